Background: an optimization exercise with open tools, aiming at small area, a short achievable clock period and few clock cycles. Do not read the settings as production practice. Function was checked by simulation only, so behaviour that the tests miss may differ from the original. Runs are listed by start time; runs that overlapped did not see each other's results, and the first one shown may already differ from the original design. Not every run is shown, and edits may drop behaviour that the tests do not exercise. Power and IR drop assume default switching activity.

[design/flow/config.mk]
export PLATFORM = sky130hd
export DESIGN_NAME = lc3_core
export DESIGN_NICKNAME = lc3_core
export VERILOG_FILES = /design/flow/design.v
export SDC_FILE = /design/flow/constraint.sdc
export NUM_CORES = 4
export LEC_CHECK = 0
export CAP_MARGIN = 20
export CORE_MARGIN = 2
export CORE_UTILIZATION = 40
export PLACE_DENSITY = 0.6
export SLEW_MARGIN = 20
[design/flow/constraint.sdc]
create_clock -name core_clock -period 8.0 [get_ports {clk}]
set_input_delay 1.6000 -clock core_clock [delete_from_list [all_inputs] [get_ports {clk}]]
set_output_delay 1.6000 -clock core_clock [all_outputs]
set_load 0.01 [all_outputs]
[design/flow/design.v]
module lc3_core (
    input  wire        clk,
    input  wire        rst,
    input  wire [15:0] start_pc,
    output reg         mem_req,
    output reg         mem_we,
    output reg  [15:0] mem_addr,
    output reg  [15:0] mem_wdata,
    input  wire        mem_gnt,
    input  wire [15:0] mem_rdata,
    output reg         out_vld,
    output reg  [7:0]  out_data,
    input  wire        out_rdy,
    input  wire        out_fail,
    output reg         in_rdy,
    input  wire        in_vld,
    input  wire [7:0]  in_data,
    input  wire        in_fail,
    output wire [1:0]  status,
    output wire [15:0] stop_pc,
    output wire [15:0] stop_ir,
    output wire        stop_dev
);
    localparam ST_RUN  = 2'd0;
    localparam ST_HALT = 2'd1;
    localparam ST_FLT  = 2'd2;
    localparam ST_IOF  = 2'd3;
    localparam S_FETCH = 4'd0;    
    localparam S_FWAIT = 4'd1;    
    localparam S_EXEC  = 4'd2;    
    localparam S_MEM   = 4'd3;    
    localparam S_MWAIT = 4'd4;    
    localparam S_IN    = 4'd5;    
    localparam S_OUT   = 4'd6;    
    localparam S_SRD   = 4'd7;    
    localparam S_SWAIT = 4'd8;    
    localparam S_STOP  = 4'd9;    
    localparam OP_BR   = 4'd0,  OP_ADD = 4'd1,  OP_LD  = 4'd2,  OP_ST  = 4'd3;
    localparam OP_JSR  = 4'd4,  OP_AND = 4'd5,  OP_LDR = 4'd6,  OP_STR = 4'd7;
    localparam OP_RTI  = 4'd8,  OP_NOT = 4'd9,  OP_LDI = 4'd10, OP_STI = 4'd11;
    localparam OP_JMP  = 4'd12, OP_RES = 4'd13, OP_LEA = 4'd14, OP_TRAP = 4'd15;
    reg [3:0]  state;
    reg [1:0]  run_st;
    reg [15:0] pc;
    reg [15:0] ia;           
    reg [15:0] ir;
    reg [2:0]  cond;         
    reg [15:0] regs [0:7];
    reg [15:0] ea;           
    reg        indir;        
    reg [15:0] sword;        
    reg        shigh;        
    reg        echo;         
    reg        iodev;        
    wire [3:0]  op   = ir[15:12];
    wire [2:0]  dr   = ir[11:9];
    wire [2:0]  sr1  = ir[8:6];
    wire [2:0]  sr2  = ir[2:0];
    wire [7:0]  vec  = ir[7:0];
    wire [15:0] rs1  = regs[sr1];
    wire [15:0] rs2  = regs[sr2];
    wire [15:0] rdr  = regs[dr];
    wire [15:0] r0   = regs[0];
    wire [15:0] imm5  = {{11{ir[4]}}, ir[4:0]};
    wire [15:0] off6  = {{10{ir[5]}}, ir[5:0]};
    wire [15:0] off9  = {{7{ir[8]}},  ir[8:0]};
    wire [15:0] off11 = {{5{ir[10]}}, ir[10:0]};
    wire [15:0] opb     = ir[5] ? imm5 : rs2;
    wire [15:0] add_res = rs1 + opb;
    wire [15:0] and_res = rs1 & opb;
    wire [15:0] not_res = ~rs1;
    wire [15:0] pc_off9 = pc + off9;
    assign status   = run_st;
    assign stop_pc  = ia;
    assign stop_ir  = ir;
    assign stop_dev = iodev;
    function [2:0] cc_of;
        input [15:0] v;
        begin
            if (v == 16'h0000)  cc_of = 3'b010;
            else if (v[15])     cc_of = 3'b100;
            else                cc_of = 3'b001;
        end
    endfunction
    always @(*) begin
        mem_req   = 1'b0;
        mem_we    = 1'b0;
        mem_addr  = pc;
        mem_wdata = rdr;
        out_vld   = 1'b0;
        out_data  = r0[7:0];
        in_rdy    = 1'b0;
        case (state)
            S_FETCH: begin
                mem_req  = 1'b1;
                mem_addr = pc;
            end
            S_MEM: begin
                mem_req  = 1'b1;
                mem_addr = ea;
                mem_we   = (op == OP_ST || op == OP_STR || op == OP_STI) && !indir;
            end
            S_SRD: begin
                mem_req  = 1'b1;
                mem_addr = ea;
            end
            S_OUT: begin
                out_vld = 1'b1;
                if (op == OP_TRAP && vec == 8'h22)
                    out_data = sword[7:0];
                else if (op == OP_TRAP && vec == 8'h24)
                    out_data = shigh ? sword[15:8] : sword[7:0];
                else if (echo)
                    out_data = sword[7:0];
                else
                    out_data = r0[7:0];
            end
            S_IN: in_rdy = 1'b1;
            default: ;
        endcase
    end
    integer i;
    always @(posedge clk) begin
        if (rst) begin
            state  <= S_FETCH;
            run_st <= ST_RUN;
            pc     <= start_pc;
            ia     <= 16'h0000;
            ir     <= 16'h0000;
            cond   <= 3'b010;
            ea     <= 16'h0000;
            indir  <= 1'b0;
            sword  <= 16'h0000;
            shigh  <= 1'b0;
            echo   <= 1'b0;
            iodev  <= 1'b0;
            for (i = 0; i < 8; i = i + 1)
                regs[i] <= 16'h0000;
        end else begin
            case (state)
                S_FETCH: begin
                    if (mem_gnt) begin
                        ia    <= pc;
                        pc    <= pc + 16'd1;
                        state <= S_FWAIT;
                    end
                end
                S_FWAIT: begin
                    ir    <= mem_rdata;
                    state <= S_EXEC;
                end
                S_EXEC: begin
                    state <= S_FETCH;
                    indir <= 1'b0;
                    echo  <= 1'b0;
                    shigh <= 1'b0;
                    case (op)
                        OP_ADD: begin
                            regs[dr] <= add_res;
                            cond     <= cc_of(add_res);
                        end
                        OP_AND: begin
                            regs[dr] <= and_res;
                            cond     <= cc_of(and_res);
                        end
                        OP_NOT: begin
                            regs[dr] <= not_res;
                            cond     <= cc_of(not_res);
                        end
                        OP_LEA: begin
                            regs[dr] <= pc_off9;
                            cond     <= cc_of(pc_off9);
                        end
                        OP_BR: begin
                            if ((ir[11:9] & cond) != 3'b000)
                                pc <= pc_off9;
                        end
                        OP_JMP: pc <= rs1;
                        OP_JSR: begin
                            regs[7] <= pc;
                            if (ir[11])
                                pc <= pc + off11;
                            else if (sr1 == 3'd7)
                                pc <= pc;        
                            else
                                pc <= rs1;
                        end
                        OP_LD, OP_ST: begin
                            ea    <= pc_off9;
                            state <= S_MEM;
                        end
                        OP_LDI, OP_STI: begin
                            ea    <= pc_off9;
                            indir <= 1'b1;
                            state <= S_MEM;
                        end
                        OP_LDR, OP_STR: begin
                            ea    <= rs1 + off6;
                            state <= S_MEM;
                        end
                        OP_RTI, OP_RES: begin
                            run_st <= ST_FLT;
                            state  <= S_STOP;
                        end
                        OP_TRAP: begin
                            case (vec)
                                8'h20: state <= S_IN;
                                8'h21: state <= S_OUT;
                                8'h22, 8'h24: begin
                                    ea    <= r0;
                                    state <= S_SRD;
                                end
                                8'h23: state <= S_IN;
                                8'h25: begin
                                    run_st <= ST_HALT;
                                    state  <= S_STOP;
                                end
                                default: begin
                                    run_st <= ST_FLT;
                                    state  <= S_STOP;
                                end
                            endcase
                        end
                        default: ;
                    endcase
                end
                S_MEM: begin
                    if (mem_gnt) begin
                        if (mem_we)
                            state <= S_FETCH;
                        else
                            state <= S_MWAIT;
                    end
                end
                S_MWAIT: begin
                    if (indir) begin
                        ea    <= mem_rdata;
                        indir <= 1'b0;
                        state <= S_MEM;
                    end else begin
                        regs[dr] <= mem_rdata;
                        cond     <= cc_of(mem_rdata);
                        state    <= S_FETCH;
                    end
                end
                S_IN: begin
                    if (in_vld) begin
                        if (in_fail) begin
                            iodev  <= 1'b0;
                            run_st <= ST_IOF;
                            state  <= S_STOP;
                        end else if (vec == 8'h23) begin
                            sword <= {8'h00, in_data};
                            echo  <= 1'b1;
                            state <= S_OUT;
                        end else begin
                            regs[0] <= {8'h00, in_data};
                            state   <= S_FETCH;
                        end
                    end
                end
                S_OUT: begin
                    if (out_rdy) begin
                        if (out_fail) begin
                            iodev  <= 1'b1;
                            run_st <= ST_IOF;
                            state  <= S_STOP;
                        end else if (vec == 8'h22) begin
                            ea    <= ea + 16'd1;
                            state <= S_SRD;
                        end else if (vec == 8'h24) begin
                            if (!shigh && sword[15:8] != 8'h00) begin
                                shigh <= 1'b1;
                            end else begin
                                shigh <= 1'b0;
                                if (shigh) begin
                                    ea    <= ea + 16'd1;
                                    state <= S_SRD;
                                end else begin
                                    state <= S_FETCH;
                                end
                            end
                        end else if (echo) begin
                            regs[0] <= sword;
                            echo    <= 1'b0;
                            state   <= S_FETCH;
                        end else begin
                            state <= S_FETCH;
                        end
                    end
                end
                S_SRD: begin
                    if (mem_gnt)
                        state <= S_SWAIT;
                end
                S_SWAIT: begin
                    sword <= mem_rdata;
                    if (vec == 8'h22) begin
                        if (mem_rdata == 16'h0000)
                            state <= S_FETCH;
                        else
                            state <= S_OUT;
                    end else begin
                        if (mem_rdata[7:0] == 8'h00)
                            state <= S_FETCH;
                        else
                            state <= S_OUT;
                    end
                end
                S_STOP: ;
                default: state <= S_FETCH;
            endcase
        end
    end
endmodule
[design/flow/run.sh]
#!/bin/bash
# synth_recipe.tcl (not shown) runs the flow's synth.tcl, then flattens the netlist and writes it again
# the make line also repeats each setting of config.mk as NAME=value (left out here)
make -C /OpenROAD-flow-scripts/flow DESIGN_CONFIG=/design/flow/config.mk WORK_HOME=/design/flow/orfs CLKGATE_MAP_FILE= SYNTH_SCRIPT=/design/flow/synth_recipe.tcl finish
==> run summary, run 1 <==
worst path arrival time=4.64 ns; highest routed layer=met5; maximum vdd ir drop=175 uV; total detailed-routing wirelength=71,000 um; number of top-level design ports=126; Die H=211 um; clk buf depth=3; Worst setup SP type=register; number of antenna violations at the first check in global routing=3; Seq/Total Area, Yosys=35.2%; initial standard-cell utilization of the core=40.8%; clock tree sinks=230; Synthesized Nets=1,919; Power Total=7.64 mW; met2 wire length=31,800 um; number of vias per cell after detailed routing=6.61; number of inserted filler cells in the final layout=3,960; number of pins exceeding their max-slew limit in the final report=0; most common cell after layout, fill and taps aside=nor2_1; postcts setup bufs=0; number of placed instances, taps included=2,399; Synth cell types=91; row count=75; NumNets Final=1,994; post-synthesis instance area=17,200 um2; share of async-settable or async-resettable flops after synthesis=0%; final setup violating endpoints=0; die width=211 um; total routing usage reported by global routing=31.3%; Leak Pwr=6.95 nW; placer's final routability congestion estimate=1.02; Die Outline Area=44,600 um2; cts repair resizes=0; first-pass GRT wire length=103,000 um; share of final-layout standard cells stronger than drive strength 1=13.9%; Area growth, synth to finish=15.5%; Slew Limit Headroom=18.0%; launch point of the worst hold path=ia[12]$_SDFFE_PP0P_; total via count in the routed design=16,200; Total Negative Setup Slacks=0 ns; H-tree levels=1; most used cells in the layout excluding fill and tap cells=nor2_1, nand2_1, edfxtp_1; core region area=42,100 um2; Clock Pin Slew Worst Setup and Hold Paths=0.06 ns; register-to-register setup slack=2.09 ns; number of enable flip-flop cells after synthesis=144; cell area power density=385 nW/um2; maximum number of pins on one net before global-route repair=60; most instantiated flip-flop cell in the synthesis netlist=edfxtp_1; Root Buffer=clkbuf_16; DRT antenna net count=0; 1st-iter DRT viols=2,078; FF/Latch Area=6050 um2; Final Instance Count excl. Fillers=2,453; crit path capture type=primary output; clock period minus final worst setup slack=6.24 ns; clock tree from TritonCTS=done; Max Fanout on Critical Path=13; Setup crit start=ir[4]$_SDFFE_PP0P_; syn_area_per_cell=9.47 um2; worst min path class=register to register; wire length per cell=29.0 um; setup repair after global routing missed its margin=no; number of iterations in the first detailed-routing pass=8; reported max-cap violation count=0; number of warnings issued by yosys=1; total congestion overflow=0; vias in the first global route=15,500; post-route fraction of the period consumed by the critical path=78.0%; number of remaining DRC errors=0; outcome=finished clean; multi-input combinational cell area=10,600 um2; final setup skew=0.0283 ns; Fin. Hold Viols=0; Port-buffer cells=125; hold buffer count at CTS=0; required time at the endpoint of the critical path=6.40 ns; Worst-Skew Late Latency=0.59 ns; gate count after technology mapping=1,815; Finished Core Util=47.1%; number of clock buffers inserted by TritonCTS=28; dpl cell area=18,900 um2; slew at the pin closest to its max-slew limit=1.23 ns; final HPWL from detailed placement=50,900 um; Non-Filler Cell Area, Final=19,800 um2; number of storage elements in the synthesis netlist=230; kind of critical path=register to primary output; length of routed met3 wiring=7610 um; Max Fclk=0.160 GHz; detailed-routing wirelength on met1=28,300 um
==> synth_stat cells (5+ instances only) <==
cell type | instances | area share, %
and4_1 | 5 | 0.25
or3_1 | 9 | 0.33
mux2_2 | 39 | 2.6
mux4_2 | 96 | 13
nand2b_1 | 20 | 0.73
a22o_1 | 7 | 0.36
dfxtp_1 | 86 | 10
buf_1 | 12 | 0.26
ha_1 | 54 | 3.9
inv_1 | 29 | 0.63
a221oi_1 | 7 | 0.36
a41oi_1 | 5 | 0.25
nand4_1 | 16 | 0.58
nor3_1 | 39 | 1.1
a22oi_1 | 24 | 1.0
o22a_1 | 9 | 0.46
o21a_1 | 6 | 0.26
a21oi_2 | 5 | 0.25
a21oi_1 | 121 | 3.5
a31oi_1 | 18 | 0.66
xor2_1 | 31 | 1.6
clkbuf_1 | 78 | 1.7
and2_1 | 5 | 0.18
nand3b_1 | 8 | 0.35
nor3b_1 | 5 | 0.22
nor4_1 | 11 | 0.40
and3_1 | 12 | 0.44
o21ai_0 | 96 | 2.8
a221o_1 | 5 | 0.29
nor2_1 | 238 | 5.2
mux2i_1 | 36 | 2.1
xnor2_1 | 38 | 1.9
buf_2 | 18 | 0.52
o21bai_1 | 9 | 0.39
o22ai_1 | 22 | 0.80
nor2b_1 | 29 | 1.1
nand2_1 | 210 | 4.6
a211oi_1 | 52 | 2.3
o211ai_1 | 21 | 0.92
o21ai_1 | 7 | 0.20
a222oi_1 | 10 | 0.58
edfxtp_1 | 144 | 25
nand3_1 | 32 | 0.93
a21o_1 | 13 | 0.57
==> power breakdown <==
group	internal, mW	switching (mW)
sequential	1.46	0.393
clock	0.766	0.555
combinational	1.69	2.77
total	3.92	3.72
==> path summary, 6_finish.rpt <==
kind,cells after the start,endpoint
max,8,out_data[7]
min reg2reg,2,ia[12]$_SDFFE_PP0P_
min,2,ia[12]$_SDFFE_PP0P_
max reg2reg,15,regs[0][10]$_DFFE_PP_
==> routing by layer <==
layer  track usage, %  vias to the layer above
met1             42.7                     7915
li1                 -                     7082
met5                0                        -
met4             13.5                        4
met3             6.11                      195
met2             48.6                     1007
==> sequential cells by signal, summed over array words and instances, names as in the netlist, named ones only <==
signal,count
cond,3
ea,16
echo,1
ia,16
indir,1
iodev,1
ir,16
pc,16
regs,128
run_st,2
shigh,1
state,4
sword,16
==> logic make-up after synthesis <==
kind of cell    share of synthesized area [%]
compound gates                           18.6
fa+ha+maj                                4.28
simple gates                             17.6
buf+inv                                  3.61
xor+xnor                                 3.52
mux                                      17.2
flops                                    35.2
==> critical path, cell delays in order (launching register included) <==
cell and delay, ns:
dfxtp_1 0.43, and2b_1 0.63, nand2_1 0.37, nor3b_1 0.58, nand3_1 0.37, a21oi_1 0.64
o22ai_1 0.14, o21ai_0 0.28, clkdlybuf4s50_1 0.61
==> area by class of cell <==
| type | instances | area share, % |
|---|---|---|
| antenna | 2 | 0.0252 |
| clock buffer | 38 | 4.04 |
| clock inverter | 14 | 0.656 |
| inverter | 30 | 0.567 |
| multi-input combinational | 1440 | 53.2 |
| sequential | 230 | 30.5 |
| tap | 539 | 3.40 |
| timing repair buffer | 160 | 7.62 |
==> per-stage QoR <==
step / setup WS, ns / hold WS [ns]
after detailed placement: 2.15 / 0.453
after global routing: 1.50 / 0.481
after floorplan: 3.34 / 0.432
final: 1.76 / 0.456
after CTS: 1.85 / 0.461
after global placement: 2.20 / 0.445
Testbench counts, summed over its fixed seeds: cycles 86,580.
==> run 2, diff against run 1 <==
==> design/flow/design.v (replaced) <==
module lc3_core (
    input  wire        clk,
    input  wire        rst,
    input  wire [15:0] start_pc,
    output reg         mem_req,
    output reg         mem_we,
    output reg  [15:0] mem_addr,
    output wire [15:0] mem_wdata,
    input  wire        mem_gnt,
    input  wire [15:0] mem_rdata,
    output reg         out_vld,
    output reg  [7:0]  out_data,
    input  wire        out_rdy,
    input  wire        out_fail,
    output reg         in_rdy,
    input  wire        in_vld,
    input  wire [7:0]  in_data,
    input  wire        in_fail,
    output wire [1:0]  status,
    output wire [15:0] stop_pc,
    output wire [15:0] stop_ir,
    output wire        stop_dev
);
    localparam ST_RUN  = 2'd0;
    localparam ST_HALT = 2'd1;
    localparam ST_FLT  = 2'd2;
    localparam ST_IOF  = 2'd3;
    localparam S_FETCH = 4'd0;    
    localparam S_DEC   = 4'd1;    
    localparam S_LW    = 4'd2;    
    localparam S_PW    = 4'd3;    
    localparam S_MEM   = 4'd4;    
    localparam S_IN    = 4'd5;    
    localparam S_OUT   = 4'd6;    
    localparam S_SRD   = 4'd7;    
    localparam S_SW    = 4'd8;    
    localparam S_STOP  = 4'd9;    
    reg [3:0]  state;
    reg [1:0]  run_st;
    reg [15:0] fpc;          
    reg [15:0] ir;           
    reg [2:0]  cond;         
    reg [15:0] regs [0:7];
    reg [15:0] ea;           
    reg        indir;        
    reg [7:0]  sword;        
    reg        hi;           
    reg        iodev;        
    assign status   = run_st;
    assign stop_pc  = fpc;
    assign stop_ir  = ir;
    assign stop_dev = iodev;
    wire dec = (state == S_DEC);
    wire [15:0] inst = mem_rdata;
    wire [3:0]  iop  = inst[15:12];
    wire i_br   = (iop == 4'd0);
    wire i_add  = (iop == 4'd1);
    wire i_ld   = (iop == 4'd2);
    wire i_st   = (iop == 4'd3);
    wire i_jsr  = (iop == 4'd4);
    wire i_and  = (iop == 4'd5);
    wire i_ldr  = (iop == 4'd6);
    wire i_str  = (iop == 4'd7);
    wire i_not  = (iop == 4'd9);
    wire i_ldi  = (iop == 4'd10);
    wire i_sti  = (iop == 4'd11);
    wire i_jmp  = (iop == 4'd12);
    wire i_lea  = (iop == 4'd14);
    wire i_trap = (iop == 4'd15);
    wire i_bad  = (iop == 4'd8) || (iop == 4'd13);
    wire [7:0] ivec = inst[7:0];
    wire t_getc  = i_trap && (ivec == 8'h20);
    wire t_out   = i_trap && (ivec == 8'h21);
    wire t_in    = i_trap && (ivec == 8'h23);
    wire t_str   = i_trap && (ivec == 8'h22 || ivec == 8'h24);
    wire t_halt  = i_trap && (ivec == 8'h25);
    wire t_badv  = i_trap && !(ivec[7:3] == 5'b00100 && (ivec[2:0] <= 3'd5));
    wire [3:0] rop   = ir[15:12];
    wire r_store = (rop == 4'd3) || (rop == 4'd7) || (rop == 4'd11);
    wire r_sti   = (rop == 4'd11);
    wire [2:0]  ra  = inst[8:6];
    wire [2:0]  rb  = dec ? ((i_st || i_str) ? inst[11:9] : inst[2:0]) : ir[11:9];
    wire [15:0] rs1 = regs[ra];
    wire [15:0] rs2 = regs[rb];
    wire [15:0] r0  = regs[0];
    wire        immsel = (i_add || i_and) ? inst[5] : 1'b1;
    wire [15:0] imm    = (i_ldr || i_str) ? {{10{inst[5]}}, inst[5:0]}
                                          : {{11{inst[4]}}, inst[4:0]};
    wire [15:0] opb    = immsel ? imm : rs2;
    wire [15:0] sum    = rs1 + opb;
    wire [15:0] alu    = i_and ? (rs1 & opb) : i_not ? ~rs1 : sum;
    wire [15:0] pc1   = fpc + 16'd1;
    wire [15:0] poff  = i_jsr ? {{5{inst[10]}}, inst[10:0]} : {{7{inst[8]}}, inst[8:0]};
    wire [15:0] pcadd = pc1 + poff;
    wire        taken = |(inst[11:9] & cond);
    reg [15:0] daddr;
    always @(*) begin
        if ((i_br && taken) || (i_jsr && inst[11]) || i_ld || i_st || i_ldi || i_sti)
            daddr = pcadd;
        else if (i_ldr || i_str)
            daddr = sum;
        else if (i_jmp || (i_jsr && ra != 3'd7))
            daddr = rs1;
        else if (t_str)
            daddr = r0;
        else
            daddr = pc1;
    end
    wire        s_putsp = ir[2];
    wire [7:0]  sbyte   = hi ? mem_rdata[15:8] : mem_rdata[7:0];
    wire        s_end   = s_putsp ? (sbyte == 8'h00) : (mem_rdata == 16'h0000);
    wire [15:0] ea1     = ea + 16'd1;
    wire [15:0] s_next  = (!s_putsp || hi) ? ea1 : ea;
    function [2:0] cc_of;
        input [15:0] v;
        begin
            if (v == 16'h0000)  cc_of = 3'b010;
            else if (v[15])     cc_of = 3'b100;
            else                cc_of = 3'b001;
        end
    endfunction
    assign mem_wdata = rs2;
    always @(*) begin
        mem_req  = 1'b0;
        mem_we   = 1'b0;
        mem_addr = pc1;
        out_vld  = 1'b0;
        out_data = sword;
        in_rdy   = 1'b0;
        case (state)
            S_FETCH: begin
                mem_req  = 1'b1;
                mem_addr = fpc;
            end
            S_DEC: begin
                mem_addr = daddr;
                mem_we   = i_st || i_str;
                if (t_out) begin
                    out_vld  = 1'b1;
                    out_data = r0[7:0];
                    mem_req  = out_rdy;
                end else if (t_getc) begin
                    in_rdy   = 1'b1;
                    mem_req  = in_vld;
                end else if (t_in) begin
                    in_rdy   = 1'b1;
                end else begin
                    mem_req  = !(i_bad || t_halt || t_badv);
                end
            end
            S_LW: begin
                mem_req  = 1'b1;
                mem_addr = fpc;
            end
            S_PW: begin
                mem_req  = 1'b1;
                mem_addr = mem_rdata;
                mem_we   = r_sti;
            end
            S_MEM: begin
                mem_req  = 1'b1;
                mem_addr = ea;
                mem_we   = r_store && !indir;
            end
            S_IN: begin
                in_rdy   = 1'b1;
                mem_req  = in_vld && !ir[0];
            end
            S_OUT: begin
                out_vld  = 1'b1;
                mem_req  = out_rdy && ir[0];
            end
            S_SRD: begin
                mem_req  = 1'b1;
                mem_addr = ea;
            end
            S_SW: begin
                if (s_end) begin
                    mem_req  = 1'b1;
                end else begin
                    out_vld  = 1'b1;
                    out_data = sbyte;
                    mem_req  = out_rdy;
                    mem_addr = s_next;
                end
            end
            default: ;
        endcase
    end
    reg        rf_we;
    reg [2:0]  rf_wa;
    reg [15:0] rf_wd;
    reg        cc_we;
    reg [15:0] cc_v;
    always @(*) begin
        rf_we = 1'b0;
        rf_wa = inst[11:9];
        rf_wd = alu;
        cc_we = 1'b0;
        cc_v  = alu;
        case (state)
            S_DEC: begin
                if (i_add || i_and || i_not) begin
                    rf_we = 1'b1;
                    cc_we = 1'b1;
                end else if (i_lea) begin
                    rf_we = 1'b1;
                    rf_wd = pcadd;
                    cc_we = 1'b1;
                    cc_v  = pcadd;
                end else if (i_jsr) begin
                    rf_we = 1'b1;
                    rf_wa = 3'd7;
                    rf_wd = pc1;
                end else if (t_getc) begin
                    rf_we = in_vld && !in_fail;
                    rf_wa = 3'd0;
                    rf_wd = {8'h00, in_data};
                end
            end
            S_LW: begin
                rf_we = 1'b1;
                rf_wa = ir[11:9];
                rf_wd = mem_rdata;
                cc_we = 1'b1;
                cc_v  = mem_rdata;
            end
            S_IN: begin
                rf_we = in_vld && !in_fail && !ir[0];
                rf_wa = 3'd0;
                rf_wd = {8'h00, in_data};
            end
            S_OUT: begin
                rf_we = out_rdy && !out_fail && ir[0] && ir[1];
                rf_wa = 3'd0;
                rf_wd = {8'h00, sword};
            end
            default: ;
        endcase
    end
    wire [15:0] rf_wd_r = rst ? 16'h0000 : rf_wd;
    genvar g;
    generate
        for (g = 0; g < 8; g = g + 1) begin : rf
            always @(posedge clk)
                if (rst || (rf_we && rf_wa == g))
                    regs[g] <= rf_wd_r;
        end
    endgenerate
    always @(posedge clk) begin
        if (rst)
            cond <= 3'b010;
        else if (cc_we)
            cond <= cc_of(cc_v);
    end
    always @(posedge clk) begin
        if (rst) begin
            state  <= S_FETCH;
            run_st <= ST_RUN;
            fpc    <= start_pc;
        end else begin
            case (state)
                S_FETCH: begin
                    if (mem_gnt)
                        state <= S_DEC;
                end
                S_DEC: begin
                    ir <= inst;
                    if (i_bad || t_badv) begin
                        run_st <= ST_FLT;
                        state  <= S_STOP;
                    end else if (t_halt) begin
                        run_st <= ST_HALT;
                        state  <= S_STOP;
                    end else if (t_out) begin
                        if (out_rdy) begin
                            if (out_fail) begin
                                iodev  <= 1'b1;
                                run_st <= ST_IOF;
                                state  <= S_STOP;
                            end else begin
                                fpc   <= pc1;
                                state <= mem_gnt ? S_DEC : S_FETCH;
                            end
                        end else begin
                            sword <= r0[7:0];
                            state <= S_OUT;
                        end
                    end else if (t_getc || t_in) begin
                        if (in_vld) begin
                            if (in_fail) begin
                                iodev  <= 1'b0;
                                run_st <= ST_IOF;
                                state  <= S_STOP;
                            end else if (t_getc) begin
                                fpc   <= pc1;
                                state <= mem_gnt ? S_DEC : S_FETCH;
                            end else begin
                                sword <= in_data;
                                state <= S_OUT;
                            end
                        end else begin
                            state <= S_IN;
                        end
                    end else if (t_str) begin
                        ea    <= r0;
                        hi    <= 1'b0;
                        state <= mem_gnt ? S_SW : S_SRD;
                    end else if (i_ld || i_ldr) begin
                        fpc   <= pc1;
                        ea    <= daddr;
                        indir <= 1'b0;
                        state <= mem_gnt ? S_LW : S_MEM;
                    end else if (i_ldi || i_sti) begin
                        fpc   <= pc1;
                        ea    <= daddr;
                        indir <= 1'b1;
                        state <= mem_gnt ? S_PW : S_MEM;
                    end else if (i_st || i_str) begin
                        fpc   <= pc1;
                        ea    <= daddr;
                        indir <= 1'b0;
                        state <= mem_gnt ? S_FETCH : S_MEM;
                    end else begin
                        fpc   <= daddr;
                        state <= mem_gnt ? S_DEC : S_FETCH;
                    end
                end
                S_LW: begin
                    state <= mem_gnt ? S_DEC : S_FETCH;
                end
                S_PW: begin
                    ea    <= mem_rdata;
                    indir <= 1'b0;
                    if (mem_gnt)
                        state <= r_sti ? S_FETCH : S_LW;
                    else
                        state <= S_MEM;
                end
                S_MEM: begin
                    if (mem_gnt) begin
                        if (indir)
                            state <= S_PW;
                        else if (r_store)
                            state <= S_FETCH;
                        else
                            state <= S_LW;
                    end
                end
                S_IN: begin
                    if (in_vld) begin
                        if (in_fail) begin
                            iodev  <= 1'b0;
                            run_st <= ST_IOF;
                            state  <= S_STOP;
                        end else if (!ir[0]) begin
                            fpc   <= pc1;
                            state <= mem_gnt ? S_DEC : S_FETCH;
                        end else begin
                            sword <= in_data;
                            state <= S_OUT;
                        end
                    end
                end
                S_OUT: begin
                    if (out_rdy) begin
                        if (out_fail) begin
                            iodev  <= 1'b1;
                            run_st <= ST_IOF;
                            state  <= S_STOP;
                        end else if (ir[0]) begin
                            fpc   <= pc1;
                            state <= mem_gnt ? S_DEC : S_FETCH;
                        end else begin
                            ea    <= s_next;
                            hi    <= s_putsp && !hi;
                            state <= S_SRD;
                        end
                    end
                end
                S_SRD: begin
                    if (mem_gnt)
                        state <= S_SW;
                end
                S_SW: begin
                    if (s_end) begin
                        fpc   <= pc1;
                        state <= mem_gnt ? S_DEC : S_FETCH;
                    end else if (out_rdy) begin
                        if (out_fail) begin
                            iodev  <= 1'b1;
                            run_st <= ST_IOF;
                            state  <= S_STOP;
                        end else begin
                            ea    <= s_next;
                            hi    <= s_putsp && !hi;
                            state <= mem_gnt ? S_SW : S_SRD;
                        end
                    end else begin
                        sword <= sbyte;
                        state <= S_OUT;
                    end
                end
                S_STOP: ;
                default: state <= S_FETCH;
            endcase
        end
    end
endmodule
==> run 2 against run 1 <==
Effect of this change: still clean; synthesized cell count decreased by 0.99%; worst setup slack got worse by 1.5 ns; register-to-register slack improved by 0.18 ns; area after synthesis decreased by 9.0%; sequential power decreased by 18%; clock skew decreased by 0.0095 ns; fmax decreased by 19%; flip-flop and latch count decreased by 34; routed wire length decreased by 2.8%; die area decreased by 8.8%; core utilization increased by 2.7 points; critical path type is now input pin to primary output; largest power group unchanged; highest routed layer is now met4.
==> run summary, run 2 <==
dominant cell type by area after synthesis=edfxtp_1; H-tree levels=4; syn_area_per_cell=8.70 um2; first-pass GRT wire length=103,000 um; worst hold slack=0.529 ns; core region area=38,600 um2; area share of the leading cell type in the synthesized netlist=35.9%; post-route fraction of the period consumed by the critical path=96.7%; most common cell after layout, fill and taps aside=nand2_1; vias in the first global route=15,900; share of async-settable or async-resettable flops after synthesis=0%; hold buffer count at CTS=0; Fin. Hold Viols=0; Clock Pin Slew Worst Setup and Hold Paths=0.09 ns; Power Total=4.80 mW; simple-gate share of the synthesized area=18.4%; busiest layer in global routing=met2; clk buf depth=2; initial standard-cell utilization of the core=40.5%; NumNets Final=2,084; XOR/XNOR Fraction of Synth Area=3.30%; required time at the endpoint of the critical path=6.40 ns; most instantiated flip-flop cell in the synthesis netlist=edfxtp_1; crit path capture type=primary output; multiplexer share of the synthesized area=5.79%; placer's final routability congestion estimate=0.982; final HPWL from detailed placement=51,800 um; reported max-cap violation count=0; synth top area cells=edfxtp_1, nor2_1, a21oi_1, nand2_1, o21ai_0; slew at the pin closest to its max-slew limit=1.11 ns; number of inserted filler cells in the final layout=3,689; number of vias per cell after detailed routing=6.48; Finished Core Util=49.8%; setup repair after global routing missed its margin=no; cell area power density=249 nW/um2; post-synthesis adder-cell area fraction=2.90%; met1 layer usage reported by global route=44.6%; number of warnings issued by yosys=2; total detailed-routing wirelength=69,100 um; Root Buffer=clkbuf_16; fraction of the mapped netlist area in compound gates=27.5%; Worst setup SP type=input pin; number of remaining DRC errors=0; Most flops, register=regs; number of flip-flops in the largest register=128; Register-to-Register Path Depth=24; worst min path class=register to register; maximum number of pins on one net before global-route repair=40; worst path arrival time=6.13 ns; total routing usage reported by global routing=33.7%; FF/Latch Area=5800 um2; kind of critical path=input pin to primary output; Diodes inserted=0; number of pins exceeding their max-slew limit in the final report=0; die width=202 um; Max Fclk=0.129 GHz; total via count in the routed design=16,400; outcome=finished clean; clock tree from TritonCTS=done; Area growth, synth to finish=23.2%; maximum vdd ir drop=212 uV; Port-buffer cells=125; Synth cell types=97; post-synthesis instance area=15,600 um2; most frequent cell after synthesis=nor2_1; multi-input combinational cell area=9270 um2; wire length per cell=27.3 um; Slew Limit Headroom=26.3%; met3 Track Usage GR=5.56%; DRT antenna net count=0; Global Route met2 Usage=54.0%; Worst-Skew Late Latency=0.53 ns; clock period minus final worst setup slack=7.73 ns; final setup violating endpoints=0; largest family of logic cells by synthesized area=compound AO/OA/AOI/OAI gates; Leak Pwr=7.40 nW; 1st-iter DRT viols=2,026; Max Fanout on Critical Path=7; gate count after technology mapping=1,797; number of iterations in the first detailed-routing pass=8; number of storage elements in the synthesis netlist=196; most common library cells after synthesis=nor2_1, nand2_1, edfxtp_1; row count=72; final setup skew=0.0188 ns; total congestion overflow=0; number of enable flip-flop cells after synthesis=187; number of antenna violations at the first check in global routing=0; number of clock buffers inserted by TritonCTS=17; number of top-level design ports=126; share of final-layout standard cells stronger than drive strength 1=16.6%; Synthesized Nets=1,879; Hold Path Stages=2; Die H=202 um; most used cells in the layout excluding fill and tap cells=nand2_1, nor2_1, buf_4; clock tree sinks=196; Seq/Total Area, Yosys=37.1%; Die Outline Area=40,700 um2
-- run 2: cell families (layout without fill, tap and decap cells) --
kind of cell,count (synthesis),in the layout
buf+inv,185,402
xor+xnor,59,59
fa+ha+maj,35,35
simple gates,621,621
compound gates,627,627
flops,196,196
mux,74,74
-- run 2: routing by layer --
metal	routed length, um	part of all wire [%]	vias up
met2	32000	46	958
li1	-	-	7302
met1	28500	41	7951
met3	5800	8.4	198
met4	2810	4.1	0
met5	0	0	-
-- run 2: cell type report --
| cell class | count | share of cell area [%] |
|---|---|---|
| repair buffers | 327 | 14.5 |
| flip-flops and latches | 196 | 30.1 |
| clock inverters | 14 | 0.877 |
| multi-input cells | 1416 | 48.1 |
| clock buffers | 17 | 2.21 |
| inverters | 44 | 0.857 |
| well taps | 518 | 3.36 |
-- run 2: final timing paths --
path / startpoint / to / slack, ns
min reg2reg: cond[0]$_SDFFE_PP0P_ / cond[0]$_SDFFE_PP0P_ / 0.53
max reg2reg: state[0]$_SDFFE_PP0P_ / regs[7][14]$_DFFE_PP_ / 2.27
max: mem_rdata[9] / mem_addr[13] / 0.27
min: cond[0]$_SDFFE_PP0P_ / cond[0]$_SDFFE_PP0P_ / 0.53
-- run 2: through the flow --
step                      instances  cell area (um2)  TNS (ns)  setup slack, ns
after floorplan                1797            15600         0            0.453
after global placement         2494            18400     -2.98           -0.438
after detailed placement       2494            18400     -3.73           -0.550
after CTS                      2528            19100  -0.00367         -0.00367
after global routing           2532            19300         0           0.0692
final                          2532            19300         0            0.266
-- run 2: critical path: stages --
cell	delay, ns
clkdlybuf4s50_1	0.52
mux2i_2	0.10
o21a_1	0.19
buf_4	0.13
buf_4	0.15
nand2_1	0.07
a21oi_1	0.06
a311oi_1	0.27
a31oi_1	0.07
o22a_1	0.25
mux2_4	0.32
ha_4	0.26
a211oi_2	0.29
o211ai_1	0.17
a21o_1	0.24
a31oi_2	0.21
buf_4	0.14
xnor2_1	0.11
nor2_1	0.09
o31ai_2	0.31
buf_4	0.18
nor2_1	0.03
a2bb2oi_1	0.17
buf_2	0.20
-- run 2: timing repair --
action | 4_1_cts | 5_1_grt
pin swaps | 6 | 19
gates resized for setup | 36 | 35
setup buffers | 3 | 4
endpoints found under the setup margin | 11 | 14
-- run 2: where the power goes --
part	switching, mW	internal (mW)
Clock	0.465	0.444
Combinational	1.35	1.02
Sequential	0.153	1.37
Testbench counts for the RTL of run 2, summed over its fixed seeds: cycles 32,956.
==> run 3, diff against run 2 <==
--- a/design/flow/config.mk
+++ b/design/flow/config.mk
@@ -10,3 +10,4 @@
 export CORE_UTILIZATION = 40
 export PLACE_DENSITY = 0.6
+export SETUP_SLACK_MARGIN = 1.5
 export SLEW_MARGIN = 20
==> run 3 against run 2 <==
Effect of this change: critical endpoint is now mem_addr[15]; core utilization up 1.5 points; design area rose by 3.1%; sequential power barely moved; highest routed layer unchanged; power is 3.3% higher; fmax increased by 4.7%; area after synthesis unchanged; critical path type unchanged.
==> run summary, run 3 <==
outcome=finished clean; final setup skew=0.0235 ns; Die H=202 um; Setup crit start=mem_rdata[13]; share of final-layout standard cells stronger than drive strength 1=20.7%; die width=202 um; Worst setup SP type=input pin; most common library cells after synthesis=nor2_1, nand2_1, edfxtp_1; Synth cell types=97; total via count in the routed design=16,600; syn_area_per_cell=8.70 um2; row count=72; Power Total=4.96 mW; Leak Pwr=7.60 nW; most instantiated flip-flop cell in the synthesis netlist=edfxtp_1; number of top-level design ports=126; DRT antenna net count=0; Max Fclk=0.135 GHz; Setup crit end=mem_addr[15]; 1st-iter DRT viols=2,223; crit path setup slack, layout=0.611 ns; wire length per cell=26.5 um; number of storage elements in the synthesis netlist=196; Register-to-Register Path Depth=22; reported max-cap violation count=0; placer's final routability congestion estimate=0.982; gate count after technology mapping=1,797; initial standard-cell utilization of the core=40.5%; Worst-Skew Late Latency=0.48 ns; number of warnings issued by yosys=2; synth top area cells=edfxtp_1, nor2_1, a21oi_1, nand2_1, o21ai_0; slew at the pin closest to its max-slew limit=1.12 ns; Final Instance Count excl. Fillers=2,562; number of clock buffers inserted by TritonCTS=17; share of async-settable or async-resettable flops after synthesis=0%; first-pass GRT wire length=100,000 um; total routing usage reported by global routing=32.5%; worst path arrival time=5.79 ns; post-synthesis instance area=15,600 um2; Area growth, synth to finish=27.0%; number of pins exceeding their max-slew limit in the final report=0; Max Fanout on Critical Path=8; core region area=38,600 um2; Port-buffer cells=125; simple-gate share of the synthesized area=18.4%; most common cell after layout, fill and taps aside=buf_4; Most flops, register=regs; Root Buffer=clkbuf_16; number of iterations in the first detailed-routing pass=9; total congestion overflow=0; clock tree from TritonCTS=done; Finished Core Util=51.4%; Clock Pin Slew Worst Setup and Hold Paths=0.09 ns; area share of the leading cell type in the synthesized netlist=35.9%; dominant cell type by area after synthesis=edfxtp_1; launch point of the worst hold path=cond[0]$_SDFFE_PP0P_; worst hold slack=0.520 ns; clock tree sinks=196; fraction of the mapped netlist area in compound gates=27.5%; number of placed instances, taps included=2,488; vias in the first global route=15,800; crit path capture type=primary output; Slew Limit Headroom=25.3%; number of enable flip-flop cells after synthesis=187; clock period minus final worst setup slack=7.39 ns; hold buffer count at CTS=0; maximum vdd ir drop=187 uV; most frequent cell after synthesis=nor2_1; setup repair after global routing missed its margin=yes; number of antenna violations at the first check in global routing=0; cell area power density=250 nW/um2; NumNets Final=2,113; maximum number of pins on one net before global-route repair=40; register-to-register setup slack=2.10 ns; Fin. Hold Viols=0; XOR/XNOR Fraction of Synth Area=3.30%; Crit Reg-Reg Endpoint=regs[3][15]$_DFFE_PP_; launching point of the worst reg2reg path=state[0]$_SDFFE_PP0P_; kind of critical path=input pin to primary output; H-tree levels=4; total detailed-routing wirelength=67,900 um; Seq/Total Area, Yosys=37.1%; dpl ws=-0.331 ns; required time at the endpoint of the critical path=6.40 ns; post-route fraction of the period consumed by the critical path=92.4%; multiplexer share of the synthesized area=5.79%; largest family of logic cells by synthesized area=compound AO/OA/AOI/OAI gates; final setup violating endpoints=0; post-synthesis adder-cell area fraction=2.90%; Synthesized Nets=1,879; number of vias per cell after detailed routing=6.49; number of remaining DRC errors=0; Die Outline Area=40,700 um2; final HPWL from detailed placement=49,700 um; clk buf depth=2; most used cells in the layout excluding fill and tap cells=buf_4, nor2_1, nand2_1; number of flip-flops in the largest register=128; worst min path class=register to register
run 3: worst min-delay path by stage:
stage | to | slack [ns] | cells after the start
after CTS | cond[0]$_SDFFE_PP0P_ | 0.51 | 2
after detailed placement | cond[0]$_SDFFE_PP0P_ | 0.50 | 2
after floorplan | cond[0]$_SDFFE_PP0P_ | 0.48 | 2
after global placement | cond[0]$_SDFFE_PP0P_ | 0.49 | 2
after global routing | cond[0]$_SDFFE_PP0P_ | 0.56 | 2
final | cond[0]$_SDFFE_PP0P_ | 0.52 | 2
run 3: cells by family after synthesis:
family,Yosys count
buffers and inverters,185
adder cells (fa/ha/maj),35
multiplexers,74
XOR/XNOR,59
AND/OR/NAND/NOR,621
flip-flops,196
AO/OA/AOI/OAI,627
run 3: through the flow:
step                      setup TNS [ns]  instance area [um2]
final                                  0                19900
after floorplan                        0                15900
after CTS                              0                19500
after detailed placement           -2.14                18600
after global routing                   0                19900
after global placement             -1.43                18600
run 3: final cells by class:
type | instances | area [um2]
sequential | 196 | 5800
multi-input combinational | 1417 | 9690
clock buffer | 17 | 425
clock inverter | 14 | 120
tap | 518 | 648
antenna | 1 | 2.50
fill | 3627 | 18800
timing repair buffer | 355 | 3020
inverter | 44 | 165
run 3: report_power, final:
group / internal, mW / switching (mW)
clock: 0.408 / 0.463
combinational: 1.14 / 1.43
sequential: 1.37 / 0.148
total: 2.92 / 2.04
run 3: timing repair:
action	in CTS	in global routing
gates cloned	0	1
setup buffers	22	18
pin swaps	49	47
resized for setup	134	44
endpoints found under the setup margin	90	51
run 3: critical path, cell delays in order:
cell      delay [ns]
buf_6           0.07
nor2b_4         0.16
nand2_4         0.11
mux2i_4         0.20
o21a_1          0.20
buf_6           0.14
buf_6           0.12
a311oi_2        0.27
a31oi_1         0.09
o22a_1          0.24
mux2_4          0.31
ha_4            0.26
a211oi_4        0.27
o211ai_1        0.12
buf_4           0.16
a21o_1          0.20
a31oi_4         0.19
o21ai_2         0.10
a21oi_2         0.15
xnor2_1         0.14
a21oi_1         0.11
mux2_4          0.32
o21ai_4         0.14
buf_6           0.12
run 3: per-layer routing:
metal / track usage (%) / part of all wire (%) / vias up
li1: - / - / 7364
met1: 43.7 / 41 / 7971
met2: 51.3 / 45 / 1057
met3: 5.52 / 9.3 / 227
met4: 14.6 / 4.6 / 0
met5: 0 / 0 / -
==> run 4, diff against run 3 <==
--- a/design/flow/design.v
+++ b/design/flow/design.v
@@ -80,31 +80,30 @@
     wire r_sti   = (rop == 4'd11);
     wire [2:0]  ra  = inst[8:6];
-    wire [2:0]  rb  = dec ? ((i_st || i_str) ? inst[11:9] : inst[2:0]) : ir[11:9];
+    wire [2:0]  rb  = dec ? (inst[13] ? inst[11:9] : inst[2:0]) : ir[11:9];
     wire [15:0] rs1 = regs[ra];
     wire [15:0] rs2 = regs[rb];
     wire [15:0] r0  = regs[0];
-    wire        immsel = (i_add || i_and) ? inst[5] : 1'b1;
-    wire [15:0] imm    = (i_ldr || i_str) ? {{10{inst[5]}}, inst[5:0]}
-                                          : {{11{inst[4]}}, inst[4:0]};
+    wire        immsel = inst[5] | inst[13];
+    wire [15:0] imm    = inst[13] ? {{10{inst[5]}}, inst[5:0]}
+                                  : {{11{inst[4]}}, inst[4:0]};
     wire [15:0] opb    = immsel ? imm : rs2;
     wire [15:0] sum    = rs1 + opb;
-    wire [15:0] alu    = i_and ? (rs1 & opb) : i_not ? ~rs1 : sum;
+    wire [15:0] andv   = rs1 & opb;
+    wire [15:0] notv   = ~rs1;
+    wire        sum_z  = &(~((rs1 ^ opb) ^ {(rs1[14:0] | opb[14:0]), 1'b0}));
+    wire        and_z  = ~|andv;
+    wire        not_z  = &rs1;
+    wire [15:0] alu    = i_and ? andv : i_not ? notv : sum;
+    wire        alu_z  = i_and ? and_z : i_not ? not_z : sum_z;
     wire [15:0] pc1   = fpc + 16'd1;
-    wire [15:0] poff  = i_jsr ? {{5{inst[10]}}, inst[10:0]} : {{7{inst[8]}}, inst[8:0]};
+    wire [15:0] poff  = {{5{i_jsr ? inst[10] : inst[8]}}, i_jsr ? inst[10:9] : {2{inst[8]}}, inst[8:0]};
     wire [15:0] pcadd = pc1 + poff;
     wire        taken = |(inst[11:9] & cond);
-    reg [15:0] daddr;
-    always @(*) begin
-        if ((i_br && taken) || (i_jsr && inst[11]) || i_ld || i_st || i_ldi || i_sti)
-            daddr = pcadd;
-        else if (i_ldr || i_str)
-            daddr = sum;
-        else if (i_jmp || (i_jsr && ra != 3'd7))
-            daddr = rs1;
-        else if (t_str)
-            daddr = r0;
-        else
-            daddr = pc1;
-    end
+    wire sel_pcadd = (i_br && taken) || (i_jsr && inst[11]) || i_ld || i_st || i_ldi || i_sti;
+    wire sel_rs1   = i_jmp || (i_jsr && !inst[11] && ra != 3'd7);
+    wire sel_r0    = t_str;
+    wire sel_pc1   = !(sel_pcadd || sel_rs1 || sel_r0);
+    wire [15:0] daddr = ({16{sel_pcadd}} & pcadd) | ({16{sel_rs1}} & rs1) |
+                        ({16{sel_r0}} & r0) | ({16{sel_pc1}} & pc1);
     wire        s_putsp = ir[2];
     wire [7:0]  sbyte   = hi ? mem_rdata[15:8] : mem_rdata[7:0];
@@ -135,5 +134,5 @@
             S_DEC: begin
                 mem_addr = daddr;
-                mem_we   = i_st || i_str;
+                mem_we   = i_st;
                 if (t_out) begin
                     out_vld  = 1'b1;
@@ -146,5 +145,5 @@
                     in_rdy   = 1'b1;
                 end else begin
-                    mem_req  = !(i_bad || t_halt || t_badv);
+                    mem_req  = !(i_bad || t_halt || t_badv || i_ldr || i_str);
                 end
             end
@@ -192,5 +191,5 @@
     reg [15:0] rf_wd;
     reg        cc_we;
-    reg [15:0] cc_v;
+    reg [2:0]  cc_n;
     always @(*) begin
         rf_we = 1'b0;
@@ -198,5 +197,5 @@
         rf_wd = alu;
         cc_we = 1'b0;
-        cc_v  = alu;
+        cc_n  = {alu[15], alu_z, !alu[15] && !alu_z};
         case (state)
             S_DEC: begin
@@ -208,5 +207,5 @@
                     rf_wd = pcadd;
                     cc_we = 1'b1;
-                    cc_v  = pcadd;
+                    cc_n  = cc_of(pcadd);
                 end else if (i_jsr) begin
                     rf_we = 1'b1;
@@ -224,5 +223,5 @@
                 rf_wd = mem_rdata;
                 cc_we = 1'b1;
-                cc_v  = mem_rdata;
+                cc_n  = cc_of(mem_rdata);
             end
             S_IN: begin
@@ -252,5 +251,5 @@
             cond <= 3'b010;
         else if (cc_we)
-            cond <= cc_of(cc_v);
+            cond <= cc_n;
     end
     always @(posedge clk) begin
@@ -307,5 +306,10 @@
                         hi    <= 1'b0;
                         state <= mem_gnt ? S_SW : S_SRD;
-                    end else if (i_ld || i_ldr) begin
+                    end else if (i_ldr || i_str) begin
+                        fpc   <= pc1;
+                        ea    <= sum;
+                        indir <= 1'b0;
+                        state <= S_MEM;
+                    end else if (i_ld) begin
                         fpc   <= pc1;
                         ea    <= daddr;
@@ -317,5 +321,5 @@
                         indir <= 1'b1;
                         state <= mem_gnt ? S_PW : S_MEM;
-                    end else if (i_st || i_str) begin
+                    end else if (i_st) begin
                         fpc   <= pc1;
                         ea    <= daddr;
--- a/design/flow/config.mk
+++ b/design/flow/config.mk
@@ -10,4 +10,3 @@
 export CORE_UTILIZATION = 40
 export PLACE_DENSITY = 0.6
-export SETUP_SLACK_MARGIN = 1.5
 export SLEW_MARGIN = 20
==> run 4 against run 3 <==
Effect of this change: routed wire length up 7.3%; clock-buffer cell count is the same; final cell count decreased by 5.2%; core utilization down 3.5 points; clock power rose by 6.1%; combinational power up 84%; non-clock buffer count decreased by 118; worst setup slack got worse by 0.25 ns; largest cell class unchanged; area after synthesis increased by 1.1%; critical path depth down 8; via count shrank 0.53%; flip-flop and latch count unchanged; still clean on timing, DRC and antenna.
==> run summary, run 4 <==
Total Negative Setup Slacks=0 ns; total via count in the routed design=16,500; Worst setup SP type=input pin; DRT antenna net count=0; Most flops, register=regs; Seq/Total Area, Yosys=36.7%; number of top-level design ports=126; number of clock buffers inserted by TritonCTS=17; final HPWL from detailed placement=54,700 um; H-tree levels=4; postcts setup bufs=0; first-pass GRT wire length=106,000 um; wire length per cell=30.0 um; worst min path class=register to register; Max Fclk=0.131 GHz; clock tree from TritonCTS=done; dominant cell type by area after synthesis=edfxtp_1; total routing usage reported by global routing=34.9%; most instantiated flip-flop cell in the synthesis netlist=edfxtp_1; required time at the endpoint of the critical path=6.40 ns; most common library cells after synthesis=nand2_1, edfxtp_1, o21ai_0; share of async-settable or async-resettable flops after synthesis=0%; register-to-register setup slack=1.51 ns; clk buf depth=2; CP Cell Sequence=clkdlybuf4s50_1 -> nor2_1 -> nand2_1 -> a21boi_1 -> buf_4 -> inv_1 -> ha_1 -> and4_1 -> o221ai_1 -> o21ai_0 -> mux2i_1 -> a221oi_1 -> o21ai_0 -> nand2_1 -> a32oi_1 -> clkdlybuf4s50_1; Slew Limit Headroom=19.7%; Leak Pwr=6.83 nW; number of placed instances, taps included=2,395; dpl cell area=18,000 um2; maximum number of pins on one net before global-route repair=57; Max Fanout on Critical Path=7; final setup skew=0.0259 ns; core region area=38,800 um2; share of final-layout standard cells stronger than drive strength 1=10.4%; crit path capture type=primary output; placer's final routability congestion estimate=1.01; Fin. Hold Viols=0; post-synthesis instance area=15,800 um2; reported max-cap violation count=0; slew at the pin closest to its max-slew limit=1.19 ns; number of flip-flops in the largest register=128; row count=72; initial standard-cell utilization of the core=40.7%; number of storage elements in the synthesis netlist=196; vias in the first global route=15,500; final setup violating endpoints=0; Synthesized Nets=1,876; gate count after technology mapping=1,779; Worst-Skew Late Latency=0.48 ns; total detailed-routing wirelength=72,800 um; outcome=finished clean; number of vias per cell after detailed routing=6.81; kind of critical path=input pin to primary output; longest individual stage delay on the worst path=0.60 ns; number of iterations in the first detailed-routing pass=7; NumNets Final=1,993; total congestion overflow=0; worst path arrival time=6.04 ns; setup repair after global routing missed its margin=no; most used cells in the layout excluding fill and tap cells=nand2_1, edfxtp_1, o21ai_0; synth top area cells=edfxtp_1, o21ai_0, nand2_1, mux2i_1, a21oi_1; cell area power density=413 nW/um2; Die H=203 um; clock period minus final worst setup slack=7.64 ns; Non-Filler Cell Area, Final=18,600 um2; Clock Pin Slew Worst Setup and Hold Paths=0.07 ns; Final Instance Count excl. Fillers=2,428; number of warnings issued by yosys=2; Synth cell types=89; area share of the leading cell type in the synthesized netlist=35.5%; number of antenna violations at the first check in global routing=2; number of pins exceeding their max-slew limit in the final report=0; hold buffer count at CTS=0; dominant delay contributor by cell family on the critical path=buffers and inverters; die width=203 um; Bufs and invs on worst path=4; most frequent cell after synthesis=nand2_1; 1st-iter DRT viols=2,293; number of remaining DRC errors=0; Die Outline Area=41,100 um2; Area growth, synth to finish=17.7%; syn_area_per_cell=8.89 um2; Port-buffer cells=125; maximum vdd ir drop=206 uV; clock tree sinks=196; number of enable flip-flop cells after synthesis=187; most common cell after layout, fill and taps aside=nand2_1; Root Buffer=clkbuf_16; post-route fraction of the period consumed by the critical path=95.5%; Crit-path slowest cell=clkdlybuf4s50_1
==> run 4: cell count changes in the layout (fill, tap and decap cells not counted), sizes merged, moves of 11 or more <==
cell,delta
a21oi,-17
nand3,-16
inv,+16
o21ai,+39
nor2,-92
buf,-134
a21o,-11
mux2i,+19
clkdlybuf4s50,+22
o211ai,-11
ha,+15
==> run 4: cell families (layout without fill, tap and decap cells) <==
group                    after synthesis  count (layout)  synth area share [%]
other                                  0               1                     0
flip-flops                           196             196                  36.7
buffers and inverters                201             331                  5.35
AO/OA/AOI/OAI                        643             643                  27.5
AND/OR/NAND/NOR                      529             529                  16.1
multiplexers                          89              89                  6.36
adder cells (fa/ha/maj)               50              50                  4.05
XOR/XNOR                              71              71                  3.93
==> run 4: final timing paths <==
path,from,endpoint,depth (start not counted)
worst max register to register,state[0]$_SDFFE_PP0P_,regs[5][5]$_DFFE_PP_,20
worst min-delay path,cond[2]$_SDFFE_PP0P_,cond[2]$_SDFFE_PP0P_,2
worst min register to register,cond[2]$_SDFFE_PP0P_,cond[2]$_SDFFE_PP0P_,2
worst max-delay path,mem_rdata[13],mem_addr[14],16
==> run 4: power by group <==
group          switching, mW  internal, mW  total [mW]
logic                   2.90          1.80        4.71
clock network          0.448         0.476       0.924
registers              0.355          1.70        2.05
total                   3.71          3.98        7.68
==> run 4: layout make-up <==
| type | count | area [um2] |
|---|---|---|
| multi-input cells | 1382 | 9200 |
| well taps | 518 | 648 |
| clock inverters | 15 | 191 |
| fillers | 3733 | 20200 |
| inverters | 62 | 233 |
| clock buffers | 17 | 425 |
| flip-flops and latches | 196 | 5800 |
| diodes | 1 | 2.50 |
| repair buffers | 237 | 2110 |
==> run 4: timing repair <==
action	in CTS	in global routing
endpoints found under the hold margin	0	0
setup endpoints to repair	0	2
gates resized for setup	0	1
==> run 4: worst min-delay path: stages, from the launching register on <==
cell      delay (ns)
dfxtp_1         0.31
inv_1           0.05
a211oi_1        0.06
==> run 4: per-stage QoR <==
| step | hold WS (ns) | worst slack (ns) | utilization (%) | power (mW) |
|---|---|---|---|---|
| after floorplan | 0.434 | 1.93 | - | 4.53 |
| after global placement | 0.445 | 0.208 | 46.3 | 6.57 |
| after detailed placement | 0.446 | 0.261 | 46.3 | 6.57 |
| after CTS | 0.461 | 0.233 | 47.9 | 7.52 |
| after global routing | 0.475 | 0.138 | 47.9 | 8.01 |
| final | 0.474 | 0.362 | 47.9 | 7.68 |
==> run 4: per-layer routing <==
layer | global-route usage (%) | share of wire (%) | up-vias
li1 | - | - | 7094
met1 | 47.5 | 40 | 8050
met2 | 53.0 | 44 | 1166
met3 | 6.42 | 10 | 217
met4 | 18.2 | 5.7 | 4
met5 | 0 | 0.036 | -
Testbench counts for the RTL of run 4, summed over its fixed seeds: cycles 38,067.
==> run 5, diff against run 4 <==
--- a/design/flow/design.v
+++ b/design/flow/design.v
@@ -97,13 +97,17 @@
     wire        alu_z  = i_and ? and_z : i_not ? not_z : sum_z;
     wire [15:0] pc1   = fpc + 16'd1;
-    wire [15:0] poff  = {{5{i_jsr ? inst[10] : inst[8]}}, i_jsr ? inst[10:9] : {2{inst[8]}}, inst[8:0]};
-    wire [15:0] pcadd = pc1 + poff;
+    wire [15:0] off9  = {{7{inst[8]}}, inst[8:0]};
+    wire [15:0] off11 = {{5{inst[10]}}, inst[10:0]};
+    wire [15:0] pcadd = pc1 + off9;      
+    wire [15:0] pcjsr = pc1 + off11;     
     wire        taken = |(inst[11:9] & cond);
-    wire sel_pcadd = (i_br && taken) || (i_jsr && inst[11]) || i_ld || i_st || i_ldi || i_sti;
+    wire sel_pcadd = (i_br && taken) || i_ld || i_st || i_ldi || i_sti;
+    wire sel_pcjsr = i_jsr && inst[11];
     wire sel_rs1   = i_jmp || (i_jsr && !inst[11] && ra != 3'd7);
     wire sel_r0    = t_str;
-    wire sel_pc1   = !(sel_pcadd || sel_rs1 || sel_r0);
-    wire [15:0] daddr = ({16{sel_pcadd}} & pcadd) | ({16{sel_rs1}} & rs1) |
-                        ({16{sel_r0}} & r0) | ({16{sel_pc1}} & pc1);
+    wire sel_pc1   = !(sel_pcadd || sel_pcjsr || sel_rs1 || sel_r0);
+    wire [15:0] daddr = ({16{sel_pcadd}} & pcadd) | ({16{sel_pcjsr}} & pcjsr) |
+                        ({16{sel_rs1}} & rs1) | ({16{sel_r0}} & r0) |
+                        ({16{sel_pc1}} & pc1);
     wire        s_putsp = ir[2];
     wire [7:0]  sbyte   = hi ? mem_rdata[15:8] : mem_rdata[7:0];
==> run 5 against run 4 <==
Effect of this change: clock skew grew 0.010 ns; hold slack gained 0.034 ns; final cell count grew 3.8%; flip-flop and latch count is the same; via count grew 3.2%; fmax grew 3.1%; largest power group unchanged.
==> run summary, run 5 <==
outcome=finished clean; postcts setup bufs=0; cell area power density=295 nW/um2; synth top area cells=edfxtp_1, nand2_1, o21ai_0, a21oi_1, ha_1; number of enable flip-flop cells after synthesis=187; Worst setup SP type=register; total congestion overflow=0; gate count after technology mapping=1,863; dpl cell area=18,400 um2; register-to-register setup slack=1.32 ns; reported max-cap violation count=0; hold buffer count at CTS=0; Total Negative Setup Slacks=0 ns; first-pass GRT wire length=113,000 um; total via count in the routed design=17,100; most common library cells after synthesis=nand2_1, edfxtp_1, nor2_1; initial standard-cell utilization of the core=40.5%; clock tree sinks=196; most instantiated flip-flop cell in the synthesis netlist=edfxtp_1; cts repair resizes=0; Max Fanout on Critical Path=9; final setup skew=0.0364 ns; slew at the pin closest to its max-slew limit=1.02 ns; Crit-path slowest cell=a211oi_1; number of vias per cell after detailed routing=6.76; die width=205 um; Non-Filler Cell Area, Final=19,000 um2; met2 wire length=34,400 um; Synth cell types=84; setup repair after global routing missed its margin=no; final setup violating endpoints=0; most frequent cell after synthesis=nand2_1; NumNets Final=2,084; Crit Reg-Reg Endpoint=regs[6][11]$_DFFE_PP_; most used cells in the layout excluding fill and tap cells=nand2_1, edfxtp_1, nor2_1; length of routed met3 wiring=7620 um; Slew Limit Headroom=31.4%; number of storage elements in the synthesis netlist=196; Fin. Hold Viols=0; required time at the endpoint of the critical path=6.40 ns; post-synthesis instance area=16,100 um2; number of inserted filler cells in the final layout=3,860; number of antenna violations at the first check in global routing=1; Register-to-Register Path Depth=22; final HPWL from detailed placement=59,500 um; crit path capture type=primary output; share of final-layout standard cells stronger than drive strength 1=10.6%; number of placed instances, taps included=2,487; crit path setup slack, layout=0.592 ns; Seq/Total Area, Yosys=35.9%; number of top-level design ports=126; number of pins exceeding their max-slew limit in the final report=0; Synthesized Nets=1,966; Worst-Skew Late Latency=0.50 ns; number of flip-flops in the largest register=128; kind of critical path=register to primary output; Clock Pin Slew Worst Setup and Hold Paths=0.08 ns; placer's final routability congestion estimate=1.09; total detailed-routing wirelength=78,400 um; worst path arrival time=5.81 ns; Leak Pwr=7.05 nW; highest routed layer=met4; row count=73; launching point of the worst reg2reg path=state[0]$_SDFFE_PP0P_; H-tree levels=4; dominant cell type by area after synthesis=edfxtp_1; number of remaining DRC errors=0; clk buf depth=2; number of clock buffers inserted by TritonCTS=17; Setup crit start=fpc[0]$_DFFE_PP_; maximum vdd ir drop=263 uV; maximum number of pins on one net before global-route repair=39; detailed-routing wirelength on met1=30,900 um; DRT antenna net count=0; Root Buffer=clkbuf_16; worst min path class=register to register; post-route fraction of the period consumed by the critical path=92.6%; clock tree from TritonCTS=done; core region area=39,800 um2; vias in the first global route=16,200; worst hold slack=0.508 ns; wire length per cell=31.1 um; Max Fclk=0.135 GHz; number of warnings issued by yosys=2; 1st-iter DRT viols=2,454; FF/Latch Area=5800 um2; Most flops, register=regs; longest individual stage delay on the worst path=0.77 ns; share of async-settable or async-resettable flops after synthesis=0%; Area growth, synth to finish=17.9%; Port-buffer cells=125; number of iterations in the first detailed-routing pass=6; Die Outline Area=42,000 um2; dpl ws=0.392 ns; multi-input combinational cell area=9680 um2; Final Instance Count excl. Fillers=2,521; Setup crit end=mem_addr[9]; Die H=205 um; area share of the leading cell type in the synthesized netlist=34.8%; total routing usage reported by global routing=37.4%; most common cell after layout, fill and taps aside=nand2_1; clock period minus final worst setup slack=7.41 ns; CP Cell Sequence=ha_1 -> nand3_1 -> xor2_1 -> inv_1 -> ha_1 -> o211ai_1 -> o21ai_0 -> o211ai_1 -> a211oi_1 -> a221oi_1 -> o21ai_0 -> nand2_1 -> nand3_1 -> clkdlybuf4s50_1; syn_area_per_cell=8.66 um2
## run 5: area by class of cell
cell class / instances / share of cell area, %
multi-input combinational: 1476 / 50.9
clock buffer: 17 / 2.23
antenna: 2 / 0.0263
inverter: 53 / 1.05
sequential: 196 / 30.4
timing repair buffer: 237 / 10.9
tap: 525 / 3.45
clock inverter: 15 / 0.993
## run 5: worst max-delay path, delay by kind of cell, from the launching register on
family	cells	cell delay, ns
adders and majority gates	2	0.74
buffers and inverters	2	0.91
DFF	1	0.65
xor gates and xnor gates	1	0.46
and+or+nand+nor	3	0.34
AOI/OAI and AO/OA	6	2.22
## run 5: worst min-delay path by stage
stage,slack (ns),startpoint,end,cells after the start
final,0.51,cond[2]$_SDFFE_PP0P_,cond[2]$_SDFFE_PP0P_,2
after global routing,0.56,cond[2]$_SDFFE_PP0P_,cond[2]$_SDFFE_PP0P_,2
after CTS,0.51,cond[2]$_SDFFE_PP0P_,cond[2]$_SDFFE_PP0P_,2
after detailed placement,0.50,cond[2]$_SDFFE_PP0P_,cond[2]$_SDFFE_PP0P_,2
after global placement,0.48,cond[2]$_SDFFE_PP0P_,cond[2]$_SDFFE_PP0P_,2
after floorplan,0.47,cond[2]$_SDFFE_PP0P_,cond[2]$_SDFFE_PP0P_,2
## run 5: through the flow
step	util (%)	total power [mW]
3_5_place_dp	46.2	4.59
6_report	47.8	5.62
3_3_place_gp	46.2	4.59
2_1_floorplan	-	3.25
5_1_grt	47.8	5.84
4_1_cts	47.8	5.52
## run 5: cell families after synthesis
group / count (synthesis) / share of synthesized area [%]
AND/OR/NAND/NOR: 626 / 18.1
AO/OA/AOI/OAI: 648 / 27.3
XOR/XNOR: 77 / 4.18
flip-flops: 196 / 35.9
adder cells (fa/ha/maj): 56 / 4.43
buffers and inverters: 191 / 4.59
multiplexers: 69 / 5.44
## run 5: power breakdown
part	leakage, nW	switching (mW)	internal, mW
combinational	4.82	1.88	1.13
sequential	1.94	0.231	1.47
clock	0.293	0.459	0.450
## run 5: layer usage
| metal | global-route usage [%] | vias to the layer above |
|---|---|---|
| li1 | - | 7389 |
| met1 | 47.8 | 8187 |
| met2 | 57.0 | 1215 |
| met3 | 7.52 | 262 |
| met4 | 25.1 | 0 |
| met5 | 0 | - |
Testbench counts for the RTL of run 5, summed over its fixed seeds: cycles 38,067.
==> run 6, diff against run 5 <==
==> design/flow/design.v (replaced) <==
module lc3_core (
    input  wire        clk,
    input  wire        rst,
    input  wire [15:0] start_pc,
    output reg         mem_req,
    output reg         mem_we,
    output reg  [15:0] mem_addr,
    output wire [15:0] mem_wdata,
    input  wire        mem_gnt,
    input  wire [15:0] mem_rdata,
    output reg         out_vld,
    output reg  [7:0]  out_data,
    input  wire        out_rdy,
    input  wire        out_fail,
    output reg         in_rdy,
    input  wire        in_vld,
    input  wire [7:0]  in_data,
    input  wire        in_fail,
    output wire [1:0]  status,
    output wire [15:0] stop_pc,
    output wire [15:0] stop_ir,
    output wire        stop_dev
);
    localparam ST_RUN  = 2'd0;
    localparam ST_HALT = 2'd1;
    localparam ST_FLT  = 2'd2;
    localparam ST_IOF  = 2'd3;
    localparam S_RUN   = 4'd0;    
    localparam S_LW    = 4'd1;    
    localparam S_FIX   = 4'd2;    
    localparam S_JMP   = 4'd3;    
    localparam S_MEM   = 4'd4;    
    localparam S_PW    = 4'd5;    
    localparam S_SLW   = 4'd6;    
    localparam S_REDIR = 4'd7;    
    localparam S_IN    = 4'd8;    
    localparam S_OUT   = 4'd9;    
    localparam S_SRD   = 4'd10;   
    localparam S_SW    = 4'd11;   
    localparam S_STOP  = 4'd12;   
    reg [3:0]  state;
    reg [1:0]  run_st;
    reg [15:0] nf;           
    reg        dv;           
    reg [15:0] ir;           
    reg        iv;           
    reg [15:0] ipc1;         
    reg [15:0] ea;           
    reg        stale;        
    reg [2:0]  p2;           
    reg [2:0]  ld_dr;        
    reg [2:0]  cond;         
    reg [15:0] regs [0:7];
    reg        indir;        
    reg [7:0]  sword;        
    reg        hi;           
    reg        iodev;        
    assign status   = run_st;
    assign stop_pc  = ipc1 - 16'd1;
    assign stop_ir  = ir;
    assign stop_dev = iodev;
    function [2:0] cc_of;
        input [15:0] v;
        begin
            if (v == 16'h0000)  cc_of = 3'b010;
            else if (v[15])     cc_of = 3'b100;
            else                cc_of = 3'b001;
        end
    endfunction
    wire [15:0] dw   = mem_rdata;
    wire [3:0]  dop  = dw[15:12];
    wire [15:0] dbase = regs[dw[8:6]];
    wire d_is_jsr  = (dop == 4'd4);
    wire d_is_b6   = (dop == 4'd6) || (dop == 4'd7);
    wire d_is_jmp  = (dop == 4'd12) || (d_is_jsr && !dw[11] && dw[8:6] != 3'd7);
    wire d_is_jr7  = d_is_jsr && !dw[11] && dw[8:6] == 3'd7;
    wire d_is_j11  = d_is_jsr && dw[11];
    wire [15:0] d_off = d_is_jr7 ? 16'h0000 :
                        d_is_j11 ? {{5{dw[10]}}, dw[10:0]} :
                                   {{7{dw[8]}}, dw[8:0]};
    wire [15:0] d_pc;
    lc3_add16 u_dpc (.a(nf), .b(d_off), .ci(1'b0), .s(d_pc));
    wire [15:0] d_b6;
    lc3_add16 u_db6 (.a(dbase), .b({{10{dw[5]}}, dw[5:0]}), .ci(1'b0), .s(d_b6));
    wire [15:0] d_ea  = d_is_b6 ? d_b6 : d_is_jmp ? dbase : d_pc;
    wire [2:0]  d_p2 = dw[13] ? dw[11:9] : dw[2:0];
    wire [3:0] op   = ir[15:12];
    wire e_br   = (op == 4'd0);
    wire e_add  = (op == 4'd1);
    wire e_ld   = (op == 4'd2);
    wire e_st   = (op == 4'd3);
    wire e_jsr  = (op == 4'd4);
    wire e_and  = (op == 4'd5);
    wire e_ldr  = (op == 4'd6);
    wire e_str  = (op == 4'd7);
    wire e_not  = (op == 4'd9);
    wire e_ldi  = (op == 4'd10);
    wire e_sti  = (op == 4'd11);
    wire e_jmp  = (op == 4'd12);
    wire e_lea  = (op == 4'd14);
    wire e_trap = (op == 4'd15);
    wire e_bad  = (op == 4'd8) || (op == 4'd13);
    wire [7:0] vec = ir[7:0];
    wire t_getc = e_trap && (vec == 8'h20);
    wire t_out  = e_trap && (vec == 8'h21);
    wire t_in   = e_trap && (vec == 8'h23);
    wire t_str  = e_trap && (vec == 8'h22 || vec == 8'h24);
    wire t_halt = e_trap && (vec == 8'h25);
    wire t_badv = e_trap && !(vec[7:3] == 5'b00100 && (vec[2:0] <= 3'd5));
    wire e_store = e_st || e_str || e_sti;
    wire e_base  = e_ldr || e_str || e_jmp || (e_jsr && !ir[11] && ir[8:6] != 3'd7);
    wire e_fixit = e_base && stale;
    wire [15:0] rs1 = regs[ir[8:6]];
    wire [15:0] rs2 = regs[p2];
    wire [15:0] r0  = regs[0];
    wire [15:0] imm  = ir[13] ? {{10{ir[5]}}, ir[5:0]} : {{11{ir[4]}}, ir[4:0]};
    wire [15:0] opb  = (ir[5] || ir[13]) ? imm : rs2;
    wire [15:0] sum;
    lc3_add16 u_alu (.a(rs1), .b(opb), .ci(1'b0), .s(sum));
    wire [15:0] andv = rs1 & opb;
    wire [15:0] notv = ~rs1;
    wire        sum_z = &(~((rs1 ^ opb) ^ {(rs1[14:0] | opb[14:0]), 1'b0}));
    wire [15:0] alu   = e_and ? andv : e_not ? notv : sum;
    wire        alu_z = e_and ? ~|andv : e_not ? &rs1 : sum_z;
    wire taken = |(ir[11:9] & cond);
    wire        s_putsp = ir[2];
    wire [7:0]  sbyte   = hi ? mem_rdata[15:8] : mem_rdata[7:0];
    wire        s_end   = s_putsp ? (sbyte == 8'h00) : (mem_rdata == 16'h0000);
    wire [15:0] s_next  = (!s_putsp || hi) ? ea + 16'd1 : ea;
    assign mem_wdata = rs2;
    reg        e_fin;        
    reg        e_redir;      
    reg [15:0] e_tgt;
    reg        pf;           
    reg        e_rr;         
    always @(*) begin
        mem_req  = 1'b0;
        mem_we   = 1'b0;
        mem_addr = ea;
        out_vld  = 1'b0;
        out_data = sword;
        in_rdy   = 1'b0;
        e_fin    = 1'b0;
        e_redir  = 1'b0;
        e_tgt    = ea;
        pf       = 1'b0;
        e_rr     = 1'b0;
        case (state)
            S_RUN: begin
                if (!iv) begin
                    pf    = 1'b1;
                    e_fin = 1'b1;
                end else if (e_add || e_and || e_not || e_lea || (e_br && !taken)) begin
                    pf    = 1'b1;
                    e_fin = 1'b1;
                end else if (e_br || ((e_jsr || e_jmp) && !e_fixit)) begin
                    e_redir = 1'b1;
                    e_rr    = 1'b1;
                    e_fin   = 1'b1;
                end else if ((e_ld || (e_ldr && !stale))) begin
                    mem_req = 1'b1;
                    e_fin   = mem_gnt;
                end else if ((e_st || (e_str && !stale))) begin
                    mem_req = 1'b1;
                    mem_we  = 1'b1;
                    e_fin   = mem_gnt && (ea != ipc1);
                end else if (e_ldi || e_sti) begin
                    mem_req = 1'b1;
                end else if (t_out) begin
                    out_vld  = 1'b1;
                    out_data = r0[7:0];
                    pf       = 1'b1;
                    e_fin    = out_rdy && !out_fail;
                end else if (t_getc) begin
                    in_rdy   = 1'b1;
                    pf       = 1'b1;
                    e_fin    = in_vld && !in_fail;
                end else if (t_in) begin
                    in_rdy   = 1'b1;
                end else if (t_str) begin
                    mem_req  = 1'b1;
                    mem_addr = r0;
                end
            end
            S_LW: begin
                pf = 1'b1;
            end
            S_JMP: begin
                e_redir = 1'b1;
            end
            S_MEM: begin
                mem_req = 1'b1;
                mem_we  = e_store && !indir;
            end
            S_PW: begin
                mem_req  = 1'b1;
                mem_addr = mem_rdata;
                mem_we   = e_sti;
            end
            S_SLW, S_REDIR: begin
                e_redir = 1'b1;
                e_tgt   = ipc1;
            end
            S_IN: begin
                in_rdy  = 1'b1;
                if (in_vld && !in_fail && !ir[0]) begin
                    e_redir = 1'b1;
                    e_tgt   = ipc1;
                end
            end
            S_OUT: begin
                out_vld = 1'b1;
                if (out_rdy && !out_fail && ir[0]) begin
                    e_redir = 1'b1;
                    e_tgt   = ipc1;
                end
            end
            S_SRD: begin
                mem_req = 1'b1;
            end
            S_SW: begin
                out_vld  = !s_end;
                out_data = sbyte;
                mem_req  = 1'b1;
                mem_addr = s_next;
            end
            default: ;
        endcase
        if (e_redir) begin
            mem_req  = 1'b1;
            mem_addr = e_tgt;
        end else if (pf) begin
            mem_req  = 1'b1;
            mem_addr = nf;
        end
    end
    wire       e_wr   = iv && (state == S_RUN) &&
                        (e_add || e_and || e_not || e_lea || e_ld || e_ldr || e_jsr || e_trap);
    wire [2:0] e_wdst = e_jsr ? 3'd7 : e_trap ? 3'd0 : ir[11:9];
    wire       take   = e_fin && !e_rr && dv;
    reg        rf_we;
    reg [2:0]  rf_wa;
    reg [15:0] rf_wd;
    reg        cc_we;
    reg [2:0]  cc_n;
    always @(*) begin
        rf_we = 1'b0;
        rf_wa = ir[11:9];
        rf_wd = alu;
        cc_we = 1'b0;
        cc_n  = {alu[15], alu_z, !alu[15] && !alu_z};
        case (state)
            S_RUN: begin
                if (iv) begin
                    if (e_add || e_and || e_not) begin
                        rf_we = 1'b1;
                        cc_we = 1'b1;
                    end else if (e_lea) begin
                        rf_we = 1'b1;
                        rf_wd = ea;
                        cc_we = 1'b1;
                        cc_n  = cc_of(ea);
                    end else if (e_jsr && !e_fixit) begin
                        rf_we = 1'b1;
                        rf_wa = 3'd7;
                        rf_wd = ipc1;
                    end else if (t_getc) begin
                        rf_we = in_vld && !in_fail;
                        rf_wa = 3'd0;
                        rf_wd = {8'h00, in_data};
                    end
                end
            end
            S_JMP: begin
                rf_we = e_jsr;
                rf_wa = 3'd7;
                rf_wd = ipc1;
            end
            S_LW: begin
                rf_we = 1'b1;
                rf_wa = ld_dr;
                rf_wd = mem_rdata;
                cc_we = 1'b1;
                cc_n  = cc_of(mem_rdata);
            end
            S_SLW: begin
                rf_we = 1'b1;
                rf_wd = mem_rdata;
                cc_we = 1'b1;
                cc_n  = cc_of(mem_rdata);
            end
            S_IN: begin
                rf_we = in_vld && !in_fail && !ir[0];
                rf_wa = 3'd0;
                rf_wd = {8'h00, in_data};
            end
            S_OUT: begin
                rf_we = out_rdy && !out_fail && ir[0] && ir[1];
                rf_wa = 3'd0;
                rf_wd = {8'h00, sword};
            end
            default: ;
        endcase
    end
    wire [15:0] rf_wd_r = rst ? 16'h0000 : rf_wd;
    genvar g;
    generate
        for (g = 0; g < 8; g = g + 1) begin : rf
            always @(posedge clk)
                if (rst || (rf_we && rf_wa == g))
                    regs[g] <= rf_wd_r;
        end
    endgenerate
    always @(posedge clk) begin
        if (rst)
            cond <= 3'b010;
        else if (cc_we)
            cond <= cc_n;
    end
    wire fetch = (e_redir || pf) && mem_gnt;
    always @(posedge clk) begin
        if (rst) begin
            nf <= start_pc;
            dv <= 1'b0;
            iv <= 1'b0;
        end else begin
            dv <= fetch;
            if (fetch)
                nf <= mem_addr + 16'd1;
            else if (e_redir)
                nf <= e_tgt;
            if (e_fin || e_redir)
                iv <= take;
            if (take) begin
                ir    <= dw;
                ipc1  <= nf;
                p2    <= d_p2;
                stale <= e_wr && (dw[8:6] == e_wdst);
            end
        end
    end
    always @(posedge clk) begin
        if (rst) begin
            state  <= S_RUN;
            run_st <= ST_RUN;
        end else begin
            case (state)
                S_RUN: begin
                    if (iv) begin
                        if (e_bad || t_badv) begin
                            run_st <= ST_FLT;
                            state  <= S_STOP;
                        end else if (t_halt) begin
                            run_st <= ST_HALT;
                            state  <= S_STOP;
                        end else if (e_fixit) begin
                            state <= S_FIX;
                        end else if (e_ld || e_ldr) begin
                            ld_dr <= ir[11:9];
                            indir <= 1'b0;
                            state <= mem_gnt ? S_LW : S_MEM;
                        end else if (e_st || e_str) begin
                            indir <= 1'b0;
                            if (!mem_gnt)
                                state <= S_MEM;
                            else if (ea == ipc1)
                                state <= S_REDIR;
                        end else if (e_ldi || e_sti) begin
                            indir <= 1'b1;
                            state <= mem_gnt ? S_PW : S_MEM;
                        end else if (t_out) begin
                            if (out_rdy) begin
                                if (out_fail) begin
                                    iodev  <= 1'b1;
                                    run_st <= ST_IOF;
                                    state  <= S_STOP;
                                end
                            end else begin
                                sword <= r0[7:0];
                                state <= S_OUT;
                            end
                        end else if (t_getc || t_in) begin
                            if (in_vld) begin
                                if (in_fail) begin
                                    iodev  <= 1'b0;
                                    run_st <= ST_IOF;
                                    state  <= S_STOP;
                                end else if (t_in) begin
                                    sword <= in_data;
                                    state <= S_OUT;
                                end
                            end else begin
                                state <= S_IN;
                            end
                        end else if (t_str) begin
                            ea    <= r0;
                            hi    <= 1'b0;
                            state <= mem_gnt ? S_SW : S_SRD;
                        end
                    end
                end
                S_LW: state <= S_RUN;
                S_FIX: begin
                    ea    <= (e_ldr || e_str) ? sum : rs1;
                    indir <= 1'b0;
                    state <= (e_ldr || e_str) ? S_MEM : S_JMP;
                end
                S_JMP: state <= S_RUN;
                S_MEM: begin
                    if (mem_gnt) begin
                        if (indir)
                            state <= S_PW;
                        else if (e_store)
                            state <= S_REDIR;
                        else
                            state <= S_SLW;
                    end
                end
                S_PW: begin
                    ea    <= mem_rdata;
                    indir <= 1'b0;
                    if (mem_gnt)
                        state <= e_sti ? S_REDIR : S_SLW;
                    else
                        state <= S_MEM;
                end
                S_SLW, S_REDIR: state <= S_RUN;
                S_IN: begin
                    if (in_vld) begin
                        if (in_fail) begin
                            iodev  <= 1'b0;
                            run_st <= ST_IOF;
                            state  <= S_STOP;
                        end else if (!ir[0]) begin
                            state <= S_RUN;
                        end else begin
                            sword <= in_data;
                            state <= S_OUT;
                        end
                    end
                end
                S_OUT: begin
                    if (out_rdy) begin
                        if (out_fail) begin
                            iodev  <= 1'b1;
                            run_st <= ST_IOF;
                            state  <= S_STOP;
                        end else if (ir[0]) begin
                            state <= S_RUN;
                        end else begin
                            ea    <= s_next;
                            hi    <= s_putsp && !hi;
                            state <= S_SRD;
                        end
                    end
                end
                S_SRD: begin
                    if (mem_gnt)
                        state <= S_SW;
                end
                S_SW: begin
                    if (s_end) begin
                        state <= S_REDIR;
                    end else if (out_rdy) begin
                        if (out_fail) begin
                            iodev  <= 1'b1;
                            run_st <= ST_IOF;
                            state  <= S_STOP;
                        end else begin
                            ea    <= s_next;
                            hi    <= s_putsp && !hi;
                            state <= mem_gnt ? S_SW : S_SRD;
                        end
                    end else begin
                        sword <= sbyte;
                        state <= S_OUT;
                    end
                end
                S_STOP: ;
                default: state <= S_RUN;
            endcase
            if (take)
                ea <= d_ea;
        end
    end
endmodule
module lc3_add16 (
    input  wire [15:0] a,
    input  wire [15:0] b,
    input  wire        ci,
    output wire [15:0] s
);
    wire [15:0] p  = a ^ b;
    wire [15:0] g0 = {a[15:1] & b[15:1], (a[0] & b[0]) | (p[0] & ci)};
    wire [15:0] q0 = {p[15:1], 1'b0};
    wire [15:0] g1 = {g0[15:1] | (q0[15:1] & g0[14:0]), g0[0]};
    wire [15:0] q1 = {q0[15:1] & q0[14:0], q0[0]};
    wire [15:0] g2 = {g1[15:2] | (q1[15:2] & g1[13:0]), g1[1:0]};
    wire [15:0] q2 = {q1[15:2] & q1[13:0], q1[1:0]};
    wire [15:0] g3 = {g2[15:4] | (q2[15:4] & g2[11:0]), g2[3:0]};
    wire [15:0] q3 = {q2[15:4] & q2[11:0], q2[3:0]};
    wire [15:0] g4 = {g3[15:8] | (q3[15:8] & g3[7:0]), g3[7:0]};
    assign s = p ^ {g4[14:0], ci};
endmodule
--- a/design/flow/config.mk
+++ b/design/flow/config.mk
@@ -10,3 +10,4 @@
 export CORE_UTILIZATION = 40
 export PLACE_DENSITY = 0.6
+export SETUP_SLACK_MARGIN = 2
 export SLEW_MARGIN = 20
==> run 6 against run 5 <==
Effect of this change: hold slack worse by 0.0072 ns; critical path depth is 7 lower; via count is 25% higher; flip-flop and latch count is 25 higher; clock power is about 40% higher; clock-buffer cell count is 15 higher; area after synthesis is 23% higher; critical endpoint is now out_vld; largest cell class unchanged.
==> run summary, run 6 <==
number of antenna violations at the first check in global routing=6; most instantiated flip-flop cell in the synthesis netlist=edfxtp_1; H-tree levels=1; total via count in the routed design=21,300; switching share of power=47.4%; multi-input combinational cell area=12,600 um2; part of the total power dissipated in the clock network=15.8%; FF/Latch Area=6530 um2; clock tree sinks=221; kind of critical path=input pin to primary output; number of enable flip-flop cells after synthesis=210; most frequent cell after synthesis=nor2_1; core region area=49,100 um2; DRT antenna net count=0; most common cell after layout, fill and taps aside=nor2_1; Max Fclk=0.165 GHz; Slew Limit Headroom=18.4%; initial standard-cell utilization of the core=40.6%; number of flip-flops in the largest register=128; Non-Filler Cell Area, Final=23,400 um2; Die H=227 um; sequential group share of total power=28.7%; final HPWL from detailed placement=71,500 um; Fin. Hold Viols=0; setup repair after global routing missed its margin=yes; number of iterations in the first detailed-routing pass=9; 1st-iter DRT viols=2,785; final setup skew=0.0123 ns; Worst setup SP type=input pin; Clock Pin Slew Worst Setup and Hold Paths=0.06 ns; first-pass GRT wire length=139,000 um; internal power summed over all cells=4.22 mW; number of clock buffers inserted by TritonCTS=28; cell area power density=342 nW/um2; dpl cell area=22,000 um2; die width=227 um; clock period minus final worst setup slack=6.04 ns; outcome=finished clean; maximum vdd ir drop=198 uV; Port-buffer cells=125; worst min path class=register to register; CP dominant cell by count=clkdlybuf4s50_1; number of top-level design ports=126; net switching power of the design=3.80 mW; crit path capture type=primary output; worst hold slack=0.501 ns; worst path arrival time=4.44 ns; Most flops, register=regs; share of total power in combinational logic=55.5%; most used cells in the layout excluding fill and tap cells=nor2_1, nand2_1, edfxtp_1; maximum number of pins on one net before global-route repair=54; post-route fraction of the period consumed by the critical path=75.6%; Area growth, synth to finish=17.8%; clock tree from TritonCTS=done; Seq/Total Area, Yosys=32.8%; share of final-layout standard cells stronger than drive strength 1=12.0%; total routing usage reported by global routing=37.1%; Crit Reg-Reg Endpoint=regs[7][14]$_DFFE_PP_; placer's final routability congestion estimate=1.01; register-to-register setup slack=2.21 ns; Die Outline Area=51,500 um2; Register-to-Register Path Depth=19; Max Fanout on Critical Path=6; Setup crit start=mem_rdata[5]; gate count after technology mapping=2,335; Root Buffer=clkbuf_16; Power Total=8.03 mW; Finished Core Util=47.8%; Setup crit end=out_vld; hold buffer count at CTS=0; number of pins exceeding their max-slew limit in the final report=0; NumNets Final=2,538; Synth cell types=94; Total Negative Setup Slacks=0 ns; number of remaining DRC errors=0; reported max-cap violation count=0; number of vias per cell after detailed routing=6.84; syn_area_per_cell=8.52 um2; total detailed-routing wirelength=97,200 um; area share of the leading cell type in the synthesized netlist=31.7%; share of async-settable or async-resettable flops after synthesis=0%; total congestion overflow=0; number of storage elements in the synthesis netlist=221; synth top area cells=edfxtp_1, a21oi_1, nor2_1, o21ai_0, nand2_1; CP Cell Sequence=clkdlybuf4s50_1 -> mux2i_1 -> nand2_1 -> nor3_1 -> mux2i_2 -> a211o_1 -> clkdlybuf4s50_1; longest individual stage delay on the worst path=0.78 ns; clk buf depth=3; post-synthesis instance area=19,900 um2; row count=81; dominant cell type by area after synthesis=edfxtp_1; launching point of the worst reg2reg path=ir[8]$_DFFE_PP_; number of warnings issued by yosys=2; wire length per cell=31.3 um; vias in the first global route=19,900; slew at the pin closest to its max-slew limit=1.22 ns; final setup violating endpoints=0; number of inserted filler cells in the final layout=4,720; Synthesized Nets=2,450; required time at the endpoint of the critical path=6.40 ns; Leak Pwr=8.71 nW; Crit-path slowest cell=clkdlybuf4s50_1; most common library cells after synthesis=nor2_1, nand2_1, edfxtp_1; Worst-Skew Late Latency=0.60 ns
## run 6: cell families after synthesis
group / after synthesis / share of synthesized area (%)
xor+xnor: 109 / 4.80
buf+inv: 269 / 5.18
simple gates: 780 / 18.7
mux: 124 / 8.23
fa+ha+maj: 68 / 4.39
compound gates: 764 / 25.9
flops: 221 / 32.8
## run 6: what timing repair did
item                       4_1_cts  5_1_grt
gates cloned                     0        1
setup buffers                   16       14
hold endpoints to repair         0        0
setup endpoints to repair       51       59
resized for setup               27       36
pin swaps                        3        3
## run 6: routing by layer
metal / GRT usage (%) / vias up / part of all wire (%)
li1: - / 9038 / -
met5: 0 / - / 0.095
met1: 48.4 / 10300 / 38
met4: 23.1 / 8 / 7.5
met3: 7.58 / 391 / 11
met2: 56.4 / 1546 / 43
## run 6: critical path: cells and delay by family
family	cells	cell delay, ns
and+or+nand+nor	2	0.53
buffers and inverters	2	1.26
muxes	2	0.68
AOI/OAI and AO/OA	1	0.36
## run 6: how the worst min path moves through the flow
stage                               startpoint              endpoint  slack (ns)  cells past startpoint
after floorplan           cond[0]$_SDFFE_PP0P_  cond[0]$_SDFFE_PP0P_        0.45                      2
after global placement    cond[0]$_SDFFE_PP0P_  cond[0]$_SDFFE_PP0P_        0.48                      2
after detailed placement  cond[0]$_SDFFE_PP0P_  cond[0]$_SDFFE_PP0P_        0.48                      2
after CTS                 cond[0]$_SDFFE_PP0P_  cond[0]$_SDFFE_PP0P_        0.49                      2
after global routing          nf[15]$_DFFE_PP_    ipc1[15]$_DFFE_PP_        0.52                      0
final                     cond[0]$_SDFFE_PP0P_  cond[0]$_SDFFE_PP0P_        0.50                      2
## run 6: area by class of cell
type	instances	area share [%]
Multi-Input combinational cell	1845	53.9
Sequential cell	221	27.8
Timing Repair Buffer	244	9.43
Tap cell	664	3.54
Clock buffer	32	3.05
Inverter	83	1.38
Clock inverter	18	0.811
Antenna cell	1	0.0107
## run 6: power by group through the flow
| stage | clock network (mW) | registers, mW | logic (mW) |
|---|---|---|---|
| 2_1_floorplan | 0 | 2.00 | 2.73 |
| 3_3_place_gp | 0 | 2.29 | 4.14 |
| 3_5_place_dp | 0 | 2.29 | 4.16 |
| 4_1_cts | 1.28 | 2.27 | 4.25 |
| 5_1_grt | 1.33 | 2.32 | 4.74 |
| 6_report | 1.27 | 2.30 | 4.45 |
## run 6: per-stage QoR
stage / worst slack (ns) / std cells
2_1_floorplan: 2.32 / 2335
3_3_place_gp: 0.477 / 3025
3_5_place_dp: 1.27 / 3026
4_1_cts: 2.00 / 3092
5_1_grt: 1.95 / 3107
6_report: 1.96 / 3108
Testbench counts for the RTL of run 6, summed over its fixed seeds: cycles 37,151.
==> run 7, diff against run 6 <==
--- a/design/flow/config.mk
+++ b/design/flow/config.mk
@@ -10,4 +10,4 @@
 export CORE_UTILIZATION = 40
 export PLACE_DENSITY = 0.6
-export SETUP_SLACK_MARGIN = 2
+export SETUP_SLACK_MARGIN = 3
 export SLEW_MARGIN = 20
==> run 7 against run 6 <==
Effect of this change: critical endpoint is now mem_addr[12]; still clean; clock-buffer cell count decreased by 2; combinational power up 11%; area after synthesis did not move; flip-flop and latch count is the same; global-route usage is 0.48 points higher; final cell count up 3.8%; synthesized cell count unchanged; worst setup slack improved by 0.86 ns; largest cell class unchanged.
==> run summary, run 7 <==
row count=81; net switching power of the design=4.01 mW; number of pins exceeding their max-slew limit in the final report=0; Slew Limit Headroom=20.0%; Die Outline Area=51,500 um2; number of iterations in the first detailed-routing pass=9; Area growth, synth to finish=27.3%; most frequent cell after synthesis=nor2_1; synth top area cells=edfxtp_1, a21oi_1, nor2_1, o21ai_0, nand2_1; post-route fraction of the period consumed by the critical path=64.9%; number of antenna violations at the first check in global routing=1; number of storage elements in the synthesis netlist=221; multi-input combinational cell area=13,400 um2; maximum number of pins on one net before global-route repair=44; Seq/Total Area, Yosys=32.8%; kind of critical path=register to primary output; total via count in the routed design=22,000; final HPWL from detailed placement=69,100 um; Max Fanout on Critical Path=5; number of inserted filler cells in the final layout=4,619; reported max-cap violation count=0; clock tree from TritonCTS=done; Port-buffer cells=125; number of vias per cell after detailed routing=6.81; H-tree levels=1; number of warnings issued by yosys=2; most common cell after layout, fill and taps aside=nor2_1; number of clock buffers inserted by TritonCTS=28; final setup skew=0.0307 ns; dpl cell area=22,000 um2; share of async-settable or async-resettable flops after synthesis=0%; worst path arrival time=3.59 ns; most instantiated flip-flop cell in the synthesis netlist=edfxtp_1; total routing usage reported by global routing=37.6%; part of the total power dissipated in the clock network=14.9%; number of top-level design ports=126; Max Fclk=0.193 GHz; placer's final routability congestion estimate=1.02; clock period minus final worst setup slack=5.19 ns; share of total power in combinational logic=58.1%; gate count after technology mapping=2,335; worst hold slack=0.502 ns; core region area=49,100 um2; outcome=finished clean; sequential group share of total power=27.1%; most common library cells after synthesis=nor2_1, nand2_1, edfxtp_1; internal power summed over all cells=4.46 mW; setup repair after global routing missed its margin=yes; share of final-layout standard cells stronger than drive strength 1=21.5%; switching share of power=47.4%; post-synthesis instance area=19,900 um2; first-pass GRT wire length=142,000 um; Leak Pwr=9.53 nW; crit path setup slack, layout=2.81 ns; Power Total=8.48 mW; final setup violating endpoints=0; Root Buffer=clkbuf_16; crit path capture type=primary output; Fin. Hold Viols=0; clk buf depth=3; number of flip-flops in the largest register=128; area share of the leading cell type in the synthesized netlist=31.7%; Clock Pin Slew Worst Setup and Hold Paths=0.05 ns; vias in the first global route=20,700; Most flops, register=regs; FF/Latch Area=6530 um2; wire length per cell=30.8 um; cell area power density=335 nW/um2; Synth cell types=94; number of enable flip-flop cells after synthesis=210; dpl ws=1.33 ns; Worst-Skew Late Latency=0.61 ns; DRT antenna net count=0; 1st-iter DRT viols=3,239; syn_area_per_cell=8.52 um2; slew at the pin closest to its max-slew limit=1.18 ns; Non-Filler Cell Area, Final=25,300 um2; Synthesized Nets=2,450; total congestion overflow=0; die width=227 um; maximum vdd ir drop=217 uV; initial standard-cell utilization of the core=40.6%; worst min path class=register to register; total detailed-routing wirelength=99,400 um; Die H=227 um; Worst setup SP type=register; most used cells in the layout excluding fill and tap cells=nor2_1, nand2_1, edfxtp_1; NumNets Final=2,657; clock tree sinks=221; required time at the endpoint of the critical path=6.40 ns; dominant cell type by area after synthesis=edfxtp_1; Total Negative Setup Slacks=0 ns; number of remaining DRC errors=0
==> run 7: path summary, 6_finish.rpt <==
path	slack, ns	cells after the start	startpoint	endpoint
max	2.81	10	ir[6]$_DFFE_PP_	mem_addr[12]
min	0.50	2	cond[0]$_SDFFE_PP0P_	cond[0]$_SDFFE_PP0P_
max reg2reg	2.94	19	ir[6]$_DFFE_PP_	regs[5][15]$_DFFE_PP_
min reg2reg	0.50	2	cond[0]$_SDFFE_PP0P_	cond[0]$_SDFFE_PP0P_
==> run 7: final cells by class <==
type                            count  share of cell area [%]
Sequential cell                   221                    25.8
Clock inverter                     19                   0.727
Timing Repair Buffer              362                    13.2
Multi-Input combinational cell   1846                    52.9
Inverter                           83                    1.30
Antenna cell                        1                 0.00988
Clock buffer                       30                    2.80
Tap cell                          664                    3.28
==> run 7: what timing repair did <==
action                     CTS  global route
setup buffers              119            31
pin swaps                   52            37
gates resized for setup    295            98
cloned                       4             3
hold endpoints to repair     0             0
setup endpoints to repair  159           123
hold buffers                 0             0
==> run 7: cell families after synthesis <==
group / after synthesis / share of synthesized area (%)
simple gates: 780 / 18.7
compound gates: 764 / 25.9
buf+inv: 269 / 5.18
flops: 221 / 32.8
mux: 124 / 8.23
xor+xnor: 109 / 4.80
fa+ha+maj: 68 / 4.39
==> run 7: power by group through the flow <==
stage | Sequential, mW | Clock (mW) | Combinational, mW
floorplan | 1.99 | 0 | 2.76
global placement | 2.28 | 0 | 4.11
detailed placement | 2.28 | 0 | 4.15
CTS | 2.25 | 1.26 | 4.55
global route | 2.30 | 1.31 | 5.18
finish | 2.29 | 1.26 | 4.92
==> run 7: layer usage <==
layer / vias to the layer above / GRT usage, % / share of wire [%]
li1: 9296 / - / -
met1: 10500 / 48.0 / 37
met2: 1759 / 55.5 / 42
met3: 413 / 11.2 / 13
met4: 0 / 24.0 / 7.8
met5: - / 0 / 0
==> run 7: per-stage QoR <==
stage | std cells | util [%]
floorplan | 2335 | -
CTS | 3191 | 50.2
finish | 3226 | 51.6
detailed placement | 3019 | 44.8
global placement | 3019 | 44.8
global route | 3225 | 51.6
==> run 7: worst max-delay path, cell delays in order (launching register included) <==
cell,delay (ns)
edfxtp_1,0.45
buf_12,0.17
or3_1,0.34
or4_4,0.55
buf_12,0.16
buf_12,0.13
mux2i_2,0.18
or4_4,0.48
o211a_4,0.18
a31oi_2,0.19
buf_2,0.17
==> run 8, diff against run 7 <==
==> design/flow/design.v: back to that of run 5 <==
--- a/design/flow/config.mk
+++ b/design/flow/config.mk
@@ -10,4 +10,4 @@
 export CORE_UTILIZATION = 40
 export PLACE_DENSITY = 0.6
-export SETUP_SLACK_MARGIN = 3
+export SETUP_SLACK_MARGIN = 2
 export SLEW_MARGIN = 20
==> run 8 against run 7 <==
Effect of this change: still clean; clock power shrank 24%; global-route usage grew 1.6 points; routed wire length shrank 16%; hold slack gained 0.015 ns; final cell count shrank 19%; clock skew shrank 0.013 ns; critical path type is now input pin to primary output.
==> run summary, run 8 <==
Worst setup SP type=input pin; required time at the endpoint of the critical path=6.40 ns; final setup skew=0.0173 ns; number of antenna violations at the first check in global routing=0; number of vias per cell after detailed routing=6.80; die width=205 um; 1st-iter DRT viols=2,074; total congestion overflow=0; worst path arrival time=4.52 ns; NumNets Final=2,188; setup repair after global routing missed its margin=yes; Leak Pwr=7.83 nW; Fin. Hold Viols=0; Most flops, register=regs; H-tree levels=4; switching share of power=45.6%; Die H=205 um; DRT antenna net count=0; sequential group share of total power=27.7%; number of storage elements in the synthesis netlist=196; most common cell after layout, fill and taps aside=nand2_1; worst min path class=register to register; number of enable flip-flop cells after synthesis=187; total via count in the routed design=17,800; total detailed-routing wirelength=83,200 um; dpl ws=0.690 ns; Seq/Total Area, Yosys=35.9%; Setup crit start=mem_rdata[1]; synth top area cells=edfxtp_1, nand2_1, o21ai_0, a21oi_1, ha_1; number of flip-flops in the largest register=128; Max Fclk=0.163 GHz; final setup violating endpoints=0; syn_area_per_cell=8.66 um2; number of top-level design ports=126; share of final-layout standard cells stronger than drive strength 1=23.3%; most used cells in the layout excluding fill and tap cells=nand2_1, edfxtp_1, buf_4; part of the total power dissipated in the clock network=15.6%; kind of critical path=input pin to primary output; area share of the leading cell type in the synthesized netlist=34.8%; row count=73; Diodes inserted=0; crit path capture type=primary output; placer's final routability congestion estimate=1.08; final HPWL from detailed placement=61,100 um; Max Fanout on Critical Path=8; net switching power of the design=2.79 mW; most frequent cell after synthesis=nand2_1; outcome=finished clean; hold buffer count at CTS=0; clock tree from TritonCTS=done; number of pins exceeding their max-slew limit in the final report=0; internal power summed over all cells=3.33 mW; Clock Pin Slew Worst Setup and Hold Paths=0.08 ns; number of clock buffers inserted by TritonCTS=17; maximum number of pins on one net before global-route repair=70; most common library cells after synthesis=nand2_1, edfxtp_1, nor2_1; post-synthesis instance area=16,100 um2; Die Outline Area=42,000 um2; number of iterations in the first detailed-routing pass=12; cell area power density=290 nW/um2; share of async-settable or async-resettable flops after synthesis=0%; reported max-cap violation count=0; Worst-Skew Late Latency=0.49 ns; slew at the pin closest to its max-slew limit=0.991 ns; Finished Core Util=52.8%; total routing usage reported by global routing=39.2%; clk buf depth=2; wire length per cell=31.7 um; Synth cell types=84; gate count after technology mapping=1,863; first-pass GRT wire length=119,000 um; share of total power in combinational logic=56.7%; Slew Limit Headroom=33.7%; crit path setup slack, layout=1.88 ns; launching point of the worst reg2reg path=state[0]$_SDFFE_PP0P_; launch point of the worst hold path=cond[2]$_SDFFE_PP0P_; Area growth, synth to finish=30.4%; dominant cell type by area after synthesis=edfxtp_1; core region area=39,800 um2; Total Negative Setup Slacks=0 ns; post-route fraction of the period consumed by the critical path=76.5%; initial standard-cell utilization of the core=40.5%; Synthesized Nets=1,966; clock period minus final worst setup slack=6.12 ns; number of warnings issued by yosys=2; Port-buffer cells=125; Root Buffer=clkbuf_16; maximum vdd ir drop=181 uV; clock tree sinks=196; vias in the first global route=16,900; number of remaining DRC errors=0; most instantiated flip-flop cell in the synthesis netlist=edfxtp_1
==> run 8: critical path, cell delays in order <==
cell,delay (ns)
buf_4,0.19
inv_1,0.09
fa_2,0.42
nor2b_4,0.12
o31a_1,0.26
o22a_2,0.26
a41o_1,0.24
o41ai_2,0.08
mux2i_1,0.15
or4_4,0.60
a221oi_2,0.25
a21oi_1,0.07
buf_2,0.17
==> run 8: what timing repair did <==
item / 4_1_cts / 5_1_grt
setup buffers: 77 / 21
endpoints found under the setup margin: 141 / 111
pin swaps: 38 / 44
cloned: 1 / 2
gates resized for setup: 243 / 104
==> run 8: logic make-up after synthesis <==
kind of cell | Yosys count | synth area share (%)
flops | 196 | 35.9
xor+xnor | 77 | 4.18
mux | 69 | 5.44
buf+inv | 191 | 4.59
simple gates | 626 | 18.1
fa+ha+maj | 56 | 4.43
compound gates | 648 | 27.3
==> run 8: final cells by class <==
cell class	count	area, um2
fillers	3739	18800
multi-input cells	1476	10700
flip-flops and latches	196	5800
repair buffers	341	3000
well taps	525	657
clock buffers	17	425
clock inverters	15	213
inverters	53	213
==> run 8: worst paths after layout <==
check | to | slack [ns] | depth (start not counted)
setup / recovery | mem_addr[14] | 1.88 | 13
setup reg to reg | regs[1][15]$_DFFE_PP_ | 2.24 | 21
hold reg to reg | cond[2]$_SDFFE_PP0P_ | 0.52 | 2
hold / removal | cond[2]$_SDFFE_PP0P_ | 0.52 | 2
==> run 8: through the flow <==
stage / cell area, um2 / std cells / power, mW / hold slack, ns
after floorplan: 16200 / 1863 / 3.26 / 0.471
after global placement: 18500 / 2488 / 4.64 / 0.489
after detailed placement: 18500 / 2489 / 4.66 / 0.505
after CTS: 20500 / 2599 / 5.87 / 0.512
after global routing: 21000 / 2623 / 6.32 / 0.543
final: 21000 / 2623 / 6.11 / 0.516
==> run 8: power by group through the flow <==
stage               logic (mW)  clock network [mW]  registers [mW]
floorplan                 1.66                   0            1.60
global placement          2.96                   0            1.69
detailed placement        2.96                   0            1.70
CTS                       3.23               0.961            1.67
global route              3.61               0.996            1.71
finish                    3.46               0.954            1.70
==> run 8: layer usage <==
layer	GRT usage, %	part of all wire, %
met1	48.7	38
met2	61.9	45
met3	8.10	10
met4	25.0	7.6
met5	0	0
Testbench counts for the RTL of run 8, summed over its fixed seeds: cycles 38,067.
==> run 9, diff against run 8 <==
--- a/design/flow/config.mk
+++ b/design/flow/config.mk
@@ -10,4 +10,4 @@
 export CORE_UTILIZATION = 40
 export PLACE_DENSITY = 0.6
-export SETUP_SLACK_MARGIN = 2
+export SETUP_SLACK_MARGIN = 2.7
 export SLEW_MARGIN = 20
==> run 9 against run 8 <==
Effect of this change: critical path depth is 3 higher; via count is 2.6% higher; synthesized cell count stayed put; clock power is 2.3% lower; routed wire length is 0.54% lower; worst setup slack worse by 0.027 ns; core utilization is 4.4 points higher; critical endpoint unchanged; die area stayed put.
==> run summary, run 9 <==
post-route fraction of the period consumed by the critical path=76.8%; Synth cell types=84; worst path arrival time=4.55 ns; setup repair after global routing missed its margin=yes; initial standard-cell utilization of the core=40.5%; Port-buffer cells=125; Register-to-Register Path Depth=25; Die H=205 um; Slew Limit Headroom=28.9%; post-synthesis instance area=16,100 um2; Root Buffer=clkbuf_16; share of async-settable or async-resettable flops after synthesis=0%; maximum number of pins on one net before global-route repair=42; launch point of the worst hold path=cond[2]$_SDFFE_PP0P_; clock tree sinks=196; total via count in the routed design=18,300; Power Total=6.39 mW; most used cells in the layout excluding fill and tap cells=buf_4, nand2_1, edfxtp_1; total routing usage reported by global routing=38.9%; number of pins exceeding their max-slew limit in the final report=0; 1st-iter DRT viols=2,505; first-pass GRT wire length=118,000 um; clock period minus final worst setup slack=6.15 ns; syn_area_per_cell=8.66 um2; dpl ws=0.730 ns; number of vias per cell after detailed routing=6.67; number of clock buffers inserted by TritonCTS=17; reported max-cap violation count=0; die width=205 um; share of final-layout standard cells stronger than drive strength 1=30.9%; final setup violating endpoints=0; gate count after technology mapping=1,863; wire length per cell=30.1 um; cell area power density=280 nW/um2; slew at the pin closest to its max-slew limit=1.06 ns; clk buf depth=2; Synthesized Nets=1,966; vias in the first global route=17,400; kind of critical path=register to primary output; outcome=finished clean; number of enable flip-flop cells after synthesis=187; crit path capture type=primary output; number of antenna violations at the first check in global routing=2; number of placed instances, taps included=2,476; final setup skew=0.0251 ns; Diodes inserted=0; area share of the leading cell type in the synthesized netlist=34.8%; total detailed-routing wirelength=82,700 um; Worst setup SP type=register; most frequent cell after synthesis=nand2_1; most instantiated flip-flop cell in the synthesis netlist=edfxtp_1; Max Fanout on Critical Path=5; Area growth, synth to finish=41.3%; most common library cells after synthesis=nand2_1, edfxtp_1, nor2_1; DRT antenna net count=0; number of warnings issued by yosys=2; Die Outline Area=42,000 um2; core region area=39,800 um2; worst hold slack=0.508 ns; final HPWL from detailed placement=57,900 um; Clock Pin Slew Worst Setup and Hold Paths=0.09 ns; synth top area cells=edfxtp_1, nand2_1, o21ai_0, a21oi_1, ha_1; total congestion overflow=0; Total Negative Setup Slacks=0 ns; number of flip-flops in the largest register=128; Worst-Skew Late Latency=0.49 ns; NumNets Final=2,310; placer's final routability congestion estimate=1.00; number of iterations in the first detailed-routing pass=10; worst min path class=register to register; row count=73; launching point of the worst reg2reg path=state[2]$_SDFFE_PP0P_; Setup crit start=fpc[1]$_DFFE_PP_; Max Fclk=0.163 GHz; clock tree from TritonCTS=done; maximum vdd ir drop=225 uV; Hold Path Stages=2; number of remaining DRC errors=0; crit path setup slack, layout=1.85 ns; Fin. Hold Viols=0; dominant cell type by area after synthesis=edfxtp_1; Final Instance Count excl. Fillers=2,744; Most flops, register=regs; Leak Pwr=8.78 nW; number of storage elements in the synthesis netlist=196; required time at the endpoint of the critical path=6.40 ns; Seq/Total Area, Yosys=35.9%; most common cell after layout, fill and taps aside=buf_4; number of top-level design ports=126; H-tree levels=4
-- run 9: cell counts after synthesis --
Identical to the previous run, type by type.
-- run 9: path summary, 6_finish.rpt --
path	to	slack, ns
setup / recovery	mem_addr[14]	1.85
hold reg to reg	cond[2]$_SDFFE_PP0P_	0.51
hold / removal	cond[2]$_SDFFE_PP0P_	0.51
setup reg to reg	regs[6][12]$_DFFE_PP_	2.46
-- run 9: timing repair --
| item | CTS | global route |
|---|---|---|
| endpoints found under the setup margin | 189 | 162 |
| pin swaps | 118 | 53 |
| setup buffers | 182 | 46 |
| gates resized for setup | 536 | 67 |
| gates cloned | 7 | 1 |
| hold buffers | 0 | 0 |
-- run 9: routing by layer --
layer  GRT usage (%)  vias up  share of wire (%)
met5               0        -              0.034
met4            24.0        4                7.1
met3            7.73      304                 11
met2            60.1     1341                 44
met1            50.2     8833                 38
li1                -     7828                  -
-- run 9: metrics by stage --
stage               utilization [%]  cell area, um2
finish                         57.2           22800
global route                   57.2           22800
CTS                            55.5           22100
detailed placement             46.4           18500
global placement               46.4           18500
floorplan                         -           16400
-- run 9: cell families (layout without fill, tap and decap cells) --
kind of cell,count (synthesis),in the layout,synth area share [%]
xor+xnor,77,77,4.18
simple gates,626,627,18.1
compound gates,648,648,27.3
fa+ha+maj,56,56,4.43
mux,69,69,5.44
flops,196,196,35.9
buf+inv,191,546,4.59
-- run 9: where the power goes --
part	internal [mW]	switching (mW)
combinational	1.59	2.19
clock	0.472	0.460
sequential	1.46	0.206
-- run 9: area by class of cell --
cell class / instances / area (um2)
Inverter: 53 / 216
Clock buffer: 18 / 429
Timing Repair Buffer: 462 / 4250
Fill cell: 3570 / 17000
Tap cell: 525 / 657
Clock inverter: 13 / 170
Multi-Input combinational cell: 1477 / 11300
Sequential cell: 196 / 5800
-- run 9: worst max-delay path, cell delays in order (launching register included) --
cell and delay, ns:
edfxtp_1 0.49, ha_2 0.25, and4_4 0.27, nand2_4 0.08, xor2_2 0.17, inv_2 0.14
ha_4 0.21, a21o_1 0.19, or3_1 0.31, o22a_2 0.25, a41o_1 0.33, o41ai_2 0.27
mux2i_1 0.13, or4_4 0.47, a221oi_2 0.27, a21oi_2 0.04, buf_4 0.17
==> run 10, diff against run 9 <==
==> design/flow/design.v (replaced) <==
module lc3_core (
    input  wire        clk,
    input  wire        rst,
    input  wire [15:0] start_pc,
    output reg         mem_req,
    output reg         mem_we,
    output reg  [15:0] mem_addr,
    output wire [15:0] mem_wdata,
    input  wire        mem_gnt,
    input  wire [15:0] mem_rdata,
    output reg         out_vld,
    output reg  [7:0]  out_data,
    input  wire        out_rdy,
    input  wire        out_fail,
    output reg         in_rdy,
    input  wire        in_vld,
    input  wire [7:0]  in_data,
    input  wire        in_fail,
    output wire [1:0]  status,
    output wire [15:0] stop_pc,
    output wire [15:0] stop_ir,
    output wire        stop_dev
);
    localparam ST_RUN  = 2'd0;
    localparam ST_HALT = 2'd1;
    localparam ST_FLT  = 2'd2;
    localparam ST_IOF  = 2'd3;
    localparam S_RUN   = 4'd0;    
    localparam S_LW    = 4'd1;    
    localparam S_FIX   = 4'd2;    
    localparam S_JMP   = 4'd3;    
    localparam S_MEM   = 4'd4;    
    localparam S_PW    = 4'd5;    
    localparam S_SLW   = 4'd6;    
    localparam S_REDIR = 4'd7;    
    localparam S_IN    = 4'd8;    
    localparam S_OUT   = 4'd9;    
    localparam S_SRD   = 4'd10;   
    localparam S_SW    = 4'd11;   
    localparam S_STOP  = 4'd12;   
    reg [3:0]  state;
    reg [1:0]  run_st;
    reg [15:0] nf;           
    reg        dv;           
    reg [15:0] ir;           
    reg        iv;           
    reg [15:0] ipc1;         
    reg [15:0] ea;           
    reg        stale;        
    reg [2:0]  p2;           
    reg        k_alu;        
    reg        k_br;         
    reg        k_jump;       
    reg        k_ld;         
    reg        k_st;         
    reg        k_ind;        
    reg        k_out;        
    reg        k_getc;       
    reg        k_in;         
    reg        k_puts;       
    reg [2:0]  ld_dr;        
    reg [2:0]  cond;         
    reg [15:0] regs [0:7];
    reg        indir;        
    reg [7:0]  sword;        
    reg        hi;           
    reg        iodev;        
    assign status   = run_st;
    assign stop_pc  = ipc1 - 16'd1;
    assign stop_ir  = ir;
    assign stop_dev = iodev;
    function [2:0] cc_of;
        input [15:0] v;
        begin
            if (v == 16'h0000)  cc_of = 3'b010;
            else if (v[15])     cc_of = 3'b100;
            else                cc_of = 3'b001;
        end
    endfunction
    wire [15:0] dw   = mem_rdata;
    wire [3:0]  dop  = dw[15:12];
    wire [15:0] dbase = regs[dw[8:6]];
    wire d_is_jsr  = (dop == 4'd4);
    wire d_is_b6   = (dop == 4'd6) || (dop == 4'd7);
    wire d_is_jmp  = (dop == 4'd12) || (d_is_jsr && !dw[11] && dw[8:6] != 3'd7);
    wire d_is_jr7  = d_is_jsr && !dw[11] && dw[8:6] == 3'd7;
    wire d_is_j11  = d_is_jsr && dw[11];
    wire [15:0] d_off = d_is_jr7 ? 16'h0000 :
                        d_is_j11 ? {{5{dw[10]}}, dw[10:0]} :
                                   {{7{dw[8]}}, dw[8:0]};
    wire [15:0] d_pc;
    lc3_add16 u_dpc (.a(nf), .b(d_off), .ci(1'b0), .s(d_pc));
    wire [15:0] d_b6;
    lc3_add16 u_db6 (.a(dbase), .b({{10{dw[5]}}, dw[5:0]}), .ci(1'b0), .s(d_b6));
    wire [15:0] d_ea  = d_is_b6 ? d_b6 : d_is_jmp ? dbase : d_pc;
    wire [2:0]  d_p2 = dw[13] ? dw[11:9] : dw[2:0];
    wire [3:0] op   = ir[15:12];
    wire e_br   = (op == 4'd0);
    wire e_add  = (op == 4'd1);
    wire e_ld   = (op == 4'd2);
    wire e_st   = (op == 4'd3);
    wire e_jsr  = (op == 4'd4);
    wire e_and  = (op == 4'd5);
    wire e_ldr  = (op == 4'd6);
    wire e_str  = (op == 4'd7);
    wire e_not  = (op == 4'd9);
    wire e_ldi  = (op == 4'd10);
    wire e_sti  = (op == 4'd11);
    wire e_jmp  = (op == 4'd12);
    wire e_lea  = (op == 4'd14);
    wire e_trap = (op == 4'd15);
    wire e_bad  = (op == 4'd8) || (op == 4'd13);
    wire [7:0] vec = ir[7:0];
    wire t_getc = e_trap && (vec == 8'h20);
    wire t_out  = e_trap && (vec == 8'h21);
    wire t_in   = e_trap && (vec == 8'h23);
    wire t_str  = e_trap && (vec == 8'h22 || vec == 8'h24);
    wire t_halt = e_trap && (vec == 8'h25);
    wire t_badv = e_trap && !(vec[7:3] == 5'b00100 && (vec[2:0] <= 3'd5));
    wire e_store = e_st || e_str || e_sti;
    wire e_base  = e_ldr || e_str || e_jmp || (e_jsr && !ir[11] && ir[8:6] != 3'd7);
    wire e_fixit = e_base && stale;
    wire [15:0] rs1 = regs[ir[8:6]];
    wire [15:0] rs2 = regs[p2];
    wire [15:0] r0  = regs[0];
    wire [15:0] imm  = ir[13] ? {{10{ir[5]}}, ir[5:0]} : {{11{ir[4]}}, ir[4:0]};
    wire [15:0] opb  = (ir[5] || ir[13]) ? imm : rs2;
    wire [15:0] sum;
    lc3_add16 u_alu (.a(rs1), .b(opb), .ci(1'b0), .s(sum));
    wire [15:0] andv = rs1 & opb;
    wire [15:0] notv = ~rs1;
    wire        sum_z = &(~((rs1 ^ opb) ^ {(rs1[14:0] | opb[14:0]), 1'b0}));
    wire [15:0] alu   = e_and ? andv : e_not ? notv : sum;
    wire        alu_z = e_and ? ~|andv : e_not ? &rs1 : sum_z;
    wire taken = |(ir[11:9] & cond);
    wire        s_putsp = ir[2];
    wire [7:0]  sbyte   = hi ? mem_rdata[15:8] : mem_rdata[7:0];
    wire        s_end   = s_putsp ? (sbyte == 8'h00) : (mem_rdata == 16'h0000);
    wire [15:0] s_next  = (!s_putsp || hi) ? ea + 16'd1 : ea;
    assign mem_wdata = rs2;
    reg        e_fin;        
    reg        e_redir;      
    reg [15:0] e_tgt;
    reg        pf;           
    reg        e_rr;         
    always @(*) begin
        mem_req  = 1'b0;
        mem_we   = 1'b0;
        mem_addr = ea;
        out_vld  = 1'b0;
        out_data = sword;
        in_rdy   = 1'b0;
        e_fin    = 1'b0;
        e_redir  = 1'b0;
        e_tgt    = ea;
        pf       = 1'b0;
        e_rr     = 1'b0;
        case (state)
            S_RUN: begin
                if (!iv || k_alu || (k_br && !taken)) begin
                    pf    = 1'b1;
                    e_fin = 1'b1;
                end else if (k_br || k_jump) begin
                    e_redir = 1'b1;
                    e_rr    = 1'b1;
                    e_fin   = 1'b1;
                end else if (k_ld) begin
                    mem_req = 1'b1;
                    e_fin   = mem_gnt;
                end else if (k_st) begin
                    mem_req = 1'b1;
                    mem_we  = 1'b1;
                    e_fin   = mem_gnt && (ea != ipc1);
                end else if (k_ind) begin
                    mem_req = 1'b1;
                end else if (k_out) begin
                    out_vld  = 1'b1;
                    out_data = r0[7:0];
                    pf       = 1'b1;
                    e_fin    = out_rdy && !out_fail;
                end else if (k_getc) begin
                    in_rdy   = 1'b1;
                    pf       = 1'b1;
                    e_fin    = in_vld && !in_fail;
                end else if (k_in) begin
                    in_rdy   = 1'b1;
                end else if (k_puts) begin
                    mem_req  = 1'b1;
                    mem_addr = r0;
                end
            end
            S_LW: begin
                pf = 1'b1;
            end
            S_JMP: begin
                e_redir = 1'b1;
            end
            S_MEM: begin
                mem_req = 1'b1;
                mem_we  = e_store && !indir;
            end
            S_PW: begin
                mem_req  = 1'b1;
                mem_addr = mem_rdata;
                mem_we   = e_sti;
            end
            S_SLW, S_REDIR: begin
                e_redir = 1'b1;
                e_tgt   = ipc1;
            end
            S_IN: begin
                in_rdy  = 1'b1;
            end
            S_OUT: begin
                out_vld  = 1'b1;
                mem_req  = !ir[0];
                mem_addr = s_next;
            end
            S_SRD: begin
                mem_req = 1'b1;
            end
            default: ;
        endcase
        if (e_redir) begin
            mem_req  = 1'b1;
            mem_addr = e_tgt;
        end else if (pf) begin
            mem_req  = 1'b1;
            mem_addr = nf;
        end
    end
    wire       e_wr   = iv && (state == S_RUN) &&
                        (e_add || e_and || e_not || e_lea || e_ld || e_ldr || e_jsr || e_trap);
    wire [2:0] e_wdst = e_jsr ? 3'd7 : e_trap ? 3'd0 : ir[11:9];
    wire       take   = e_fin && !e_rr && dv;
    wire       d_stale = e_wr && (dw[8:6] == e_wdst);
    reg        rf_we;
    reg [2:0]  rf_wa;
    reg [15:0] rf_wd;
    reg        cc_we;
    reg [2:0]  cc_n;
    always @(*) begin
        rf_we = 1'b0;
        rf_wa = ir[11:9];
        rf_wd = alu;
        cc_we = 1'b0;
        cc_n  = {alu[15], alu_z, !alu[15] && !alu_z};
        case (state)
            S_RUN: begin
                if (iv) begin
                    if (e_add || e_and || e_not) begin
                        rf_we = 1'b1;
                        cc_we = 1'b1;
                    end else if (e_lea) begin
                        rf_we = 1'b1;
                        rf_wd = ea;
                        cc_we = 1'b1;
                        cc_n  = cc_of(ea);
                    end else if (e_jsr && !e_fixit) begin
                        rf_we = 1'b1;
                        rf_wa = 3'd7;
                        rf_wd = ipc1;
                    end else if (k_getc) begin
                        rf_we = in_vld && !in_fail;
                        rf_wa = 3'd0;
                        rf_wd = {8'h00, in_data};
                    end
                end
            end
            S_JMP: begin
                rf_we = e_jsr;
                rf_wa = 3'd7;
                rf_wd = ipc1;
            end
            S_LW: begin
                rf_we = 1'b1;
                rf_wa = ld_dr;
                rf_wd = mem_rdata;
                cc_we = 1'b1;
                cc_n  = cc_of(mem_rdata);
            end
            S_SLW: begin
                rf_we = 1'b1;
                rf_wd = mem_rdata;
                cc_we = 1'b1;
                cc_n  = cc_of(mem_rdata);
            end
            S_IN: begin
                rf_we = in_vld && !in_fail && !ir[0];
                rf_wa = 3'd0;
                rf_wd = {8'h00, in_data};
            end
            S_OUT: begin
                rf_we = out_rdy && !out_fail && ir[0] && ir[1];
                rf_wa = 3'd0;
                rf_wd = {8'h00, sword};
            end
            default: ;
        endcase
    end
    wire [15:0] rf_wd_r = rst ? 16'h0000 : rf_wd;
    genvar g;
    generate
        for (g = 0; g < 8; g = g + 1) begin : rf
            always @(posedge clk)
                if (rst || (rf_we && rf_wa == g))
                    regs[g] <= rf_wd_r;
        end
    endgenerate
    always @(posedge clk) begin
        if (rst)
            cond <= 3'b010;
        else if (cc_we)
            cond <= cc_n;
    end
    wire fetch = (e_redir || pf) && mem_gnt;
    always @(posedge clk) begin
        if (rst) begin
            nf <= start_pc;
            dv <= 1'b0;
            iv <= 1'b0;
        end else begin
            dv <= fetch;
            if (fetch)
                nf <= mem_addr + 16'd1;
            else if (e_redir)
                nf <= e_tgt;
            if (e_fin || e_redir)
                iv <= take;
            if (take) begin
                ir    <= dw;
                ipc1  <= nf;
                p2    <= d_p2;
                stale  <= d_stale;
                k_alu  <= (dop == 4'd1) || (dop == 4'd5) || (dop == 4'd9) || (dop == 4'd14);
                k_br   <= (dop == 4'd0);
                k_jump <= d_is_j11 || d_is_jr7 || (d_is_jmp && !d_stale);
                k_ld   <= (dop == 4'd2) || ((dop == 4'd6) && !d_stale);
                k_st   <= (dop == 4'd3) || ((dop == 4'd7) && !d_stale);
                k_ind  <= (dop == 4'd10) || (dop == 4'd11);
                k_out  <= (dop == 4'd15) && (dw[7:0] == 8'h21);
                k_getc <= (dop == 4'd15) && (dw[7:0] == 8'h20);
                k_in   <= (dop == 4'd15) && (dw[7:0] == 8'h23);
                k_puts <= (dop == 4'd15) && (dw[7:0] == 8'h22 || dw[7:0] == 8'h24);
            end
        end
    end
    always @(posedge clk) begin
        if (rst) begin
            state  <= S_RUN;
            run_st <= ST_RUN;
        end else begin
            case (state)
                S_RUN: begin
                    if (iv) begin
                        if (e_bad || t_badv) begin
                            run_st <= ST_FLT;
                            state  <= S_STOP;
                        end else if (t_halt) begin
                            run_st <= ST_HALT;
                            state  <= S_STOP;
                        end else if (e_fixit) begin
                            state <= S_FIX;
                        end else if (e_ld || e_ldr) begin
                            ld_dr <= ir[11:9];
                            indir <= 1'b0;
                            state <= mem_gnt ? S_LW : S_MEM;
                        end else if (e_st || e_str) begin
                            indir <= 1'b0;
                            if (!mem_gnt)
                                state <= S_MEM;
                            else if (ea == ipc1)
                                state <= S_REDIR;
                        end else if (e_ldi || e_sti) begin
                            indir <= 1'b1;
                            state <= mem_gnt ? S_PW : S_MEM;
                        end else if (k_out) begin
                            if (out_rdy) begin
                                if (out_fail) begin
                                    iodev  <= 1'b1;
                                    run_st <= ST_IOF;
                                    state  <= S_STOP;
                                end
                            end else begin
                                sword <= r0[7:0];
                                state <= S_OUT;
                            end
                        end else if (k_getc || k_in) begin
                            if (in_vld) begin
                                if (in_fail) begin
                                    iodev  <= 1'b0;
                                    run_st <= ST_IOF;
                                    state  <= S_STOP;
                                end else if (k_in) begin
                                    sword <= in_data;
                                    state <= S_OUT;
                                end
                            end else begin
                                state <= S_IN;
                            end
                        end else if (k_puts) begin
                            ea    <= r0;
                            hi    <= 1'b0;
                            state <= mem_gnt ? S_SW : S_SRD;
                        end
                    end
                end
                S_LW: state <= S_RUN;
                S_FIX: begin
                    ea    <= (e_ldr || e_str) ? sum : rs1;
                    indir <= 1'b0;
                    state <= (e_ldr || e_str) ? S_MEM : S_JMP;
                end
                S_JMP: state <= S_RUN;
                S_MEM: begin
                    if (mem_gnt) begin
                        if (indir)
                            state <= S_PW;
                        else if (e_store)
                            state <= S_REDIR;
                        else
                            state <= S_SLW;
                    end
                end
                S_PW: begin
                    ea    <= mem_rdata;
                    indir <= 1'b0;
                    if (mem_gnt)
                        state <= e_sti ? S_REDIR : S_SLW;
                    else
                        state <= S_MEM;
                end
                S_SLW, S_REDIR: state <= S_RUN;
                S_IN: begin
                    if (in_vld) begin
                        if (in_fail) begin
                            iodev  <= 1'b0;
                            run_st <= ST_IOF;
                            state  <= S_STOP;
                        end else if (!ir[0]) begin
                            state <= S_REDIR;
                        end else begin
                            sword <= in_data;
                            state <= S_OUT;
                        end
                    end
                end
                S_OUT: begin
                    if (out_rdy) begin
                        if (out_fail) begin
                            iodev  <= 1'b1;
                            run_st <= ST_IOF;
                            state  <= S_STOP;
                        end else if (ir[0]) begin
                            state <= S_REDIR;
                        end else begin
                            ea    <= s_next;
                            hi    <= s_putsp && !hi;
                            state <= mem_gnt ? S_SW : S_SRD;
                        end
                    end
                end
                S_SRD: begin
                    if (mem_gnt)
                        state <= S_SW;
                end
                S_SW: begin
                    sword <= sbyte;
                    state <= s_end ? S_REDIR : S_OUT;
                end
                S_STOP: ;
                default: state <= S_RUN;
            endcase
            if (take)
                ea <= d_ea;
        end
    end
endmodule
module lc3_add16 (
    input  wire [15:0] a,
    input  wire [15:0] b,
    input  wire        ci,
    output wire [15:0] s
);
    wire [15:0] p  = a ^ b;
    wire [15:0] g0 = {a[15:1] & b[15:1], (a[0] & b[0]) | (p[0] & ci)};
    wire [15:0] q0 = {p[15:1], 1'b0};
    wire [15:0] g1 = {g0[15:1] | (q0[15:1] & g0[14:0]), g0[0]};
    wire [15:0] q1 = {q0[15:1] & q0[14:0], q0[0]};
    wire [15:0] g2 = {g1[15:2] | (q1[15:2] & g1[13:0]), g1[1:0]};
    wire [15:0] q2 = {q1[15:2] & q1[13:0], q1[1:0]};
    wire [15:0] g3 = {g2[15:4] | (q2[15:4] & g2[11:0]), g2[3:0]};
    wire [15:0] q3 = {q2[15:4] & q2[11:0], q2[3:0]};
    wire [15:0] g4 = {g3[15:8] | (q3[15:8] & g3[7:0]), g3[7:0]};
    assign s = p ^ {g4[14:0], ci};
endmodule
==> design/flow/flow/run.sh (new file) <==
#!/bin/bash
# Layout flow: the standard ORFS flow (standard.sh, unchanged synthesis,
# floorplan, power grid, placement, CTS and routing), with the port buffers
# that global placement inserts taken as sky130_fd_sc_hd__buf_2 cells instead
# of the default delay-buffer cell.  Each port still gets its own buffer.
set -euo pipefail
export BUFFER_PORTS_ARGS="-buffer_cell sky130_fd_sc_hd__buf_2"
bash standard.sh > standard_flow.log 2>&1
==> design/flow/standard.sh (new file) <==
#!/bin/bash
# synth_recipe.tcl (not shown) runs the flow's synth.tcl, then flattens the netlist and writes it again
# the make line also repeats each setting of config.mk as NAME=value (left out here)
make -C /OpenROAD-flow-scripts/flow DESIGN_CONFIG=/design/flow/config.mk WORK_HOME=/design/flow/orfs CLKGATE_MAP_FILE= SYNTH_SCRIPT=/design/flow/synth_recipe.tcl "${@:-finish}"
--- a/design/flow/config.mk
+++ b/design/flow/config.mk
@@ -10,4 +10,5 @@
 export CORE_UTILIZATION = 40
 export PLACE_DENSITY = 0.6
-export SETUP_SLACK_MARGIN = 2.7
+export SETUP_SLACK_MARGIN = 3.5
 export SLEW_MARGIN = 20
+export TNS_END_PERCENT = 5
removed: design/flow/run.sh
==> run 10 against run 9 <==
Effect of this change: critical path depth is 7 lower; flip-flop and latch count is 35 higher; die area is 22% higher; core utilization is 7.4 points lower; fmax is 28% higher; clock-buffer cell count is 17 higher; final cell count is 15% higher; area after synthesis is 22% higher; hold slack worse by 0.018 ns; global-route usage is 2.3 points lower; design area is 6.8% higher; largest power group unchanged.
==> run summary, run 10 <==
outcome=finished clean; required time at the endpoint of the critical path=6.40 ns; number of warnings issued by yosys=2; Worst setup SP type=register; clk buf depth=3; crit path setup slack, layout=3.20 ns; Synthesized Nets=2,431; H-tree levels=1; initial standard-cell utilization of the core=40.4%; final HPWL from detailed placement=68,000 um; Root Buffer=clkbuf_16; Clock Pin Slew Worst Setup and Hold Paths=0.07 ns; Die H=226 um; Leak Pwr=9.32 nW; share of async-settable or async-resettable flops after synthesis=0%; number of enable flip-flop cells after synthesis=220; Max Fanout on Critical Path=3; Port-buffer cells=125; worst min path class=register to register; syn_area_per_cell=8.53 um2; Max Fclk=0.209 GHz; launch point of the worst hold path=cond[2]$_SDFFE_PP0P_; area share of the leading cell type in the synthesized netlist=33.4%; row count=81; most common library cells after synthesis=nor2_1, edfxtp_1, nand2_1; most instantiated flip-flop cell in the synthesis netlist=edfxtp_1; Seq/Total Area, Yosys=34.6%; hold buffer count at CTS=0; maximum number of pins on one net before global-route repair=47; final setup violating endpoints=0; number of pins exceeding their max-slew limit in the final report=0; total congestion overflow=0; launching point of the worst reg2reg path=p2[0]$_DFFE_PP_; wire length per cell=30.9 um; number of storage elements in the synthesis netlist=231; kind of critical path=register to primary output; dominant cell type by area after synthesis=edfxtp_1; setup repair after global routing missed its margin=yes; final setup skew=0.0411 ns; crit path capture type=primary output; Total Negative Setup Slacks=0 ns; number of iterations in the first detailed-routing pass=7; number of top-level design ports=126; dpl ws=1.85 ns; core region area=48,800 um2; synth top area cells=edfxtp_1, a21oi_1, nor2_1, o21ai_0, mux2i_1; cell area power density=367 nW/um2; number of clock buffers inserted by TritonCTS=29; Die Outline Area=51,200 um2; vias in the first global route=19,800; total via count in the routed design=21,300; gate count after technology mapping=2,316; total detailed-routing wirelength=97,800 um; worst path arrival time=3.20 ns; register-to-register setup slack=3.23 ns; clock tree sinks=231; most common cell after layout, fill and taps aside=edfxtp_1; number of vias per cell after detailed routing=6.74; post-synthesis instance area=19,800 um2; die width=226 um; number of remaining DRC errors=0; slew at the pin closest to its max-slew limit=1.19 ns; first-pass GRT wire length=136,000 um; share of final-layout standard cells stronger than drive strength 1=23.9%; clock period minus final worst setup slack=4.80 ns; Setup crit start=ipc1[0]$_DFFE_PP_; most frequent cell after synthesis=nor2_1; number of flip-flops in the largest register=128; worst hold slack=0.490 ns; number of antenna violations at the first check in global routing=7; Area growth, synth to finish=23.3%; Fin. Hold Viols=0; post-route fraction of the period consumed by the critical path=60.0%; Most flops, register=regs; DRT antenna net count=0; placer's final routability congestion estimate=0.984; total routing usage reported by global routing=36.7%; Worst-Skew Late Latency=0.62 ns; Slew Limit Headroom=20.7%; Synth cell types=95; NumNets Final=2,590; Power Total=8.93 mW; maximum vdd ir drop=193 uV; clock tree from TritonCTS=done; 1st-iter DRT viols=3,122; most used cells in the layout excluding fill and tap cells=edfxtp_1, nor2_1, nand2_1; reported max-cap violation count=0
==> run 10: changes by cell type after synthesis, moves of 20 or more <==
cell | previous run | this run
a21oi_1 | 138 | 205
a221o_1 | 25 | 5
clkbuf_1 | 107 | 137
edfxtp_1 | 187 | 220
inv_1 | 52 | 96
mux2_2 | 10 | 40
mux2i_1 | 45 | 82
nand3_1 | 44 | 65
nor2_1 | 163 | 236
xor2_1 | 41 | 61
==> run 10: layout make-up <==
cell class | instances | area (um2)
Fill cell | 4657 | 24500
Multi-Input combinational cell | 1811 | 12900
Inverter | 99 | 383
Antenna cell | 3 | 7.51
Timing Repair Buffer | 303 | 2470
Clock buffer | 35 | 768
Clock inverter | 19 | 191
Tap cell | 664 | 831
Sequential cell | 231 | 6840
==> run 10: final timing paths <==
kind / endpoint / cells past startpoint
setup / recovery: stop_pc[12] / 9
hold / removal: cond[2]$_SDFFE_PP0P_ / 2
setup reg to reg: regs[3][3]$_DFFE_PP_ / 19
hold reg to reg: cond[2]$_SDFFE_PP0P_ / 2
==> run 10: repair_timing <==
action / in CTS / in global routing
gates cloned: 5 / 9
hold endpoints to repair: 0 / 0
gates resized for setup: 127 / 140
endpoints found under the setup margin: 292 / 283
setup buffers: 59 / 62
pin swaps: 35 / 56
==> run 10: power by group <==
part / switching, mW / internal (mW)
Combinational: 3.09 / 1.93
Sequential: 0.601 / 1.94
Clock: 0.588 / 0.783
==> run 10: stage by stage <==
| step | instance area (um2) | cells | util (%) |
|---|---|---|---|
| floorplan | 20000 | 2316 | - |
| global placement | 21000 | 2973 | 43.0 |
| detailed placement | 21000 | 2973 | 43.0 |
| CTS | 23100 | 3091 | 47.3 |
| global route | 24300 | 3162 | 49.8 |
| finish | 24400 | 3165 | 49.8 |
==> run 10: worst max-delay path, cell delays in order, from the launching register on <==
cell and delay (ns):
edfxtp_1 0.52, inv_2 0.20, ha_4 0.15, nand2b_1 0.06, or3_4 0.34, or3_4 0.35, or4_4 0.54, nor3_4 0.15
xor2_1 0.15, buf_2 0.15
==> run 10: logic make-up after synthesis <==
logic type               after synthesis  share of synthesized area (%)
XOR/XNOR                             111                           4.92
AND/OR/NAND/NOR                      743                           17.8
multiplexers                         137                           8.15
buffers and inverters                278                           5.48
AO/OA/AOI/OAI                        748                           24.7
adder cells (fa/ha/maj)               68                           4.42
flip-flops                           231                           34.6
==> run 10: routing by layer <==
metal / GRT usage (%) / share of wire (%) / up-vias
met3: 8.74 / 12 / 445
met2: 55.8 / 43 / 1615
met5: 0 / 0.013 / -
li1: - / - / 9033
met4: 25.9 / 8.4 / 2
met1: 45.7 / 37 / 10200
Testbench counts for the RTL of run 10, summed over its fixed seeds: cycles 37,310.
==> run 11, diff against run 10 <==
--- a/design/flow/config.mk
+++ b/design/flow/config.mk
@@ -10,5 +10,5 @@
 export CORE_UTILIZATION = 40
 export PLACE_DENSITY = 0.6
-export SETUP_SLACK_MARGIN = 3.5
+export SETUP_SLACK_MARGIN = 4
 export SLEW_MARGIN = 20
 export TNS_END_PERCENT = 5
==> run 11 against run 10 <==
Effect of this change: largest power group unchanged; design area down 1.2%; final cell count down 0.76%; highest routed layer unchanged; sequential share of layout area up 0.38 points; fmax up 3.0%; via count up 0.83%; critical path type is now register to register; routed wire length down 1.2%; core utilization down 0.62 points.
==> run summary, run 11 <==
1st-iter DRT viols=3,546; Non-Filler Cell Area, Final=24,000 um2; Leak Pwr=9.23 nW; row count=81; clock tree sinks=231; initial standard-cell utilization of the core=40.4%; cell area power density=372 nW/um2; clock tree from TritonCTS=done; Fin. Hold Viols=0; worst min path class=register to register; number of warnings issued by yosys=2; final setup skew=0.0295 ns; Synth cell types=95; Synthesized Nets=2,431; required time at the endpoint of the critical path=8.29 ns; Register-to-Register Path Depth=17; Power Total=8.95 mW; launch point of the worst hold path=cond[2]$_SDFFE_PP0P_; core region area=48,800 um2; most frequent cell after synthesis=nor2_1; synth top area cells=edfxtp_1, a21oi_1, nor2_1, o21ai_0, mux2i_1; post-synthesis instance area=19,800 um2; first-pass GRT wire length=136,000 um; kind of critical path=register to register; total routing usage reported by global routing=36.4%; wire length per cell=30.8 um; Port-buffer cells=125; total detailed-routing wirelength=96,600 um; number of iterations in the first detailed-routing pass=8; Worst-Skew Late Latency=0.62 ns; area share of the leading cell type in the synthesized netlist=33.4%; dpl cell area=21,000 um2; Die H=226 um; highest routed layer=met5; Root Buffer=clkbuf_16; number of vias per cell after detailed routing=6.85; most common library cells after synthesis=nor2_1, edfxtp_1, nand2_1; DRT antenna net count=0; dpl ws=1.89 ns; Max Fanout on Critical Path=8; Max Fclk=0.215 GHz; Crit Reg-Reg Endpoint=regs[1][4]$_DFFE_PP_; share of final-layout standard cells stronger than drive strength 1=23.0%; crit path capture type=register; outcome=finished clean; worst hold slack=0.493 ns; clock period minus final worst setup slack=4.66 ns; number of enable flip-flop cells after synthesis=220; Most flops, register=regs; length of routed met3 wiring=12,100 um; launching point of the worst reg2reg path=p2[0]$_DFFE_PP_; total via count in the routed design=21,500; most common cell after layout, fill and taps aside=nor2_1; number of flip-flops in the largest register=128; Total Negative Setup Slacks=0 ns; die width=226 um; slew at the pin closest to its max-slew limit=1.23 ns; most used cells in the layout excluding fill and tap cells=nor2_1, edfxtp_1, nand2_1; Worst setup SP type=register; number of remaining DRC errors=0; final setup violating endpoints=0; Hold Path Stages=2; number of top-level design ports=126; gate count after technology mapping=2,316; number of antenna violations at the first check in global routing=6; Seq/Total Area, Yosys=34.6%; reported max-cap violation count=0; H-tree levels=1; met2 wire length=42,000 um; register-to-register setup slack=3.34 ns; post-route fraction of the period consumed by the critical path=58.2%; clk buf depth=3; dominant cell type by area after synthesis=edfxtp_1; vias in the first global route=20,100; Area growth, synth to finish=21.8%; number of storage elements in the synthesis netlist=231; Clock Pin Slew Worst Setup and Hold Paths=0.07 ns; maximum vdd ir drop=228 uV; final HPWL from detailed placement=67,700 um; most instantiated flip-flop cell in the synthesis netlist=edfxtp_1; syn_area_per_cell=8.53 um2; Die Outline Area=51,200 um2; worst path arrival time=4.94 ns; share of async-settable or async-resettable flops after synthesis=0%; crit path setup slack, layout=3.34 ns; total congestion overflow=0; detailed-routing wirelength on met1=34,600 um; maximum number of pins on one net before global-route repair=48; setup repair after global routing missed its margin=yes; Endpoint, Worst Hold=cond[2]$_SDFFE_PP0P_; placer's final routability congestion estimate=1.01; number of pins exceeding their max-slew limit in the final report=0; NumNets Final=2,568; number of clock buffers inserted by TritonCTS=28; Slew Limit Headroom=17.4%
run 11: cell type report:
| type | count | area, um2 |
|---|---|---|
| inverters | 99 | 385 |
| clock buffers | 29 | 714 |
| diodes | 2 | 5.00 |
| clock inverters | 23 | 350 |
| well taps | 664 | 831 |
| repair buffers | 285 | 2200 |
| multi-input cells | 1808 | 12700 |
| flip-flops and latches | 231 | 6850 |
| fillers | 4667 | 24800 |
run 11: where the power goes:
group          switching (mW)  total [mW]  internal [mW]
clock network           0.613        1.50          0.888
logic                    3.05        4.89           1.84
registers               0.614        2.56           1.94
total                    4.28        8.95           4.67
run 11: per-layer routing:
layer  GRT usage [%]  up-vias
li1                -     8968
met1            45.2    10400
met2            56.1     1732
met3            8.69      449
met4            24.2        2
met5               0        -
run 11: how the worst max path moves through the flow:
stage          cells after the start               from                   end  slack, ns
2_1_floorplan                     18       mem_rdata[6]      ea[15]$_DFFE_PP_       3.29
3_3_place_gp                      18       mem_rdata[6]      ea[15]$_DFFE_PP_       1.97
3_5_place_dp                      17       mem_rdata[7]      ea[15]$_DFFE_PP_       1.89
4_1_cts                            9  ipc1[1]$_DFFE_PP_           stop_pc[12]       3.41
5_1_grt                           19    p2[0]$_DFFE_PP_      ea[12]$_DFFE_PP_       3.29
6_report                          17    p2[0]$_DFFE_PP_  regs[1][4]$_DFFE_PP_       3.34
run 11: per-stage QoR:
step	util, %	instances
floorplan	-	2316
global placement	42.9	2972
detailed placement	43.0	2972
CTS	47.9	3108
global route	49.2	3141
finish	49.2	3141
run 11: timing repair:
action,4_1_cts,5_1_grt
endpoints found under the setup margin,372,386
gates resized for setup,174,87
setup buffers,82,28
hold buffers,0,0
cloned,2,3
pin swaps,45,49
hold endpoints to repair,0,0
run 11: worst max-delay path, stage by stage, from the launching register on:
cell and delay [ns]:
edfxtp_1 0.43, buf_4 0.16, buf_12 0.11, mux4_2 0.53, a21oi_4 0.29, nor2_4 0.08
mux2_4 0.30, fa_2 0.39, a21oi_2 0.17, o21bai_2 0.12, buf_4 0.15, xor2_1 0.20
a21oi_1 0.10, o21ai_0 0.39, mux2i_1 0.17, a31oi_1 0.19, nand2_1 0.07, o21ai_1 0.44
run 11: cell families (layout without fill, tap and decap cells):
logic type / count (synthesis) / in the layout / share of synthesized area, %
AO/OA/AOI/OAI: 748 / 748 / 24.7
AND/OR/NAND/NOR: 743 / 744 / 17.8
buffers and inverters: 278 / 436 / 5.48
flip-flops: 231 / 231 / 34.6
multiplexers: 137 / 137 / 8.15
XOR/XNOR: 111 / 111 / 4.92
adder cells (fa/ha/maj): 68 / 68 / 4.42
other: 0 / 2 / 0
==> run 12, diff against run 11 <==
--- a/design/flow/design.v
+++ b/design/flow/design.v
@@ -50,4 +50,6 @@
     reg [2:0]  p2;           
     reg        k_alu;        
+    reg        k_op;         
+    reg [2:0]  k_wa;         
     reg        k_br;         
     reg        k_jump;       
@@ -131,5 +133,5 @@
     wire [15:0] notv = ~rs1;
     wire        sum_z = &(~((rs1 ^ opb) ^ {(rs1[14:0] | opb[14:0]), 1'b0}));
-    wire [15:0] alu   = e_and ? andv : e_not ? notv : sum;
+    wire [15:0] alu   = (e_and || e_not) ? (e_and ? andv : notv) : sum;
     wire        alu_z = e_and ? ~|andv : e_not ? &rs1 : sum_z;
     wire taken = |(ir[11:9] & cond);
@@ -139,165 +141,62 @@
     wire [15:0] s_next  = (!s_putsp || hi) ? ea + 16'd1 : ea;
     assign mem_wdata = rs2;
-    reg        e_fin;        
-    reg        e_redir;      
-    reg [15:0] e_tgt;
-    reg        pf;           
-    reg        e_rr;         
+    wire run    = (state == S_RUN);
+    wire run_iv = run && iv;
+    wire st_lw  = (state == S_LW);
+    wire st_jmp = (state == S_JMP);
+    wire st_mem = (state == S_MEM);
+    wire st_pw  = (state == S_PW);
+    wire st_ret = (state == S_SLW) || (state == S_REDIR);
+    wire st_in  = (state == S_IN);
+    wire st_out = (state == S_OUT);
+    wire st_srd = (state == S_SRD);
+    wire r_fetch = (run && (!iv || k_alu || k_br || k_jump || k_out || k_getc)) ||
+                   st_lw || st_jmp || st_ret;
+    wire br_t    = run_iv && k_br && taken;
+    wire e_redir = br_t || (run_iv && k_jump) || st_jmp || st_ret;
+    wire e_rr    = br_t || (run_iv && k_jump);
+    wire e_take  = run && (!iv || k_alu || (k_br && !taken) ||
+                           (k_ld && mem_gnt) || (k_st && mem_gnt && (ea != ipc1)) ||
+                           (k_out && out_rdy && !out_fail) ||
+                           (k_getc && in_vld && !in_fail));
+    wire e_fin   = e_take || e_rr;
+    wire a_ea   = (run_iv && (k_jump || k_ld || k_st || k_ind)) || st_jmp || st_mem || st_srd;
+    wire a_r0   = run_iv && k_puts;
+    wire a_ipc  = st_ret;
+    wire a_sn   = st_out;
+    wire a_rd   = st_pw;
+    wire a_nf   = !(a_ea || a_r0 || a_ipc || a_sn || a_rd);
+    wire [15:0] addr0 = ({16{a_ea}} & ea) | ({16{a_r0}} & r0) | ({16{a_ipc}} & ipc1) |
+                        ({16{a_sn}} & s_next) | ({16{a_rd}} & mem_rdata) | ({16{a_nf}} & nf);
     always @(*) begin
-        mem_req  = 1'b0;
-        mem_we   = 1'b0;
-        mem_addr = ea;
-        out_vld  = 1'b0;
-        out_data = sword;
-        in_rdy   = 1'b0;
-        e_fin    = 1'b0;
-        e_redir  = 1'b0;
-        e_tgt    = ea;
-        pf       = 1'b0;
-        e_rr     = 1'b0;
-        case (state)
-            S_RUN: begin
-                if (!iv || k_alu || (k_br && !taken)) begin
-                    pf    = 1'b1;
-                    e_fin = 1'b1;
-                end else if (k_br || k_jump) begin
-                    e_redir = 1'b1;
-                    e_rr    = 1'b1;
-                    e_fin   = 1'b1;
-                end else if (k_ld) begin
-                    mem_req = 1'b1;
-                    e_fin   = mem_gnt;
-                end else if (k_st) begin
-                    mem_req = 1'b1;
-                    mem_we  = 1'b1;
-                    e_fin   = mem_gnt && (ea != ipc1);
-                end else if (k_ind) begin
-                    mem_req = 1'b1;
-                end else if (k_out) begin
-                    out_vld  = 1'b1;
-                    out_data = r0[7:0];
-                    pf       = 1'b1;
-                    e_fin    = out_rdy && !out_fail;
-                end else if (k_getc) begin
-                    in_rdy   = 1'b1;
-                    pf       = 1'b1;
-                    e_fin    = in_vld && !in_fail;
-                end else if (k_in) begin
-                    in_rdy   = 1'b1;
-                end else if (k_puts) begin
-                    mem_req  = 1'b1;
-                    mem_addr = r0;
-                end
-            end
-            S_LW: begin
-                pf = 1'b1;
-            end
-            S_JMP: begin
-                e_redir = 1'b1;
-            end
-            S_MEM: begin
-                mem_req = 1'b1;
-                mem_we  = e_store && !indir;
-            end
-            S_PW: begin
-                mem_req  = 1'b1;
-                mem_addr = mem_rdata;
-                mem_we   = e_sti;
-            end
-            S_SLW, S_REDIR: begin
-                e_redir = 1'b1;
-                e_tgt   = ipc1;
-            end
-            S_IN: begin
-                in_rdy  = 1'b1;
-            end
-            S_OUT: begin
-                out_vld  = 1'b1;
-                mem_req  = !ir[0];
-                mem_addr = s_next;
-            end
-            S_SRD: begin
-                mem_req = 1'b1;
-            end
-            default: ;
-        endcase
-        if (e_redir) begin
-            mem_req  = 1'b1;
-            mem_addr = e_tgt;
-        end else if (pf) begin
-            mem_req  = 1'b1;
-            mem_addr = nf;
-        end
+        mem_req  = r_fetch || (run_iv && (k_ld || k_st || k_ind || k_puts)) ||
+                   st_mem || st_pw || st_srd || (st_out && !ir[0]);
+        mem_we   = (run_iv && k_st) || (st_mem && e_store && !indir) || (st_pw && e_sti);
+        mem_addr = br_t ? ea : addr0;
+        out_vld  = (run_iv && k_out) || st_out;
+        out_data = st_out ? sword : r0[7:0];
+        in_rdy   = (run_iv && (k_getc || k_in)) || st_in;
     end
     wire       e_wr   = iv && (state == S_RUN) &&
                         (e_add || e_and || e_not || e_lea || e_ld || e_ldr || e_jsr || e_trap);
     wire [2:0] e_wdst = e_jsr ? 3'd7 : e_trap ? 3'd0 : ir[11:9];
-    wire       take   = e_fin && !e_rr && dv;
+    wire       take   = e_take && dv;
     wire       d_stale = e_wr && (dw[8:6] == e_wdst);
-    reg        rf_we;
-    reg [2:0]  rf_wa;
-    reg [15:0] rf_wd;
-    reg        cc_we;
-    reg [2:0]  cc_n;
-    always @(*) begin
-        rf_we = 1'b0;
-        rf_wa = ir[11:9];
-        rf_wd = alu;
-        cc_we = 1'b0;
-        cc_n  = {alu[15], alu_z, !alu[15] && !alu_z};
-        case (state)
-            S_RUN: begin
-                if (iv) begin
-                    if (e_add || e_and || e_not) begin
-                        rf_we = 1'b1;
-                        cc_we = 1'b1;
-                    end else if (e_lea) begin
-                        rf_we = 1'b1;
-                        rf_wd = ea;
-                        cc_we = 1'b1;
-                        cc_n  = cc_of(ea);
-                    end else if (e_jsr && !e_fixit) begin
-                        rf_we = 1'b1;
-                        rf_wa = 3'd7;
-                        rf_wd = ipc1;
-                    end else if (k_getc) begin
-                        rf_we = in_vld && !in_fail;
-                        rf_wa = 3'd0;
-                        rf_wd = {8'h00, in_data};
-                    end
-                end
-            end
-            S_JMP: begin
-                rf_we = e_jsr;
-                rf_wa = 3'd7;
-                rf_wd = ipc1;
-            end
-            S_LW: begin
-                rf_we = 1'b1;
-                rf_wa = ld_dr;
-                rf_wd = mem_rdata;
-                cc_we = 1'b1;
-                cc_n  = cc_of(mem_rdata);
-            end
-            S_SLW: begin
-                rf_we = 1'b1;
-                rf_wd = mem_rdata;
-                cc_we = 1'b1;
-                cc_n  = cc_of(mem_rdata);
-            end
-            S_IN: begin
-                rf_we = in_vld && !in_fail && !ir[0];
-                rf_wa = 3'd0;
-                rf_wd = {8'h00, in_data};
-            end
-            S_OUT: begin
-                rf_we = out_rdy && !out_fail && ir[0] && ir[1];
-                rf_wa = 3'd0;
-                rf_wd = {8'h00, sword};
-            end
-            default: ;
-        endcase
-    end
-    wire [15:0] rf_wd_r = rst ? 16'h0000 : rf_wd;
+    wire        w_jsr  = e_jsr && ((run_iv && k_jump) || st_jmp);
+    wire        w_getc = run_iv && k_getc && in_vld && !in_fail;
+    wire        w_in   = st_in && in_vld && !in_fail && !ir[0];
+    wire        w_echo = st_out && out_rdy && !out_fail && ir[0] && ir[1];
+    wire        w_ld   = st_lw || (state == S_SLW);
+    wire        rf_we  = (run_iv && k_alu) || w_jsr || w_getc || w_in || w_echo || w_ld;
+    wire [2:0]  rf_wa  = run ? k_wa : st_lw ? ld_dr : (state == S_SLW) ? ir[11:9] :
+                         st_jmp ? 3'd7 : 3'd0;
+    wire [15:0] rf_oth = w_jsr ? ipc1 : w_ld ? mem_rdata :
+                         (w_getc || w_in) ? {8'h00, in_data} :
+                         w_echo ? {8'h00, sword} : ea;
+    wire        use_alu = run_iv && k_op && !rst;
+    wire [15:0] rf_wd_r = use_alu ? alu : (rst ? 16'h0000 : rf_oth);
+    wire        cc_we  = (run_iv && k_alu) || w_ld;
+    wire [2:0]  cc_n   = use_alu ? {alu[15], alu_z, !alu[15] && !alu_z} :
+                         cc_of(w_ld ? mem_rdata : ea);
     genvar g;
     generate
@@ -314,5 +213,5 @@
             cond <= cc_n;
     end
-    wire fetch = (e_redir || pf) && mem_gnt;
+    wire fetch = r_fetch && mem_gnt;
     always @(posedge clk) begin
         if (rst) begin
@@ -325,5 +224,5 @@
                 nf <= mem_addr + 16'd1;
             else if (e_redir)
-                nf <= e_tgt;
+                nf <= mem_addr;
             if (e_fin || e_redir)
                 iv <= take;
@@ -335,4 +234,6 @@
                 k_alu  <= (dop == 4'd1) || (dop == 4'd5) || (dop == 4'd9) || (dop == 4'd14);
                 k_br   <= (dop == 4'd0);
+                k_op   <= (dop == 4'd1) || (dop == 4'd5) || (dop == 4'd9);
+                k_wa   <= d_is_jsr ? 3'd7 : (dop == 4'd15) ? 3'd0 : dw[11:9];
                 k_jump <= d_is_j11 || d_is_jr7 || (d_is_jmp && !d_stale);
                 k_ld   <= (dop == 4'd2) || ((dop == 4'd6) && !d_stale);
==> run 12 against run 11 <==
Effect of this change: clock skew is 0.0069 ns lower; critical path depth is 11 lower; hold slack better by 0.0039 ns; area after synthesis is 3.1% lower; clock power is 21% lower; highest routed layer is now met4; worst setup slack better by 0.0067 ns; sequential power is 18% lower.
==> run summary, run 12 <==
outcome=finished clean; number of antenna violations at the first check in global routing=2; most used cells in the layout excluding fill and tap cells=nand2_1, edfxtp_1, nor2_1; Die Outline Area=49,600 um2; row count=80; dominant cell type by area after synthesis=edfxtp_1; dpl cell area=20,600 um2; fraction of the mapped netlist area in compound gates=23.5%; first-pass GRT wire length=130,000 um; Total Negative Setup Slacks=0 ns; Most flops, register=regs; switching share of power=44.2%; total detailed-routing wirelength=89,600 um; number of inserted filler cells in the final layout=4,465; H-tree levels=1; hold buffer count at CTS=0; worst path arrival time=3.05 ns; slew at the pin closest to its max-slew limit=0.968 ns; Non-Filler Cell Area, Final=23,800 um2; share of async-settable or async-resettable flops after synthesis=0%; Fin. Hold Viols=0; number of iterations in the first detailed-routing pass=6; maximum vdd ir drop=270 uV; maximum number of pins on one net before global-route repair=51; Power Total=6.70 mW; number of warnings issued by yosys=2; syn_area_per_cell=8.72 um2; number of storage elements in the synthesis netlist=235; initial standard-cell utilization of the core=40.3%; FF/Latch Area=6960 um2; final HPWL from detailed placement=63,000 um; largest family of logic cells by synthesized area=compound AO/OA/AOI/OAI gates; Clock Pin Slew Worst Setup and Hold Paths=0.06 ns; clock tree sinks=235; simple-gate share of the synthesized area=18.5%; synth top area cells=edfxtp_1, a21oi_1, nand2_1, o21ai_0, ha_1; total congestion overflow=0; die width=223 um; internal power summed over all cells=3.73 mW; Worst-Skew Late Latency=0.59 ns; number of top-level design ports=126; worst min path class=register to register; post-route fraction of the period consumed by the critical path=58.1%; share of final-layout standard cells stronger than drive strength 1=23.9%; core region area=47,400 um2; Synth cell types=93; required time at the endpoint of the critical path=6.40 ns; Port-buffer cells=125; cell area power density=281 nW/um2; Die H=223 um; share of total power in combinational logic=50.9%; most frequent cell after synthesis=nand2_1; Finished Core Util=50.2%; clk buf depth=3; part of the total power dissipated in the clock network=17.7%; Max Fclk=0.215 GHz; Leak Pwr=9.26 nW; Max Fanout on Critical Path=12; vias in the first global route=19,300; setup repair after global routing missed its margin=yes; CP dominant cell by count=buf_2; number of vias per cell after detailed routing=6.75; Synthesized Nets=2,308; net switching power of the design=2.96 mW; NumNets Final=2,517; Worst setup SP type=input pin; total via count in the routed design=20,500; dominant delay contributor by cell family on the critical path=compound AO/OA/AOI/OAI gates; worst hold slack=0.497 ns; Slew Limit Headroom=35.3%; area share of the leading cell type in the synthesized netlist=35.2%; DRT antenna net count=0; Area growth, synth to finish=24.4%; kind of critical path=input pin to primary output; longest individual stage delay on the worst path=0.40 ns; multiplexer share of the synthesized area=7.49%; number of pins exceeding their max-slew limit in the final report=0; Root Buffer=clkbuf_16; sequential group share of total power=31.3%; Diodes inserted=0; crit path capture type=primary output; clock tree from TritonCTS=done; number of flip-flops in the largest register=128; number of enable flip-flop cells after synthesis=224; clock period minus final worst setup slack=4.65 ns; placer's final routability congestion estimate=1.01; post-synthesis adder-cell area fraction=4.50%; final setup skew=0.0225 ns; wire length per cell=29.5 um; post-synthesis instance area=19,100 um2; number of clock buffers inserted by TritonCTS=27; gate count after technology mapping=2,194; reported max-cap violation count=0; Crit-path slowest cell=o21ai_1; total routing usage reported by global routing=35.1%; 1st-iter DRT viols=2,828; Seq/Total Area, Yosys=36.3%; final setup violating endpoints=0; CP Cell Sequence=buf_2 -> nand2_1 -> o21ai_0 -> a211oi_1 -> o21ai_1 -> buf_2; Bufs and invs on worst path=2; most instantiated flip-flop cell in the synthesis netlist=edfxtp_1; multi-input combinational cell area=12,000 um2; most common library cells after synthesis=nand2_1, edfxtp_1, nor2_1; XOR/XNOR Fraction of Synth Area=4.72%; number of remaining DRC errors=0
run 12: cell types whose count changed in the layout (fill, tap and decap cells not counted), sizes merged, moves of 11 or more:
cell    delta
inv       -20
a31oi     -16
a21oi     -35
xor2      -15
and3      +11
mux2      -21
nor2      -31
nand2     +13
o211ai    -18
o22a      -12
buf       +48
run 12: path summary, 6_finish.rpt:
check                             from                    to  slack, ns  cells past startpoint
setup / recovery          mem_rdata[0]           mem_addr[0]       3.35                      6
hold / removal    cond[1]$_SDFFE_PP1P_  cond[1]$_SDFFE_PP1P_       0.50                      1
setup reg to reg       p2[0]$_DFFE_PP_      ea[13]$_DFFE_PP_       3.47                     20
hold reg to reg   cond[1]$_SDFFE_PP1P_  cond[1]$_SDFFE_PP1P_       0.50                      1
run 12: final cells by class:
cell class | instances | area share, %
clock buffer | 33 | 2.93
multi-input combinational | 1715 | 50.6
timing repair inverter | 1 | 0.0210
clock inverter | 14 | 0.463
sequential | 235 | 29.2
tap | 615 | 3.23
timing repair buffer | 339 | 12.1
inverter | 84 | 1.44
run 12: timing repair:
action	4_1_cts	5_1_grt
gates cloned	13	0
pin swaps	60	14
setup endpoints to repair	386	348
setup buffers	124	18
resized for setup	210	31
run 12: power by group through the flow:
stage	logic (mW)	clock network [mW]	registers, mW
CTS	3.20	1.20	2.07
floorplan	1.96	0	1.86
global placement	2.78	0	2.12
finish	3.41	1.19	2.10
global route	3.62	1.24	2.10
detailed placement	2.80	0	2.11
run 12: cells by family after synthesis:
| kind of cell | after synthesis |
|---|---|
| buffers and inverters | 244 |
| AO/OA/AOI/OAI | 684 |
| AND/OR/NAND/NOR | 744 |
| multiplexers | 117 |
| adder cells (fa/ha/maj) | 67 |
| XOR/XNOR | 103 |
| flip-flops | 235 |
run 12: routing by layer:
layer | up-vias | part of all wire (%) | global-route usage (%)
li1 | 8687 | - | -
met1 | 9818 | 39 | 46.3
met2 | 1588 | 43 | 53.7
met3 | 387 | 11 | 6.82
met4 | 0 | 7.1 | 20.7
met5 | - | 0 | 0
run 12: per-stage QoR:
step                      instances  setup slack (ns)
after floorplan                2194              3.24
after global placement         2832              2.13
after detailed placement       2833              2.02
after CTS                      3017              3.36
after global routing           3036              3.24
final                          3036              3.35
Testbench counts for the RTL of run 12, summed over its fixed seeds: cycles 37,310.
==> run 13, diff against run 12 <==
--- a/design/flow/design.v
+++ b/design/flow/design.v
@@ -26,18 +26,20 @@
     localparam ST_FLT  = 2'd2;
     localparam ST_IOF  = 2'd3;
-    localparam S_RUN   = 4'd0;    
-    localparam S_LW    = 4'd1;    
-    localparam S_FIX   = 4'd2;    
-    localparam S_JMP   = 4'd3;    
-    localparam S_MEM   = 4'd4;    
-    localparam S_PW    = 4'd5;    
-    localparam S_SLW   = 4'd6;    
-    localparam S_REDIR = 4'd7;    
-    localparam S_IN    = 4'd8;    
-    localparam S_OUT   = 4'd9;    
-    localparam S_SRD   = 4'd10;   
-    localparam S_SW    = 4'd11;   
-    localparam S_STOP  = 4'd12;   
-    reg [3:0]  state;
+    localparam [14:0] S_RUN   = 15'd1 << 0;    
+    localparam [14:0] S_LW    = 15'd1 << 1;    
+    localparam [14:0] S_FIX   = 15'd1 << 2;    
+    localparam [14:0] S_JMP   = 15'd1 << 3;    
+    localparam [14:0] S_MEM   = 15'd1 << 4;    
+    localparam [14:0] S_PW    = 15'd1 << 5;    
+    localparam [14:0] S_SLW   = 15'd1 << 6;    
+    localparam [14:0] S_REDIR = 15'd1 << 7;    
+    localparam [14:0] S_IN    = 15'd1 << 8;    
+    localparam [14:0] S_OUT   = 15'd1 << 9;    
+    localparam [14:0] S_SRD   = 15'd1 << 10;   
+    localparam [14:0] S_SW    = 15'd1 << 11;   
+    localparam [14:0] S_STOP  = 15'd1 << 12;   
+    localparam [14:0] S_PW2   = 15'd1 << 13;   
+    localparam [14:0] S_MEM2  = 15'd1 << 14;   
+    reg [14:0] state;        
     reg [1:0]  run_st;
     reg [15:0] nf;           
@@ -57,4 +59,6 @@
     reg        k_st;         
     reg        k_ind;        
+    reg        k_ldi;        
+    reg        k_halt;       
     reg        k_out;        
     reg        k_getc;       
@@ -68,5 +72,5 @@
     reg        hi;           
     reg        iodev;        
-    assign status   = run_st;
+    assign status   = run_st | {1'b0, state[0] && iv && k_halt};
     assign stop_pc  = ipc1 - 16'd1;
     assign stop_ir  = ir;
@@ -88,12 +92,11 @@
     wire d_is_jr7  = d_is_jsr && !dw[11] && dw[8:6] == 3'd7;
     wire d_is_j11  = d_is_jsr && dw[11];
-    wire [15:0] d_off = d_is_jr7 ? 16'h0000 :
-                        d_is_j11 ? {{5{dw[10]}}, dw[10:0]} :
-                                   {{7{dw[8]}}, dw[8:0]};
+    wire        d_s   = d_is_jsr ? dw[10] : dw[8];
+    wire [15:0] d_off = {{5{d_s}}, d_is_jsr ? dw[10:9] : {2{dw[8]}}, dw[8:0]};
     wire [15:0] d_pc;
     lc3_add16 u_dpc (.a(nf), .b(d_off), .ci(1'b0), .s(d_pc));
     wire [15:0] d_b6;
     lc3_add16 u_db6 (.a(dbase), .b({{10{dw[5]}}, dw[5:0]}), .ci(1'b0), .s(d_b6));
-    wire [15:0] d_ea  = d_is_b6 ? d_b6 : d_is_jmp ? dbase : d_pc;
+    wire [15:0] d_ea  = d_is_b6 ? d_b6 : d_is_jmp ? dbase : d_is_jr7 ? nf : d_pc;
     wire [2:0]  d_p2 = dw[13] ? dw[11:9] : dw[2:0];
     wire [3:0] op   = ir[15:12];
@@ -141,14 +144,16 @@
     wire [15:0] s_next  = (!s_putsp || hi) ? ea + 16'd1 : ea;
     assign mem_wdata = rs2;
-    wire run    = (state == S_RUN);
+    wire run    = state[0];
     wire run_iv = run && iv;
-    wire st_lw  = (state == S_LW);
-    wire st_jmp = (state == S_JMP);
-    wire st_mem = (state == S_MEM);
-    wire st_pw  = (state == S_PW);
-    wire st_ret = (state == S_SLW) || (state == S_REDIR);
-    wire st_in  = (state == S_IN);
-    wire st_out = (state == S_OUT);
-    wire st_srd = (state == S_SRD);
+    wire st_lw  = state[1];
+    wire st_jmp = state[3];
+    wire st_mem = state[4];
+    wire st_pw  = state[5];
+    wire st_ret = state[6] || state[7];
+    wire st_in  = state[8];
+    wire st_out = state[9];
+    wire st_srd = state[10];
+    wire st_pw2 = state[13];
+    wire st_mem2 = state[14];
     wire r_fetch = (run && (!iv || k_alu || k_br || k_jump || k_out || k_getc)) ||
                    st_lw || st_jmp || st_ret;
@@ -159,25 +164,26 @@
                            (k_ld && mem_gnt) || (k_st && mem_gnt && (ea != ipc1)) ||
                            (k_out && out_rdy && !out_fail) ||
-                           (k_getc && in_vld && !in_fail));
+                           (k_getc && in_vld && !in_fail) || (k_ldi && mem_gnt));
     wire e_fin   = e_take || e_rr;
-    wire a_ea   = (run_iv && (k_jump || k_ld || k_st || k_ind)) || st_jmp || st_mem || st_srd;
+    wire a_ea   = (run_iv && (k_jump || k_ld || k_st || k_ind)) || st_jmp || st_mem || st_srd ||
+                  st_mem2;
     wire a_r0   = run_iv && k_puts;
     wire a_ipc  = st_ret;
     wire a_sn   = st_out;
-    wire a_rd   = st_pw;
-    wire a_nf   = !(a_ea || a_r0 || a_ipc || a_sn || a_rd);
+    wire a_nf   = !(a_ea || a_r0 || a_ipc || a_sn);
     wire [15:0] addr0 = ({16{a_ea}} & ea) | ({16{a_r0}} & r0) | ({16{a_ipc}} & ipc1) |
-                        ({16{a_sn}} & s_next) | ({16{a_rd}} & mem_rdata) | ({16{a_nf}} & nf);
+                        ({16{a_sn}} & s_next) | ({16{a_nf}} & nf);
+    wire [15:0] faddr = (br_t || a_ea) ? ea : a_ipc ? ipc1 : nf;
     always @(*) begin
         mem_req  = r_fetch || (run_iv && (k_ld || k_st || k_ind || k_puts)) ||
-                   st_mem || st_pw || st_srd || (st_out && !ir[0]);
+                   st_mem || st_pw || st_srd || (st_out && !ir[0]) || st_pw2 || st_mem2;
         mem_we   = (run_iv && k_st) || (st_mem && e_store && !indir) || (st_pw && e_sti);
-        mem_addr = br_t ? ea : addr0;
+        mem_addr = (st_pw || st_pw2) ? mem_rdata : br_t ? ea : addr0;
         out_vld  = (run_iv && k_out) || st_out;
         out_data = st_out ? sword : r0[7:0];
         in_rdy   = (run_iv && (k_getc || k_in)) || st_in;
     end
-    wire       e_wr   = iv && (state == S_RUN) &&
-                        (e_add || e_and || e_not || e_lea || e_ld || e_ldr || e_jsr || e_trap);
+    wire       e_wr   = iv && state[0] &&
+                        (e_add || e_and || e_not || e_lea || e_ld || e_ldr || e_ldi || e_jsr || e_trap);
     wire [2:0] e_wdst = e_jsr ? 3'd7 : e_trap ? 3'd0 : ir[11:9];
     wire       take   = e_take && dv;
@@ -187,11 +193,12 @@
     wire        w_in   = st_in && in_vld && !in_fail && !ir[0];
     wire        w_echo = st_out && out_rdy && !out_fail && ir[0] && ir[1];
-    wire        w_ld   = st_lw || (state == S_SLW);
-    wire        rf_we  = (run_iv && k_alu) || w_jsr || w_getc || w_in || w_echo || w_ld;
-    wire [2:0]  rf_wa  = run ? k_wa : st_lw ? ld_dr : (state == S_SLW) ? ir[11:9] :
+    wire        w_ld   = st_lw || state[6];
+    wire        w_io   = w_getc || w_in || w_echo;      
+    wire        rf_we  = (run_iv && k_alu) || w_jsr || w_ld;
+    wire [2:0]  rf_wa  = run ? k_wa : st_lw ? ld_dr : state[6] ? ir[11:9] :
                          st_jmp ? 3'd7 : 3'd0;
     wire [15:0] rf_oth = w_jsr ? ipc1 : w_ld ? mem_rdata :
-                         (w_getc || w_in) ? {8'h00, in_data} :
-                         w_echo ? {8'h00, sword} : ea;
+                         ((run && k_getc) || st_in) ? {8'h00, in_data} :
+                         st_out ? {8'h00, sword} : ea;
     wire        use_alu = run_iv && k_op && !rst;
     wire [15:0] rf_wd_r = use_alu ? alu : (rst ? 16'h0000 : rf_oth);
@@ -203,5 +210,5 @@
         for (g = 0; g < 8; g = g + 1) begin : rf
             always @(posedge clk)
-                if (rst || (rf_we && rf_wa == g))
+                if (rst || (rf_we && rf_wa == g) || (g == 0 && w_io))
                     regs[g] <= rf_wd_r;
         end
@@ -222,9 +229,13 @@
             dv <= fetch;
             if (fetch)
-                nf <= mem_addr + 16'd1;
+                nf <= faddr + 16'd1;
             else if (e_redir)
-                nf <= mem_addr;
+                nf <= faddr;
             if (e_fin || e_redir)
                 iv <= take;
+            if (st_pw2 && !mem_gnt && iv) begin
+                iv <= 1'b0;
+                nf <= ipc1 - 16'd1;
+            end
             if (take) begin
                 ir    <= dw;
@@ -240,4 +251,6 @@
                 k_st   <= (dop == 4'd3) || ((dop == 4'd7) && !d_stale);
                 k_ind  <= (dop == 4'd10) || (dop == 4'd11);
+                k_ldi  <= (dop == 4'd10);
+                k_halt <= (dop == 4'd15) && (dw[7:0] == 8'h25);
                 k_out  <= (dop == 4'd15) && (dw[7:0] == 8'h21);
                 k_getc <= (dop == 4'd15) && (dw[7:0] == 8'h20);
@@ -273,4 +286,7 @@
                             else if (ea == ipc1)
                                 state <= S_REDIR;
+                        end else if (e_ldi && mem_gnt) begin
+                            ld_dr <= ir[11:9];
+                            state <= S_PW2;
                         end else if (e_ldi || e_sti) begin
                             indir <= 1'b1;
@@ -308,4 +324,16 @@
                 end
                 S_LW: state <= S_RUN;
+                S_PW2: begin
+                    if (mem_gnt) begin
+                        state <= S_LW;
+                    end else begin
+                        ea    <= mem_rdata;
+                        state <= S_MEM2;
+                    end
+                end
+                S_MEM2: begin
+                    if (mem_gnt)
+                        state <= S_LW;
+                end
                 S_FIX: begin
                     ea    <= (e_ldr || e_str) ? sum : rs1;
--- a/design/flow/config.mk
+++ b/design/flow/config.mk
@@ -8,7 +8,7 @@
 export CAP_MARGIN = 20
 export CORE_MARGIN = 2
-export CORE_UTILIZATION = 40
-export PLACE_DENSITY = 0.6
-export SETUP_SLACK_MARGIN = 4
+export CORE_UTILIZATION = 48
+export PLACE_DENSITY = 0.65
+export SETUP_SLACK_MARGIN = 3.6
 export SLEW_MARGIN = 20
 export TNS_END_PERCENT = 5
==> run 13 against run 12 <==
Effect of this change: via count rose by 5.6%; fmax fell by 1.0%; worst setup slack got worse by 0.048 ns; clock-buffer cell count rose by 4; critical path depth rose by 1; core utilization rose by 6.0 points; area after synthesis rose by 6.2%; critical path type is now register to primary output; largest power group unchanged.
==> run summary, run 13 <==
outcome=finished clean; wire length per cell=31.8 um; row count=75; share of final-layout standard cells stronger than drive strength 1=18.8%; most used cells in the layout excluding fill and tap cells=nand2_1, nor2_1, edfxtp_1; sequential group share of total power=32.4%; clock period minus final worst setup slack=4.70 ns; total congestion overflow=0; Area growth, synth to finish=15.7%; crit path capture type=primary output; clock tree sinks=248; Die Outline Area=44,000 um2; most common cell after layout, fill and taps aside=nand2_1; number of warnings issued by yosys=2; Clock Pin Slew Worst Setup and Hold Paths=0.07 ns; vias in the first global route=20,300; die width=210 um; launch point of the worst hold path=cond[2]$_SDFFE_PP0P_; number of flip-flops in the largest register=128; crit path setup slack, layout=3.30 ns; Total Negative Setup Slacks=0 ns; slew at the pin closest to its max-slew limit=1.17 ns; Slew Limit Headroom=22.1%; number of vias per cell after detailed routing=7.14; Endpoint, Worst Hold=cond[2]$_SDFFE_PP0P_; Port-buffer cells=125; number of iterations in the first detailed-routing pass=11; synth top area cells=edfxtp_1, a21oi_1, nand2_1, nor2_1, ha_1; dominant cell type by area after synthesis=edfxtp_1; number of pins exceeding their max-slew limit in the final report=0; Most flops, register=regs; register-to-register setup slack=3.34 ns; area share of the leading cell type in the synthesized netlist=33.4%; number of inserted filler cells in the final layout=3,832; CP Cell Sequence=a222oi_1 -> buf_4 -> o21ai_1 -> a21o_4 -> a21oi_1 -> a21oi_2 -> buf_2; maximum number of pins on one net before global-route repair=53; most instantiated flip-flop cell in the synthesis netlist=edfxtp_1; Hold Path Stages=2; H-tree levels=1; net switching power of the design=2.81 mW; reported max-cap violation count=0; first-pass GRT wire length=138,000 um; post-route fraction of the period consumed by the critical path=58.8%; most common library cells after synthesis=nand2_1, nor2_1, edfxtp_1; most frequent cell after synthesis=nand2_1; share of async-settable or async-resettable flops after synthesis=0%; Crit-path slowest cell=edfxtp_1; Crit Reg-Reg Endpoint=regs[2][12]$_DFFE_PP_; Max Fclk=0.213 GHz; share of total power in combinational logic=46.9%; number of clock buffers inserted by TritonCTS=29; cell area power density=269 nW/um2; post-synthesis instance area=20,300 um2; clk buf depth=3; number of antenna violations at the first check in global routing=3; syn_area_per_cell=8.53 um2; Worst-Skew Late Latency=0.60 ns; NumNets Final=2,581; final setup skew=0.0185 ns; switching share of power=44.4%; Seq/Total Area, Yosys=35.6%; part of the total power dissipated in the clock network=20.6%; dpl ws=2.15 ns; maximum vdd ir drop=201 uV; Worst setup SP type=register; fraction of the mapped netlist area in compound gates=24.1%; kind of critical path=register to primary output; Leak Pwr=8.96 nW; Root Buffer=clkbuf_16; number of remaining DRC errors=0; hold buffer count at CTS=0; Max Fanout on Critical Path=31; Bufs and invs on worst path=2; Register-to-Register Path Depth=18; Die H=210 um; internal power summed over all cells=3.52 mW; number of enable flip-flop cells after synthesis=226; worst path arrival time=3.10 ns; Synth cell types=84; Synthesized Nets=2,495; largest family of logic cells by synthesized area=compound AO/OA/AOI/OAI gates; number of storage elements in the synthesis netlist=248; clock tree from TritonCTS=done; worst min path class=register to register; initial standard-cell utilization of the core=48.5%; launching point of the worst reg2reg path=p2[0]$_DFFE_PP_; final setup violating endpoints=0; DRT antenna net count=0; gate count after technology mapping=2,381; placer's final routability congestion estimate=1.10; total routing usage reported by global routing=42.5%; core region area=41,900 um2; post-synthesis adder-cell area fraction=4.24%; total detailed-routing wirelength=96,300 um; setup repair after global routing missed its margin=yes; final HPWL from detailed placement=68,100 um; number of top-level design ports=126; required time at the endpoint of the critical path=6.40 ns; Fin. Hold Viols=0; dominant delay contributor by cell family on the critical path=compound AO/OA/AOI/OAI gates; XOR/XNOR Fraction of Synth Area=5.26%; 1st-iter DRT viols=3,631; longest individual stage delay on the worst path=0.70 ns; total via count in the routed design=21,600; multiplexer share of the synthesized area=6.80%; simple-gate share of the synthesized area=18.6%
[run 13: layout make-up]
cell class / instances / area (um2) / area share (%)
multi-input combinational: 1850 / 12600 / 53.6
sequential: 248 / 7230 / 30.8
timing repair buffer: 249 / 1730 / 7.34
clock buffer: 37 / 787 / 3.35
tap: 539 / 674 / 2.87
inverter: 88 / 349 / 1.49
clock inverter: 17 / 120 / 0.511
timing repair inverter: 1 / 5.00 / 0.0213
antenna: 2 / 5.00 / 0.0213
[run 13: logic make-up (layout without fill, tap and decap cells)]
logic type / count (synthesis) / after routing
buf+inv: 283 / 392
xor+xnor: 122 / 122
simple gates: 806 / 806
compound gates: 742 / 742
mux: 113 / 113
other cells: 0 / 2
fa+ha+maj: 67 / 67
flops: 248 / 248
[run 13: how the worst max path moves through the flow]
stage,end,depth (start not counted),startpoint
2_1_floorplan,ea[14]$_DFFE_PP_,18,mem_rdata[7]
3_3_place_gp,ea[14]$_DFFE_PP_,18,mem_rdata[6]
3_5_place_dp,ea[14]$_DFFE_PP_,18,mem_rdata[6]
4_1_cts,mem_addr[12],10,state[0]$_SDFFE_PP1P_
5_1_grt,mem_addr[15],11,ir[2]$_DFFE_PP_
6_report,mem_addr[12],7,ir[11]$_DFFE_PP_
[run 13: worst reg2reg max path, cell delays in order, from the launching register on]
cell and delay (ns):
edfxtp_1 0.38, buf_12 0.18, buf_12 0.17, mux4_2 0.53, a21oi_2 0.21, a31oi_1 0.13
nand2_1 0.14, nand2_1 0.12, ha_4 0.22, fa_2 0.41, a21oi_2 0.16, nor2_1 0.09
o32a_1 0.37, nand4_1 0.16, nand2_1 0.09, xnor2_1 0.51, o21ai_0 0.28, o31ai_1 0.13
buf_4 0.23
[run 13: repair_timing]
item / CTS / global route
pin swaps: 18 / 11
endpoints found under the setup margin: 153 / 162
resized for setup: 100 / 46
setup buffers: 53 / 8
gates cloned: 2 / 1
[run 13: power groups by stage]
stage | Sequential (mW) | Combinational, mW | Clock [mW]
after CTS | 2.02 | 2.80 | 1.31
after floorplan | 1.83 | 1.79 | 0
final | 2.05 | 2.97 | 1.31
after detailed placement | 2.10 | 2.57 | 0
after global routing | 2.05 | 3.12 | 1.35
after global placement | 2.10 | 2.56 | 0
[run 13: stage by stage]
step	instances	total power [mW]	area, um2	hold WS [ns]	utilization, %
floorplan	2381	3.62	20400	0.436	-
global placement	2909	4.65	21400	0.454	51.0
detailed placement	2909	4.67	21400	0.459	51.1
CTS	3018	6.13	23100	0.468	55.3
global route	3029	6.52	23500	0.480	56.1
finish	3031	6.33	23500	0.474	56.2
[run 13: layer usage]
| layer | vias up | global-route usage (%) | wire length [um] |
|---|---|---|---|
| li1 | 9097 | - | - |
| met1 | 10100 | 53.0 | 34400 |
| met2 | 1844 | 64.1 | 40600 |
| met3 | 549 | 10.8 | 12500 |
| met4 | 0 | 30.6 | 8840 |
| met5 | - | 0.334 | 0 |
Testbench counts for the RTL of run 13, summed over its fixed seeds: cycles 36,739.
==> run 14, diff against run 13 <==
--- a/design/flow/config.mk
+++ b/design/flow/config.mk
@@ -8,6 +8,8 @@
 export CAP_MARGIN = 20
 export CORE_MARGIN = 2
-export CORE_UTILIZATION = 48
-export PLACE_DENSITY = 0.65
+export CORE_UTILIZATION = 40
+export CTS_CLUSTER_DIAMETER = 100
+export CTS_CLUSTER_SIZE = 30
+export PLACE_DENSITY = 0.6
 export SETUP_SLACK_MARGIN = 3.6
 export SLEW_MARGIN = 20
==> run 14 against run 13 <==
Effect of this change: die area increased by 20%; global-route usage decreased by 5.9 points; core utilization decreased by 9.7 points; final cell count increased by 3.3%; largest power group unchanged; highest routed layer is now met5.
==> run summary, run 14 <==
launching point of the worst reg2reg path=p2[1]$_DFFE_PP_; register-to-register setup slack=3.41 ns; slew at the pin closest to its max-slew limit=1.24 ns; Die Outline Area=52,600 um2; dpl ws=1.94 ns; setup repair after global routing missed its margin=yes; clock tree sinks=248; Leak Pwr=8.78 nW; share of async-settable or async-resettable flops after synthesis=0%; H-tree levels=1; Diodes inserted=0; Seq/Total Area, Yosys=35.6%; Port-buffer cells=125; number of remaining DRC errors=0; crit path setup slack, layout=3.41 ns; final setup skew=0.0262 ns; Slew Limit Headroom=16.5%; kind of critical path=register to register; Power Total=5.88 mW; Register-to-Register Path Depth=15; core region area=50,200 um2; total detailed-routing wirelength=99,400 um; DRT antenna net count=0; Crit-path slowest cell=o21ai_0; cell area power density=253 nW/um2; total routing usage reported by global routing=36.5%; Root Buffer=clkbuf_16; Finished Core Util=46.4%; worst hold slack=0.483 ns; outcome=finished clean; Worst-Skew Late Latency=0.55 ns; most frequent cell after synthesis=nand2_1; total congestion overflow=0; Area growth, synth to finish=14.6%; Bufs and invs on worst path=2; share of final-layout standard cells stronger than drive strength 1=18.2%; Clock Pin Slew Worst Setup and Hold Paths=0.12 ns; Max Fanout on Critical Path=39; NumNets Final=2,566; number of antenna violations at the first check in global routing=2; number of clock buffers inserted by TritonCTS=15; Crit path depth=15; 1st-iter DRT viols=3,371; dominant delay contributor by cell family on the critical path=compound AO/OA/AOI/OAI gates; Synth cell types=84; most common library cells after synthesis=nand2_1, nor2_1, edfxtp_1; hold buffer count at CTS=0; clk buf depth=3; number of pins exceeding their max-slew limit in the final report=0; synth top area cells=edfxtp_1, a21oi_1, nand2_1, nor2_1, ha_1; Fin. Hold Viols=0; die width=229 um; post-route fraction of the period consumed by the critical path=57.4%; Setup crit start=p2[1]$_DFFE_PP_; post-synthesis instance area=20,300 um2; clock period minus final worst setup slack=4.59 ns; maximum vdd ir drop=158 uV; Total Negative Setup Slacks=0 ns; number of vias per cell after detailed routing=6.79; worst min path class=register to register; most common cell after layout, fill and taps aside=nand2_1; Max Fclk=0.218 GHz; most instantiated flip-flop cell in the synthesis netlist=edfxtp_1; first-pass GRT wire length=142,000 um; crit path capture type=register; syn_area_per_cell=8.53 um2; number of warnings issued by yosys=2; clock tree from TritonCTS=done; number of storage elements in the synthesis netlist=248; Synthesized Nets=2,495; number of inserted filler cells in the final layout=4,922; CP Cell Sequence=buf_6 -> nor2_1 -> buf_4 -> a22o_1 -> a221oi_4 -> nor3_1 -> a21o_1 -> ha_2 -> o21ai_1 -> o21ai_1 -> a41oi_2 -> o221ai_2 -> xor2_1 -> o21ai_0 -> o21ai_0; row count=82; gate count after technology mapping=2,381; reported max-cap violation count=0; wire length per cell=31.7 um; Setup crit end=regs[5][13]$_DFFE_PP_; maximum number of pins on one net before global-route repair=53; initial standard-cell utilization of the core=40.5%; final HPWL from detailed placement=71,300 um; number of top-level design ports=126; placer's final routability congestion estimate=1.01; number of enable flip-flop cells after synthesis=226; Crit Reg-Reg Endpoint=regs[5][13]$_DFFE_PP_; total via count in the routed design=21,300; dominant cell type by area after synthesis=edfxtp_1; final setup violating endpoints=0; number of flip-flops in the largest register=128; most used cells in the layout excluding fill and tap cells=nand2_1, nor2_1, edfxtp_1; vias in the first global route=19,900; area share of the leading cell type in the synthesized netlist=33.4%; Die H=229 um; Worst setup SP type=register; required time at the endpoint of the critical path=8.16 ns; worst path arrival time=4.75 ns; longest individual stage delay on the worst path=0.48 ns; number of iterations in the first detailed-routing pass=9; Most flops, register=regs
==> run 14: worst reg2reg max path, cell delays in order, from the launching register on <==
cell	delay, ns
edfxtp_1	0.44
buf_6	0.35
nor2_1	0.11
buf_4	0.18
a22o_1	0.22
a221oi_4	0.35
nor3_1	0.11
a21o_1	0.20
ha_2	0.40
o21ai_1	0.11
o21ai_1	0.21
a41oi_2	0.20
o221ai_2	0.27
xor2_1	0.44
o21ai_0	0.16
o21ai_0	0.48
==> run 14: kinds of logic (layout without fill, tap and decap cells) <==
| logic type | Yosys count | in the layout | share of synthesized area [%] |
|---|---|---|---|
| DFF | 248 | 248 | 35.6 |
| and+or+nand+nor | 806 | 806 | 18.6 |
| xor gates and xnor gates | 122 | 122 | 5.26 |
| adders and majority gates | 67 | 67 | 4.24 |
| buffers and inverters | 283 | 362 | 5.43 |
| muxes | 113 | 113 | 6.80 |
| AOI/OAI and AO/OA | 742 | 742 | 24.1 |
==> run 14: worst min path at each step <==
| stage | startpoint | end | slack [ns] | depth (start not counted) |
|---|---|---|---|---|
| 6_report | cond[2]$_SDFFE_PP0P_ | cond[2]$_SDFFE_PP0P_ | 0.48 | 2 |
| 5_1_grt | cond[2]$_SDFFE_PP0P_ | cond[2]$_SDFFE_PP0P_ | 0.51 | 2 |
| 4_1_cts | cond[2]$_SDFFE_PP0P_ | cond[2]$_SDFFE_PP0P_ | 0.47 | 2 |
| 3_5_place_dp | cond[2]$_SDFFE_PP0P_ | cond[2]$_SDFFE_PP0P_ | 0.46 | 2 |
| 3_3_place_gp | cond[1]$_SDFFE_PP1P_ | cond[1]$_SDFFE_PP1P_ | 0.47 | 1 |
| 2_1_floorplan | cond[2]$_SDFFE_PP0P_ | cond[2]$_SDFFE_PP0P_ | 0.44 | 2 |
==> run 14: layer usage <==
layer / global-route usage, % / share of wire, %
met5: 0 / 0.013
met4: 22.1 / 7.3
met3: 6.96 / 11
met2: 57.7 / 45
met1: 46.4 / 37
==> run 14: layout make-up <==
type / instances / area, um2 / area share [%]
Clock buffer: 17 / 383 / 1.64
Clock inverter: 8 / 109 / 0.468
Inverter: 88 / 349 / 1.50
Multi-Input combinational cell: 1850 / 12500 / 53.9
Sequential cell: 248 / 7230 / 31.1
Tap cell: 672 / 841 / 3.61
Timing Repair Buffer: 247 / 1810 / 7.78
Timing Repair inverter: 2 / 12.5 / 0.0537
==> run 14: where the power goes <==
part           internal (mW)  total, mW  leakage, nW  switching, mW
clock network          0.399      0.909        0.232          0.510
logic                   1.07       2.91         6.15           1.84
registers               1.70       2.06         2.40          0.358
total                   3.18       5.88         8.78           2.71
==> run 14: repair_timing <==
item	CTS	global route
gates resized for setup	103	38
pin swaps	19	6
cloned	5	0
setup buffers	59	1
endpoints found under the setup margin	168	142
==> run 14: per-stage QoR <==
step,cell area (um2),std cells
floorplan,20400,2381
global placement,21600,3042
detailed placement,21600,3042
CTS,23100,3131
global route,23300,3132
finish,23300,3132
==> run 15, diff against run 14 <==
--- a/design/flow/config.mk
+++ b/design/flow/config.mk
@@ -12,5 +12,5 @@
 export CTS_CLUSTER_SIZE = 30
 export PLACE_DENSITY = 0.6
-export SETUP_SLACK_MARGIN = 3.6
+export SETUP_SLACK_MARGIN = 3.8
 export SLEW_MARGIN = 20
 export TNS_END_PERCENT = 5
==> run 15 against run 14 <==
Effect of this change: power up 5.1%; combinational power up 7.9%; via count up 3.3%; core utilization up 2.9 points; critical path depth unchanged; fmax up 1.8%; global-route usage up 0.38 points; hold slack worse by 0.0097 ns; synthesized cell count unchanged; critical endpoint is now regs[0][13]$_DFFE_PP_.
==> run summary, run 15 <==
largest family of logic cells by synthesized area=compound AO/OA/AOI/OAI gates; first-pass GRT wire length=143,000 um; launching point of the worst reg2reg path=p2[0]$_DFFE_PP_; post-route fraction of the period consumed by the critical path=56.4%; final setup violating endpoints=0; total congestion overflow=0; Max Fclk=0.222 GHz; Synthesized Nets=2,495; most used cells in the layout excluding fill and tap cells=nand2_1, edfxtp_1, nor2_1; Total Negative Setup Slacks=0 ns; number of inserted filler cells in the final layout=4,752; slew at the pin closest to its max-slew limit=1.33 ns; longest individual stage delay on the worst path=0.53 ns; Die Outline Area=52,600 um2; total detailed-routing wirelength=103,000 um; number of flip-flops in the largest register=128; required time at the endpoint of the critical path=8.22 ns; total routing usage reported by global routing=36.9%; number of iterations in the first detailed-routing pass=10; number of top-level design ports=126; Synth cell types=84; wire length per cell=32.0 um; clock tree from TritonCTS=done; number of clock buffers inserted by TritonCTS=17; most common library cells after synthesis=nand2_1, nor2_1, edfxtp_1; most instantiated flip-flop cell in the synthesis netlist=edfxtp_1; area share of the leading cell type in the synthesized netlist=33.4%; cell area power density=250 nW/um2; final setup skew=0.0264 ns; Die H=229 um; outcome=finished clean; die width=229 um; Max Fanout on Critical Path=8; reported max-cap violation count=0; Crit Reg-Reg Endpoint=regs[0][13]$_DFFE_PP_; post-synthesis adder-cell area fraction=4.24%; vias in the first global route=20,200; Leak Pwr=9.41 nW; syn_area_per_cell=8.53 um2; Area growth, synth to finish=21.8%; Register-to-Register Path Depth=15; NumNets Final=2,644; number of antenna violations at the first check in global routing=4; share of async-settable or async-resettable flops after synthesis=0%; Worst setup SP type=register; row count=82; placer's final routability congestion estimate=1.05; Endpoint, Worst Hold=cond[2]$_SDFFE_PP0P_; launch point of the worst hold path=cond[2]$_SDFFE_PP0P_; initial standard-cell utilization of the core=40.5%; Power Total=6.18 mW; DRT antenna net count=0; number of vias per cell after detailed routing=6.84; CP Cell Sequence=buf_6 -> buf_12 -> clkinvlp_4 -> nor2_4 -> a22o_1 -> a221oi_1 -> nor2_1 -> nand2_1 -> nand2_1 -> ha_2 -> inv_1 -> o221ai_2 -> xor2_1 -> o21ai_0 -> o21ai_1; clock period minus final worst setup slack=4.51 ns; Clock Pin Slew Worst Setup and Hold Paths=0.09 ns; crit path capture type=register; most frequent cell after synthesis=nand2_1; Finished Core Util=49.3%; worst path arrival time=4.73 ns; kind of critical path=register to register; 1st-iter DRT viols=3,652; CP dominant cell by count=nand2_1; Worst-Skew Late Latency=0.55 ns; number of warnings issued by yosys=2; H-tree levels=1; Final Instance Count excl. Fillers=3,213; most common cell after layout, fill and taps aside=nand2_1; simple-gate share of the synthesized area=18.6%; number of placed instances, taps included=3,042; Hold Path Stages=2; post-synthesis instance area=20,300 um2; maximum number of pins on one net before global-route repair=59; number of storage elements in the synthesis netlist=248; gate count after technology mapping=2,381; share of final-layout standard cells stronger than drive strength 1=23.6%; clk buf depth=3; register-to-register setup slack=3.49 ns; worst min path class=register to register; Port-buffer cells=125; fraction of the mapped netlist area in compound gates=24.1%; worst hold slack=0.473 ns; dominant cell type by area after synthesis=edfxtp_1; number of remaining DRC errors=0; total via count in the routed design=22,000; number of enable flip-flop cells after synthesis=226; final HPWL from detailed placement=70,600 um; clock tree sinks=248; Fin. Hold Viols=0; multiplexer share of the synthesized area=6.80%; Seq/Total Area, Yosys=35.6%; number of pins exceeding their max-slew limit in the final report=0; synth top area cells=edfxtp_1, a21oi_1, nand2_1, nor2_1, ha_1; core region area=50,200 um2; maximum vdd ir drop=245 uV; Slew Limit Headroom=10.2%; setup repair after global routing missed its margin=yes; Most flops, register=regs; Crit-path slowest cell=a221oi_1; Root Buffer=clkbuf_16; XOR/XNOR Fraction of Synth Area=5.26%
run 15: cell types whose count changed in the layout (fill, tap and decap cells not counted), moves of 6 or more:
| cell | delta |
|---|---|
| buf_4 | +61 |
| nor2_1 | -13 |
| o21ai_0 | -11 |
| nand2_1 | -10 |
| clkbuf_16 | +8 |
| nand2_2 | +8 |
| nor2_4 | +7 |
| a21oi_1 | -6 |
| a21oi_2 | +6 |
| ha_4 | +6 |
| nor2_2 | +6 |
| o21ai_2 | +6 |
| xor2_1 | -6 |
| xor2_2 | +6 |
run 15: metrics by stage:
step	cell area, um2	worst slack, ns
2_1_floorplan	20400	3.37
3_3_place_gp	21500	2.16
3_5_place_dp	21500	2.04
4_1_cts	23600	3.62
5_1_grt	24700	3.44
6_report	24700	3.49
run 15: report_power, final:
group / leakage (nW) / internal, mW / switching [mW]
clock: 0.277 / 0.449 / 0.532
combinational: 6.74 / 1.19 / 1.95
sequential: 2.40 / 1.70 / 0.359
run 15: kinds of logic after synthesis:
logic type               count (synthesis)
AND/OR/NAND/NOR                        806
adder cells (fa/ha/maj)                 67
multiplexers                           113
XOR/XNOR                               122
flip-flops                             248
AO/OA/AOI/OAI                          742
buffers and inverters                  283
run 15: repair_timing:
action,CTS,global route
hold buffers,0,0
endpoints found under the hold margin,0,0
cloned,9,6
pin swaps,24,64
setup endpoints to repair,178,218
gates resized for setup,158,115
setup buffers,72,54
run 15: how the worst max path moves through the flow:
stage                                  from               endpoint  slack (ns)  depth (start not counted)
after global routing        ir[2]$_DFFE_PP_           mem_addr[15]        3.44                         10
after floorplan                mem_rdata[7]       ea[14]$_DFFE_PP_        3.37                         18
after CTS                 ipc1[4]$_DFFE_PP_            stop_pc[13]        3.62                          8
after detailed placement       mem_rdata[6]       ea[15]$_DFFE_PP_        2.04                         16
final                       p2[0]$_DFFE_PP_  regs[0][13]$_DFFE_PP_        3.49                         15
after global placement         mem_rdata[6]       ea[14]$_DFFE_PP_        2.16                         18
run 15: layout make-up:
| cell class | instances | area [um2] | share of cell area [%] |
|---|---|---|---|
| sequential | 248 | 7230 | 29.3 |
| tap | 672 | 841 | 3.40 |
| clock buffer | 18 | 429 | 1.74 |
| inverter | 88 | 357 | 1.44 |
| timing repair buffer | 323 | 2610 | 10.6 |
| antenna | 1 | 2.50 | 0.0101 |
| clock inverter | 11 | 138 | 0.557 |
| timing repair inverter | 2 | 12.5 | 0.0506 |
| multi-input combinational | 1850 | 13100 | 53.0 |
run 15: layer usage:
layer  vias up  wire (um)  share of wire [%]  global-route usage (%)
met5         -         23              0.022                       0
met4         4       8840                8.6                    23.3
met3       486      12900                 13                    9.42
met2      1784      43900                 43                    56.5
met1     10500      37200                 36                    46.5
li1       9215          -                  -                       -
run 15: worst max-delay path, delay by kind of cell (launching register included):
family / cells / cell delay [ns]
buffers and inverters: 4 / 0.60
adders and majority gates: 1 / 0.49
xor gates and xnor gates: 1 / 0.33
AOI/OAI and AO/OA: 5 / 1.70
and+or+nand+nor: 4 / 0.65
DFF: 1 / 0.39

==> what the ideal ports hide <==
Ports are ideal in the flow. The routed layouts listed here were re-timed in OpenROAD.
Step 1 (the two cells are an assumption about what drives the block):
set clk [get_ports {clk}]
set_driving_cell -lib_cell sky130_fd_sc_hd__clkbuf_16 $clk
set_driving_cell -lib_cell sky130_fd_sc_hd__buf_2 [delete_from_list [all_inputs] $clk]
Step 2, shift: input delay + t, output delay - t, t = (earliest + latest rising clock arrival at the registers) / 2. This alone moves slack from input paths to output paths.
Three values: ideal ports, drivers, drivers and shift; two values: the first two.
| run | t, ns | setup slack, ns | hold slack, ns |
|---|---|---|---|
| run 1 | 0.636 | 1.762 / 1.703 / 2.094 | 0.456 / 0.456 / 0.456 |
| run 2 | 0.576 | 0.266 / 0.211 / 0.211 | 0.529 / 0.529 / 0.529 |
| run 3 | 0.520 | 0.611 / 0.572 / 0.572 | 0.520 / 0.520 / 0.520 |
| run 4 | 0.523 | 0.362 / 0.331 / 0.331 | 0.474 / 0.474 / 0.474 |
| run 5 | 0.542 | 0.592 / 0.535 / 0.187 | 0.508 / 0.508 / 0.508 |
| run 6 | 0.655 | 1.956 / 1.935 / 1.646 | 0.501 / 0.501 / 0.501 |
| run 7 | 0.657 | 2.812 / 2.753 / 2.462 | 0.502 / 0.502 / 0.502 |
| run 8 | 0.542 | 1.881 / 1.813 / 1.563 | 0.516 / 0.516 / 0.516 |
| run 9 | 0.538 | 1.855 / 1.799 / 1.913 | 0.508 / 0.508 / 0.508 |
| run 10 | 0.659 | 3.204 / 3.145 / 2.778 | 0.490 / 0.490 / 0.490 |
| run 11 | 0.659 | 3.341 / 3.331 / 2.767 | 0.493 / 0.493 / 0.493 |
| run 12 | 0.631 | 3.348 / 3.257 / 2.660 | 0.497 / 0.497 / 0.497 |
| run 13 | 0.652 | 3.300 / 3.241 / 2.766 | 0.474 / 0.474 / 0.474 |
| run 14 | 0.595 | 3.408 / 3.408 / 2.852 | 0.483 / 0.483 / 0.483 |
| run 15 | 0.601 | 3.491 / 3.455 / 2.935 | 0.473 / 0.473 / 0.473 |
After both steps setup and hold are still met in every run listed. The setup slack of run 12, which loses most, moves by -0.091 ns with the drivers and by -0.688 ns with both steps.
